Background: an optimization exercise with open tools, aiming at small area. Do not read the settings as production practice.
In this exercise RTL edits were held to simulation tests only and were not proved equivalent to the original.
Order is by start time. A run may have started before the one above it ended, and the first run may already hold edits.
The series may have gaps, and a smaller design here may also do less where the tests do not look.
No activity file was given, so power comes from the tool's default toggle rates.

==> flow/design.v <==
module dcpu16_core (
    input  wire        clk,
    input  wire        rst,
    output reg         mem_req,
    output reg         mem_we,
    output wire [15:0] mem_addr,
    output wire [15:0] mem_wdata,
    input  wire        mem_ack,
    input  wire [15:0] mem_rdata,
    output wire        halted
);
    localparam [3:0] OP_EXT = 4'h0, OP_SET = 4'h1, OP_ADD = 4'h2, OP_SUB = 4'h3,
                     OP_MUL = 4'h4, OP_DIV = 4'h5, OP_MOD = 4'h6, OP_SHL = 4'h7,
                     OP_SHR = 4'h8, OP_AND = 4'h9, OP_BOR = 4'hA, OP_XOR = 4'hB,
                     OP_IFE = 4'hC, OP_IFN = 4'hD, OP_IFG = 4'hE, OP_IFB = 4'hF;
    localparam [5:0] EOP_JSR = 6'h01, EOP_INT = 6'h08, EOP_IAG = 6'h09, EOP_IAS = 6'h0A,
                     EOP_HWN = 6'h10, EOP_HWQ = 6'h11, EOP_HWI = 6'h12;
    localparam [5:0] OPC_POP = 6'h18, OPC_PEEK = 6'h19, OPC_PUSH = 6'h1A, OPC_SP = 6'h1B,
                     OPC_PC = 6'h1C, OPC_EX = 6'h1D, OPC_IA = 6'h1E, OPC_NW = 6'h1F;
    localparam [4:0] S_F0    = 5'd0,    
                     S_FETCH = 5'd1,    
                     S_DEC   = 5'd2,    
                     S_SKIP  = 5'd3,    
                     S_BNW   = 5'd4,    
                     S_BLOC  = 5'd5,    
                     S_BRD   = 5'd6,    
                     S_BMV   = 5'd7,    
                     S_APC   = 5'd8,    
                     S_ANW   = 5'd9,    
                     S_ALOC  = 5'd10,   
                     S_ARD   = 5'd11,   
                     S_SPUPD = 5'd12,   
                     S_REST  = 5'd13,   
                     S_EXEC  = 5'd14,   
                     S_STEP  = 5'd15,   
                     S_POST  = 5'd16,   
                     S_EXC   = 5'd17,   
                     S_WB    = 5'd18,   
                     S_WR    = 5'd19,   
                     S_JPC   = 5'd20,   
                     S_JSP   = 5'd21,   
                     S_I0    = 5'd22,   
                     S_ISP2  = 5'd23,   
                     S_IRA   = 5'd24,   
                     S_IA    = 5'd25,   
                     S_IIA   = 5'd26,   
                     S_HWQ0  = 5'd27,   
                     S_HWQ1  = 5'd28,   
                     S_HALT  = 5'd29;
    reg [4:0] state;
    reg [15:0] g0, g1, g2, g3, g4, g5, g6, g7;   
    reg [15:0] s0, s1;                           
    reg [2:0]  rp;           
    reg        clr;          
    wire       sclr = clr && rp[2:1] == 2'b00;    
    reg [15:0] pc, ex;
    reg [15:0] ir;
    reg [15:0] adr;          
    reg [15:0] va;           
    reg [15:0] vb;           
    reg [15:0] r;            
    reg [4:0]  cnt;
    reg        skip;
    reg        c;            
    reg        iph;          
    assign mem_addr  = adr;
    assign mem_wdata = vb;
    assign halted    = (state == S_HALT);
    wire [3:0] op    = ir[3:0];
    wire [5:0] bcode = ir[9:4];
    wire [5:0] acode = ir[15:10];
    wire [5:0] eop   = ir[9:4];
    wire       is_basic = (op != OP_EXT);
    wire e_jsr = !is_basic && eop == EOP_JSR;
    wire e_int = !is_basic && eop == EOP_INT;
    wire e_iag = !is_basic && eop == EOP_IAG;
    wire e_ias = !is_basic && eop == EOP_IAS;
    wire e_hwn = !is_basic && eop == EOP_HWN;
    wire e_hwq = !is_basic && eop == EOP_HWQ;
    wire e_hwi = !is_basic && eop == EOP_HWI;
    wire ext_assigned = e_jsr | e_int | e_iag | e_ias | e_hwn | e_hwq | e_hwi;
    wire has_d = is_basic | e_iag | e_hwn;           
    wire has_s = !(e_iag | e_hwn);                   
    wire [5:0] dcode = is_basic ? bcode : acode;
    wire rd_d  = is_basic && op != OP_SET;           
    wire is_cond = is_basic && op[3:2] == 2'b11;
    wire is_mc   = is_basic && (op == OP_MUL || op == OP_DIV || op == OP_MOD ||
                                op == OP_SHL || op == OP_SHR);
    function automatic f_nw(input [5:0] cd);
        f_nw = (cd[5:3] == 3'b010) || (cd == OPC_NW);
    endfunction
    function automatic f_mem(input [5:0] cd);
        f_mem = (cd[5:3] == 3'b010) || (cd[5:3] == 3'b001) ||
                (cd == OPC_POP) || (cd == OPC_PEEK) || (cd == OPC_PUSH);
    endfunction
    wire d_nw  = has_d && f_nw(dcode);
    wire s_nw  = has_s && f_nw(acode);
    wire d_mem = has_d && f_mem(dcode);
    wire s_mem = has_s && f_mem(acode);
    wire d_gpr = has_d && dcode[5:3] == 3'b000;
    wire d_pop  = has_d && dcode == OPC_POP;
    wire d_push = has_d && dcode == OPC_PUSH;
    wire s_pop  = has_s && acode == OPC_POP;
    wire s_push = has_s && acode == OPC_PUSH;
    wire [2:0] dd  = d_pop ? 3'd1 : d_push ? 3'b111 : 3'd0;
    wire [2:0] ds  = s_pop ? 3'd1 : s_push ? 3'b111 : 3'd0;
    wire [2:0] spd = dd + ds;                         
    wire [2:0] aoff = dd + (s_push ? 3'b111 : 3'd0);  
    function automatic [2:0] f_off(input [2:0] o);    
        case (o)
            3'd1:    f_off = 3'b001;
            3'd2:    f_off = 3'b011;
            3'd7:    f_off = 3'b100;
            3'd6:    f_off = 3'b110;
            default: f_off = 3'b000;
        endcase
    endfunction
    localparam [3:0] X_0 = 4'd0, X_T = 4'd1, X_U = 4'd2, X_PC = 4'd3, X_EX = 4'd4,
                     X_VB = 4'd5, X_R = 4'd6, X_RSH = 4'd7, X_LIT = 4'd8;
    localparam [1:0] A_ADD = 2'd0, A_AND = 2'd1, A_OR = 2'd2, A_XOR = 2'd3;
    reg [3:0]  xsel;
    reg        yva, yinv, k1, cin;
    reg [1:0]  aop;
    reg [4:0]  lit;
    reg [15:0] x;
    always @(*) begin
        case (xsel)
            X_T:     x = clr ? 16'h0000 : g0;
            X_U:     x = sclr ? 16'h0000 : s0;
            X_PC:    x = pc;
            X_EX:    x = ex;
            X_VB:    x = vb;
            X_R:     x = r;
            X_RSH:   x = {r[14:0], vb[15]};
            X_LIT:   x = {11'd0, lit};
            default: x = 16'h0000;
        endcase
    end
    wire [15:0] y = ((va & {16{yva}}) | {15'd0, k1}) ^ {16{yinv}};
    reg [16:0] cy;
    reg [15:0] sum;
    integer k;
    always @(*) begin
        cy[0] = cin;
        for (k = 0; k < 16; k = k + 1) begin
            sum[k]   = x[k] ^ y[k] ^ cy[k];
            cy[k+1]  = (x[k] & y[k]) | (cy[k] & (x[k] ^ y[k]));
        end
    end
    wire cout = cy[16];
    reg [15:0] z;
    always @(*) begin
        case (aop)
            A_AND:   z = x & y;
            A_OR:    z = x | y;
            A_XOR:   z = x ^ y;
            default: z = sum;
        endcase
    end
    wire zzero = (z == 16'h0000);
    wire ge = cout | r[15];
    wire [2:0] gidx_d = dcode[2:0];
    wire [2:0] gidx_a = acode[2:0];
    wire       al_sp  = !rp[0];
    wire       al_ia  = rp[0];
    wire       va_zero = (va == 16'h0000);
    wire       va_big  = (va[15:5] != 11'd0);
    reg        gwe, swe;                  
    reg        pc_ld, adr_ld, vb_ld, r_ld, ex_ld, va_ld;
    reg        va_rd, ir_rd;              
    reg [4:0]  nstate;
    reg        skip_n, c_ld, iph_n;
    reg [1:0]  cnt_op;                    
    reg [4:0]  cnt_in;
    reg [1:0]  sh;                        
    reg        div_step;
    function automatic [2:0] f_cls(input [5:0] cd);
        if (cd[5])                 f_cls = 3'd5;
        else if (cd[4:3] == 2'b00) f_cls = 3'd0;
        else if (cd[4:3] == 2'b01) f_cls = 3'd1;
        else if (cd[4:3] == 2'b10) f_cls = 3'd2;
        else if (cd[2:0] <= 3'd2)  f_cls = 3'd3;
        else if (cd[2:0] == 3'd3)  f_cls = 3'd4;
        else if (cd[2:0] == 3'd6)  f_cls = 3'd6;
        else                       f_cls = 3'd5;
    endfunction
    wire [2:0] dcls = f_cls(dcode);
    wire [2:0] acls = f_cls(acode);
    wire [4:0] after_a = (spd != 3'd0) ? S_SPUPD :
                         (d_mem && (s_nw || s_mem)) ? S_REST : S_EXEC;
    wire [4:0] after_b = !has_s ? after_a :
                         s_nw ? (d_mem ? S_APC : S_ANW) : S_ALOC;
    always @(*) begin
        gwe = 1'b0; swe = 1'b0;
        pc_ld = 1'b0; adr_ld = 1'b0; vb_ld = 1'b0; r_ld = 1'b0; ex_ld = 1'b0; va_ld = 1'b0;
        va_rd = 1'b0; ir_rd = 1'b0;
        xsel = X_0; yva = 1'b0; yinv = 1'b0; k1 = 1'b0; cin = 1'b0; aop = A_ADD;
        lit = dcode[4:0];
        mem_req = 1'b0; mem_we = 1'b0;
        nstate = state;
        skip_n = skip; c_ld = 1'b0; iph_n = iph;
        cnt_op = 2'd0; cnt_in = 5'd0;
        sh = 2'd0; div_step = 1'b0;
        case (state)
            S_F0: begin
                xsel = X_PC; adr_ld = 1'b1;
                nstate = S_FETCH;
            end
            S_FETCH: begin
                mem_req = 1'b1;
                xsel = X_PC; cin = 1'b1;
                if (mem_ack) begin
                    ir_rd = 1'b1; pc_ld = 1'b1; adr_ld = 1'b1;
                    nstate = S_DEC;
                end
            end
            S_DEC: begin
                if (!is_basic && !ext_assigned)
                    nstate = S_HALT;
                else if (skip)
                    nstate = S_SKIP;
                else if (has_d)
                    nstate = d_nw ? S_BNW : S_BLOC;
                else
                    nstate = s_nw ? S_ANW : S_ALOC;
            end
            S_SKIP: begin
                xsel = X_PC;
                k1  = d_nw & s_nw;
                cin = d_nw | s_nw;
                pc_ld = 1'b1; adr_ld = 1'b1;
                skip_n = 1'b0;
                nstate = S_FETCH;
            end
            S_BNW: begin
                mem_req = 1'b1;
                xsel = X_PC; cin = 1'b1;
                if (mem_ack) begin
                    va_rd = 1'b1; pc_ld = 1'b1; adr_ld = 1'b1;
                    nstate = S_BLOC;
                end
            end
            S_BLOC: begin
                lit = dcode[4:0];
                case (dcls)
                    3'd0: begin
                        if (is_mc) begin
                            xsel = X_T;
                            if (rp == gidx_d) begin vb_ld = 1'b1; nstate = after_b; end
                        end else
                            nstate = after_b;
                    end
                    3'd1, 3'd2: begin
                        xsel = X_T; yva = (dcls == 3'd2);
                        if (rp == gidx_d) begin
                            adr_ld = 1'b1; r_ld = 1'b1;
                            nstate = rd_d ? S_BRD : after_b;
                        end
                    end
                    3'd3: begin
                        xsel = X_U; yinv = (dcode == OPC_PUSH);
                        if (al_sp) begin
                            adr_ld = 1'b1; r_ld = 1'b1;
                            nstate = rd_d ? S_BRD : after_b;
                        end
                    end
                    3'd4: begin
                        xsel = X_U;
                        if (!rd_d) nstate = after_b;
                        else if (al_sp) begin vb_ld = 1'b1; nstate = after_b; end
                    end
                    3'd6: begin
                        xsel = X_U;
                        if (!rd_d) nstate = after_b;
                        else if (al_ia) begin vb_ld = 1'b1; nstate = after_b; end
                    end
                    default: begin
                        xsel = (dcode == OPC_PC) ? X_PC : (dcode == OPC_EX) ? X_EX :
                               (dcode == OPC_NW) ? X_0 : X_LIT;
                        yva  = (dcode == OPC_NW);
                        vb_ld = rd_d;
                        nstate = after_b;
                    end
                endcase
            end
            S_BRD: begin
                mem_req = 1'b1;
                if (mem_ack) begin
                    va_rd = 1'b1;
                    nstate = S_BMV;
                end
            end
            S_BMV: begin
                yva = 1'b1; vb_ld = 1'b1;
                nstate = after_b;
            end
            S_APC: begin
                xsel = X_PC; adr_ld = 1'b1;
                nstate = S_ANW;
            end
            S_ANW: begin
                mem_req = 1'b1;
                xsel = X_PC; cin = 1'b1;
                if (mem_ack) begin
                    va_rd = 1'b1; pc_ld = 1'b1; adr_ld = 1'b1;
                    nstate = S_ALOC;
                end
            end
            S_ALOC: begin
                lit = acode[4:0];
                case (acls)
                    3'd0: begin
                        xsel = X_T;
                        if (rp == gidx_a) begin va_ld = 1'b1; nstate = after_a; end
                    end
                    3'd1, 3'd2: begin
                        xsel = X_T; yva = (acls == 3'd2);
                        if (rp == gidx_a) begin adr_ld = 1'b1; nstate = S_ARD; end
                    end
                    3'd3: begin
                        xsel = X_U;
                        {yinv, k1, cin} = f_off(aoff);
                        if (al_sp) begin adr_ld = 1'b1; nstate = S_ARD; end
                    end
                    3'd4: begin
                        xsel = X_U;
                        {yinv, k1, cin} = f_off(dd);
                        if (al_sp) begin va_ld = 1'b1; nstate = after_a; end
                    end
                    3'd6: begin
                        xsel = X_U;
                        if (al_ia) begin va_ld = 1'b1; nstate = after_a; end
                    end
                    default: begin
                        if (acode == OPC_NW)
                            nstate = after_a;
                        else begin
                            xsel = (acode == OPC_PC) ? X_PC : (acode == OPC_EX) ? X_EX : X_LIT;
                            va_ld = 1'b1;
                            nstate = after_a;
                        end
                    end
                endcase
            end
            S_ARD: begin
                mem_req = 1'b1;
                if (mem_ack) begin
                    va_rd = 1'b1;
                    nstate = after_a;
                end
            end
            S_SPUPD: begin
                xsel = X_U;
                {yinv, k1, cin} = f_off(spd);
                if (al_sp) begin
                    swe = 1'b1;
                    nstate = (d_mem && (s_nw || s_mem)) ? S_REST : S_EXEC;
                end
            end
            S_REST: begin
                xsel = X_R; adr_ld = 1'b1;
                nstate = S_EXEC;
            end
            S_EXEC: begin
                if (is_basic) begin
                    case (op)
                        OP_MUL: begin
                            ex_ld = 1'b1;
                            cnt_op = 2'd1; cnt_in = 5'd16;
                            nstate = S_STEP;
                        end
                        OP_DIV, OP_MOD: begin
                            if (va_zero) begin
                                vb_ld = 1'b1; ex_ld = (op == OP_DIV);
                                nstate = S_WB;
                            end else begin
                                ex_ld = (op == OP_DIV); r_ld = 1'b1;
                                cnt_op = 2'd1; cnt_in = (op == OP_DIV) ? 5'd0 : 5'd16;
                                nstate = S_STEP;
                            end
                        end
                        OP_SHL, OP_SHR: begin
                            if (va_big) begin
                                vb_ld = 1'b1; ex_ld = 1'b1;
                                nstate = S_WB;
                            end else begin
                                ex_ld = 1'b1; r_ld = 1'b1;
                                cnt_op = 2'd1; cnt_in = va[4:0];
                                nstate = (va[4:0] == 5'd0) ? S_POST : S_STEP;
                            end
                        end
                        default: begin
                            xsel = (op == OP_SET) ? X_0 : (d_gpr ? X_T : X_VB);
                            yva  = 1'b1;
                            yinv = (op == OP_SUB) || (op == OP_IFG);
                            cin  = (op == OP_SUB) || (op == OP_IFG);
                            aop  = (op == OP_AND || op == OP_IFB) ? A_AND :
                                   (op == OP_BOR) ? A_OR :
                                   (op == OP_XOR || op == OP_IFE || op == OP_IFN) ? A_XOR : A_ADD;
                            if (!d_gpr || rp == gidx_d) begin
                                c_ld = 1'b1;
                                if (is_cond) begin
                                    case (op)
                                        OP_IFE:  skip_n = !zzero;
                                        OP_IFN:  skip_n = zzero;
                                        OP_IFG:  skip_n = !(cout && !zzero);
                                        default: skip_n = zzero;
                                    endcase
                                    nstate = S_F0;
                                end else begin
                                    gwe   = d_gpr;
                                    vb_ld = !d_gpr;
                                    nstate = (op == OP_ADD || op == OP_SUB) ? S_EXC :
                                             d_gpr ? S_F0 : S_WB;
                                end
                            end
                        end
                    endcase
                end else begin
                    case (eop)
                        EOP_JSR: nstate = S_JPC;
                        EOP_INT: nstate = S_I0;
                        EOP_IAG: begin
                            xsel = X_U;
                            if (al_ia) begin vb_ld = 1'b1; nstate = S_WB; end
                        end
                        EOP_IAS: begin
                            yva = 1'b1;
                            if (al_ia) begin swe = 1'b1; nstate = S_F0; end
                        end
                        EOP_HWN: begin
                            vb_ld = 1'b1; nstate = S_WB;
                        end
                        EOP_HWQ: nstate = S_HWQ0;
                        default: nstate = S_F0;      
                    endcase
                end
            end
            S_STEP: begin
                cnt_op = 2'd2;
                if (op == OP_MUL || op == OP_SHR) begin
                    xsel = X_EX; yva = (op == OP_MUL) & vb[0];
                    sh = 2'd1;
                end else begin
                    xsel = X_RSH; yva = 1'b1; yinv = 1'b1; cin = 1'b1;
                    sh = 2'd2; div_step = (op != OP_SHL);
                end
                if (cnt == 5'd1) nstate = S_POST;
            end
            S_POST: begin
                xsel = X_R;
                vb_ld = (op == OP_MOD);
                ex_ld = (op == OP_SHL || op == OP_SHR);
                nstate = S_WB;
            end
            S_EXC: begin
                yinv = (op == OP_SUB); cin = c;
                ex_ld = 1'b1;
                nstate = d_gpr ? S_F0 : S_WB;
            end
            S_WB: begin
                xsel = X_VB;
                case (dcls)
                    3'd0: if (rp == gidx_d) begin gwe = 1'b1; nstate = S_F0; end
                    3'd1, 3'd2, 3'd3: nstate = S_WR;
                    3'd4: if (al_sp) begin swe = 1'b1; nstate = S_F0; end
                    3'd6: if (al_ia) begin swe = 1'b1; nstate = S_F0; end
                    default: begin
                        if (dcode == OPC_PC) begin
                            pc_ld = 1'b1; adr_ld = 1'b1; nstate = S_FETCH;
                        end else if (dcode == OPC_EX) begin
                            ex_ld = 1'b1; nstate = S_F0;
                        end else
                            nstate = S_F0;
                    end
                endcase
            end
            S_WR: begin
                mem_req = 1'b1; mem_we = 1'b1;
                if (mem_ack) begin
                    if (e_jsr) begin
                        yva = 1'b1; pc_ld = 1'b1; adr_ld = 1'b1;
                        nstate = S_FETCH;
                    end else if (e_int) begin
                        iph_n = 1'b1;
                        nstate = iph ? S_IA : S_ISP2;
                    end else begin
                        xsel = X_PC; adr_ld = 1'b1;
                        nstate = S_FETCH;
                    end
                end
            end
            S_JPC: begin
                xsel = X_PC; vb_ld = 1'b1;
                nstate = S_JSP;
            end
            S_JSP, S_ISP2: begin
                xsel = X_U; yinv = 1'b1;
                if (al_sp) begin
                    swe = 1'b1; adr_ld = 1'b1;
                    nstate = (state == S_JSP) ? S_WR : S_IRA;
                end
            end
            S_I0: begin
                xsel = X_U;
                iph_n = 1'b0;
                if (al_ia) nstate = zzero ? S_F0 : S_JPC;
            end
            S_IRA: begin
                xsel = X_T;
                if (rp == 3'd0) begin vb_ld = 1'b1; nstate = S_WR; end
            end
            S_IA: begin
                yva = 1'b1;
                if (rp == 3'd0) begin gwe = 1'b1; nstate = S_IIA; end
            end
            S_IIA: begin
                xsel = X_U;
                if (al_ia) begin pc_ld = 1'b1; adr_ld = 1'b1; nstate = S_FETCH; end
            end
            S_HWQ0: begin
                if (rp == 3'd0) begin gwe = 1'b1; nstate = S_HWQ1; end
            end
            S_HWQ1: begin
                gwe = 1'b1;
                if (rp == 3'd4) nstate = S_F0;
            end
            default: nstate = S_HALT;    
        endcase
    end
    wire [15:0] gtap = clr ? 16'h0000 : g0;
    wire [15:0] stap = sclr ? 16'h0000 : s0;
    always @(posedge clk) begin
        g0 <= g1; g1 <= g2; g2 <= g3; g3 <= g4; g4 <= g5; g5 <= g6; g6 <= g7;
        g7 <= (gwe && !rst) ? z : gtap;
        s0 <= s1;
        s1 <= (swe && !rst) ? z : stap;
        if (rst) begin
            rp    <= 3'd0;
            clr   <= 1'b1;
            state <= S_FETCH;
            pc    <= 16'h0000;
            adr   <= 16'h0000;
            ex    <= 16'h0000;
            skip  <= 1'b0;
        end else begin
            rp <= rp + 3'd1;
            if (rp == 3'd7) clr <= 1'b0;
            state <= nstate;
            skip  <= skip_n;
            iph   <= iph_n;
            if (c_ld) c <= cout;
            if (pc_ld)  pc  <= z;
            if (adr_ld) adr <= z;
            if (ir_rd)  ir  <= mem_rdata;
            if (va_rd)      va <= mem_rdata;
            else if (va_ld) va <= z;
            if (sh == 2'd1) begin
                ex <= {cout & (op == OP_MUL), z[15:1]};
                vb <= {z[0], vb[15:1]};
                r  <= {vb[0], r[15:1]};
            end else if (sh == 2'd2) begin
                r  <= (div_step && ge) ? z : {r[14:0], vb[15]};
                if (op == OP_MOD)
                    vb <= {vb[14:0], ge};
                else begin
                    vb <= {vb[14:0], ex[15]};
                    ex <= {ex[14:0], div_step & ge};
                end
            end else begin
                if (vb_ld) vb <= z;
                if (r_ld)  r  <= z;
                if (ex_ld) ex <= z;
            end
            case (cnt_op)
                2'd1: cnt <= cnt_in;
                2'd2: cnt <= cnt - 5'd1;
                default: ;
            endcase
        end
    end
endmodule
==> flow/run.sh <==
#!/bin/bash
# synth_recipe.tcl (not shown) runs the flow's synth.tcl, then flattens the netlist and writes it again
# the make line also repeats each setting of config.mk as NAME=value (left out here)
make -C /OpenROAD-flow-scripts/flow DESIGN_CONFIG=/design/flow/config.mk WORK_HOME=/design/flow/orfs CLKGATE_MAP_FILE= SYNTH_SCRIPT=/design/flow/synth_recipe.tcl finish
==> flow/constraint.sdc <==
create_clock -name core_clock -period 10.0 [get_ports {clk}]
set_input_delay 2.0000 -clock core_clock [delete_from_list [all_inputs] [get_ports {clk}]]
set_output_delay 2.0000 -clock core_clock [all_outputs]
set_load 0.01 [all_outputs]
==> flow/config.mk <==
export PLATFORM = sky130hd
export DESIGN_NAME = dcpu16_core
export DESIGN_NICKNAME = dcpu16_core
export VERILOG_FILES = /design/flow/design.v
export SDC_FILE = /design/flow/constraint.sdc
export NUM_CORES = 4
export LEC_CHECK = 0
export CAP_MARGIN = 30
export CORE_MARGIN = 2
export CORE_UTILIZATION = 30
export SLEW_MARGIN = 30
==> results of run 1 <==
-- worst max path at each step --
stage	end	slack, ns	cells past startpoint
after floorplan	skip$_SDFFE_PP0P_	-0.07	33
after global placement	skip$_SDFFE_PP0P_	-1.17	35
after detailed placement	skip$_SDFFE_PP0P_	-1.26	35
after CTS	skip$_SDFFE_PP0P_	-0.07	37
after global routing	skip$_SDFFE_PP0P_	-0.34	37
final	skip$_SDFFE_PP0P_	-0.05	35
-- metal layers --
layer / vias to the layer above / share of wire / global-route usage / routed length (um)
met5: - / 0 / 0 / 0
met4: 0 / 0.029 / 0.06982 / 1932
met3: 107 / 0.081 / 0.04329 / 5457
met2: 764 / 0.44 / 0.3719 / 29690
met1: 7476 / 0.45 / 0.3475 / 30300
li1: 6892 / - / - / -
-- cell type report --
class,instances,area share
tap,688,0.04325
clock inverter,14,0.009745
timing repair buffer,274,0.1142
clock buffer,47,0.04872
multi-input combinational,1332,0.4511
inverter,35,0.006601
sequential,289,0.3264
-- timing repair --
| action | CTS | global route |
|---|---|---|
| resized for setup | 13 | 39 |
| gates cloned | 0 | 1 |
| endpoints found under the setup margin | 32 | 31 |
| setup buffers | 2 | 11 |
| pin swaps | 5 | 14 |
-- power groups by stage --
| stage | clock, mW | combinational [mW] | sequential, mW |
|---|---|---|---|
| 4_1_cts | 1.30 | 4.01 | 1.50 |
| 5_1_grt | 1.34 | 4.45 | 1.51 |
| 3_3_place_gp | 0 | 3.92 | 1.52 |
| 6_report | 1.27 | 4.21 | 1.50 |
| 3_5_place_dp | 0 | 3.94 | 1.52 |
| 2_1_floorplan | 0 | 2.21 | 1.49 |
-- worst reg2reg max path, delay by kind of cell (launching register included) --
family | cells | cell delay [ns]
xor gates and xnor gates | 1 | 0.22
and+or+nand+nor | 4 | 1.34
DFF | 1 | 0.39
buffers and inverters | 6 | 0.54
AOI/OAI and AO/OA | 8 | 1.31
adders and majority gates | 18 | 6.11
-- layout by cell type, fill, tap and decap left out, types with 7 or more instances in the layout --
| master | synthesis | layout |
|---|---|---|
| and2_1 | 19 | 19 |
| nand2b_1 | 24 | 24 |
| a22o_1 | 12 | 12 |
| a221o_1 | 9 | 9 |
| o211ai_1 | 23 | 23 |
| a211oi_1 | 39 | 37 |
| o21ai_0 | 116 | 106 |
| mux2i_1 | 69 | 69 |
| mux2_2 | 9 | 9 |
| nand4_1 | 11 | 11 |
| and3_1 | 19 | 19 |
| fa_2 | 0 | 16 |
| xor2_1 | 23 | 22 |
| o21a_1 | 7 | 7 |
| a31oi_1 | 42 | 41 |
| ha_1 | 40 | 39 |
| dfxtp_1 | 218 | 218 |
| xnor2_1 | 30 | 30 |
| o31ai_1 | 17 | 17 |
| clkdlybuf4s50_1 | 0 | 51 |
| nand2_1 | 225 | 221 |
| a21o_1 | 14 | 14 |
| nand3_1 | 49 | 48 |
| o21ai_1 | 4 | 11 |
| clkbuf_8 | 0 | 7 |
| edfxtp_1 | 71 | 71 |
| a221oi_1 | 14 | 11 |
| or3_1 | 7 | 7 |
| nor2_1 | 152 | 147 |
| a311oi_1 | 9 | 9 |
| inv_1 | 33 | 29 |
| nor4_1 | 15 | 13 |
| a21oi_1 | 91 | 87 |
| clkbuf_16 | 0 | 35 |
| nor2b_1 | 24 | 22 |
| buf_4 | 3 | 213 |
| nor3_1 | 42 | 42 |
| a211o_1 | 20 | 20 |
-- through the flow --
| step | util | hold WS (ns) |
|---|---|---|
| after global routing | 0.3795 | 0.3184 |
| final | 0.3795 | 0.3174 |
| after detailed placement | 0.3522 | 0.3121 |
| after CTS | 0.3752 | 0.3182 |
| after floorplan | - | 0.3096 |
| after global placement | 0.3518 | 0.3097 |
-- cell families (layout without fill, tap and decap cells) --
family,after synthesis,after routing
xor+xnor,53,53
simple gates,638,638
buf+inv,164,370
fa+ha+maj,62,62
flops,289,289
mux,79,79
compound gates,500,500
==> summary.txt, run 1 <==
Outcome
  • Status: failed layout checks
  • SO Faults: setup timing

Pwr
  • LEAKAGE: about 7.6 nW
  • Switching Fraction: 0.4682
  • Comb pwr share: 0.603
  • Pwr dens: 351.1 mW/mm2
  • Cell Int Power: roughly 3.7 mW
  • Total power: approximately 7 mW
  • Reg power frac: 0.215
  • Clock share of power: 0.182
  • Peak supply drop: 0.1675 mV
  • NetSw: roughly 3.3 mW

Worst setup path
  • Maximum fanout along the worst path: 3
  • Critical Path Slowest Stage Cell: fa_2
  • Crit start category: input port
  • Worst path bufs/invs: 5
  • Reg2Reg Launch Point: ir[3]$_DFFE_PP_
  • CP Class: input port to flop
  • Crit path DAT: between 10 and 15 ns
  • Critical path's largest stage delay: between 0.4 and 0.5 ns
  • Most Frequent Cell on Critical Path: fa_2
  • FF-to-FF End: skip$_SDFFE_PP0P_
  • Delay-heaviest family, CP: adder cells
  • CP Capture Type: flop
  • Worst EP required: approximately 10 ns
  • R2R cell count: 37
  • Worst setup path start: mem_ack
  • R2r setup slk: 0 ns

STA
  • Tightest Pin Transition: around 1.1 ns
  • Fin. max-slew vios: 0
  • Fmax: around 0.1 GHz
  • Setup TNS: -0.05692 ns
  • Slew margin rel.: 0.2955
  • Setup-failing EPs final: 2
  • Hold Vio Cnt, Final: 0
  • Post-layout min period: about 10 ns
  • RSZ-0062 raised after global routing: yes
  • Clock Skews: roughly 0.023 ns
  • Setup ws final: -0.04671 ns
  • Final period utilization: 1.005

Die
  • Core box area: between 0.05 and 0.06 mm2
  • Die H: approximately 230 um
  • Starting Density: 0.3030
  • Top-Level Pins: 54
  • Number of core rows: 84
  • Total die area: 0.05483 mm2
  • Die width: around 230 um

Logic synthesis
  • Post-synth top area share: 0.2746
  • Top FF cell, synth: dfxtp_1
  • #FFs+latches synth: ~290
  • Simple-gate share of the synthesized area: 0.1951
  • Sequential-to-total area share from yosys stat: 0.4088
  • Post-synthesis compound-gate area fraction: 0.2148
  • Xor/xnor share of the synthesized area: 0.02921
  • Most common library cells after synthesis: nand2_1 (225), dfxtp_1 (218), nor2_1 (152)
  • Post-synthesis adder-cell area fraction: 0.05795
  • Synth area leaders: dfxtp_1 (27%), edfxtp_1 (13%), nand2_1 (5.3%)
  • Cells after synthesis: 1,785
  • Largest family of logic cells by synthesized area: compound AO/OA/AOI/OAI gates
  • Count leader, synth: nand2_1
  • Synth area leader: dfxtp_1
  • Post-synthesis area per instance: 8.903 um2
  • Mux contribution to synthesized area: 0.05070
  • Cell Area, Synth: roughly 0.016 mm2
  • Netlist cell types: 100
  • Number of synthesized flops with an enable pin: 71
  • Yosys warns: 1
  • Synth async-reset ratio: 0

Global route
  • First-pass GRT wire length: slightly below 100,000 um
  • GRT overflow: 0
  • Total GRT Usage: 0.2427
  • Vias in the first global route: 14,140
  • Largest net degree at the start of global routing: between 60 and 70
  • Initial antenna violation count: 0

CTS
  • TritonCTS clock tree: built
  • Clk latency of the worst-skew pair: 0.57 ns
  • CTS Hold Bufs: 0
  • Reg clk slew, reported paths: 0.06 ns
  • CTS H-Tree Depth: 2
  • Root buf cell: clkbuf_16
  • Clock Path Buffers: 3
  • Cts bufs inserted: 34
  • # clock sinks: between 200 and 300

Place
  • Hpwl dp: a little over 50,000 um
  • Placed insts: around 2,600
  • Dpl ws: -1.260 ns
  • DP Area: approximately 0.018 mm2
  • Quantity of I/O buffers inserted on ports: between 50 and 60
  • Global placer's final weighted congestion: 0.9902

Cells and area
  • Register area: about 0.0065 mm2
  • Diodes inserted: 0
  • Fin nets: roughly 2,000
  • Post-Layout Inst Area: between 0.015 and 0.02 mm2
  • Area Growth Syn to Fin: 25.23%
  • Fillers: about 5,200
  • Layout Cells excl Fill: approximately 2,700
  • Share of cells above drive strength 1: 0.1868
  • Area of the multi-input gates: roughly 0.009 mm2

Route
  • Vias/cell: ~5.7
  • Wire length per cell: between 20 and 30 um
  • # DRC: 0
  • Number of DRC markers in iteration 0: around 1,900
  • Length of the first detailed-routing pass in iterations: 8
  • Vias: roughly 15,000
  • Post-route ant nets: 0
  • Routed WL: a little under 70,000 um

Worst hold path
  • HP Class: flop to flop
  • Hold Path Depth: 0
  • Worst Hold Launch: g6[5]$_DFF_P_
  • Hold EP: g5[5]$_DFF_P_

Run
  • Max Cap Violations: 0
==> run 2: changes to the inputs <==
==> flow/design.v (replaced) <==
module dcpu16_core (
    input  wire        clk,
    input  wire        rst,
    output reg         mem_req,
    output reg         mem_we,
    output wire [15:0] mem_addr,
    output wire [15:0] mem_wdata,
    input  wire        mem_ack,
    input  wire [15:0] mem_rdata,
    output wire        halted
);
    localparam [3:0] OP_EXT = 4'h0, OP_SET = 4'h1, OP_ADD = 4'h2, OP_SUB = 4'h3,
                     OP_MUL = 4'h4, OP_DIV = 4'h5, OP_MOD = 4'h6, OP_SHL = 4'h7,
                     OP_SHR = 4'h8, OP_AND = 4'h9, OP_BOR = 4'hA, OP_XOR = 4'hB,
                     OP_IFE = 4'hC, OP_IFN = 4'hD, OP_IFG = 4'hE, OP_IFB = 4'hF;
    localparam [5:0] EOP_JSR = 6'h01, EOP_INT = 6'h08, EOP_IAG = 6'h09, EOP_IAS = 6'h0A,
                     EOP_HWN = 6'h10, EOP_HWQ = 6'h11, EOP_HWI = 6'h12;
    localparam [5:0] OPC_POP = 6'h18, OPC_PEEK = 6'h19, OPC_PUSH = 6'h1A, OPC_SP = 6'h1B,
                     OPC_PC = 6'h1C, OPC_EX = 6'h1D, OPC_IA = 6'h1E, OPC_NW = 6'h1F;
    localparam [4:0] S_F0    = 5'd0,    
                     S_FETCH = 5'd1,    
                     S_DEC   = 5'd2,    
                     S_SKIP  = 5'd3,    
                     S_NW    = 5'd4,    
                     S_LOC   = 5'd5,    
                     S_RD    = 5'd6,    
                     S_BMV   = 5'd7,    
                     S_APC   = 5'd8,    
                     S_SPUPD = 5'd9,    
                     S_REST  = 5'd10,   
                     S_EXEC  = 5'd11,   
                     S_SHR1  = 5'd12,   
                     S_STEP  = 5'd13,   
                     S_POST  = 5'd14,   
                     S_POST2 = 5'd15,   
                     S_EXC   = 5'd16,   
                     S_WB    = 5'd17,   
                     S_WR    = 5'd18,   
                     S_JPC   = 5'd19,   
                     S_JSP   = 5'd20,   
                     S_I0    = 5'd21,   
                     S_ISP2  = 5'd22,   
                     S_IRA   = 5'd23,   
                     S_IA    = 5'd24,   
                     S_IIA   = 5'd25,   
                     S_HWQ0  = 5'd26,   
                     S_HWQ1  = 5'd27,   
                     S_HALT  = 5'd28,
                     S_COND  = 5'd29,   
                     S_I1    = 5'd30;   
    reg [4:0] state;
    reg [15:0] g0, g1, g2, g3, g4, g5, g6, g7;   
    reg [15:0] s0, s1;                           
    reg [2:0]  rp;           
    reg        clr;          
    wire       sclr = clr && rp[2:1] == 2'b00;    
    reg [15:0] pc, ex;
    reg [15:0] ir;
    reg [15:0] adr;          
    reg [15:0] va;           
    reg [15:0] vb;           
    reg [15:0] r;            
    reg [4:0]  cnt;
    reg        ph;           
    reg        skip;
    reg        c;            
    reg        iph;          
    assign mem_addr  = adr;
    assign mem_wdata = vb;
    assign halted    = (state == S_HALT);
    wire [3:0] op    = ir[3:0];
    wire [5:0] bcode = ir[9:4];
    wire [5:0] acode = ir[15:10];
    wire [5:0] eop   = ir[9:4];
    wire       is_basic = (op != OP_EXT);
    wire e_jsr = !is_basic && eop == EOP_JSR;
    wire e_int = !is_basic && eop == EOP_INT;
    wire e_iag = !is_basic && eop == EOP_IAG;
    wire e_ias = !is_basic && eop == EOP_IAS;
    wire e_hwn = !is_basic && eop == EOP_HWN;
    wire e_hwq = !is_basic && eop == EOP_HWQ;
    wire e_hwi = !is_basic && eop == EOP_HWI;
    wire ext_assigned = e_jsr | e_int | e_iag | e_ias | e_hwn | e_hwq | e_hwi;
    wire has_d = is_basic | e_iag | e_hwn;           
    wire has_s = !(e_iag | e_hwn);                   
    wire [5:0] dcode = is_basic ? bcode : acode;
    wire rd_d  = is_basic && op != OP_SET;           
    wire is_cond = is_basic && op[3:2] == 2'b11;
    wire is_mc   = is_basic && (op == OP_MUL || op == OP_DIV || op == OP_MOD ||
                                op == OP_SHL || op == OP_SHR);
    wire op_div  = op == OP_DIV;
    wire op_mod  = op == OP_MOD;
    function automatic f_nw(input [5:0] cd);
        f_nw = (cd[5:3] == 3'b010) || (cd == OPC_NW);
    endfunction
    function automatic f_mem(input [5:0] cd);
        f_mem = (cd[5:3] == 3'b010) || (cd[5:3] == 3'b001) ||
                (cd == OPC_POP) || (cd == OPC_PEEK) || (cd == OPC_PUSH);
    endfunction
    wire d_nw  = has_d && f_nw(dcode);
    wire s_nw  = has_s && f_nw(acode);
    wire d_mem = has_d && f_mem(dcode);
    wire s_mem = has_s && f_mem(acode);
    wire d_gpr = has_d && dcode[5:3] == 3'b000;
    wire d_pop  = has_d && dcode == OPC_POP;
    wire d_push = has_d && dcode == OPC_PUSH;
    wire s_pop  = has_s && acode == OPC_POP;
    wire s_push = has_s && acode == OPC_PUSH;
    localparam [2:0] O_M2 = 3'b110, O_M1 = 3'b100, O_0 = 3'b000, O_P1 = 3'b001, O_P2 = 3'b011;
    reg [2:0] o_spd, o_aoff, o_dd;      
    always @(*) begin
        o_dd   = d_pop ? O_P1 : d_push ? O_M1 : O_0;
        case ({d_pop, d_push, s_pop, s_push})
            4'b1010: o_spd = O_P2;
            4'b0101: o_spd = O_M2;
            4'b1000, 4'b0010: o_spd = O_P1;
            4'b0100, 4'b0001: o_spd = O_M1;
            default: o_spd = O_0;
        endcase
        case ({d_pop, d_push, s_push})
            3'b101: o_aoff = O_0;
            3'b011: o_aoff = O_M2;
            3'b100: o_aoff = O_P1;
            3'b010, 3'b001: o_aoff = O_M1;
            default: o_aoff = O_0;
        endcase
    end
    wire sp_chg = d_pop ^ d_push ^ s_pop ^ s_push ? 1'b1 : (d_pop & s_pop) | (d_push & s_push);
    wire [5:0] cd   = ph ? acode : dcode;
    wire [2:0] cls  = f_cls(cd);
    wire [2:0] soff = ph ? o_aoff : (d_push ? O_M1 : O_0);     
    wire [2:0] voff = ph ? o_dd : O_0;                           
    wire       want = ph | rd_d;                                 
    wire       g_al = (rp == cd[2:0]);
    wire       gd_al = (rp == dcode[2:0]);
    function automatic [2:0] f_cls(input [5:0] c6);
        if (c6[5])                 f_cls = 3'd5;
        else if (c6[4:3] == 2'b00) f_cls = 3'd0;
        else if (c6[4:3] == 2'b01) f_cls = 3'd1;
        else if (c6[4:3] == 2'b10) f_cls = 3'd2;
        else if (c6[2:0] <= 3'd2)  f_cls = 3'd3;
        else if (c6[2:0] == 3'd3)  f_cls = 3'd4;
        else if (c6[2:0] == 3'd6)  f_cls = 3'd6;
        else                       f_cls = 3'd5;
    endfunction
    wire [2:0] dcls = f_cls(dcode);
    localparam [3:0] X_0 = 4'd0, X_T = 4'd1, X_U = 4'd2, X_PC = 4'd3, X_EX = 4'd4,
                     X_VB = 4'd5, X_R = 4'd6, X_RSH = 4'd7, X_LIT = 4'd8;
    localparam [1:0] A_ADD = 2'd0, A_AND = 2'd1, A_OR = 2'd2, A_XOR = 2'd3;
    reg [3:0]  xsel;
    reg        yva, yinv, k1, cin;
    reg [1:0]  aop;
    reg [15:0] x;
    always @(*) begin
        case (xsel)
            X_T:     x = clr ? 16'h0000 : g0;
            X_U:     x = sclr ? 16'h0000 : s0;
            X_PC:    x = pc;
            X_EX:    x = ex;
            X_VB:    x = vb;
            X_R:     x = r;
            X_RSH:   x = {r[14:0], vb[15]};
            X_LIT:   x = {11'd0, cd[4:0]};
            default: x = 16'h0000;
        endcase
    end
    wire [15:0] y = ((va & {16{yva}}) | {15'd0, k1}) ^ {16{yinv}};
    reg [16:0] cy;
    reg [15:0] sum;
    integer k;
    always @(*) begin
        cy[0] = cin;
        for (k = 0; k < 16; k = k + 1) begin
            sum[k]   = x[k] ^ y[k] ^ cy[k];
            cy[k+1]  = (x[k] & y[k]) | (cy[k] & (x[k] ^ y[k]));
        end
    end
    wire cout = cy[16];
    reg [15:0] za;
    always @(*) begin
        case (aop)
            A_AND:   za = x & y;
            A_OR:    za = x | y;
            A_XOR:   za = x ^ y;
            default: za = sum;
        endcase
    end
    wire [15:0] z = za & {16{!rst}};    
    wire zzero = (za == 16'h0000);
    reg  zf;                             
    reg  sgn;                            
    wire ns = r[15] ^ cout ^ !sgn;
    wire qb = !ns & (op_div | op_mod);   
    wire       al_sp  = !rp[0];
    wire       al_ia  = rp[0];
    wire       va_zero = (va == 16'h0000);
    wire       va_big  = (va[15:5] != 11'd0);
    reg        gwe, swe;                  
    reg        pc_ld, adr_ld, vb_ld, r_ld, ex_ld, va_ld;
    reg        va_rd, ir_rd;              
    reg        val_ld;                    
    reg [4:0]  nstate;
    reg        skip_n, c_ld, iph_n, ph_n;
    reg [1:0]  cnt_op;                    
    reg [4:0]  cnt_in;
    reg [1:0]  sh;                        
    reg        adv;                       
    reg        sgn_clr;
    wire [4:0] after_a = sp_chg ? S_SPUPD :
                         (d_mem && (s_nw || s_mem)) ? S_REST : S_EXEC;
    wire [4:0] to_a    = s_nw ? (d_mem ? S_APC : S_NW) : S_LOC;
    wire       go_a    = !ph && has_s;
    wire [4:0] next_op = go_a ? to_a : after_a;
    wire [4:0] to_dst  = d_mem ? S_WR : S_WB;
    always @(*) begin
        gwe = 1'b0; swe = 1'b0;
        pc_ld = 1'b0; adr_ld = 1'b0; vb_ld = 1'b0; r_ld = 1'b0; ex_ld = 1'b0; va_ld = 1'b0;
        va_rd = 1'b0; ir_rd = 1'b0; val_ld = 1'b0;
        xsel = X_0; yva = 1'b0; yinv = 1'b0; k1 = 1'b0; cin = 1'b0; aop = A_ADD;
        mem_req = 1'b0; mem_we = 1'b0;
        nstate = state;
        skip_n = skip; c_ld = 1'b0; iph_n = iph; ph_n = ph;
        cnt_op = 2'd0; cnt_in = 5'd0;
        sh = 2'd0; adv = 1'b0; sgn_clr = 1'b0;
        case (state)
            S_F0: begin
                xsel = X_PC; adr_ld = 1'b1;
                nstate = S_FETCH;
            end
            S_FETCH: begin
                mem_req = 1'b1;
                xsel = X_PC; cin = 1'b1;
                if (mem_ack) begin
                    ir_rd = 1'b1; pc_ld = 1'b1; adr_ld = 1'b1;
                    nstate = S_DEC;
                end
            end
            S_DEC: begin
                ph_n = !has_d;
                if (!is_basic && !ext_assigned)
                    nstate = S_HALT;
                else if (skip)
                    nstate = S_SKIP;
                else if (has_d)
                    nstate = d_nw ? S_NW : S_LOC;
                else
                    nstate = s_nw ? S_NW : S_LOC;
            end
            S_SKIP: begin
                xsel = X_PC;
                k1  = d_nw & s_nw;
                cin = d_nw | s_nw;
                pc_ld = 1'b1; adr_ld = 1'b1;
                skip_n = 1'b0;
                nstate = S_FETCH;
            end
            S_NW: begin
                mem_req = 1'b1;
                xsel = X_PC; cin = 1'b1;
                if (mem_ack) begin
                    va_rd = 1'b1; pc_ld = 1'b1; adr_ld = 1'b1;
                    nstate = S_LOC;
                end
            end
            S_LOC: begin
                case (cls)
                    3'd0: begin
                        xsel = X_T;
                        if (!want) begin nstate = next_op; adv = 1'b1; end
                        else if (g_al) begin val_ld = 1'b1; begin nstate = next_op; adv = 1'b1; end end
                    end
                    3'd1, 3'd2: begin
                        xsel = X_T; yva = (cls == 3'd2);
                        if (g_al) begin
                            adr_ld = 1'b1; r_ld = !ph;
                            begin nstate = want ? S_RD : next_op; adv = !want; end
                        end
                    end
                    3'd3: begin
                        xsel = X_U;
                        {yinv, k1, cin} = soff;
                        if (al_sp) begin
                            adr_ld = 1'b1; r_ld = !ph;
                            begin nstate = want ? S_RD : next_op; adv = !want; end
                        end
                    end
                    3'd4: begin
                        xsel = X_U;
                        {yinv, k1, cin} = voff;
                        if (!want) begin nstate = next_op; adv = 1'b1; end
                        else if (al_sp) begin val_ld = 1'b1; begin nstate = next_op; adv = 1'b1; end end
                    end
                    3'd6: begin
                        xsel = X_U;
                        if (!want) begin nstate = next_op; adv = 1'b1; end
                        else if (al_ia) begin val_ld = 1'b1; begin nstate = next_op; adv = 1'b1; end end
                    end
                    default: begin
                        xsel = (cd == OPC_PC) ? X_PC : (cd == OPC_EX) ? X_EX :
                               (cd == OPC_NW) ? X_0 : X_LIT;
                        yva  = (cd == OPC_NW);
                        val_ld = want;
                        begin nstate = next_op; adv = 1'b1; end
                    end
                endcase
            end
            S_RD: begin
                mem_req = 1'b1;
                if (mem_ack) begin
                    va_rd = 1'b1;
                    nstate = ph ? after_a : S_BMV;
                end
            end
            S_BMV: begin
                yva = 1'b1; vb_ld = 1'b1;
                adv = 1'b1;
                nstate = next_op;
            end
            S_APC: begin
                xsel = X_PC; adr_ld = 1'b1;
                nstate = S_NW;
            end
            S_SPUPD: begin
                xsel = X_U;
                {yinv, k1, cin} = o_spd;
                if (al_sp) begin
                    swe = 1'b1;
                    nstate = (d_mem && (s_nw || s_mem)) ? S_REST : S_EXEC;
                end
            end
            S_REST: begin
                xsel = X_R; adr_ld = 1'b1;
                nstate = S_EXEC;
            end
            S_EXEC: begin
                if (is_basic) begin
                    case (op)
                        OP_MUL: begin
                            r_ld = 1'b1;
                            cnt_op = 2'd1; cnt_in = 5'd16;
                            nstate = S_STEP;
                        end
                        OP_DIV, OP_MOD: begin
                            if (va_zero) begin
                                vb_ld = 1'b1; ex_ld = op_div;
                                nstate = to_dst;
                            end else begin
                                ex_ld = op_div; r_ld = 1'b1; sgn_clr = 1'b1;
                                cnt_op = 2'd1; cnt_in = op_div ? 5'd0 : 5'd16;
                                nstate = S_STEP;
                            end
                        end
                        OP_SHL, OP_SHR: begin
                            cnt_op = 2'd1; cnt_in = va[4:0];
                            if (va_big) begin
                                vb_ld = 1'b1; ex_ld = 1'b1;
                                nstate = to_dst;
                            end else if (op == OP_SHL) begin
                                r_ld = 1'b1;
                                nstate = (va[4:0] == 5'd0) ? S_POST : S_STEP;
                            end else begin
                                xsel = X_VB; r_ld = 1'b1;
                                nstate = S_SHR1;
                            end
                        end
                        default: begin
                            xsel = (op == OP_SET) ? X_0 : X_VB;
                            yva  = 1'b1;
                            yinv = (op == OP_SUB) || (op == OP_IFG);
                            cin  = (op == OP_SUB) || (op == OP_IFG);
                            aop  = (op == OP_AND || op == OP_IFB) ? A_AND :
                                   (op == OP_BOR) ? A_OR :
                                   (op == OP_XOR || op == OP_IFE || op == OP_IFN) ? A_XOR : A_ADD;
                            c_ld = 1'b1;
                            if (is_cond) begin
                                nstate = S_COND;
                            end else begin
                                vb_ld = 1'b1;
                                nstate = (op == OP_ADD || op == OP_SUB) ? S_EXC : to_dst;
                            end
                        end
                    endcase
                end else begin
                    case (eop)
                        EOP_JSR: nstate = S_JPC;
                        EOP_INT: nstate = S_I0;
                        EOP_IAG: begin
                            xsel = X_U;
                            if (al_ia) begin vb_ld = 1'b1; nstate = to_dst; end
                        end
                        EOP_IAS: begin
                            yva = 1'b1;
                            if (al_ia) begin swe = 1'b1; nstate = S_F0; end
                        end
                        EOP_HWN: begin
                            vb_ld = 1'b1; nstate = to_dst;
                        end
                        EOP_HWQ: nstate = S_HWQ0;
                        default: nstate = S_F0;      
                    endcase
                end
            end
            S_COND: begin
                case (op)
                    OP_IFE:  skip_n = !zf;
                    OP_IFN:  skip_n = zf;
                    OP_IFG:  skip_n = !(c && !zf);
                    default: skip_n = zf;
                endcase
                nstate = S_F0;
            end
            S_I1: begin
                nstate = zf ? S_F0 : S_JPC;
            end
            S_SHR1: begin
                vb_ld = 1'b1;
                nstate = (va[4:0] == 5'd0) ? S_POST : S_STEP;
            end
            S_STEP: begin
                cnt_op = 2'd2;
                if (op == OP_MUL || op == OP_SHR) begin
                    xsel = X_R; yva = (op == OP_MUL) & vb[0];
                    sh = 2'd1;
                end else begin
                    xsel = X_RSH; yva = (op != OP_SHL); yinv = !sgn; cin = !sgn;
                    sh = 2'd2;
                end
                if (cnt == 5'd1) nstate = op_div ? to_dst : S_POST;
            end
            S_POST: begin
                xsel = (op == OP_SHR) ? X_VB : X_R;
                yva  = op_mod;
                r_ld  = op_mod && sgn;
                ex_ld = !op_mod;                  
                nstate = (op == OP_SHR || op_mod) ? S_POST2 : to_dst;
            end
            S_POST2: begin
                xsel = X_R; vb_ld = 1'b1;
                nstate = to_dst;
            end
            S_EXC: begin
                yinv = (op == OP_SUB); cin = c;
                ex_ld = 1'b1;
                nstate = to_dst;
            end
            S_WB: begin
                xsel = X_VB;
                case (dcls)
                    3'd0: if (gd_al) begin gwe = 1'b1; nstate = S_F0; end
                    3'd4: if (al_sp) begin swe = 1'b1; nstate = S_F0; end
                    3'd6: if (al_ia) begin swe = 1'b1; nstate = S_F0; end
                    default: begin
                        if (dcode == OPC_PC) begin
                            pc_ld = 1'b1; adr_ld = 1'b1; nstate = S_FETCH;
                        end else if (dcode == OPC_EX) begin
                            ex_ld = 1'b1; nstate = S_F0;
                        end else
                            nstate = S_F0;
                    end
                endcase
            end
            S_WR: begin
                mem_req = 1'b1; mem_we = 1'b1;
                xsel = e_jsr ? X_0 : X_PC; yva = e_jsr;
                if (mem_ack) begin
                    if (e_jsr) begin
                        pc_ld = 1'b1; adr_ld = 1'b1;
                        nstate = S_FETCH;
                    end else if (e_int) begin
                        iph_n = 1'b1;
                        nstate = iph ? S_IA : S_ISP2;
                    end else begin
                        adr_ld = 1'b1;
                        nstate = S_FETCH;
                    end
                end
            end
            S_JPC: begin
                xsel = X_PC; vb_ld = 1'b1;
                nstate = S_JSP;
            end
            S_JSP, S_ISP2: begin
                xsel = X_U; yinv = 1'b1;
                if (al_sp) begin
                    swe = 1'b1; adr_ld = 1'b1;
                    nstate = (state == S_JSP) ? S_WR : S_IRA;
                end
            end
            S_I0: begin
                xsel = X_U;
                iph_n = 1'b0;
                if (al_ia) nstate = S_I1;
            end
            S_IRA: begin
                xsel = X_T;
                if (rp == 3'd0) begin vb_ld = 1'b1; nstate = S_WR; end
            end
            S_IA: begin
                yva = 1'b1;
                if (rp == 3'd0) begin gwe = 1'b1; nstate = S_IIA; end
            end
            S_IIA: begin
                xsel = X_U;
                if (al_ia) begin pc_ld = 1'b1; adr_ld = 1'b1; nstate = S_FETCH; end
            end
            S_HWQ0: begin
                if (rp == 3'd0) begin gwe = 1'b1; nstate = S_HWQ1; end
            end
            S_HWQ1: begin
                gwe = 1'b1;
                if (rp == 3'd4) nstate = S_F0;
            end
            default: nstate = S_HALT;    
        endcase
        if (adv && go_a) ph_n = 1'b1;
        if (val_ld) begin
            if (ph) va_ld = 1'b1; else vb_ld = 1'b1;
        end
        if (rst) begin
            gwe = 1'b0; swe = 1'b0;
            pc_ld = 1'b1; adr_ld = 1'b1; ex_ld = 1'b1;
            sh = 2'd0;
        end
    end
    wire [15:0] gtap = clr ? 16'h0000 : g0;
    wire [15:0] stap = sclr ? 16'h0000 : s0;
    always @(posedge clk) begin
        g0 <= g1; g1 <= g2; g2 <= g3; g3 <= g4; g4 <= g5; g5 <= g6; g6 <= g7;
        g7 <= gwe ? z : gtap;
        s0 <= s1;
        s1 <= swe ? z : stap;
        if (pc_ld)  pc  <= z;
        if (adr_ld) adr <= z;
        if (sh == 2'd1) begin
            r  <= {cout, z[15:1]};
            vb <= {z[0], vb[15:1]};
        end else if (sh == 2'd2) begin
            r   <= z;
            sgn <= ns;
            vb  <= {vb[14:0], op_div ? ex[15] : qb};
            if (op_div) ex <= {ex[14:0], qb};
        end else begin
            if (vb_ld) vb <= z;
            if (r_ld)  r  <= z;
            if (ex_ld) ex <= z;
        end
        if (rst) begin
            rp    <= 3'd0;
            clr   <= 1'b1;
            state <= S_FETCH;
            skip  <= 1'b0;
        end else begin
            rp <= rp + 3'd1;
            if (rp == 3'd7) clr <= 1'b0;
            state <= nstate;
            skip  <= skip_n;
            iph   <= iph_n;
            ph    <= ph_n;
            if (c_ld) c <= cout;
            if (sgn_clr) sgn <= 1'b0;
            zf <= zzero;
            if (ir_rd)  ir  <= mem_rdata;
            if (va_rd)      va <= mem_rdata;
            else if (va_ld) va <= z;
            case (cnt_op)
                2'd1: cnt <= cnt_in;
                2'd2: cnt <= cnt - 5'd1;
                default: ;
            endcase
        end
    end
endmodule
==> run 2 against run 1 <==
Net effect:
- the run now finishes clean
- clock skew down 0.011 ns
- worst hold slack better by 0.0022 ns
- synthesized area is 6.8% lower
- register-to-register slack better by 0.34 ns
- critical path depth is 6 lower
- sequential cell count increased by 3
- power shrank 30%
- cell area is 8.7% lower
- via count is 13% lower
- count of clock-buffer cells in the layout decreased by 1
- largest power group unchanged
==> summary.txt, run 2 <==
Global route
  • Met1 GRT Util: 0.2697 (-0.07778)
  • Met3 Resource Use GR: 0.03123 (-0.01206)
  • Initial antenna violation count: 1 (+1)
  • Met2 usage: 0.3648 (-0.007102)
  • First-pass GRT wire length: 83,360 um (-15%)
  • Total GRT Usage: 0.2166 (-0.02612)
  • GRT Max-Usage Layer: met2
  • GRT overflow: 0 (unchanged)
  • Vias in the first global route: 13,050 (-7.7%)
  • Largest net degree at the start of global routing: 54 (-18%)

Cells and area
  • Fin nets: 1,764 (-14%)
  • Area Growth Syn to Fin: 22.79%
  • Diodes inserted: 0 (unchanged)
  • Post-Layout Inst Area: 0.01818 mm2 (-8.7%)
  • Most frequent cells in the layout: nand2_1 (192), buf_4 (175), dfxtp_1 (171)
  • Commonest non-fill, non-tap cell in the layout: nand2_1
  • Share of cells above drive strength 1: 0.1708 (-0.01608)
  • Fillers: 4,966 (-5.3%)

Worst setup path
  • Critical path's largest stage delay: 0.60 ns (+0.19 ns)
  • Maximum fanout along the worst path: 4 (+1)
  • Critical Path Slowest Stage Cell: or4_4
  • CP Capture Type: flop
  • Worst EP required: 10.32 ns (-0.14 ns)
  • Most Frequent Cell on Critical Path: fa_2
  • CP Class: flop to flop
  • Crit path DAT: 9.98 ns (-0.52 ns)
  • Crit start category: flop

Logic synthesis
  • #FFs+latches synth: 292 (+1.0%)
  • Netlist cell types: 80 (-20%)
  • Synth area leader: edfxtp_1
  • Yosys warns: 1 (unchanged)
  • Cells after synthesis: 1,541 (-14%)
  • Count leader, synth: nand2_1
  • Synth async-reset ratio: 0 (unchanged)
  • Top FF cell, synth: dfxtp_1
  • Cell Area, Synth: 0.01480 mm2 (-6.8%)
  • Synth area leaders: edfxtp_1 (25%), dfxtp_1 (23%), nand2_1 (4.9%)
  • Post-synthesis area per instance: 9.607 um2 (+7.9%)
  • Sequential-to-total area share from yosys stat: 0.4767 (+0.06789)
  • Most common library cells after synthesis: nand2_1 (192), dfxtp_1 (171), edfxtp_1 (121)
  • Post-synth top area share: 0.2454 (-0.02919)
  • Number of synthesized flops with an enable pin: 121 (+70%)

Die
  • Top-Level Pins: 54 (unchanged)
  • Starting Density: 0.3031 (about the same)
  • Die width: 226.1 um (-3.4%)
  • Total die area: 0.05114 mm2 (-6.7%)
  • Core box area: 0.04885 mm2 (-6.9%)
  • Number of core rows: 81 (-3.6%)
  • Die H: 226.1 um (-3.4%)

STA
  • Clock Skews: 0.01273 ns (-0.01065 ns)
  • Hold WS: 0.3196 ns (+0.002200 ns)
  • Setup TNS: 0 ns (+0.05692 ns)
  • Final period utilization: 0.9660 (-0.03868)
  • Tightest Pin Transition: 1.055 ns (-0.002072 ns)
  • Post-layout min period: 9.660 ns (-0.3868 ns)
  • RSZ-0062 raised after global routing: no
  • Slew margin rel.: 0.2969 (+0.001381)
  • Fmax: 0.1035 GHz (+4.0%)
  • Setup-failing EPs final: 0 (-2)
  • Hold Vio Cnt, Final: 0 (unchanged)
  • Fin. max-slew vios: 0 (unchanged)

Pwr
  • Reg power frac: 0.320 (+0.105)
  • Switching Fraction: 0.3998 (-0.06838)
  • Peak supply drop: 0.1620 mV (-3.3%)
  • Comb pwr share: 0.457 (-0.146)
  • Total power: 4.915 mW (-30%)
  • Clock share of power: 0.224 (+0.042)
  • NetSw: 1.965 mW (-40%)
  • Pwr dens: 270.4 mW/mm2 (-23%)
  • Cell Int Power: 2.950 mW (-21%)
  • LEAKAGE: 6.857 nW (-10%)

Run
  • Max Cap Violations: 0 (unchanged)

Route
  • Routed WL: 55,710 um (-17%)
  • Vias/cell: 5.553 (-2.4%)
  • Number of DRC markers in iteration 0: 1,230 (-34%)
  • Wire length per cell: 23.47 um (-6.7%)
  • Vias: 13,180 (-13%)
  • Length of the first detailed-routing pass in iterations: 7 (-1)
  • Post-route ant nets: 0 (unchanged)
  • # DRC: 0 (unchanged)

Place
  • DP Area: 0.01707 mm2 (-7.6%)
  • Quantity of I/O buffers inserted on ports: 53 (unchanged)
  • Hpwl dp: 42,190 um (-17%)
  • Global placer's final weighted congestion: 0.9757 (-1.5%)

Outcome
  • Status: no timing/DRC/antenna violations

CTS
  • Cts bufs inserted: 29 (-15%)
  • Reg clk slew, reported paths: 0.07 ns (about the same)
  • Clock Path Buffers: 3 (unchanged)
  • Clk latency of the worst-skew pair: 0.57 ns (about the same)
  • # clock sinks: 292 (+1.0%)
  • TritonCTS clock tree: built
  • Root buf cell: clkbuf_16
  • CTS H-Tree Depth: 1 (-1)

Worst hold path
  • HP Class: flop to flop
## run 2: cell types whose count changed after synthesis, moves of 30 or more
cell | previous run | this run
a31oi_1 | 42 | 12
dfxtp_1 | 218 | 171
edfxtp_1 | 71 | 121
mux2i_1 | 69 | 27
nand2_1 | 225 | 192
nor2_1 | 152 | 95
o21ai_0 | 116 | 79
## run 2: routing by layer
| metal | wire (um) | up-vias |
|---|---|---|
| li1 | - | 5988 |
| met1 | 22250 | 6380 |
| met2 | 26490 | 640 |
| met3 | 3744 | 173 |
| met4 | 3210 | 2 |
| met5 | 14 | - |
## run 2: worst max-delay path: cells and delay by family, from the launching register on
kind,cells,cell delay (ns)
flops,1,0.39
simple gates,6,2.08
compound gates,3,0.91
buf+inv,4,0.33
fa+ha+maj,16,5.68
## run 2: logic make-up (layout without fill, tap and decap cells)
logic type	count (synthesis)	after routing	share of synthesized area
flip-flops	292	292	0.4767
AO/OA/AOI/OAI	438	438	0.2033
adder cells (fa/ha/maj)	57	57	0.05629
multiplexers	33	33	0.02282
buffers and inverters	160	329	0.04319
XOR/XNOR	53	53	0.03136
AND/OR/NAND/NOR	508	508	0.1663
## run 2: area by class of cell
cell class | count | area (um2) | area share
multi-input cells | 1089 | 7289 | 0.4010
flip-flops and latches | 292 | 7057 | 0.3882
repair buffers | 229 | 1851 | 0.1018
clock buffers | 46 | 908.4 | 0.04997
well taps | 664 | 830.8 | 0.04570
inverters | 47 | 176.4 | 0.009705
clock inverters | 7 | 65.06 | 0.003579
## run 2: worst paths after layout
| path | cells past startpoint | slack [ns] | to | start |
|---|---|---|---|---|
| max | 29 | 0.34 | vb[15]$_DFFE_PP_ | ir[2]$_DFFE_PP_ |
| min | 0 | 0.32 | g2[11]$_DFF_P_ | g3[11]$_DFF_P_ |
| max reg2reg | 29 | 0.34 | vb[15]$_DFFE_PP_ | ir[2]$_DFFE_PP_ |
| min reg2reg | 0 | 0.32 | g2[11]$_DFF_P_ | g3[11]$_DFF_P_ |
## run 2: what timing repair did
| action | CTS | global route |
|---|---|---|
| resized for setup | 17 | 15 |
| hold buffers | 0 | 0 |
| setup buffers | 2 | 0 |
| pin swaps | 3 | 5 |
| endpoints found under the setup margin | 13 | 16 |
## run 2: power groups by stage
stage          Sequential, mW  Clock, mW  Combinational [mW]
2_1_floorplan            1.57          0                1.27
3_3_place_gp             1.59          0                2.15
3_5_place_dp             1.60          0                2.15
4_1_cts                  1.57       1.12                2.20
5_1_grt                  1.58       1.17                2.41
6_report                 1.57       1.10                2.24
## run 2: through the flow
stage	cells	worst slack [ns]	util
2_1_floorplan	1541	0.03870	-
3_3_place_gp	2319	-0.1954	0.3493
3_5_place_dp	2319	-0.3979	0.3494
4_1_cts	2374	0.03789	0.3708
5_1_grt	2374	0.03784	0.3721
6_report	2374	0.3401	0.3721
==> run 3: changes to the inputs <==
--- a/flow/config.mk
+++ b/flow/config.mk
@@ -6,6 +6,6 @@
 export NUM_CORES = 4
 export LEC_CHECK = 0
-export CAP_MARGIN = 30
+export CAP_MARGIN = 10
 export CORE_MARGIN = 2
 export CORE_UTILIZATION = 30
-export SLEW_MARGIN = 30
+export SLEW_MARGIN = 10
==> run 3 against run 2 <==
Net effect:
- still clean
- power up 0.36%
- synthesized area unchanged
- global-route usage about the same
- critical path type unchanged
==> summary.txt, run 3 <==
Route
  • Length of the first detailed-routing pass in iterations: 6 (-1)
  • Post-route ant nets: 0 (unchanged)
  • Vias/cell: 5.544 (-0.16%)
  • Number of DRC markers in iteration 0: 1,304 (+6.0%)
  • Routed WL: 55,540 um (-0.30%)
  • Wire length per cell: 23.35 um (-0.51%)
  • # DRC: 0 (unchanged)
  • Vias: 13,190 (+0.053%)

Logic synthesis
  • Yosys warns: 1 (unchanged)
  • Netlist cell types: 80 (unchanged)
  • Top FF cell, synth: dfxtp_1
  • Synth area leader: edfxtp_1
  • Synth async-reset ratio: 0 (unchanged)
  • Number of synthesized flops with an enable pin: 121 (unchanged)
  • Cell Area, Synth: 0.01480 mm2 (unchanged)
  • Count leader, synth: nand2_1
  • Cells after synthesis: 1,541 (unchanged)
  • #FFs+latches synth: 292 (unchanged)
  • Sequential-to-total area share from yosys stat: 0.4767 (unchanged)
  • Post-synth top area share: 0.2454 (unchanged)
  • Post-synthesis area per instance: 9.607 um2 (unchanged)
  • Synth area leaders: edfxtp_1 (25%), dfxtp_1 (23%), nand2_1 (4.9%)
  • Most common library cells after synthesis: nand2_1 (192), dfxtp_1 (171), edfxtp_1 (121)

CTS
  • TritonCTS clock tree: built
  • Clock Path Buffers: 3 (unchanged)
  • CTS H-Tree Depth: 1 (unchanged)
  • CTS Hold Bufs: 0 (unchanged)
  • # clock sinks: 292 (unchanged)
  • Clk latency of the worst-skew pair: 0.61 ns (+0.04 ns)
  • Cts bufs inserted: 30 (+3.4%)
  • Root buf cell: clkbuf_16
  • Reg clk slew, reported paths: 0.07 ns (about the same)

STA
  • Clock Skews: 0.02577 ns (+0.01304 ns)
  • Setup-failing EPs final: 0 (unchanged)
  • Post-layout min period: 9.685 ns (+0.02520 ns)
  • Hold Vio Cnt, Final: 0 (unchanged)
  • Fin. max-slew vios: 0 (unchanged)
  • Fmax: 0.1033 GHz (-0.26%)
  • Slew margin rel.: 0.1988 (-0.09816)
  • Final period utilization: 0.9685 (+0.002520)
  • Setup TNS: 0 ns (unchanged)
  • Tightest Pin Transition: 1.198 ns (+0.1439 ns)

Worst setup path
  • Maximum fanout along the worst path: 7 (+3)
  • CP Capture Type: flop
  • Crit path DAT: 10.03 ns (+0.05 ns)
  • Worst EP required: 10.34 ns (+0.02 ns)
  • Most Frequent Cell on Critical Path: fa_2
  • Crit start category: flop
  • Critical Path Slowest Stage Cell: or4_4
  • Critical path's largest stage delay: 0.59 ns (about the same)
  • CP Class: flop to flop

Global route
  • Largest net degree at the start of global routing: 54 (unchanged)
  • Total GRT Usage: 0.2165 (about the same)
  • First-pass GRT wire length: 83,030 um (-0.40%)
  • GRT overflow: 0 (unchanged)
  • Initial antenna violation count: 1 (unchanged)
  • Vias in the first global route: 12,910 (-1.1%)

Cells and area
  • Area of the multi-input gates: 0.007257 mm2 (-0.45%)
  • Register area: 0.007057 mm2 (unchanged)
  • Commonest non-fill, non-tap cell in the layout: nand2_1
  • Fin nets: 1,767 (+0.17%)
  • Fillers: 4,997 (+0.62%)
  • Area Growth Syn to Fin: 22.79% (unchanged)
  • Diodes inserted: 0 (unchanged)
  • Most frequent cells in the layout: nand2_1 (192), buf_4 (178), dfxtp_1 (171)
  • Layout Cells excl Fill: 2,379 (+0.21%)
  • Share of cells above drive strength 1: 0.1691 (-0.001664)

Place
  • Quantity of I/O buffers inserted on ports: 53 (unchanged)
  • Placed insts: 2,319 (unchanged)
  • Global placer's final weighted congestion: 0.9757 (unchanged)
  • Hpwl dp: 42,250 um (+0.14%)

Outcome
  • Status: no timing/DRC/antenna violations

Pwr
  • Pwr dens: 271.4 mW/mm2 (+0.36%)
  • Peak supply drop: 0.1662 mV (+2.6%)
  • LEAKAGE: 6.874 nW (+0.25%)

Die
  • Top-Level Pins: 54 (unchanged)
  • Die width: 226.1 um (unchanged)
  • Number of core rows: 81 (unchanged)
  • Core box area: 0.04885 mm2 (unchanged)
  • Starting Density: 0.3031 (unchanged)
  • Die H: 226.1 um (unchanged)
  • Total die area: 0.05114 mm2 (unchanged)

Run
  • Max Cap Violations: 0 (unchanged)

Worst hold path
  • HP Class: flop to flop
## run 3: cell count changes in the layout (fill, tap and decap cells not counted), sizes merged
cell / change
clkinvlp: -1
clkinv: +6
buf: +2
clkbuf: -2
## run 3: final cells by class
class                           count  share of cell area
Clock buffer                       44             0.04901
Clock inverter                     12            0.005713
Inverter                           47            0.009705
Multi-Input combinational cell   1089              0.3992
Sequential cell                   292              0.3882
Tap cell                          664             0.04570
Timing Repair Buffer              231              0.1024
## run 3: metal layers
layer  share of wire  vias up  GRT usage
met5         0.00023        -          0
met4           0.063        2     0.1233
met3           0.064      172    0.03292
met2            0.47      599     0.3596
met1            0.40     6411     0.2681
li1                -     6006          -
## run 3: stage by stage
| stage | utilization | power, mW | setup slack (ns) | instance area, um2 | hold WS [ns] |
|---|---|---|---|---|---|
| floorplan | - | 2.841 | 0.03870 | 14840 | 0.3096 |
| global placement | 0.3493 | 3.745 | -0.1954 | 17070 | 0.3104 |
| detailed placement | 0.3493 | 3.751 | -0.3602 | 17070 | 0.3121 |
| CTS | 0.3712 | 4.916 | 0.05285 | 18130 | 0.3113 |
| global route | 0.3721 | 5.182 | -0.009058 | 18180 | 0.3253 |
| finish | 0.3721 | 4.933 | 0.3149 | 18180 | 0.3103 |
## run 3: repair_timing
item,CTS,global route
pin swaps,6,3
gates resized for setup,17,11
endpoints found under the setup margin,13,15
setup buffers,2,2
## run 3: path summary, 6_finish.rpt
check                                startpoint               end  slack (ns)  cells after the start
worst max-delay path            ir[2]$_DFFE_PP_  vb[15]$_DFFE_PP_        0.31                     33
worst min-delay path              g2[5]$_DFF_P_     g1[5]$_DFF_P_        0.31                      0
worst max register to register  ir[2]$_DFFE_PP_  vb[15]$_DFFE_PP_        0.31                     33
worst min register to register    g2[5]$_DFF_P_     g1[5]$_DFF_P_        0.31                      0
## run 3: kinds of logic after synthesis
family	share of synthesized area
and+or+nand+nor	0.1663
AOI/OAI and AO/OA	0.2033
DFF	0.4767
buffers and inverters	0.04319
adders and majority gates	0.05629
xor gates and xnor gates	0.03136
muxes	0.02282
## run 3: report_power, final
| group | switching [mW] | internal (mW) |
|---|---|---|
| clock | 0.491 | 0.626 |
| combinational | 1.40 | 0.849 |
| sequential | 0.0917 | 1.48 |
| total | 1.98 | 2.95 |
## run 3: critical path, delay by kind of cell (launching register included)
| family | cells | cell delay [ns] |
|---|---|---|
| adders and majority gates | 16 | 5.71 |
| buffers and inverters | 6 | 0.68 |
| and+or+nand+nor | 5 | 1.38 |
| DFF | 1 | 0.39 |
| AOI/OAI and AO/OA | 6 | 1.24 |
==> run 4: changes to the inputs <==
--- a/flow/design.v
+++ b/flow/design.v
@@ -48,5 +48,6 @@
                      S_HALT  = 5'd28,
                      S_COND  = 5'd29,   
-                     S_I1    = 5'd30;   
+                     S_I1    = 5'd30,   
+                     S_LOGIC = 5'd31;   
     reg [4:0] state;
     reg [15:0] g0, g1, g2, g3, g4, g5, g6, g7;   
@@ -145,24 +146,17 @@
     endfunction
     wire [2:0] dcls = f_cls(dcode);
-    localparam [3:0] X_0 = 4'd0, X_T = 4'd1, X_U = 4'd2, X_PC = 4'd3, X_EX = 4'd4,
-                     X_VB = 4'd5, X_R = 4'd6, X_RSH = 4'd7, X_LIT = 4'd8;
-    localparam [1:0] A_ADD = 2'd0, A_AND = 2'd1, A_OR = 2'd2, A_XOR = 2'd3;
-    reg [3:0]  xsel;
+    localparam [9:0] X_0 = 10'd0, X_T = 10'd1, X_U = 10'd2, X_PC = 10'd4, X_EX = 10'd8,
+                     X_VB = 10'd16, X_R = 10'd32, X_RSH = 10'd64, X_LIT = 10'd128, X_VA = 10'd256;
+    reg [9:0]  xsel;                       
     reg        yva, yinv, k1, cin;
-    reg [1:0]  aop;
-    reg [15:0] x;
-    always @(*) begin
-        case (xsel)
-            X_T:     x = clr ? 16'h0000 : g0;
-            X_U:     x = sclr ? 16'h0000 : s0;
-            X_PC:    x = pc;
-            X_EX:    x = ex;
-            X_VB:    x = vb;
-            X_R:     x = r;
-            X_RSH:   x = {r[14:0], vb[15]};
-            X_LIT:   x = {11'd0, cd[4:0]};
-            default: x = 16'h0000;
-        endcase
-    end
+    wire [15:0] x = ({16{xsel[0] & !clr}}  & g0) |
+                    ({16{xsel[1] & !sclr}} & s0) |
+                    ({16{xsel[2]}} & pc) |
+                    ({16{xsel[3]}} & ex) |
+                    ({16{xsel[4]}} & vb) |
+                    ({16{xsel[5]}} & r)  |
+                    ({16{xsel[6]}} & {r[14:0], vb[15]}) |
+                    ({16{xsel[7]}} & {11'd0, cd[4:0]}) |
+                    ({16{xsel[8]}} & va);
     wire [15:0] y = ((va & {16{yva}}) | {15'd0, k1}) ^ {16{yinv}};
     reg [16:0] cy;
@@ -177,13 +171,5 @@
     end
     wire cout = cy[16];
-    reg [15:0] za;
-    always @(*) begin
-        case (aop)
-            A_AND:   za = x & y;
-            A_OR:    za = x | y;
-            A_XOR:   za = x ^ y;
-            default: za = sum;
-        endcase
-    end
+    wire [15:0] za = sum;
     wire [15:0] z = za & {16{!rst}};    
     wire zzero = (za == 16'h0000);
@@ -217,5 +203,5 @@
         pc_ld = 1'b0; adr_ld = 1'b0; vb_ld = 1'b0; r_ld = 1'b0; ex_ld = 1'b0; va_ld = 1'b0;
         va_rd = 1'b0; ir_rd = 1'b0; val_ld = 1'b0;
-        xsel = X_0; yva = 1'b0; yinv = 1'b0; k1 = 1'b0; cin = 1'b0; aop = A_ADD;
+        xsel = X_0; yva = 1'b0; yinv = 1'b0; k1 = 1'b0; cin = 1'b0; 
         mem_req = 1'b0; mem_we = 1'b0;
         nstate = state;
@@ -365,13 +351,14 @@
                         end
                         default: begin
-                            xsel = (op == OP_SET) ? X_0 : X_VB;
-                            yva  = 1'b1;
-                            yinv = (op == OP_SUB) || (op == OP_IFG);
-                            cin  = (op == OP_SUB) || (op == OP_IFG);
-                            aop  = (op == OP_AND || op == OP_IFB) ? A_AND :
-                                   (op == OP_BOR) ? A_OR :
-                                   (op == OP_XOR || op == OP_IFE || op == OP_IFN) ? A_XOR : A_ADD;
+                            xsel = (op == OP_SET) ? X_0 : (op == OP_BOR) ? (X_VB | X_VA) : X_VB;
+                            yva  = (op != OP_BOR);
+                            yinv = (op == OP_SUB) || (op == OP_IFE) || (op == OP_IFN) || (op == OP_IFG);
+                            cin  = yinv;
                             c_ld = 1'b1;
-                            if (is_cond) begin
+                            if (op == OP_AND || op == OP_XOR || op == OP_IFB) begin
+                                r_ld = 1'b1;
+                                cnt_op = 2'd1; cnt_in = (op == OP_XOR) ? 5'd4 : 5'd2;
+                                nstate = S_LOGIC;
+                            end else if (is_cond) begin
                                 nstate = S_COND;
                             end else begin
@@ -401,9 +388,21 @@
                 end
             end
+            S_LOGIC: begin
+                cnt_op = 2'd2;
+                if (cnt[2] || (cnt == 5'd2 && op != OP_XOR)) begin
+                    xsel = X_VB | X_VA; va_ld = 1'b1;
+                end else begin
+                    xsel = X_R; yva = 1'b1; yinv = 1'b1; cin = 1'b1;
+                    va_ld = (cnt == 5'd3);
+                    r_ld  = (cnt == 5'd2);
+                    vb_ld = (cnt == 5'd1);
+                end
+                if (cnt == 5'd1) nstate = is_cond ? S_COND : to_dst;
+            end
             S_COND: begin
                 case (op)
                     OP_IFE:  skip_n = !zf;
                     OP_IFN:  skip_n = zf;
-                    OP_IFG:  skip_n = !(c && !zf);
+                    OP_IFG:  skip_n = !(c && !zf);    
                     default: skip_n = zf;
                 endcase
--- a/flow/config.mk
+++ b/flow/config.mk
@@ -6,6 +6,8 @@
 export NUM_CORES = 4
 export LEC_CHECK = 0
-export CAP_MARGIN = 10
+export CAP_MARGIN = 30
 export CORE_MARGIN = 2
 export CORE_UTILIZATION = 30
-export SLEW_MARGIN = 10
+export CTS_BUF_LIST = sky130_fd_sc_hd__clkbuf_8
+export GPL_TIMING_DRIVEN = 0
+export SLEW_MARGIN = 30
==> run 4 against run 3 <==
Net effect:
- synthesized area shrank 5.3%
- die area shrank 5.2%
- worst setup slack lost 0.069 ns
- clock skew grew 0.022 ns
- cell area shrank 7.9%
- count of clock-buffer cells in the layout grew 8
- register-to-register slack lost 0.07 ns
- wire length shrank 5.8%
- core utilization shrank 1.1 points
- critical path type unchanged
- highest routed layer is now met4
==> summary.txt, run 4 <==
Route
  • # DRC: 0 (unchanged)
  • Vias/cell: 5.657 (+2.0%)
  • Wire length per cell: 23.68 um (+1.4%)
  • Length of the first detailed-routing pass in iterations: 9 (+3)
  • Post-route ant nets: 0 (unchanged)
  • Vias: 12,500 (-5.3%)
  • Number of DRC markers in iteration 0: 1,675 (+28%)
  • Routed WL: 52,310 um (-5.8%)

STA
  • Post-layout min period: 9.755 ns (+0.06949 ns)
  • Setup-failing EPs final: 0 (unchanged)
  • Tightest Pin Transition: 0.9895 ns (-0.2090 ns)
  • Slew margin rel.: 0.3364 (+0.1376)
  • Setup TNS: 0 ns (unchanged)
  • Final period utilization: 0.9755 (+0.006949)
  • Hold Vio Cnt, Final: 0 (unchanged)
  • Hold WS: 0.3113 ns (+0.0009700 ns)
  • Fin. max-slew vios: 0 (unchanged)
  • Clock Skews: 0.04753 ns (+0.02176 ns)
  • RSZ-0062 raised after global routing: yes
  • Fmax: 0.1025 GHz (-0.71%)
  • Setup ws final: 0.2454 ns (-0.06948 ns)

Pwr
  • Cell Int Power: 2.666 mW (-9.7%)
  • LEAKAGE: 5.905 nW (-14%)
  • Reg power frac: 0.359 (+0.041)
  • Comb pwr share: 0.385 (-0.070)
  • NetSw: 1.678 mW (-15%)
  • Peak supply drop: 0.1895 mV (+14%)
  • Switching Fraction: 0.3863 (-0.01513)
  • Clock share of power: 0.256 (+0.030)
  • Pwr dens: 259.3 mW/mm2 (-4.4%)
  • Total power: 4.344 mW (-12%)

Worst setup path
  • CP Capture Type: flop
  • R2R cell count: 34 (+3.0%)
  • Worst path bufs/invs: 4 (-2)
  • Worst EP required: 10.45 ns (+0.11 ns)
  • CP Class: flop to flop
  • Delay-heaviest family, CP: adder cells
  • R2r setup slk: 0.25 ns (-0.07 ns)
  • Reg2Reg Launch Point: ir[0]$_DFFE_PP_
  • FF-to-FF End: vb[0]$_DFFE_PP_
  • Crit start category: flop
  • Critical Path Slowest Stage Cell: or4_4
  • Maximum fanout along the worst path: 7 (unchanged)
  • Crit path DAT: 10.21 ns (+0.18 ns)
  • Most Frequent Cell on Critical Path: fa_2
  • Critical path's largest stage delay: 0.51 ns (-0.08 ns)

CTS
  • # clock sinks: 292 (unchanged)
  • CTS H-Tree Depth: 2 (+1)
  • Root buf cell: clkbuf_8
  • Reg clk slew, reported paths: 0.07 ns (about the same)
  • Clock Path Buffers: 3 (unchanged)
  • Clk latency of the worst-skew pair: 0.59 ns (-0.02 ns)
  • Cts bufs inserted: 48 (+60%)
  • TritonCTS clock tree: built

Global route
  • GRT overflow: 0 (unchanged)
  • Vias in the first global route: 12,180 (-5.6%)
  • Total GRT Usage: 0.2153 (-0.001242)
  • Initial antenna violation count: 0 (-1)
  • First-pass GRT wire length: 78,620 um (-5.3%)
  • Largest net degree at the start of global routing: 17 (-69%)

Die
  • Top-Level Pins: 54 (unchanged)
  • Total die area: 0.04849 mm2 (-5.2%)
  • Number of core rows: 79 (-2.5%)
  • Die H: 220.2 um (-2.6%)
  • Core box area: 0.04636 mm2 (-5.1%)
  • Starting Density: 0.3025 (-0.0005293)
  • Die width: 220.2 um (-2.6%)

Logic synthesis
  • Synth area leader: edfxtp_1
  • Post-synthesis area per instance: 9.726 um2 (+1.2%)
  • Number of synthesized flops with an enable pin: 121 (unchanged)
  • Cell Area, Synth: 0.01402 mm2 (-5.3%)
  • Yosys warns: 1 (unchanged)
  • Synth async-reset ratio: 0 (unchanged)
  • Count leader, synth: nand2_1
  • Top FF cell, synth: dfxtp_1
  • Most common library cells after synthesis: nand2_1 (194), dfxtp_1 (171), edfxtp_1 (121)
  • #FFs+latches synth: 292 (unchanged)
  • Cells after synthesis: 1,442 (-6.4%)
  • Synth area leaders: edfxtp_1 (26%), dfxtp_1 (24%), nand2_1 (5.2%)
  • Netlist cell types: 98 (+23%)
  • Post-synth top area share: 0.2591 (+0.01364)
  • Sequential-to-total area share from yosys stat: 0.5032 (+0.02649)

Outcome
  • Status: no timing/DRC/antenna violations

Cells and area
  • Commonest non-fill, non-tap cell in the layout: nand2_1
  • Diodes inserted: 0 (unchanged)
  • Layout Cells excl Fill: 2,209 (-7.1%)
  • Most frequent cells in the layout: nand2_1 (193), dfxtp_1 (171), edfxtp_1 (121)
  • Share of cells above drive strength 1: 0.1305 (-0.03863)
  • Area Growth Syn to Fin: 19.43%
  • Fillers: 4,657 (-6.8%)
  • Fin nets: 1,610 (-8.9%)

Run
  • Max Cap Violations: 0 (unchanged)

Place
  • Hpwl dp: 39,200 um (-7.2%)
  • Placed insts: 2,103 (-9.3%)
  • Dpl ws: -1.095 ns (-0.7351 ns)
  • Quantity of I/O buffers inserted on ports: 52 (-1.9%)
  • Global placer's final weighted congestion: 0.9923 (+1.7%)

Worst hold path
  • HP Class: flop to flop
  • Worst Hold Launch: s1[15]$_DFF_P_
  • Hold Path Depth: 0 (unchanged)
  • Hold EP: s0[15]$_DFF_P_
## run 4: cell count changes after synthesis, sizes merged, moves of 10 or more
cell    delta
buf       +10
a21oi     -37
o21ai     +17
a221oi    -20
ha        -30
and2      -12
and3      -19
a22oi     +13
nor2      +23
nand3     +10
xnor2     -19
clkbuf    -24
## run 4: worst register-to-register path, delay by kind of cell (launching register included)
| kind | cells | cell delay [ns] |
|---|---|---|
| buffers and inverters | 4 | 0.52 |
| adders and majority gates | 17 | 6.05 |
| AOI/OAI and AO/OA | 4 | 1.00 |
| xor gates and xnor gates | 3 | 0.53 |
| and+or+nand+nor | 6 | 1.15 |
| DFF | 1 | 0.38 |
## run 4: worst max path at each step
stage	from	to	slack, ns	cells after the start
3_3_place_gp	ir[3]$_DFFE_PP_	va[15]$_DFFE_PP_	-1.26	28
5_1_grt	ir[0]$_DFFE_PP_	vb[0]$_DFFE_PP_	-0.13	34
2_1_floorplan	ir[0]$_DFFE_PP_	zf$_DFFE_PN_	0.05	33
3_5_place_dp	ir[6]$_DFFE_PP_	va[15]$_DFFE_PP_	-1.10	28
4_1_cts	ir[5]$_DFFE_PP_	vb[0]$_DFFE_PP_	0.005	29
6_report	ir[0]$_DFFE_PP_	vb[0]$_DFFE_PP_	0.25	34
## run 4: cell families after synthesis
kind of cell | Yosys count | synth area share
AO/OA/AOI/OAI | 386 | 0.1896
XOR/XNOR | 34 | 0.02177
adder cells (fa/ha/maj) | 28 | 0.03337
buffers and inverters | 148 | 0.04425
flip-flops | 292 | 0.5032
multiplexers | 39 | 0.02899
AND/OR/NAND/NOR | 515 | 0.1789
## run 4: metrics by stage
step / utilization / area, um2
after floorplan: - / 14040
after global placement: 0.3305 / 15320
after detailed placement: 0.3319 / 15380
after CTS: 0.3588 / 16630
after global routing: 0.3613 / 16750
final: 0.3613 / 16750
## run 4: routing by layer
metal,part of all wire,wire [um],GRT usage,up-vias
met3,0.086,4503,0.03395,146
met4,0.045,2377,0.09463,0
li1,-,-,-,5556
met2,0.45,23730,0.3438,704
met5,0,0,0,-
met1,0.41,21700,0.2881,6091
## run 4: repair_timing
action                     4_1_cts  5_1_grt
setup buffers                   14        8
setup endpoints to repair       28       18
pin swaps                       15       16
gates resized for setup         40       19
hold buffers                     0        0
## run 4: final cells by class
type | count | area (um2) | area share
Buffer | 95 | 442.9 | 0.02644
Clock buffer | 52 | 715.7 | 0.04273
Clock inverter | 36 | 307.8 | 0.01838
Inverter | 49 | 187.7 | 0.01120
Multi-Input combinational cell | 1002 | 6575 | 0.3925
Sequential cell | 292 | 7057 | 0.4213
Tap cell | 607 | 759.5 | 0.04534
Timing Repair Buffer | 76 | 704.4 | 0.04206
## run 4: power groups by stage
| stage | logic (mW) | clock network (mW) | registers [mW] |
|---|---|---|---|
| floorplan | 0.957 | 0 | 1.56 |
| global placement | 1.56 | 0 | 1.58 |
| detailed placement | 1.56 | 0 | 1.58 |
| CTS | 1.62 | 1.13 | 1.56 |
| global route | 1.78 | 1.19 | 1.57 |
| finish | 1.67 | 1.11 | 1.56 |
==> run 5: changes to the inputs <==
--- a/flow/design.v
+++ b/flow/design.v
@@ -160,13 +160,21 @@
                     ({16{xsel[8]}} & va);
     wire [15:0] y = ((va & {16{yva}}) | {15'd0, k1}) ^ {16{yinv}};
-    reg [16:0] cy;
-    reg [15:0] sum;
+    wire [15:0] ap = x ^ y;
+    wire [15:0] ag = x & y;
+    reg  [16:0] cy;
+    reg  [15:0] sum;
     integer k;
     always @(*) begin
         cy[0] = cin;
-        for (k = 0; k < 16; k = k + 1) begin
-            sum[k]   = x[k] ^ y[k] ^ cy[k];
-            cy[k+1]  = (x[k] & y[k]) | (cy[k] & (x[k] ^ y[k]));
+        for (k = 0; k < 16; k = k + 4) begin
+            cy[k+1] = ag[k] | (ap[k] & cy[k]);
+            cy[k+2] = ag[k+1] | (ap[k+1] & ag[k]) | (ap[k+1] & ap[k] & cy[k]);
+            cy[k+3] = ag[k+2] | (ap[k+2] & ag[k+1]) | (ap[k+2] & ap[k+1] & ag[k]) |
+                      (ap[k+2] & ap[k+1] & ap[k] & cy[k]);
+            cy[k+4] = ag[k+3] | (ap[k+3] & ag[k+2]) | (ap[k+3] & ap[k+2] & ag[k+1]) |
+                      (ap[k+3] & ap[k+2] & ap[k+1] & ag[k]) |
+                      (ap[k+3] & ap[k+2] & ap[k+1] & ap[k] & cy[k]);
         end
+        sum = ap ^ cy[15:0];
     end
     wire cout = cy[16];
--- a/flow/config.mk
+++ b/flow/config.mk
@@ -6,4 +6,5 @@
 export NUM_CORES = 4
 export LEC_CHECK = 0
+export ABC_AREA = 1
 export CAP_MARGIN = 30
 export CORE_MARGIN = 2
==> run 5 against run 4 <==
Net effect:
- still clean
- worst setup slack improved by 2.3 ns
- sequential cell count unchanged
- core utilization fell by 0.28 points
- power decreased by 3.7%
- via count is 1.1% lower
- die area down 0.74%
- critical path depth is 2 lower
- wire length is 1.2% higher
- synthesized cell count is 12% higher
- clock power hardly changed
- register-to-register slack better by 2.3 ns
==> summary.txt, run 5 <==
Outcome
  • Status: no timing/DRC/antenna violations

Logic synthesis
  • Synth async-reset ratio: 0 (unchanged)
  • Synth area leaders: edfxtp_1 (26%), dfxtp_1 (25%), nand2_1 (9.0%)
  • Synth area leader: edfxtp_1
  • Cells after synthesis: 1,622 (+12%)
  • Netlist cell types: 65 (-34%)
  • Cell Area, Synth: 0.01392 mm2 (-0.76%)
  • #FFs+latches synth: 292 (unchanged)
  • Number of synthesized flops with an enable pin: 121 (unchanged)
  • Yosys warns: 1 (unchanged)
  • Post-synth top area share: 0.2611 (+0.001980)
  • Sequential-to-total area share from yosys stat: 0.5070 (+0.003845)
  • Post-synthesis area per instance: 8.581 um2 (-12%)
  • Count leader, synth: nand2_1
  • Top FF cell, synth: dfxtp_1
  • Most common library cells after synthesis: nand2_1 (333), inv_1 (206), dfxtp_1 (171)

Worst hold path
  • Hold Path Depth: 0 (unchanged)
  • Hold EP: s0[0]$_DFF_P_
  • HP Class: flop to flop
  • Worst Hold Launch: s1[0]$_DFF_P_

STA
  • Setup TNS: 0 ns (unchanged)
  • Tightest Pin Transition: 1.059 ns (+0.06979 ns)
  • Final period utilization: 0.7430 (-0.2325)
  • Fmax: 0.1346 GHz (+31%)
  • Setup-failing EPs final: 0 (unchanged)
  • Post-layout min period: 7.430 ns (-2.325 ns)
  • Fin. max-slew vios: 0 (unchanged)
  • Slew margin rel.: 0.2912 (-0.04516)
  • Clock Skews: 0.05811 ns (+0.01058 ns)
  • RSZ-0062 raised after global routing: no
  • Hold Vio Cnt, Final: 0 (unchanged)

Worst setup path
  • CP Capture Type: flop
  • R2r setup slk: 2.57 ns (+2.33 ns)
  • CP Class: flop to flop
  • Most Frequent Cell on Critical Path: inv_1
  • FF-to-FF End: vb[13]$_DFFE_PP_
  • Reg2Reg Launch Point: ir[0]$_DFFE_PP_
  • Crit path DAT: 7.84 ns (-2.37 ns)
  • R2R cell count: 32 (-5.9%)
  • Worst EP required: 10.41 ns (-0.04 ns)
  • Crit start category: flop
  • Critical path's largest stage delay: 0.61 ns (+0.10 ns)
  • Critical Path Slowest Stage Cell: edfxtp_1
  • Maximum fanout along the worst path: 10 (+3)

CTS
  • # clock sinks: 292 (unchanged)
  • Root buf cell: clkbuf_8
  • Post-CTS Setup Repair Bufs: 0 (-14)
  • CTS H-Tree Depth: 2 (unchanged)
  • CTS Hold Bufs: 0 (unchanged)
  • Cts bufs inserted: 49 (+2.1%)
  • Clk latency of the worst-skew pair: 0.66 ns (+0.07 ns)
  • TritonCTS clock tree: built
  • Reg clk slew, reported paths: 0.07 ns (about the same)
  • Resized Gates After CTS: 0 (-100%)
  • Clock Path Buffers: 3 (unchanged)

Die
  • Starting Density: 0.3054 (+0.002857)
  • Top-Level Pins: 54 (unchanged)
  • Core box area: 0.04558 mm2 (-1.7%)
  • Die H: 219.4 um (-0.37%)
  • Number of core rows: 78 (-1.3%)
  • Die width: 219.4 um (-0.37%)
  • Total die area: 0.04813 mm2 (-0.74%)

Pwr
  • Pwr dens: 256.1 mW/mm2 (-1.2%)
  • NetSw: 1.627 mW (-3.0%)
  • Clock share of power: 0.272 (+0.016)
  • Cell Int Power: 2.558 mW (-4.0%)
  • LEAKAGE: 6.685 nW (+13%)
  • Switching Fraction: 0.3887 (+0.002468)
  • Peak supply drop: 0.1889 mV (-0.31%)
  • Comb pwr share: 0.350 (-0.035)
  • Reg power frac: 0.377 (+0.018)

Cells and area
  • Area Growth Syn to Fin: 17.40%
  • Final Core Density: 0.3585 (-0.002778)
  • Area of the multi-input gates: 0.005877 mm2 (-11%)
  • Diodes inserted: 0 (unchanged)
  • Register area: 0.007057 mm2 (unchanged)
  • Commonest non-fill, non-tap cell in the layout: nand2_1
  • Share of cells above drive strength 1: 0.1023 (-0.02814)
  • Fillers: 4,694 (+0.79%)
  • Most frequent cells in the layout: nand2_1 (332), inv_1 (225), dfxtp_1 (171)
  • Fin nets: 1,780 (+11%)

Run
  • Max Cap Violations: 0 (unchanged)

Global route
  • GRT overflow: 0 (unchanged)
  • Total GRT Usage: 0.2223 (+0.006979)
  • Vias in the first global route: 11,840 (-2.8%)
  • Largest net degree at the start of global routing: 17 (unchanged)
  • First-pass GRT wire length: 78,180 um (-0.56%)
  • Initial antenna violation count: 0 (unchanged)

Route
  • Post-route ant nets: 0 (unchanged)
  • Wire length per cell: 22.34 um (-5.7%)
  • Routed WL: 52,920 um (+1.2%)
  • Length of the first detailed-routing pass in iterations: 5 (-4)
  • Number of DRC markers in iteration 0: 1,548 (-7.6%)
  • Vias: 12,360 (-1.1%)
  • # DRC: 0 (unchanged)
  • Vias/cell: 5.215 (-7.8%)

Place
  • Quantity of I/O buffers inserted on ports: 53 (+1.9%)
  • Hpwl dp: 40,010 um (+2.1%)
  • Global placer's final weighted congestion: 0.9670 (-2.5%)
## run 5: cell types whose count changed in the layout (fill, tap and decap cells not counted), sizes merged, moves of 31 or more
cell	change
buf	-36
nor2	+50
inv	+172
o21ai	+35
nand3	+71
a21oi	-31
nand2	+171
## run 5: worst max path at each step
stage / from / end / slack (ns) / cells past startpoint
floorplan: ir[1]$_DFFE_PP_ / zf$_DFFE_PN_ / 4.98 / 33
global placement: ir[0]$_DFFE_PP_ / vb[13]$_DFFE_PP_ / 2.76 / 28
detailed placement: ir[0]$_DFFE_PP_ / vb[13]$_DFFE_PP_ / 2.98 / 32
CTS: ir[0]$_DFFE_PP_ / vb[13]$_DFFE_PP_ / 2.88 / 32
global route: ir[0]$_DFFE_PP_ / vb[13]$_DFFE_PP_ / 2.36 / 32
finish: ir[0]$_DFFE_PP_ / vb[13]$_DFFE_PP_ / 2.57 / 32
## run 5: power groups by stage
stage	registers, mW	clock network, mW	logic [mW]
floorplan	1.59	0	0.867
global placement	1.60	0	1.42
detailed placement	1.60	0	1.44
CTS	1.58	1.17	1.45
global route	1.59	1.22	1.58
finish	1.58	1.14	1.47
## run 5: cell families (layout without fill, tap and decap cells)
logic type / Yosys count / count (layout) / synth area share
and+or+nand+nor: 712 / 712 / 0.2376
AOI/OAI and AO/OA: 296 / 296 / 0.1340
DFF: 292 / 292 / 0.5070
buffers and inverters: 264 / 411 / 0.07434
adders and majority gates: 31 / 31 / 0.03003
xor gates and xnor gates: 27 / 27 / 0.01699
## run 5: final cells by class
class                           instances  share of cell area
Inverter                              220             0.05069
Clock inverter                         33             0.01623
Buffer                                 44             0.01263
Tap cell                              600             0.04594
Multi-Input combinational cell       1066              0.3596
Sequential cell                       292              0.4319
Clock buffer                           57             0.04801
Timing Repair Buffer                   57             0.03499
## run 5: critical path: cells and delay by family, from the launching register on
family / cells / cell delay [ns]
AND/OR/NAND/NOR: 13 / 2.21
AO/OA/AOI/OAI: 8 / 1.64
buffers and inverters: 8 / 1.55
adder cells (fa/ha/maj): 2 / 0.86
flip-flops: 1 / 0.61
XOR/XNOR: 1 / 0.29
## run 5: stage by stage
stage	cells	hold slack, ns	cell area [um2]	total power, mW	setup slack (ns)
floorplan	1622	0.3096	13920	2.455	4.977
global placement	2275	0.3097	15200	3.024	2.763
detailed placement	2279	0.3121	15290	3.035	2.980
finish	2369	0.2782	16340	4.185	2.570
CTS	2369	0.2794	16340	4.189	2.885
global route	2369	0.2964	16340	4.396	2.360
## run 5: layer usage
layer	GRT usage	wire [um]	part of all wire	vias up
li1	-	-	-	5721
met1	0.2937	21880	0.41	5844
met2	0.3548	23710	0.45	660
met3	0.03756	4654	0.088	130
met4	0.1014	2685	0.051	0
met5	0	0	0	-
==> run 6: changes to the inputs <==
--- a/flow/design.v
+++ b/flow/design.v
@@ -27,5 +27,5 @@
                      S_BMV   = 5'd7,    
                      S_APC   = 5'd8,    
-                     S_SPUPD = 5'd9,    
+                     S_POPI  = 5'd9,    
                      S_REST  = 5'd10,   
                      S_EXEC  = 5'd11,   
@@ -108,31 +108,8 @@
     wire s_pop  = has_s && acode == OPC_POP;
     wire s_push = has_s && acode == OPC_PUSH;
-    localparam [2:0] O_M2 = 3'b110, O_M1 = 3'b100, O_0 = 3'b000, O_P1 = 3'b001, O_P2 = 3'b011;
-    reg [2:0] o_spd, o_aoff, o_dd;      
-    always @(*) begin
-        o_dd   = d_pop ? O_P1 : d_push ? O_M1 : O_0;
-        case ({d_pop, d_push, s_pop, s_push})
-            4'b1010: o_spd = O_P2;
-            4'b0101: o_spd = O_M2;
-            4'b1000, 4'b0010: o_spd = O_P1;
-            4'b0100, 4'b0001: o_spd = O_M1;
-            default: o_spd = O_0;
-        endcase
-        case ({d_pop, d_push, s_push})
-            3'b101: o_aoff = O_0;
-            3'b011: o_aoff = O_M2;
-            3'b100: o_aoff = O_P1;
-            3'b010, 3'b001: o_aoff = O_M1;
-            default: o_aoff = O_0;
-        endcase
-    end
-    wire sp_chg = d_pop ^ d_push ^ s_pop ^ s_push ? 1'b1 : (d_pop & s_pop) | (d_push & s_push);
     wire [5:0] cd   = ph ? acode : dcode;
     wire [2:0] cls  = f_cls(cd);
-    wire [2:0] soff = ph ? o_aoff : (d_push ? O_M1 : O_0);     
-    wire [2:0] voff = ph ? o_dd : O_0;                           
     wire       want = ph | rd_d;                                 
     wire       g_al = (rp == cd[2:0]);
-    wire       gd_al = (rp == dcode[2:0]);
     function automatic [2:0] f_cls(input [5:0] c6);
         if (c6[5])                 f_cls = 3'd5;
@@ -145,5 +122,4 @@
         else                       f_cls = 3'd5;
     endfunction
-    wire [2:0] dcls = f_cls(dcode);
     localparam [9:0] X_0 = 10'd0, X_T = 10'd1, X_U = 10'd2, X_PC = 10'd4, X_EX = 10'd8,
                      X_VB = 10'd16, X_R = 10'd32, X_RSH = 10'd64, X_LIT = 10'd128, X_VA = 10'd256;
@@ -201,6 +177,5 @@
     reg        adv;                       
     reg        sgn_clr;
-    wire [4:0] after_a = sp_chg ? S_SPUPD :
-                         (d_mem && (s_nw || s_mem)) ? S_REST : S_EXEC;
+    wire [4:0] after_a = (d_mem && (s_nw || s_mem)) ? S_REST : S_EXEC;
     wire [4:0] to_a    = s_nw ? (d_mem ? S_APC : S_NW) : S_LOC;
     wire       go_a    = !ph && has_s;
@@ -273,13 +248,13 @@
                     3'd3: begin
                         xsel = X_U;
-                        {yinv, k1, cin} = soff;
+                        yinv = (cd == OPC_PUSH);
                         if (al_sp) begin
-                            adr_ld = 1'b1; r_ld = !ph;
-                            begin nstate = want ? S_RD : next_op; adv = !want; end
+                            adr_ld = 1'b1; r_ld = !ph; swe = (cd == OPC_PUSH);
+                            if (cd == OPC_POP) nstate = S_POPI;
+                            else begin nstate = want ? S_RD : next_op; adv = !want; end
                         end
                     end
                     3'd4: begin
                         xsel = X_U;
-                        {yinv, k1, cin} = voff;
                         if (!want) begin nstate = next_op; adv = 1'b1; end
                         else if (al_sp) begin val_ld = 1'b1; begin nstate = next_op; adv = 1'b1; end end
@@ -304,4 +279,5 @@
                     va_rd = 1'b1;
                     nstate = ph ? after_a : S_BMV;
+                    ph_n = 1'b0;
                 end
             end
@@ -315,10 +291,9 @@
                 nstate = S_NW;
             end
-            S_SPUPD: begin
-                xsel = X_U;
-                {yinv, k1, cin} = o_spd;
+            S_POPI: begin
+                xsel = X_U; cin = 1'b1;
                 if (al_sp) begin
                     swe = 1'b1;
-                    nstate = (d_mem && (s_nw || s_mem)) ? S_REST : S_EXEC;
+                    nstate = want ? S_RD : next_op; adv = !want;
                 end
             end
@@ -453,12 +428,12 @@
             S_WB: begin
                 xsel = X_VB;
-                case (dcls)
-                    3'd0: if (gd_al) begin gwe = 1'b1; nstate = S_F0; end
+                case (cls)
+                    3'd0: if (g_al) begin gwe = 1'b1; nstate = S_F0; end
                     3'd4: if (al_sp) begin swe = 1'b1; nstate = S_F0; end
                     3'd6: if (al_ia) begin swe = 1'b1; nstate = S_F0; end
                     default: begin
-                        if (dcode == OPC_PC) begin
+                        if (cd == OPC_PC) begin
                             pc_ld = 1'b1; adr_ld = 1'b1; nstate = S_FETCH;
-                        end else if (dcode == OPC_EX) begin
+                        end else if (cd == OPC_EX) begin
                             ex_ld = 1'b1; nstate = S_F0;
                         end else
@@ -520,5 +495,5 @@
             default: nstate = S_HALT;    
         endcase
-        if (adv && go_a) ph_n = 1'b1;
+        if (adv) ph_n = go_a;    
         if (val_ld) begin
             if (ph) va_ld = 1'b1; else vb_ld = 1'b1;
==> run 6 against run 5 <==
Net effect:
- power is 8.6% lower
- non-clock buffer count is 1 lower
- worst hold slack better by 0.035 ns
- largest power group unchanged
- sequential cell count stayed put
- largest cell class unchanged
- sequential share of layout area is 1.5 points higher
- via count is 3.0% lower
==> summary.txt, run 6 <==
Logic synthesis
  • Most common library cells after synthesis: nand2_1 (366), inv_1 (179), dfxtp_1 (171)
  • Cell Area, Synth: 0.01355 mm2 (-2.7%)
  • Top FF cell, synth: dfxtp_1
  • Number of synthesized flops with an enable pin: 121 (unchanged)
  • Sequential-to-total area share from yosys stat: 0.5209 (+0.01386)
  • Cells after synthesis: 1,597 (-1.5%)
  • Synth area leaders: edfxtp_1 (27%), dfxtp_1 (25%), nand2_1 (10%)
  • Post-synth top area share: 0.2682 (+0.007136)
  • Synth area leader: edfxtp_1
  • Post-synthesis area per instance: 8.483 um2 (-1.1%)
  • Yosys warns: 1 (unchanged)
  • #FFs+latches synth: 292 (unchanged)
  • Netlist cell types: 57 (-12%)
  • Synth async-reset ratio: 0 (unchanged)
  • Count leader, synth: nand2_1

Global route
  • Initial antenna violation count: 0 (unchanged)
  • Total GRT Usage: 0.2087 (-0.01355)
  • GRT overflow: 0 (unchanged)
  • Largest net degree at the start of global routing: 17 (unchanged)
  • First-pass GRT wire length: 73,660 um (-5.8%)
  • Vias in the first global route: 11,600 (-2.0%)

Pwr
  • Pwr dens: 242.4 mW/mm2 (-5.4%)
  • Peak supply drop: 0.1514 mV (-20%)
  • LEAKAGE: 6.416 nW (-4.0%)
  • Total power: 3.827 mW (-8.6%)

STA
  • Setup TNS: 0 ns (unchanged)
  • Setup ws final: 2.862 ns (+0.2919 ns)
  • Setup-failing EPs final: 0 (unchanged)
  • Post-layout min period: 7.138 ns (-0.2919 ns)
  • Hold Vio Cnt, Final: 0 (unchanged)
  • Final period utilization: 0.7138 (-0.02919)
  • Fin. max-slew vios: 0 (unchanged)
  • RSZ-0062 raised after global routing: no
  • Tightest Pin Transition: 0.9164 ns (-0.1429 ns)
  • Fmax: 0.1401 GHz (+4.1%)
  • Clock Skews: 0.03311 ns (-0.02500 ns)
  • Slew margin rel.: 0.3844 (+0.09315)

CTS
  • Cts bufs inserted: 47 (-4.1%)
  • Root buf cell: clkbuf_8
  • Clock Path Buffers: 3 (unchanged)
  • CTS H-Tree Depth: 2 (unchanged)
  • Reg clk slew, reported paths: 0.07 ns (about the same)
  • Post-CTS Setup Repair Bufs: 0 (unchanged)
  • Resized Gates After CTS: 0 (unchanged)
  • # clock sinks: 292 (unchanged)
  • CTS Hold Bufs: 0 (unchanged)
  • Clk latency of the worst-skew pair: 0.59 ns (-0.07 ns)
  • TritonCTS clock tree: built

Cells and area
  • Layout Cells excl Fill: 2,329 (-1.7%)
  • Area Growth Syn to Fin: 16.55%
  • Diodes inserted: 0 (unchanged)
  • Post-Layout Inst Area: 0.01579 mm2 (-3.4%)
  • Commonest non-fill, non-tap cell in the layout: nand2_1
  • Share of cells above drive strength 1: 0.09326 (-0.009053)
  • Fillers: 4,580 (-2.4%)
  • Most frequent cells in the layout: nand2_1 (366), inv_1 (192), dfxtp_1 (171)
  • Fin nets: 1,751 (-1.6%)

Worst hold path
  • Worst Hold Launch: g6[15]$_DFF_P_
  • HP Class: flop to flop
  • Hold Path Depth: 0 (unchanged)
  • Hold EP: g5[15]$_DFF_P_

Route
  • Number of DRC markers in iteration 0: 1,332 (-14%)
  • Vias: 11,980 (-3.0%)
  • Routed WL: 49,470 um (-6.5%)
  • # DRC: 0 (unchanged)
  • Post-route ant nets: 0 (unchanged)
  • Vias/cell: 5.143 (-1.4%)
  • Wire length per cell: 21.24 um (-4.9%)
  • Length of the first detailed-routing pass in iterations: 8 (+3)

Outcome
  • Status: no timing/DRC/antenna violations

Place
  • Quantity of I/O buffers inserted on ports: 53 (unchanged)
  • Global placer's final weighted congestion: 0.9396 (-2.8%)
  • DP Area: 0.01488 mm2 (-2.7%)
  • Hpwl dp: 38,720 um (-3.2%)
  • Placed insts: 2,247 (-1.4%)
  • Dpl ws: 3.089 ns (+0.1090 ns)

Worst setup path
  • Critical path's largest stage delay: 0.50 ns (-0.11 ns)
  • Maximum fanout along the worst path: 10 (unchanged)
  • Most Frequent Cell on Critical Path: nand2_1
  • Crit path DAT: 7.53 ns (-0.31 ns)
  • Crit start category: flop
  • FF-to-FF End: zf$_DFFE_PN_
  • CP Capture Type: flop
  • Critical Path Slowest Stage Cell: a221oi_1
  • CP Class: flop to flop
  • Reg2Reg Launch Point: state[1]$_SDFFE_PP0P_
  • Worst EP required: 10.39 ns (-0.02 ns)
  • R2r setup slk: 2.86 ns (+0.29 ns)
  • R2R cell count: 30 (-6.3%)

Die
  • Starting Density: 0.3050 (-0.0003464)
  • Die width: 216.5 um (-1.3%)
  • Number of core rows: 77 (-1.3%)
  • Top-Level Pins: 54 (unchanged)
  • Die H: 216.5 um (-1.3%)
  • Total die area: 0.04688 mm2 (-2.6%)
  • Core box area: 0.04441 mm2 (-2.6%)

Run
  • Max Cap Violations: 0 (unchanged)
-- run 6: per-layer routing --
layer  part of all wire  GRT usage
met5                  0          0
met4              0.037    0.07763
met3              0.063    0.02905
met2               0.47     0.3471
met1               0.43     0.2758
-- run 6: cell type report --
cell class / count / area, um2 / share of cell area
plain buffers: 42 / 206.4 / 0.01307
clock buffers: 48 / 660.6 / 0.04184
flip-flops and latches: 292 / 7057 / 0.4469
clock inverters: 34 / 245.2 / 0.01553
repair buffers: 58 / 573.1 / 0.03629
multi-input cells: 1066 / 5565 / 0.3525
inverters: 197 / 742.0 / 0.04699
well taps: 592 / 740.7 / 0.04691
-- run 6: how the worst max path moves through the flow --
stage                                end  cells after the start  slack (ns)                  start
after floorplan             zf$_DFFE_PN_                     36        5.19        ir[1]$_DFFE_PP_
after global placement    g7[13]$_DFF_P_                     26        3.00  state[1]$_SDFFE_PP0P_
after detailed placement    zf$_DFFE_PN_                     30        3.09  state[1]$_SDFFE_PP0P_
after CTS                   zf$_DFFE_PN_                     30        3.05  state[1]$_SDFFE_PP0P_
after global routing        zf$_DFFE_PN_                     30        2.53  state[1]$_SDFFE_PP0P_
final                       zf$_DFFE_PN_                     30        2.86  state[1]$_SDFFE_PP0P_
-- run 6: per-stage QoR --
stage / hold slack, ns / util
after floorplan: 0.3096 / -
after global routing: 0.3153 / 0.3555
after CTS: 0.3017 / 0.3555
after detailed placement: 0.3121 / 0.3351
after global placement: 0.3099 / 0.3337
final: 0.3130 / 0.3555
-- run 6: cell families after synthesis --
logic type,after synthesis,synth area share
and+or+nand+nor,723,0.2335
DFF,292,0.5209
AOI/OAI and AO/OA,290,0.1314
buffers and inverters,239,0.07000
adders and majority gates,28,0.02808
xor gates and xnor gates,25,0.01616
-- run 6: power by group --
part	internal, mW	switching [mW]	leakage [nW]
registers	1.45	0.0798	2.56
clock network	0.529	0.487	0.510
logic	0.381	0.904	3.34
total	2.36	1.47	6.42
-- run 6: worst max-delay path: cells and delay by family, from the launching register on --
family          cells  cell delay, ns
simple gates       16            2.64
buf+inv             6            1.56
compound gates      6            1.46
fa+ha+maj           2            0.83
flops               1            0.45
==> run 7: changes to the inputs <==
--- a/flow/design.v
+++ b/flow/design.v
@@ -40,13 +40,9 @@
                      S_JSP   = 5'd20,   
                      S_I0    = 5'd21,   
-                     S_ISP2  = 5'd22,   
                      S_IRA   = 5'd23,   
                      S_IA    = 5'd24,   
                      S_IIA   = 5'd25,   
-                     S_HWQ0  = 5'd26,   
-                     S_HWQ1  = 5'd27,   
+                     S_HWQ   = 5'd26,   
                      S_HALT  = 5'd28,
-                     S_COND  = 5'd29,   
-                     S_I1    = 5'd30,   
                      S_LOGIC = 5'd31;   
     reg [4:0] state;
@@ -156,7 +152,6 @@
     wire cout = cy[16];
     wire [15:0] za = sum;
-    wire [15:0] z = za & {16{!rst}};    
+    wire [15:0] z = za;
     wire zzero = (za == 16'h0000);
-    reg  zf;                             
     reg  sgn;                            
     wire ns = r[15] ^ cout ^ !sgn;
@@ -344,5 +339,10 @@
                                 nstate = S_LOGIC;
                             end else if (is_cond) begin
-                                nstate = S_COND;
+                                case (op)
+                                    OP_IFE:  skip_n = !zzero;
+                                    OP_IFN:  skip_n = zzero;
+                                    default: skip_n = !(cout && !zzero);    
+                                endcase
+                                nstate = S_F0;
                             end else begin
                                 vb_ld = 1'b1;
@@ -353,5 +353,5 @@
                 end else begin
                     case (eop)
-                        EOP_JSR: nstate = S_JPC;
+                        EOP_JSR: begin iph_n = 1'b0; nstate = S_JPC; end
                         EOP_INT: nstate = S_I0;
                         EOP_IAG: begin
@@ -366,5 +366,5 @@
                             vb_ld = 1'b1; nstate = to_dst;
                         end
-                        EOP_HWQ: nstate = S_HWQ0;
+                        EOP_HWQ: begin cnt_op = 2'd1; cnt_in = 5'd8; nstate = S_HWQ; end
                         default: nstate = S_F0;      
                     endcase
@@ -381,17 +381,8 @@
                     vb_ld = (cnt == 5'd1);
                 end
-                if (cnt == 5'd1) nstate = is_cond ? S_COND : to_dst;
-            end
-            S_COND: begin
-                case (op)
-                    OP_IFE:  skip_n = !zf;
-                    OP_IFN:  skip_n = zf;
-                    OP_IFG:  skip_n = !(c && !zf);    
-                    default: skip_n = zf;
-                endcase
-                nstate = S_F0;
-            end
-            S_I1: begin
-                nstate = zf ? S_F0 : S_JPC;
+                if (cnt == 5'd1) begin
+                    nstate = is_cond ? S_F0 : to_dst;
+                    if (is_cond) skip_n = zzero;               
+                end
             end
             S_SHR1: begin
@@ -451,5 +442,5 @@
                     end else if (e_int) begin
                         iph_n = 1'b1;
-                        nstate = iph ? S_IA : S_ISP2;
+                        nstate = iph ? S_IA : S_JSP;
                     end else begin
                         adr_ld = 1'b1;
@@ -462,9 +453,9 @@
                 nstate = S_JSP;
             end
-            S_JSP, S_ISP2: begin
+            S_JSP: begin
                 xsel = X_U; yinv = 1'b1;
                 if (al_sp) begin
                     swe = 1'b1; adr_ld = 1'b1;
-                    nstate = (state == S_JSP) ? S_WR : S_IRA;
+                    nstate = iph ? S_IRA : S_WR;
                 end
             end
@@ -472,5 +463,5 @@
                 xsel = X_U;
                 iph_n = 1'b0;
-                if (al_ia) nstate = S_I1;
+                if (al_ia) nstate = zzero ? S_F0 : S_JPC;
             end
             S_IRA: begin
@@ -486,10 +477,8 @@
                 if (al_ia) begin pc_ld = 1'b1; adr_ld = 1'b1; nstate = S_FETCH; end
             end
-            S_HWQ0: begin
-                if (rp == 3'd0) begin gwe = 1'b1; nstate = S_HWQ1; end
-            end
-            S_HWQ1: begin
-                gwe = 1'b1;
-                if (rp == 3'd4) nstate = S_F0;
+            S_HWQ: begin
+                gwe = (rp <= 3'd4);
+                cnt_op = 2'd2;
+                if (cnt == 5'd1) nstate = S_F0;
             end
             default: nstate = S_HALT;    
@@ -502,4 +491,5 @@
             gwe = 1'b0; swe = 1'b0;
             pc_ld = 1'b1; adr_ld = 1'b1; ex_ld = 1'b1;
+            xsel = X_0; yva = 1'b0; yinv = 1'b0; k1 = 1'b0; cin = 1'b0;
             sh = 2'd0;
         end
@@ -541,5 +531,4 @@
             if (c_ld) c <= cout;
             if (sgn_clr) sgn <= 1'b0;
-            zf <= zzero;
             if (ir_rd)  ir  <= mem_rdata;
             if (va_rd)      va <= mem_rdata;
--- a/flow/config.mk
+++ b/flow/config.mk
@@ -11,4 +11,6 @@
 export CORE_UTILIZATION = 30
 export CTS_BUF_LIST = sky130_fd_sc_hd__clkbuf_8
+export CTS_CLUSTER_DIAMETER = 60
+export CTS_CLUSTER_SIZE = 14
 export GPL_TIMING_DRIVEN = 0
 export SLEW_MARGIN = 30
==> run 7 against run 6 <==
Net effect:
- register-to-register slack worse by 0.46 ns
- via count down 1.7%
- core utilization down 0.57 points
- worst hold slack better by 0.012 ns
- final cell count down 3.3%
- die area down 1.1%
- critical path depth up 7
- global-route usage down 0.45 points
- combinational power up 7%
- count of clock-buffer cells in the layout down 18
- worst setup slack worse by 1.0 ns
- first-iteration DRC count down 7.6%
- critical path type is now input port to flop
==> summary.txt, run 7 <==
Outcome
  • Status: no timing/DRC/antenna violations

Route
  • Post-route ant nets: 0 (unchanged)
  • Wire length per cell: 21.48 um (+1.1%)
  • Routed WL: 48,390 um (-2.2%)
  • Vias/cell: 5.226 (+1.6%)
  • Number of DRC markers in iteration 0: 1,231 (-7.6%)
  • Length of the first detailed-routing pass in iterations: 5 (-3)
  • Vias: 11,780 (-1.7%)
  • # DRC: 0 (unchanged)

Worst setup path
  • FF-to-FF End: state[0]$_SDFFE_PP1P_
  • Worst setup path start: rst
  • Critical Path Slowest Stage Cell: clkbuf_1
  • R2r setup slk: 2.40 ns (-0.46 ns)
  • Reg2Reg Launch Point: state[0]$_SDFFE_PP1P_
  • Crit start category: input port
  • Worst setup endpoint: state[0]$_SDFFE_PP1P_
  • CP Class: input port to flop
  • CP Capture Type: flop
  • Most Frequent Cell on Critical Path: nand2_1
  • Maximum fanout along the worst path: 10 (unchanged)
  • Worst EP required: 10.52 ns (+0.13 ns)
  • Critical path's largest stage delay: 0.56 ns (+0.06 ns)
  • R2R cell count: 39 (+30%)
  • Crit path DAT: 8.70 ns (+1.17 ns)

Logic synthesis
  • Synth area leaders: edfxtp_1 (27%), dfxtp_1 (26%), nand2_1 (8.9%)
  • Count leader, synth: nand2_1
  • #FFs+latches synth: 291 (-0.34%)
  • Synth async-reset ratio: 0 (unchanged)
  • Sequential-to-total area share from yosys stat: 0.5246 (+0.003694)
  • Most common library cells after synthesis: nand2_1 (316), inv_1 (185), dfxtp_1 (171)
  • Synth area leader: edfxtp_1
  • Yosys warns: 1 (unchanged)
  • Cells after synthesis: 1,550 (-2.9%)
  • Number of synthesized flops with an enable pin: 120 (-0.83%)
  • Post-synthesis area per instance: 8.642 um2 (+1.9%)
  • Netlist cell types: 55 (-3.5%)
  • Cell Area, Synth: 0.01340 mm2 (-1.1%)
  • Post-synth top area share: 0.2690 (+0.0008145)
  • Top FF cell, synth: dfxtp_1

Die
  • Number of core rows: 77 (unchanged)
  • Die width: 215.3 um (-0.55%)
  • Die H: 215.3 um (-0.55%)
  • Core box area: 0.04412 mm2 (-0.65%)
  • Starting Density: 0.3036 (-0.001461)
  • Top-Level Pins: 54 (unchanged)
  • Total die area: 0.04636 mm2 (-1.1%)

CTS
  • Cts bufs inserted: 30 (-36%)
  • CTS H-Tree Depth: 1 (-1)
  • Clock Path Buffers: 3 (unchanged)
  • Clk latency of the worst-skew pair: 0.66 ns (+0.07 ns)
  • Post-CTS Setup Repair Bufs: 0 (unchanged)
  • Root buf cell: clkbuf_8
  • Reg clk slew, reported paths: 0.10 ns (+0.03 ns)
  • # clock sinks: 291 (-0.34%)
  • Resized Gates After CTS: 0 (unchanged)
  • CTS Hold Bufs: 0 (unchanged)
  • TritonCTS clock tree: built

Place
  • Placed insts: 2,202 (-2.0%)
  • Global placer's final weighted congestion: 0.9738 (+3.6%)
  • Quantity of I/O buffers inserted on ports: 52 (-1.9%)
  • Hpwl dp: 37,920 um (-2.0%)

Run
  • Max Cap Violations: 0 (unchanged)

Cells and area
  • Register area: 0.007027 mm2 (-0.43%)
  • Area of the multi-input gates: 0.005463 mm2 (-1.8%)
  • Fillers: 4,676 (+2.1%)
  • Area Growth Syn to Fin: 15.24%
  • Share of cells above drive strength 1: 0.08067 (-0.01259)
  • Layout Cells excl Fill: 2,253 (-3.3%)
  • Diodes inserted: 0 (unchanged)
  • Fin nets: 1,690 (-3.5%)
  • Most frequent cells in the layout: nand2_1 (316), inv_1 (190), dfxtp_1 (171)
  • Commonest non-fill, non-tap cell in the layout: nand2_1

Worst hold path
  • Hold Path Depth: 0 (unchanged)
  • HP Class: flop to flop

STA
  • Setup TNS: 0 ns (unchanged)
  • Tightest Pin Transition: 0.9341 ns (+0.01771 ns)
  • Hold Vio Cnt, Final: 0 (unchanged)
  • Clock Skews: 0.04423 ns (+0.01112 ns)
  • Fin. max-slew vios: 0 (unchanged)
  • Setup-failing EPs final: 0 (unchanged)
  • RSZ-0062 raised after global routing: no
  • Post-layout min period: 8.187 ns (+1.049 ns)
  • Final period utilization: 0.8187 (+0.1049)
  • Slew margin rel.: 0.3757 (-0.008676)
  • Fmax: 0.1221 GHz (-13%)

Pwr
  • Peak supply drop: 0.1502 mV (-0.78%)
  • LEAKAGE: 6.171 nW (-3.8%)
  • Pwr dens: 246.6 mW/mm2 (+1.8%)

Global route
  • Initial antenna violation count: 0 (unchanged)
  • GRT overflow: 0 (unchanged)
  • Largest net degree at the start of global routing: 18 (+1)
  • Total GRT Usage: 0.2042 (-0.004500)
  • First-pass GRT wire length: 71,790 um (-2.5%)
  • Vias in the first global route: 11,280 (-2.8%)
-- run 7: cell types whose count changed after synthesis, moves of 6 or more --
cell | previous run | this run
nor3_1 | 24 | 31
o211ai_1 | 13 | 20
o221ai_1 | 4 | 13
a21oi_1 | 50 | 57
o21bai_1 | 6 | 0
o21ai_0 | 101 | 94
clkbuf_1 | 21 | 28
nor2_1 | 154 | 130
nand2_1 | 366 | 316
buf_2 | 15 | 7
inv_1 | 179 | 185
a221oi_1 | 8 | 17
nand3_1 | 108 | 101
-- run 7: layout make-up --
| class | count | share of cell area |
|---|---|---|
| clock buffer | 30 | 0.02675 |
| inverter | 207 | 0.05033 |
| timing repair buffer | 61 | 0.03834 |
| tap | 592 | 0.04798 |
| buffer | 39 | 0.01102 |
| multi-input combinational | 1013 | 0.3539 |
| sequential | 291 | 0.4552 |
| clock inverter | 20 | 0.01653 |
-- run 7: kinds of logic (layout without fill, tap and decap cells) --
| logic type | count (synthesis) | in the layout | synth area share |
|---|---|---|---|
| XOR/XNOR | 24 | 24 | 0.01569 |
| AND/OR/NAND/NOR | 651 | 651 | 0.2137 |
| flip-flops | 291 | 291 | 0.5246 |
| adder cells (fa/ha/maj) | 28 | 28 | 0.02840 |
| buffers and inverters | 246 | 357 | 0.07071 |
| AO/OA/AOI/OAI | 310 | 310 | 0.1469 |
-- run 7: worst min-delay path by stage --
stage / startpoint / end / slack (ns)
after CTS: g3[9]$_DFF_P_ / g2[9]$_DFF_P_ / 0.33
after global placement: s1[8]$_DFF_P_ / s0[8]$_DFF_P_ / 0.31
final: g5[13]$_DFF_P_ / g4[13]$_DFF_P_ / 0.32
after floorplan: g1[0]$_DFF_P_ / g0[0]$_DFF_P_ / 0.31
after detailed placement: g3[12]$_DFF_P_ / g2[12]$_DFF_P_ / 0.31
after global routing: g1[12]$_DFF_P_ / g0[12]$_DFF_P_ / 0.33
-- run 7: metal layers --
| layer | track usage | vias up | routed length, um |
|---|---|---|---|
| met1 | 0.2656 | 5612 | 20010 |
| met3 | 0.03454 | 126 | 3571 |
| met4 | 0.08023 | 0 | 2125 |
| met5 | 0 | - | 0 |
| li1 | - | 5470 | - |
| met2 | 0.3382 | 567 | 22690 |
-- run 7: power breakdown --
| part | leakage (nW) | internal (mW) | switching, mW |
|---|---|---|---|
| Combinational | 3.26 | 0.417 | 0.949 |
| Clock | 0.359 | 0.400 | 0.448 |
| Sequential | 2.55 | 1.49 | 0.100 |
-- run 7: per-stage QoR --
stage / total power, mW / hold WS [ns] / instance area (um2) / setup slack, ns / utilization
after floorplan: 2.384 / 0.3096 / 13400 / 3.454 / -
after global placement: 2.942 / 0.3097 / 14660 / 1.401 / 0.3322
after detailed placement: 2.953 / 0.3121 / 14760 / 1.402 / 0.3344
after CTS: 3.800 / 0.3287 / 15420 / 2.016 / 0.3496
after global routing: 3.993 / 0.3265 / 15440 / 1.345 / 0.3499
final: 3.807 / 0.3249 / 15440 / 1.813 / 0.3499
-- run 7: worst max-delay path: cells and delay by family --
kind / cells / cell delay [ns]
AOI/OAI and AO/OA: 5 / 0.90
xor gates and xnor gates: 1 / 0.27
adders and majority gates: 2 / 0.75
buffers and inverters: 7 / 1.93
and+or+nand+nor: 22 / 2.82
==> run 8: changes to the inputs <==
--- a/flow/design.v
+++ b/flow/design.v
@@ -45,5 +45,6 @@
                      S_HWQ   = 5'd26,   
                      S_HALT  = 5'd28,
-                     S_LOGIC = 5'd31;   
+                     S_LOGIC = 5'd31,   
+                     S_DIV2  = 5'd29;   
     reg [4:0] state;
     reg [15:0] g0, g1, g2, g3, g4, g5, g6, g7;   
@@ -63,4 +64,5 @@
     reg        c;            
     reg        iph;          
+    reg        p2;           
     assign mem_addr  = adr;
     assign mem_wdata = vb;
@@ -128,5 +130,5 @@
                     ({16{xsel[4]}} & vb) |
                     ({16{xsel[5]}} & r)  |
-                    ({16{xsel[6]}} & {r[14:0], vb[15]}) |
+                    ({16{xsel[6]}} & {r[14:0], vb[15] & !p2}) |
                     ({16{xsel[7]}} & {11'd0, cd[4:0]}) |
                     ({16{xsel[8]}} & va);
@@ -166,5 +168,5 @@
     reg        val_ld;                    
     reg [4:0]  nstate;
-    reg        skip_n, c_ld, iph_n, ph_n;
+    reg        skip_n, c_ld, iph_n, ph_n, p2_n;
     reg [1:0]  cnt_op;                    
     reg [4:0]  cnt_in;
@@ -177,4 +179,6 @@
     wire [4:0] next_op = go_a ? to_a : after_a;
     wire [4:0] to_dst  = d_mem ? S_WR : S_WB;
+    wire       div_more = op_div && !p2 && !va_zero;
+    wire [4:0] wb_done  = div_more ? S_DIV2 : S_F0;
     always @(*) begin
         gwe = 1'b0; swe = 1'b0;
@@ -184,5 +188,5 @@
         mem_req = 1'b0; mem_we = 1'b0;
         nstate = state;
-        skip_n = skip; c_ld = 1'b0; iph_n = iph; ph_n = ph;
+        skip_n = skip; c_ld = 1'b0; iph_n = iph; ph_n = ph; p2_n = p2;
         cnt_op = 2'd0; cnt_in = 5'd0;
         sh = 2'd0; adv = 1'b0; sgn_clr = 1'b0;
@@ -201,5 +205,5 @@
             end
             S_DEC: begin
-                ph_n = !has_d;
+                ph_n = !has_d; p2_n = 1'b0;
                 if (!is_basic && !ext_assigned)
                     nstate = S_HALT;
@@ -310,6 +314,6 @@
                                 nstate = to_dst;
                             end else begin
-                                ex_ld = op_div; r_ld = 1'b1; sgn_clr = 1'b1;
-                                cnt_op = 2'd1; cnt_in = op_div ? 5'd0 : 5'd16;
+                                r_ld = 1'b1; sgn_clr = 1'b1; p2_n = 1'b0;
+                                cnt_op = 2'd1; cnt_in = 5'd16;
                                 nstate = S_STEP;
                             end
@@ -399,12 +403,17 @@
                     sh = 2'd2;
                 end
-                if (cnt == 5'd1) nstate = op_div ? to_dst : S_POST;
+                if (cnt == 5'd1) nstate = (op_div && !p2) ? to_dst : S_POST;
             end
             S_POST: begin
-                xsel = (op == OP_SHR) ? X_VB : X_R;
+                xsel = (op == OP_SHR || op_div) ? X_VB : X_R;
                 yva  = op_mod;
                 r_ld  = op_mod && sgn;
-                ex_ld = !op_mod;                  
-                nstate = (op == OP_SHR || op_mod) ? S_POST2 : to_dst;
+                ex_ld = !op_mod && !(op_div && cd == OPC_EX);    
+                nstate = op_div ? (d_mem ? S_FETCH : S_F0) : (op == OP_SHR || op_mod) ? S_POST2 : to_dst;
+            end
+            S_DIV2: begin
+                p2_n = 1'b1;
+                cnt_op = 2'd1; cnt_in = 5'd16;
+                nstate = S_STEP;
             end
             S_POST2: begin
@@ -420,14 +429,14 @@
                 xsel = X_VB;
                 case (cls)
-                    3'd0: if (g_al) begin gwe = 1'b1; nstate = S_F0; end
-                    3'd4: if (al_sp) begin swe = 1'b1; nstate = S_F0; end
-                    3'd6: if (al_ia) begin swe = 1'b1; nstate = S_F0; end
+                    3'd0: if (g_al) begin gwe = 1'b1; nstate = wb_done; end
+                    3'd4: if (al_sp) begin swe = 1'b1; nstate = wb_done; end
+                    3'd6: if (al_ia) begin swe = 1'b1; nstate = wb_done; end
                     default: begin
                         if (cd == OPC_PC) begin
-                            pc_ld = 1'b1; adr_ld = 1'b1; nstate = S_FETCH;
+                            pc_ld = 1'b1; adr_ld = 1'b1; nstate = div_more ? S_DIV2 : S_FETCH;
                         end else if (cd == OPC_EX) begin
-                            ex_ld = 1'b1; nstate = S_F0;
+                            ex_ld = 1'b1; nstate = wb_done;
                         end else
-                            nstate = S_F0;
+                            nstate = wb_done;
                     end
                 endcase
@@ -445,5 +454,5 @@
                     end else begin
                         adr_ld = 1'b1;
-                        nstate = S_FETCH;
+                        nstate = div_more ? S_DIV2 : S_FETCH;
                     end
                 end
@@ -510,6 +519,5 @@
             r   <= z;
             sgn <= ns;
-            vb  <= {vb[14:0], op_div ? ex[15] : qb};
-            if (op_div) ex <= {ex[14:0], qb};
+            vb  <= {vb[14:0], qb};
         end else begin
             if (vb_ld) vb <= z;
@@ -528,4 +536,5 @@
             skip  <= skip_n;
             iph   <= iph_n;
+            p2    <= p2_n;
             ph    <= ph_n;
             if (c_ld) c <= cout;
==> run 8 against run 7 <==
Net effect:
- synthesized area is 0.50% lower
- clock skew is 0.019 ns higher
- count of clock-buffer cells in the layout stayed put
- first-iteration DRC count is 6.5% higher
- critical path type unchanged
- critical endpoint unchanged
- largest power group unchanged
==> summary.txt, run 8 <==
Outcome
  • Status: no timing/DRC/antenna violations

CTS
  • Cts bufs inserted: 29 (-3.3%)
  • Clock Path Buffers: 3 (unchanged)
  • # clock sinks: 292 (+0.34%)
  • Root buf cell: clkbuf_8
  • CTS Hold Bufs: 0 (unchanged)
  • Resized Gates After CTS: 0 (unchanged)
  • TritonCTS clock tree: built
  • CTS H-Tree Depth: 1 (unchanged)
  • Clk latency of the worst-skew pair: 0.67 ns (about the same)
  • Reg clk slew, reported paths: 0.09 ns (about the same)
  • Post-CTS Setup Repair Bufs: 0 (unchanged)

Route
  • Post-route ant nets: 0 (unchanged)
  • Length of the first detailed-routing pass in iterations: 6 (+1)
  • Vias/cell: 5.191 (-0.68%)
  • Number of DRC markers in iteration 0: 1,311 (+6.5%)
  • Wire length per cell: 21.09 um (-1.8%)
  • # DRC: 0 (unchanged)
  • Vias: 11,640 (-1.1%)
  • Routed WL: 47,310 um (-2.2%)

Logic synthesis
  • Number of synthesized flops with an enable pin: 121 (+0.83%)
  • #FFs+latches synth: 292 (+0.34%)
  • Synth async-reset ratio: 0 (unchanged)
  • Synth area leader: edfxtp_1
  • Count leader, synth: nand2_1
  • Yosys warns: 1 (unchanged)
  • Cell Area, Synth: 0.01333 mm2 (-0.50%)
  • Sequential-to-total area share from yosys stat: 0.5294 (+0.004863)
  • Post-synth top area share: 0.2726 (+0.003591)
  • Synth area leaders: edfxtp_1 (27%), dfxtp_1 (26%), nand2_1 (8.4%)
  • Netlist cell types: 54 (-1.8%)
  • Cells after synthesis: 1,541 (-0.58%)
  • Post-synthesis area per instance: 8.650 um2 (about the same)
  • Top FF cell, synth: dfxtp_1
  • Most common library cells after synthesis: nand2_1 (300), inv_1 (191), dfxtp_1 (171)

STA
  • Final period utilization: 0.8088 (-0.009868)
  • Hold Vio Cnt, Final: 0 (unchanged)
  • Slew margin rel.: 0.3449 (-0.03076)
  • Fin. max-slew vios: 0 (unchanged)
  • Fmax: 0.1236 GHz (+1.2%)
  • Tightest Pin Transition: 0.9790 ns (+0.04488 ns)
  • RSZ-0062 raised after global routing: no
  • Hold WS: 0.3211 ns (-0.003738 ns)
  • Setup TNS: 0 ns (unchanged)
  • Setup-failing EPs final: 0 (unchanged)
  • Clock Skews: 0.06319 ns (+0.01896 ns)
  • Post-layout min period: 8.088 ns (-0.09868 ns)

Pwr
  • Pwr dens: 248.3 mW/mm2 (+0.68%)
  • Peak supply drop: 0.1137 mV (-24%)
  • Total power: 3.800 mW (-0.19%)
  • LEAKAGE: 6.144 nW (-0.44%)

Run
  • Max Cap Violations: 0 (unchanged)

Worst setup path
  • Crit path DAT: 8.58 ns (-0.12 ns)
  • Critical path's largest stage delay: 0.70 ns (+0.14 ns)
  • Worst path bufs/invs: 6 (-1)
  • CP Capture Type: flop
  • Worst EP required: 10.49 ns (-0.03 ns)
  • Maximum fanout along the worst path: 10 (unchanged)
  • Critical Path Slowest Stage Cell: nor2_1
  • R2R cell count: 39 (unchanged)
  • Crit start category: input port
  • Critical path depth in cells: 36 (-2.7%)
  • Delay-heaviest family, CP: simple AND/OR/NAND/NOR gates
  • CP Class: input port to flop

Cells and area
  • Most frequent cells in the layout: nand2_1 (300), inv_1 (201), dfxtp_1 (171)
  • Commonest non-fill, non-tap cell in the layout: nand2_1
  • Diodes inserted: 0 (unchanged)
  • Share of cells above drive strength 1: 0.08056 (-0.0001171)
  • Area Growth Syn to Fin: 14.82%
  • Fin nets: 1,679 (-0.65%)

Die
  • Starting Density: 0.3027 (-0.0008419)
  • Die width: 214.8 um (-0.24%)
  • Number of core rows: 77 (unchanged)
  • Top-Level Pins: 54 (unchanged)
  • Die H: 214.8 um (-0.24%)
  • Total die area: 0.04613 mm2 (-0.49%)
  • Core box area: 0.04403 mm2 (-0.22%)

Global route
  • Vias in the first global route: 11,290 (+0.044%)
  • Total GRT Usage: 0.2001 (-0.004153)
  • Largest net degree at the start of global routing: 17 (-1)
  • Initial antenna violation count: 0 (unchanged)
  • First-pass GRT wire length: 70,370 um (-2.0%)
  • GRT overflow: 0 (unchanged)

Place
  • Global placer's final weighted congestion: 0.9706 (-0.33%)
  • Hpwl dp: 37,000 um (-2.4%)
  • Quantity of I/O buffers inserted on ports: 52 (unchanged)

Worst hold path
  • HP Class: flop to flop
  • Hold Path Depth: 0 (unchanged)
run 8: layout make-up:
class | count | area, um2
Tap cell | 592 | 740.7
Inverter | 208 | 782.0
Buffer | 36 | 168.9
Sequential cell | 292 | 7057
Clock inverter | 20 | 165.2
Multi-Input combinational cell | 1005 | 5360
Clock buffer | 30 | 412.9
Fill cell | 4654 | 28720
Timing Repair Buffer | 60 | 618.1
run 8: cells by family (layout without fill, tap and decap cells):
kind of cell | after synthesis | in the layout | synth area share
flops | 292 | 292 | 0.5294
xor+xnor | 24 | 24 | 0.01577
buf+inv | 244 | 354 | 0.07134
fa+ha+maj | 28 | 28 | 0.02854
simple gates | 679 | 679 | 0.2288
compound gates | 274 | 274 | 0.1262
run 8: layer usage:
metal  part of all wire  vias to the layer above  GRT usage
met3              0.067                      104    0.02803
met1               0.40                     5614     0.2479
met4              0.044                        0    0.08079
met2               0.49                      503     0.3496
li1                   -                     5422          -
met5                  0                        -          0
run 8: where the power goes:
| part | internal (mW) | switching, mW | leakage, nW |
|---|---|---|---|
| logic | 0.443 | 1.01 | 3.25 |
| registers | 1.51 | 0.0806 | 2.56 |
| clock network | 0.319 | 0.443 | 0.331 |
run 8: final timing paths:
kind | startpoint | endpoint | slack (ns)
setup / recovery | rst | state[0]$_SDFFE_PP1P_ | 1.91
hold / removal | g1[12]$_DFF_P_ | g0[12]$_DFF_P_ | 0.32
setup reg to reg | ir[0]$_DFFE_PP_ | state[0]$_SDFFE_PP1P_ | 2.14
hold reg to reg | g1[12]$_DFF_P_ | g0[12]$_DFF_P_ | 0.32
run 8: worst reg2reg max path, delay by kind of cell (launching register included):
family / cells / cell delay [ns]
and+or+nand+nor: 27 / 3.87
AOI/OAI and AO/OA: 4 / 1.10
buffers and inverters: 5 / 1.06
adders and majority gates: 2 / 0.81
DFF: 1 / 0.54
xor gates and xnor gates: 1 / 0.31
run 8: metrics by stage:
step                setup slack [ns]  cells  utilization  cell area (um2)
finish                         1.912   2243       0.3476            15300
global route                   1.527   2243       0.3476            15300
CTS                            2.177   2242       0.3473            15290
detailed placement             1.511   2192       0.3342            14710
global placement               1.495   2185       0.3314            14590
floorplan                      3.655   1541            -            13330
==> run 9: changes to the inputs <==
==> flow/flow/run.sh (new file) <==
#!/bin/bash
# The standard layout (standard.sh: standard synthesis, ORFS from
# floorplan to finish), except that the input and output ports are buffered
# with the platform's smallest buffer, sky130_fd_sc_hd__buf_1, instead of the
# buffer_ports default. Every port still gets its own buffer.
set -euo pipefail
export BUFFER_PORTS_ARGS="-buffer_cell sky130_fd_sc_hd__buf_1"
bash standard.sh > standard.log 2>&1
==> flow/standard.sh (new file) <==
#!/bin/bash
# synth_recipe.tcl (not shown) runs the flow's synth.tcl, then flattens the netlist and writes it again
# the make line also repeats each setting of config.mk as NAME=value (left out here)
make -C /OpenROAD-flow-scripts/flow DESIGN_CONFIG=/design/flow/config.mk WORK_HOME=/design/flow/orfs CLKGATE_MAP_FILE= SYNTH_SCRIPT=/design/flow/synth_recipe.tcl "${@:-finish}"
removed: flow/run.sh
==> run 9 against run 8 <==
Net effect:
- wire length increased by 2.2%
- highest routed layer unchanged
- clock skew down 0.039 ns
- critical path depth is the same
- sequential share of layout area rose by 1.3 points
- sequential power about the same
- critical path type unchanged
- cell area down 2.7%
- clock power fell by 7.5%
- register-to-register slack better by 0.04 ns
==> summary.txt, run 9 <==
Route
  • Vias/cell: 5.168 (-0.44%)
  • Wire length per cell: 21.62 um (+2.5%)
  • Number of DRC markers in iteration 0: 1,030 (-21%)
  • Vias: 11,560 (-0.70%)
  • Post-route ant nets: 0 (unchanged)
  • Length of the first detailed-routing pass in iterations: 5 (-1)
  • Routed WL: 48,370 um (+2.2%)
  • # DRC: 0 (unchanged)

Logic synthesis
  • #FFs+latches synth: 292 (unchanged)
  • Post-synthesis area per instance: 8.650 um2 (unchanged)
  • Netlist cell types: 54 (unchanged)
  • Cells after synthesis: 1,541 (unchanged)
  • Synth async-reset ratio: 0 (unchanged)
  • Post-synth top area share: 0.2726 (unchanged)
  • Cell Area, Synth: 0.01333 mm2 (unchanged)
  • Sequential-to-total area share from yosys stat: 0.5294 (unchanged)
  • Yosys warns: 1 (unchanged)
  • Synth area leaders: edfxtp_1 (27%), dfxtp_1 (26%), nand2_1 (8.4%)
  • Number of synthesized flops with an enable pin: 121 (unchanged)
  • Most common library cells after synthesis: nand2_1 (300), inv_1 (191), dfxtp_1 (171)
  • Synth area leader: edfxtp_1
  • Count leader, synth: nand2_1
  • Top FF cell, synth: dfxtp_1

STA
  • Slew margin rel.: 0.3030 (-0.04190)
  • Setup-failing EPs final: 0 (unchanged)
  • Fmax: 0.1264 GHz (+2.3%)
  • Post-layout min period: 7.909 ns (-0.1792 ns)
  • Final period utilization: 0.7909 (-0.01792)
  • RSZ-0062 raised after global routing: no
  • Hold WS: 0.3176 ns (-0.003548 ns)
  • Setup TNS: 0 ns (unchanged)
  • Hold Vio Cnt, Final: 0 (unchanged)
  • Tightest Pin Transition: 1.035 ns (+0.05554 ns)
  • Fin. max-slew vios: 0 (unchanged)
  • Clock Skews: 0.02384 ns (-0.03935 ns)

CTS
  • Root buf cell: clkbuf_8
  • Cts bufs inserted: 28 (-3.4%)
  • Clock Path Buffers: 3 (unchanged)
  • Clk latency of the worst-skew pair: 0.65 ns (-0.02 ns)
  • CTS Hold Bufs: 0 (unchanged)
  • Reg clk slew, reported paths: 0.09 ns (about the same)
  • CTS H-Tree Depth: 1 (unchanged)
  • Resized Gates After CTS: 0 (unchanged)
  • TritonCTS clock tree: built
  • Post-CTS Setup Repair Bufs: 0 (unchanged)
  • # clock sinks: 292 (unchanged)

Cells and area
  • Most frequent cells in the layout: nand2_1 (300), inv_1 (198), dfxtp_1 (171)
  • Diodes inserted: 0 (unchanged)
  • Area Growth Syn to Fin: 11.75%
  • Commonest non-fill, non-tap cell in the layout: nand2_1
  • Fin nets: 1,678 (-0.060%)
  • Final Core Density: 0.3383 (-0.009293)
  • Fillers: 4,644 (-0.21%)
  • Share of cells above drive strength 1: 0.07842 (-0.002138)

Global route
  • Met2 usage: 0.3456 (-0.003991)
  • Largest net degree at the start of global routing: 17 (unchanged)
  • First-pass GRT wire length: 71,150 um (+1.1%)
  • Met1 GRT Util: 0.2546 (+0.006648)
  • Vias in the first global route: 11,230 (-0.55%)
  • Met3 Resource Use GR: 0.02788 (-0.0001415)
  • GRT overflow: 0 (unchanged)
  • Initial antenna violation count: 0 (unchanged)
  • Total GRT Usage: 0.2048 (+0.004692)
  • GRT Max-Usage Layer: met2

Pwr
  • Total power: 3.697 mW (-2.7%)
  • Peak supply drop: 0.1170 mV (+2.9%)
  • Pwr dens: 248.2 mW/mm2 (about the same)
  • LEAKAGE: 5.954 nW (-3.1%)

Worst setup path
  • R2R cell count: 43 (+10%)
  • CP Class: input port to flop
  • Worst setup endpoint: state[1]$_SDFFE_PP0P_
  • Worst setup path start: rst
  • FF-to-FF End: state[1]$_SDFFE_PP0P_
  • Critical path's largest stage delay: 0.68 ns (-0.02 ns)
  • R2r setup slk: 2.18 ns (+0.04 ns)
  • Reg2Reg Launch Point: ph$_DFFE_PP_
  • Crit start category: input port
  • Critical Path Slowest Stage Cell: xnor2_1
  • CP Capture Type: flop
  • Worst EP required: 10.56 ns (+0.07 ns)
  • Maximum fanout along the worst path: 10 (unchanged)
  • Crit path DAT: 8.47 ns (-0.11 ns)

Die
  • Starting Density: 0.3027 (unchanged)
  • Number of core rows: 77 (unchanged)
  • Die H: 214.8 um (unchanged)
  • Die width: 214.8 um (unchanged)
  • Core box area: 0.04403 mm2 (unchanged)
  • Top-Level Pins: 54 (unchanged)
  • Total die area: 0.04613 mm2 (unchanged)

Place
  • Hpwl dp: 38,140 um (+3.1%)
  • Global placer's final weighted congestion: 0.9832 (+1.3%)
  • Quantity of I/O buffers inserted on ports: 52 (unchanged)

Outcome
  • Status: no timing/DRC/antenna violations

Run
  • Max Cap Violations: 0 (unchanged)

Worst hold path
  • Hold Path Depth: 0 (unchanged)
  • HP Class: flop to flop
## run 9: cell counts after synthesis
Identical to the previous run, type by type.
## run 9: where the power goes
group          switching (mW)  leakage [nW]  total, mW  internal [mW]
Combinational            1.03          3.11       1.41          0.373
Sequential             0.0787          2.56       1.58           1.50
Clock                   0.432         0.281      0.705          0.273
Total                    1.55          5.95       3.70           2.15
## run 9: metrics by stage
stage	worst slack, ns	cell area (um2)	instances
finish	2.091	14900	2237
global route	1.774	14900	2237
CTS	2.213	14900	2237
detailed placement	1.577	14400	2193
global placement	1.725	14260	2185
floorplan	3.655	13330	1541
## run 9: layout make-up
| class | count | area (um2) | share of cell area |
|---|---|---|---|
| Buffer | 36 | 168.9 | 0.01134 |
| Clock buffer | 28 | 385.4 | 0.02587 |
| Timing Repair Buffer | 60 | 286.5 | 0.01924 |
| Tap cell | 592 | 740.7 | 0.04973 |
| Inverter | 208 | 782.0 | 0.05250 |
| Sequential cell | 292 | 7057 | 0.4738 |
| Clock inverter | 16 | 115.1 | 0.007728 |
| Multi-Input combinational cell | 1005 | 5360 | 0.3598 |
## run 9: routing by layer
layer,vias to the layer above,routed length [um]
li1,5407,-
met1,5539,19670
met2,475,23040
met3,140,2820
met4,0,2843
met5,-,0
## run 9: worst max-delay path, delay by kind of cell
kind,cells,cell delay [ns]
xor gates and xnor gates,1,0.68
buffers and inverters,6,1.35
AOI/OAI and AO/OA,5,0.70
adders and majority gates,2,0.59
and+or+nand+nor,22,3.12
## run 9: logic make-up (layout without fill, tap and decap cells)
group | Yosys count | count (layout) | synth area share
and+or+nand+nor | 679 | 679 | 0.2288
DFF | 292 | 292 | 0.5294
AOI/OAI and AO/OA | 274 | 274 | 0.1262
buffers and inverters | 244 | 348 | 0.07134
adders and majority gates | 28 | 28 | 0.02854
xor gates and xnor gates | 24 | 24 | 0.01577
## run 9: worst min path at each step
stage | startpoint | to
after global routing | g4[4]$_DFF_P_ | g3[4]$_DFF_P_
after detailed placement | g7[8]$_DFF_P_ | g6[8]$_DFF_P_
final | g4[4]$_DFF_P_ | g3[4]$_DFF_P_
after floorplan | g1[0]$_DFF_P_ | g0[0]$_DFF_P_
after CTS | g4[4]$_DFF_P_ | g3[4]$_DFF_P_
after global placement | g1[10]$_DFF_P_ | g0[10]$_DFF_P_
==> run 10: changes to the inputs <==
==> flow/flow/run.sh (replaced) <==
#!/bin/bash
# The standard layout (standard.sh: standard synthesis, ORFS from
# floorplan to finish), except that:
#  - the input and output ports are buffered with the platform's smallest
#    buffer, sky130_fd_sc_hd__buf_1 (every port still gets its own buffer);
#  - clock tree synthesis adds no dummy loads to the clock nets.
set -euo pipefail
export BUFFER_PORTS_ARGS="-buffer_cell sky130_fd_sc_hd__buf_1"
export CTS_ARGS="-sink_clustering_enable -repair_clock_nets -sink_clustering_size 14 -sink_clustering_max_diameter 60 -buf_list sky130_fd_sc_hd__clkbuf_8 -dont_use_dummy_load"
bash standard.sh > standard.log 2>&1
==> run 10 against run 9 <==
Net effect:
- critical path type unchanged
- count of clock-buffer cells in the layout stayed put
- critical endpoint unchanged
- still clean
- combinational power hardly changed
- sequential share of layout area is 0.37 points higher
- sequential cell count stayed put
==> summary.txt, run 10 <==
Global route
  • Vias in the first global route: 11,230 (+0.018%)
  • Largest net degree at the start of global routing: 17 (unchanged)
  • Total GRT Usage: 0.2043 (-0.0004445)
  • GRT overflow: 0 (unchanged)
  • Initial antenna violation count: 0 (unchanged)
  • First-pass GRT wire length: 71,080 um (-0.11%)

Logic synthesis
  • Count leader, synth: nand2_1
  • Most common library cells after synthesis: nand2_1 (300), inv_1 (191), dfxtp_1 (171)
  • Number of synthesized flops with an enable pin: 121 (unchanged)
  • Synth async-reset ratio: 0 (unchanged)
  • Netlist cell types: 54 (unchanged)
  • Synth area leaders: edfxtp_1 (27%), dfxtp_1 (26%), nand2_1 (8.4%)
  • #FFs+latches synth: 292 (unchanged)
  • Sequential-to-total area share from yosys stat: 0.5294 (unchanged)
  • Cell Area, Synth: 0.01333 mm2 (unchanged)
  • Post-synthesis area per instance: 8.650 um2 (unchanged)
  • Cells after synthesis: 1,541 (unchanged)
  • Top FF cell, synth: dfxtp_1
  • Synth area leader: edfxtp_1
  • Yosys warns: 1 (unchanged)
  • Post-synth top area share: 0.2726 (unchanged)

Cells and area
  • Fillers: 4,651 (+0.15%)
  • Diodes inserted: 0 (unchanged)
  • Register area: 0.007057 mm2 (unchanged)
  • Commonest non-fill, non-tap cell in the layout: nand2_1
  • Share of cells above drive strength 1: 0.07428 (-0.004141)
  • Most frequent cells in the layout: nand2_1 (300), inv_1 (191), dfxtp_1 (171)
  • Fin nets: 1,678 (unchanged)
  • Area of the multi-input gates: 0.005360 mm2 (unchanged)
  • Area Growth Syn to Fin: 10.89%

CTS
  • Root buf cell: clkbuf_8
  • Clk latency of the worst-skew pair: 0.64 ns (about the same)
  • Clock Path Buffers: 3 (unchanged)
  • TritonCTS clock tree: built
  • Post-CTS Setup Repair Bufs: 0 (unchanged)
  • CTS Hold Bufs: 0 (unchanged)
  • CTS H-Tree Depth: 1 (unchanged)
  • Cts bufs inserted: 28 (unchanged)
  • Reg clk slew, reported paths: 0.08 ns (about the same)
  • # clock sinks: 292 (unchanged)
  • Resized Gates After CTS: 0 (unchanged)

Pwr
  • Switching Fraction: 0.4130 (-0.005189)
  • LEAKAGE: 5.874 nW (-1.3%)
  • Comb pwr share: 0.388 (+0.007)
  • Peak supply drop: 0.1169 mV (about the same)
  • Pwr dens: 245.1 mW/mm2 (-1.3%)
  • Cell Int Power: 2.126 mW (-1.1%)
  • Reg power frac: 0.438 (+0.010)
  • Clock share of power: 0.174 (-0.017)
  • NetSw: 1.496 mW (-3.2%)

STA
  • Slew margin rel.: 0.3068 (+0.003769)
  • Fin. max-slew vios: 0 (unchanged)
  • Hold Vio Cnt, Final: 0 (unchanged)
  • Post-layout min period: 8.132 ns (+0.2233 ns)
  • Fmax: 0.1230 GHz (-2.7%)
  • Tightest Pin Transition: 1.029 ns (-0.005595 ns)
  • Setup-failing EPs final: 0 (unchanged)
  • RSZ-0062 raised after global routing: no
  • Hold WS: 0.3048 ns (-0.01280 ns)
  • Final period utilization: 0.8132 (+0.02233)
  • Clock Skews: 0.08074 ns (+0.05690 ns)
  • Setup TNS: 0 ns (unchanged)

Worst setup path
  • Crit path DAT: 8.62 ns (+0.15 ns)
  • Crit start category: input port
  • Critical path's largest stage delay: 0.80 ns (+0.12 ns)
  • CP Class: input port to flop
  • Critical Path Slowest Stage Cell: xnor2_1
  • Worst EP required: 10.49 ns (-0.07 ns)
  • Maximum fanout along the worst path: 10 (unchanged)
  • CP Capture Type: flop
  • Most Frequent Cell on Critical Path: inv_1

Route
  • M1 wire length: 19,600 um (-0.35%)
  • Vias: 11,560 (+0.0086%)
  • Vias/cell: 5.206 (+0.73%)
  • Max layer used: met4
  • Length of the first detailed-routing pass in iterations: 6 (+1)
  • Routed WL: 48,380 um (about the same)
  • Post-route ant nets: 0 (unchanged)
  • Met3 wire length: 2979 um (+5.6%)
  • WL met2: 22,940 um (-0.41%)
  • Number of DRC markers in iteration 0: 1,072 (+4.1%)
  • # DRC: 0 (unchanged)
  • Wire length per cell: 21.78 um (+0.73%)

Place
  • Hpwl dp: 38,140 um (unchanged)
  • Global placer's final weighted congestion: 0.9832 (unchanged)
  • Quantity of I/O buffers inserted on ports: 52 (unchanged)

Die
  • Starting Density: 0.3027 (unchanged)
  • Number of core rows: 77 (unchanged)
  • Core box area: 0.04403 mm2 (unchanged)
  • Die width: 214.8 um (unchanged)
  • Total die area: 0.04613 mm2 (unchanged)
  • Die H: 214.8 um (unchanged)
  • Top-Level Pins: 54 (unchanged)

Worst hold path
  • HP Class: flop to flop

Run
  • Max Cap Violations: 0 (unchanged)

Outcome
  • Status: no timing/DRC/antenna violations
[run 10: routing by layer]
metal  vias to the layer above  GRT usage
li1                       5393          -
met1                      5568     0.2514
met2                       464     0.3452
met3                       137    0.03057
met4                         0     0.1093
met5                         -          0
[run 10: layout make-up]
class	count	area share
sequential	292	0.4774
clock buffer	28	0.02607
tap	592	0.05011
multi-input combinational	1005	0.3627
timing repair buffer	60	0.01939
buffer	36	0.01143
inverter	208	0.05291
[run 10: through the flow]
step / instance area (um2) / power, mW / utilization / worst slack (ns) / instances
after floorplan: 13330 / 2.427 / - / 3.655 / 1541
after detailed placement: 14400 / 2.989 / 0.3269 / 1.577 / 2193
after CTS: 14780 / 3.615 / 0.3357 / 2.134 / 2221
after global routing: 14780 / 3.806 / 0.3357 / 1.709 / 2221
after global placement: 14260 / 2.954 / 0.3240 / 1.725 / 2185
final: 14780 / 3.622 / 0.3357 / 1.868 / 2221
[run 10: power by group through the flow]
| stage | registers, mW | logic [mW] | clock network (mW) |
|---|---|---|---|
| finish | 1.58 | 1.41 | 0.630 |
| global route | 1.60 | 1.52 | 0.684 |
| CTS | 1.58 | 1.38 | 0.647 |
| detailed placement | 1.61 | 1.38 | 0 |
| global placement | 1.61 | 1.34 | 0 |
| floorplan | 1.61 | 0.812 | 0 |
[run 10: kinds of logic after synthesis]
logic type               Yosys count  share of synthesized area
AO/OA/AOI/OAI                    274                     0.1262
XOR/XNOR                          24                    0.01577
adder cells (fa/ha/maj)           28                    0.02854
buffers and inverters            244                    0.07134
flip-flops                       292                     0.5294
AND/OR/NAND/NOR                  679                     0.2288
[run 10: worst paths after layout]
kind	end	start	slack (ns)	depth (start not counted)
worst min-delay path	g3[4]$_DFF_P_	g4[4]$_DFF_P_	0.30	0
worst min register to register	g3[4]$_DFF_P_	g4[4]$_DFF_P_	0.30	0
worst max register to register	state[1]$_SDFFE_PP0P_	ph$_DFFE_PP_	2.12	41
worst max-delay path	state[1]$_SDFFE_PP0P_	rst	1.87	34
[run 10: worst max-delay path, delay by kind of cell]
| family | cells | cell delay, ns |
|---|---|---|
| adder cells (fa/ha/maj) | 2 | 0.61 |
| XOR/XNOR | 1 | 0.80 |
| AND/OR/NAND/NOR | 20 | 3.05 |
| AO/OA/AOI/OAI | 5 | 0.72 |
| buffers and inverters | 6 | 1.41 |
==> run 11: changes to the inputs <==
--- a/flow/flow/run.sh
+++ b/flow/flow/run.sh
@@ -7,4 +7,4 @@
 set -euo pipefail
 export BUFFER_PORTS_ARGS="-buffer_cell sky130_fd_sc_hd__buf_1"
-export CTS_ARGS="-sink_clustering_enable -repair_clock_nets -sink_clustering_size 14 -sink_clustering_max_diameter 60 -buf_list sky130_fd_sc_hd__clkbuf_8 -dont_use_dummy_load"
+export CTS_ARGS="-sink_clustering_enable -repair_clock_nets -sink_clustering_size 10 -sink_clustering_max_diameter 45 -buf_list sky130_fd_sc_hd__clkbuf_4 -dont_use_dummy_load"
 bash standard.sh > standard.log 2>&1
--- a/flow/config.mk
+++ b/flow/config.mk
@@ -10,7 +10,7 @@
 export CORE_MARGIN = 2
 export CORE_UTILIZATION = 30
-export CTS_BUF_LIST = sky130_fd_sc_hd__clkbuf_8
-export CTS_CLUSTER_DIAMETER = 60
-export CTS_CLUSTER_SIZE = 14
+export CTS_BUF_LIST = sky130_fd_sc_hd__clkbuf_4
+export CTS_CLUSTER_DIAMETER = 45
+export CTS_CLUSTER_SIZE = 10
 export GPL_TIMING_DRIVEN = 0
 export SLEW_MARGIN = 30
==> run 11 against run 10 <==
Net effect:
- worst setup slack improved by 0.22 ns
- first-iteration DRC count decreased by 1.3%
- sequential share of layout area up 0.22 points
- non-clock buffer count unchanged
- critical path depth up 2
- clock skew is 0.044 ns higher
- clock power shrank about 10%
- core utilization down 0.15 points
- sequential power is essentially flat
- via count did not move
- largest power group unchanged
==> summary.txt, run 11 <==
CTS
  • Resized Gates After CTS: 0 (unchanged)
  • TritonCTS clock tree: built
  • Clk latency of the worst-skew pair: 0.71 ns (+0.07 ns)
  • Post-CTS Setup Repair Bufs: 0 (unchanged)
  • CTS Hold Bufs: 0 (unchanged)
  • Cts bufs inserted: 42 (+50%)
  • Reg clk slew, reported paths: 0.10 ns (+0.02 ns)
  • Clock Path Buffers: 3 (unchanged)
  • # clock sinks: 292 (unchanged)
  • Root buf cell: clkbuf_4
  • CTS H-Tree Depth: 2 (+1)

Route
  • # DRC: 0 (unchanged)
  • Length of the first detailed-routing pass in iterations: 5 (-1)
  • Vias/cell: 5.171 (-0.67%)
  • Wire length per cell: 21.61 um (-0.80%)
  • Vias: 11,560 (unchanged)
  • Routed WL: 48,310 um (-0.13%)
  • Post-route ant nets: 0 (unchanged)
  • Number of DRC markers in iteration 0: 1,058 (-1.3%)

Place
  • Hpwl dp: 38,140 um (unchanged)
  • Quantity of I/O buffers inserted on ports: 52 (unchanged)
  • Global placer's final weighted congestion: 0.9832 (unchanged)

Die
  • Die width: 214.8 um (unchanged)
  • Top-Level Pins: 54 (unchanged)
  • Die H: 214.8 um (unchanged)
  • Core box area: 0.04403 mm2 (unchanged)
  • Total die area: 0.04613 mm2 (unchanged)
  • Number of core rows: 77 (unchanged)
  • Starting Density: 0.3027 (unchanged)

STA
  • Slew margin rel.: 0.3261 (+0.01930)
  • Hold WS: 0.2634 ns (-0.04138 ns)
  • Setup TNS: 0 ns (unchanged)
  • Fmax: 0.1263 GHz (+2.7%)
  • Tightest Pin Transition: 1.000 ns (-0.02864 ns)
  • Post-layout min period: 7.917 ns (-0.2158 ns)
  • Setup-failing EPs final: 0 (unchanged)
  • Fin. max-slew vios: 0 (unchanged)
  • Clock Skews: 0.1249 ns (+0.04420 ns)
  • Final period utilization: 0.7917 (-0.02158)
  • RSZ-0062 raised after global routing: no
  • Hold Vio Cnt, Final: 0 (unchanged)

Cells and area
  • Most frequent cells in the layout: nand2_1 (300), inv_1 (191), dfxtp_1 (171)
  • Commonest non-fill, non-tap cell in the layout: nand2_1
  • Fin nets: 1,692 (+0.83%)
  • Final Core Density: 0.3342 (-0.001534)
  • Area Growth Syn to Fin: 10.38%
  • Share of cells above drive strength 1: 0.08217 (+0.007888)

Logic synthesis
  • Netlist cell types: 54 (unchanged)
  • Cell Area, Synth: 0.01333 mm2 (unchanged)
  • Synth area leaders: edfxtp_1 (27%), dfxtp_1 (26%), nand2_1 (8.4%)
  • Cells after synthesis: 1,541 (unchanged)
  • Yosys warns: 1 (unchanged)
  • #FFs+latches synth: 292 (unchanged)
  • Number of synthesized flops with an enable pin: 121 (unchanged)
  • Count leader, synth: nand2_1
  • Post-synth top area share: 0.2726 (unchanged)
  • Synth async-reset ratio: 0 (unchanged)
  • Top FF cell, synth: dfxtp_1
  • Synth area leader: edfxtp_1
  • Post-synthesis area per instance: 8.650 um2 (unchanged)
  • Sequential-to-total area share from yosys stat: 0.5294 (unchanged)
  • Most common library cells after synthesis: nand2_1 (300), inv_1 (191), dfxtp_1 (171)

Global route
  • GRT overflow: 0 (unchanged)
  • Vias in the first global route: 11,360 (+1.1%)
  • Total GRT Usage: 0.2049 (+0.0005422)
  • Initial antenna violation count: 2 (+2)
  • First-pass GRT wire length: 71,050 um (about the same)
  • Largest net degree at the start of global routing: 17 (unchanged)

Worst setup path
  • Most Frequent Cell on Critical Path: inv_1
  • Maximum fanout along the worst path: 10 (unchanged)
  • CP Capture Type: flop
  • Critical path's largest stage delay: 0.68 ns (-0.12 ns)
  • Critical Path Slowest Stage Cell: xnor2_1
  • CP Class: input port to flop
  • Crit start category: input port
  • Worst EP required: 10.55 ns (+0.06 ns)
  • Crit path DAT: 8.46 ns (-0.16 ns)

Pwr
  • LEAKAGE: 5.866 nW (-0.14%)
  • Total power: 3.557 mW (-1.8%)
  • Peak supply drop: 0.1156 mV (-1.1%)
  • Pwr dens: 241.7 mW/mm2 (-1.4%)

Outcome
  • Status: no timing/DRC/antenna violations

Worst hold path
  • HP Class: flop to flop

Run
  • Max Cap Violations: 0 (unchanged)
-- run 11: cell count changes in the layout (fill, tap and decap cells not counted) --
| cell | change |
|---|---|
| clkbuf_8 | -28 |
| diode_2 | +1 |
| clkbuf_4 | +42 |
-- run 11: worst paths after layout --
check	slack, ns	cells after the start	end	start
setup / recovery	2.08	36	skip$_SDFFE_PP0P_	rst
hold / removal	0.26	0	g1[15]$_DFF_P_	g2[15]$_DFF_P_
setup reg to reg	2.25	43	skip$_SDFFE_PP0P_	ph$_DFFE_PP_
hold reg to reg	0.26	0	g1[15]$_DFF_P_	g2[15]$_DFF_P_
-- run 11: final cells by class --
| cell class | instances | area (um2) |
|---|---|---|
| fillers | 4667 | 29320 |
| flip-flops and latches | 292 | 7057 |
| multi-input cells | 1005 | 5360 |
| inverters | 208 | 782.0 |
| well taps | 592 | 740.7 |
| clock buffers | 42 | 315.3 |
| repair buffers | 60 | 286.5 |
| plain buffers | 36 | 168.9 |
| diodes | 1 | 2.502 |
-- run 11: kinds of logic (layout without fill, tap and decap cells) --
kind of cell             count (synthesis)  in the layout  synth area share
adder cells (fa/ha/maj)                 28             28           0.02854
buffers and inverters                  244            346           0.07134
AND/OR/NAND/NOR                        679            679            0.2288
flip-flops                             292            292            0.5294
other                                    0              1                 0
XOR/XNOR                                24             24           0.01577
AO/OA/AOI/OAI                          274            274            0.1262
-- run 11: critical path, delay by kind of cell --
kind	cells	cell delay (ns)
buffers and inverters	6	1.34
adder cells (fa/ha/maj)	2	0.60
AND/OR/NAND/NOR	22	3.11
XOR/XNOR	1	0.68
AO/OA/AOI/OAI	5	0.71
-- run 11: metrics by stage --
step                      std cells  cell area (um2)  setup slack (ns)
final                          2236            14710             2.083
after global routing           2236            14710             1.765
after CTS                      2235            14710             2.224
after detailed placement       2193            14400             1.577
after global placement         2185            14260             1.725
after floorplan                1541            13330             3.655
-- run 11: routing by layer --
metal  wire [um]  GRT usage  part of all wire  up-vias
li1            -          -                 -     5424
met1       19470     0.2513              0.40     5531
met2       22910     0.3439              0.47      459
met3        2979    0.03241             0.062      148
met4        2950     0.1134             0.061        0
met5           0          0                 0        -
-- run 11: report_power, final --
| part | switching (mW) | internal (mW) |
|---|---|---|
| sequential | 0.0789 | 1.51 |
| combinational | 1.03 | 0.373 |
| clock | 0.375 | 0.192 |
==> run 12: changes to the inputs <==
--- a/flow/config.mk
+++ b/flow/config.mk
@@ -9,5 +9,5 @@
 export CAP_MARGIN = 30
 export CORE_MARGIN = 2
-export CORE_UTILIZATION = 30
+export CORE_UTILIZATION = 40
 export CTS_BUF_LIST = sky130_fd_sc_hd__clkbuf_4
 export CTS_CLUSTER_DIAMETER = 45
==> run 12 against run 11 <==
Net effect:
- still clean on timing, DRC and antenna
- synthesized cell count did not move
- register-to-register slack got worse by 0.26 ns
- global-route usage rose by 6.3 points
- critical endpoint is now state[0]$_SDFFE_PP1P_
- highest routed layer unchanged
==> summary.txt, run 12 <==
STA
  • Final period utilization: 0.8359 (+0.04420)
  • RSZ-0062 raised after global routing: no
  • Tightest Pin Transition: 1.002 ns (+0.002202 ns)
  • Setup-failing EPs final: 0 (unchanged)
  • Slew margin rel.: 0.3269 (+0.0007770)
  • Fin. max-slew vios: 0 (unchanged)
  • Clock Skews: 0.09383 ns (-0.03111 ns)
  • Fmax: 0.1196 GHz (-5.3%)
  • Hold WS: 0.2696 ns (+0.006191 ns)
  • Hold Vio Cnt, Final: 0 (unchanged)
  • Setup TNS: 0 ns (unchanged)
  • Post-layout min period: 8.359 ns (+0.4420 ns)

Worst setup path
  • Critical Path Slowest Stage Cell: nor2_1
  • CP Capture Type: flop
  • CP Class: input port to flop
  • Maximum fanout along the worst path: 10 (unchanged)
  • Crit start category: input port
  • Crit path DAT: 8.80 ns (+0.34 ns)
  • Critical path's largest stage delay: 0.72 ns (+0.04 ns)
  • Worst EP required: 10.44 ns (-0.11 ns)

Cells and area
  • Area Growth Syn to Fin: 8.852%
  • Fin nets: 1,689 (-0.18%)
  • Final Core Density: 0.4437 (+0.1095)
  • Most frequent cells in the layout: nand2_1 (300), inv_1 (191), dfxtp_1 (171)
  • Commonest non-fill, non-tap cell in the layout: nand2_1
  • Share of cells above drive strength 1: 0.08049 (-0.001679)
  • Post-Layout Inst Area: 0.01451 mm2 (-1.4%)
  • Fillers: 3,353 (-28%)

CTS
  • Cts bufs inserted: 41 (-2.4%)
  • CTS Hold Bufs: 0 (unchanged)
  • Clock Path Buffers: 3 (unchanged)
  • Post-CTS Setup Repair Bufs: 0 (unchanged)
  • CTS H-Tree Depth: 2 (unchanged)
  • Reg clk slew, reported paths: 0.11 ns (about the same)
  • Resized Gates After CTS: 0 (unchanged)
  • # clock sinks: 292 (unchanged)
  • TritonCTS clock tree: built
  • Root buf cell: clkbuf_4
  • Clk latency of the worst-skew pair: 0.68 ns (-0.03 ns)

Global route
  • Total GRT Usage: 0.2682 (+0.06335)
  • Vias in the first global route: 11,230 (-1.1%)
  • Largest net degree at the start of global routing: 17 (unchanged)
  • Initial antenna violation count: 1 (-1)
  • First-pass GRT wire length: 70,390 um (-0.92%)
  • GRT overflow: 0 (unchanged)

Run
  • Max Cap Violations: 0 (unchanged)

Logic synthesis
  • Post-synthesis area per instance: 8.650 um2 (unchanged)
  • Sequential-to-total area share from yosys stat: 0.5294 (unchanged)
  • Cell Area, Synth: 0.01333 mm2 (unchanged)
  • Synth async-reset ratio: 0 (unchanged)
  • #FFs+latches synth: 292 (unchanged)
  • Top FF cell, synth: dfxtp_1
  • Synth area leader: edfxtp_1
  • Synth area leaders: edfxtp_1 (27%), dfxtp_1 (26%), nand2_1 (8.4%)
  • Yosys warns: 1 (unchanged)
  • Cells after synthesis: 1,541 (unchanged)
  • Post-synth top area share: 0.2726 (unchanged)
  • Number of synthesized flops with an enable pin: 121 (unchanged)
  • Netlist cell types: 54 (unchanged)
  • Count leader, synth: nand2_1
  • Most common library cells after synthesis: nand2_1 (300), inv_1 (191), dfxtp_1 (171)

Route
  • Wire length per cell: 22.73 um (+5.2%)
  • Routed WL: 47,370 um (-1.9%)
  • Number of DRC markers in iteration 0: 1,121 (+6.0%)
  • Post-route ant nets: 0 (unchanged)
  • Vias/cell: 5.599 (+8.3%)
  • Length of the first detailed-routing pass in iterations: 6 (+1)
  • # DRC: 0 (unchanged)
  • Vias: 11,670 (+0.93%)

Die
  • Core box area: 0.03270 mm2 (-26%)
  • Starting Density: 0.4076 (+0.1049)
  • Die H: 186.5 um (-13%)
  • Die width: 186.5 um (-13%)
  • Number of core rows: 66 (-14%)
  • Total die area: 0.03480 mm2 (-25%)
  • Top-Level Pins: 54 (unchanged)

Place
  • DP Area: 0.01420 mm2 (-1.4%)
  • Quantity of I/O buffers inserted on ports: 52 (unchanged)
  • Hpwl dp: 36,580 um (-4.1%)
  • Global placer's final weighted congestion: 1.021 (+3.9%)

Worst hold path
  • HP Class: flop to flop

Outcome
  • Status: no timing/DRC/antenna violations

Pwr
  • Peak supply drop: 0.1408 mV (+22%)
  • Pwr dens: 243.2 mW/mm2 (+0.62%)
  • LEAKAGE: 5.843 nW (-0.39%)
  • Total power: 3.529 mW (-0.78%)
[run 12: cell counts after synthesis]
Identical to the previous run, type by type.
[run 12: area by class of cell]
| cell class | count | area (um2) | area share |
|---|---|---|---|
| clock buffers | 41 | 307.8 | 0.02121 |
| inverters | 208 | 782.0 | 0.05390 |
| diodes | 2 | 5.005 | 0.0003449 |
| plain buffers | 36 | 168.9 | 0.01164 |
| multi-input cells | 1005 | 5388 | 0.3713 |
| repair buffers | 58 | 247.7 | 0.01707 |
| flip-flops and latches | 292 | 7057 | 0.4864 |
| well taps | 442 | 553.0 | 0.03812 |
[run 12: final timing paths]
check / startpoint / endpoint / cells past startpoint / slack, ns
max: rst / state[0]$_SDFFE_PP1P_ / 36 / 1.64
min: s1[13]$_DFF_P_ / s0[13]$_DFF_P_ / 0 / 0.27
max reg2reg: ph$_DFFE_PP_ / state[0]$_SDFFE_PP1P_ / 43 / 1.99
min reg2reg: s1[13]$_DFF_P_ / s0[13]$_DFF_P_ / 0 / 0.27
[run 12: cells by family (layout without fill, tap and decap cells)]
| family | count (synthesis) | in the layout | synth area share |
|---|---|---|---|
| flops | 292 | 292 | 0.5294 |
| fa+ha+maj | 28 | 28 | 0.02854 |
| buf+inv | 244 | 343 | 0.07134 |
| compound gates | 274 | 274 | 0.1262 |
| simple gates | 679 | 679 | 0.2288 |
| xor+xnor | 24 | 24 | 0.01577 |
| other cells | 0 | 2 | 0 |
[run 12: critical path: cells and delay by family]
kind,cells,cell delay (ns)
fa+ha+maj,2,0.54
buf+inv,5,1.19
simple gates,23,3.90
compound gates,5,0.77
xor+xnor,1,0.36
[run 12: power by group]
part / internal [mW] / switching, mW / total, mW
registers: 1.51 / 0.0852 / 1.59
clock network: 0.188 / 0.380 / 0.568
logic: 0.367 / 1.00 / 1.37
total: 2.06 / 1.47 / 3.53
[run 12: per-stage QoR]
stage                     cells  setup slack (ns)
after floorplan            1541             3.655
after global placement     2035             1.200
after detailed placement   2041             1.247
after CTS                  2082             1.857
after global routing       2084             1.455
final                      2084             1.641
[run 12: metal layers]
| layer | global-route usage | up-vias | share of wire |
|---|---|---|---|
| met5 | 0 | - | 0 |
| met4 | 0.1480 | 0 | 0.060 |
| met3 | 0.04269 | 139 | 0.074 |
| met2 | 0.4351 | 592 | 0.46 |
| met1 | 0.3435 | 5511 | 0.41 |
| li1 | - | 5427 | - |
==> run 13: changes to the inputs <==
--- a/flow/flow/run.sh
+++ b/flow/flow/run.sh
@@ -4,7 +4,10 @@
 #  - the input and output ports are buffered with the platform's smallest
 #    buffer, sky130_fd_sc_hd__buf_1 (every port still gets its own buffer);
+#  - the buffers ABC inserted during synthesis are removed at floorplan
+#    (ORFS's REMOVE_ABC_BUFFERS); the resizer re-buffers where needed;
 #  - clock tree synthesis adds no dummy loads to the clock nets.
 set -euo pipefail
 export BUFFER_PORTS_ARGS="-buffer_cell sky130_fd_sc_hd__buf_1"
+export REMOVE_ABC_BUFFERS=1
 export CTS_ARGS="-sink_clustering_enable -repair_clock_nets -sink_clustering_size 10 -sink_clustering_max_diameter 45 -buf_list sky130_fd_sc_hd__clkbuf_4 -dont_use_dummy_load"
 bash standard.sh > standard.log 2>&1
==> run 13 against run 12 <==
Net effect:
- count of clock-buffer cells in the layout rose by 1
- critical path depth fell by 1
- power fell by 1.3%
- still clean
- worst hold slack improved by 0.0094 ns
- global-route usage fell by 1.5 points
==> summary.txt, run 13 <==
Pwr
  • LEAKAGE: 5.858 nW (+0.25%)
  • Comb pwr share: 0.381 (-0.007)
  • Pwr dens: 238.9 mW/mm2 (-1.8%)
  • Peak supply drop: 0.1298 mV (-7.8%)
  • Clock share of power: 0.163 (+0.002)
  • Switching Fraction: 0.4027 (-0.01316)
  • Reg power frac: 0.456 (+0.005)
  • NetSw: 1.402 mW (-4.4%)
  • Cell Int Power: 2.080 mW (+0.90%)

Logic synthesis
  • Synth async-reset ratio: 0 (unchanged)
  • Count leader, synth: nand2_1
  • Synth area leaders: edfxtp_1 (27%), dfxtp_1 (26%), nand2_1 (8.4%)
  • Cell Area, Synth: 0.01333 mm2 (unchanged)
  • Netlist cell types: 54 (unchanged)
  • Sequential-to-total area share from yosys stat: 0.5294 (unchanged)
  • Post-synthesis area per instance: 8.650 um2 (unchanged)
  • Synth area leader: edfxtp_1
  • Yosys warns: 1 (unchanged)
  • #FFs+latches synth: 292 (unchanged)
  • Number of synthesized flops with an enable pin: 121 (unchanged)
  • Post-synth top area share: 0.2726 (unchanged)
  • Cells after synthesis: 1,541 (unchanged)
  • Top FF cell, synth: dfxtp_1
  • Most common library cells after synthesis: nand2_1 (300), inv_1 (191), dfxtp_1 (171)

Cells and area
  • Fillers: 3,295 (-1.7%)
  • Area of the multi-input gates: 0.005435 mm2 (+0.88%)
  • Register area: 0.007057 mm2 (unchanged)
  • Share of cells above drive strength 1: 0.08550 (+0.005014)
  • Area Growth Syn to Fin: 9.359%
  • Layout Cells excl Fill: 2,057 (-1.3%)
  • Fin nets: 1,663 (-1.5%)
  • Commonest non-fill, non-tap cell in the layout: nand2_1
  • Most frequent cells in the layout: nand2_1 (300), inv_1 (191), dfxtp_1 (171)

Route
  • Vias: 11,450 (-1.9%)
  • Vias/cell: 5.567 (-0.58%)
  • # DRC: 0 (unchanged)
  • Length of the first detailed-routing pass in iterations: 5 (-1)
  • Post-route ant nets: 0 (unchanged)
  • Wire length per cell: 21.57 um (-5.1%)
  • Number of DRC markers in iteration 0: 1,274 (+14%)
  • Routed WL: 44,370 um (-6.3%)

CTS
  • Clock Path Buffers: 3 (unchanged)
  • CTS Hold Bufs: 0 (unchanged)
  • CTS H-Tree Depth: 2 (unchanged)
  • TritonCTS clock tree: built
  • Post-CTS Setup Repair Bufs: 0 (unchanged)
  • Root buf cell: clkbuf_4
  • Cts bufs inserted: 42 (+2.4%)
  • Resized Gates After CTS: 0 (unchanged)
  • Reg clk slew, reported paths: 0.10 ns (about the same)
  • Clk latency of the worst-skew pair: 0.70 ns (+0.02 ns)
  • # clock sinks: 292 (unchanged)

STA
  • Fin. max-slew vios: 0 (unchanged)
  • Slew margin rel.: 0.3607 (+0.03381)
  • RSZ-0062 raised after global routing: no
  • Setup ws final: 0.6854 ns (-0.9561 ns)
  • Fmax: 0.1074 GHz (-10%)
  • Tightest Pin Transition: 0.9348 ns (-0.06769 ns)
  • Setup TNS: 0 ns (unchanged)
  • Clock Skews: 0.1103 ns (+0.01648 ns)
  • Final period utilization: 0.9315 (+0.09561)
  • Hold Vio Cnt, Final: 0 (unchanged)
  • Post-layout min period: 9.315 ns (+0.9561 ns)
  • Setup-failing EPs final: 0 (unchanged)

Worst hold path
  • HP Class: flop to flop

Global route
  • First-pass GRT wire length: 67,510 um (-4.1%)
  • Vias in the first global route: 11,060 (-1.5%)
  • GRT overflow: 0 (unchanged)
  • Initial antenna violation count: 1 (unchanged)
  • Largest net degree at the start of global routing: 27 (+10)
  • Total GRT Usage: 0.2536 (-0.01460)

Die
  • Core box area: 0.03270 mm2 (unchanged)
  • Die width: 186.5 um (unchanged)
  • Starting Density: 0.4076 (unchanged)
  • Total die area: 0.03480 mm2 (unchanged)
  • Number of core rows: 66 (unchanged)
  • Die H: 186.5 um (unchanged)
  • Top-Level Pins: 54 (unchanged)

Place
  • Global placer's final weighted congestion: 0.9484 (-7.1%)
  • Hpwl dp: 33,560 um (-8.3%)
  • Quantity of I/O buffers inserted on ports: 53 (+1.9%)
  • Placed insts: 2,013 (-1.4%)
  • Dpl ws: 0.2776 ns (-0.9691 ns)

Worst setup path
  • CP Class: input port to flop
  • Crit start category: input port
  • Critical path's largest stage delay: 0.82 ns (+0.10 ns)
  • Delay-heaviest family, CP: simple AND/OR/NAND/NOR gates
  • Maximum fanout along the worst path: 19 (+9)
  • Critical Path Slowest Stage Cell: clkinv_1
  • CP Capture Type: flop
  • Worst EP required: 10.53 ns (+0.09 ns)
  • Worst path bufs/invs: 5 (unchanged)
  • Crit path DAT: 9.84 ns (+1.04 ns)

Outcome
  • Status: no timing/DRC/antenna violations

Run
  • Max Cap Violations: 0 (unchanged)
run 13: cell counts after synthesis:
No cell type changed its count.
run 13: power groups by stage:
stage               Sequential [mW]  Combinational (mW)  Clock [mW]
global route                   1.61                1.46       0.637
CTS                            1.59                1.32       0.592
finish                         1.59                1.33       0.567
detailed placement             1.61                1.31           0
floorplan                      1.62               0.801           0
global placement               1.62                1.26           0
run 13: logic make-up (layout without fill, tap and decap cells):
family | count (synthesis) | in the layout | synth area share
compound gates | 274 | 274 | 0.1262
xor+xnor | 24 | 24 | 0.01577
fa+ha+maj | 28 | 28 | 0.02854
buf+inv | 244 | 317 | 0.07134
flops | 292 | 292 | 0.5294
other cells | 0 | 1 | 0
simple gates | 679 | 679 | 0.2288
run 13: path summary, 6_finish.rpt:
| kind | slack [ns] | endpoint | startpoint | depth (start not counted) |
|---|---|---|---|---|
| hold reg to reg | 0.28 | g0[7]$_DFF_P_ | g1[7]$_DFF_P_ | 0 |
| setup reg to reg | 1.43 | skip$_SDFFE_PP0P_ | state[0]$_SDFFE_PP1P_ | 37 |
| hold / removal | 0.28 | g0[7]$_DFF_P_ | g1[7]$_DFF_P_ | 0 |
| setup / recovery | 0.69 | skip$_SDFFE_PP0P_ | rst | 35 |
run 13: layout make-up:
type                    instances  area share
diodes                          1   0.0001717
clock buffers                  42     0.02163
inverters                     208     0.05373
multi-input cells            1005      0.3729
flip-flops and latches        292      0.4841
well taps                     442     0.03794
repair buffers                 67     0.02953
run 13: layer usage:
| layer | vias to the layer above | wire length, um | part of all wire | GRT usage |
|---|---|---|---|---|
| met5 | - | 0 | 0 | 0 |
| met4 | 0 | 1959 | 0.044 | 0.1071 |
| met3 | 111 | 2809 | 0.063 | 0.03498 |
| met2 | 490 | 20000 | 0.45 | 0.4066 |
| met1 | 5474 | 19600 | 0.44 | 0.3453 |
| li1 | 5376 | - | - | - |
run 13: stage by stage:
step                      hold WS [ns]  utilization  total power, mW  area [um2]
after floorplan                 0.3096            -            2.417       13160
after global placement          0.3097       0.4254            2.876       13910
after detailed placement        0.3121       0.4355            2.922       14240
after CTS                       0.2815       0.4451            3.495       14560
after global routing            0.2780       0.4457            3.704       14580
final                           0.2790       0.4457            3.482       14580
==> run 14: changes to the inputs <==
==> flow/flow/run.sh (replaced) <==
#!/bin/bash
# The standard layout (standard.sh: standard synthesis, ORFS from
# floorplan to finish), except that:
#  - the input and output ports are buffered with the platform's smallest
#    buffer, sky130_fd_sc_hd__buf_1 (every port still gets its own buffer);
#  - clock tree synthesis adds no dummy loads to the clock nets.
set -euo pipefail
export BUFFER_PORTS_ARGS="-buffer_cell sky130_fd_sc_hd__buf_1"
export CTS_ARGS="-sink_clustering_enable -repair_clock_nets -sink_clustering_size 10 -sink_clustering_max_diameter 45 -buf_list sky130_fd_sc_hd__clkbuf_4 -dont_use_dummy_load"
bash standard.sh > standard.log 2>&1
--- a/flow/config.mk
+++ b/flow/config.mk
@@ -7,5 +7,5 @@
 export LEC_CHECK = 0
 export ABC_AREA = 1
-export CAP_MARGIN = 30
+export CAP_MARGIN = 20
 export CORE_MARGIN = 2
 export CORE_UTILIZATION = 40
@@ -14,3 +14,3 @@
 export CTS_CLUSTER_SIZE = 10
 export GPL_TIMING_DRIVEN = 0
-export SLEW_MARGIN = 30
+export SLEW_MARGIN = 20
==> run 14 against run 13 <==
Net effect:
- still clean on timing, DRC and antenna
- worst hold slack better by 0.020 ns
- clock skew is 0.031 ns lower
- synthesized cell count stayed put
- via count is 2.2% higher
- register-to-register slack better by 0.67 ns
- wire length is 6.5% higher
- non-clock buffer count is 29 higher
- critical path depth stayed put
- maximum frequency is 10% higher
- core utilization is 0.17 points lower
==> summary.txt, run 14 <==
Outcome
  • Status: no timing/DRC/antenna violations

Global route
  • Vias in the first global route: 11,210 (+1.3%)
  • Largest net degree at the start of global routing: 17 (-37%)
  • GRT overflow: 0 (unchanged)
  • Total GRT Usage: 0.2670 (+0.01344)
  • Initial antenna violation count: 1 (unchanged)
  • First-pass GRT wire length: 69,720 um (+3.3%)

STA
  • Slew margin rel.: 0.3147 (-0.04603)
  • Setup ws final: 1.541 ns (+0.8556 ns)
  • RSZ-0062 raised after global routing: no
  • Fmax: 0.1182 GHz (+10%)
  • Setup TNS: 0 ns (unchanged)
  • Setup-failing EPs final: 0 (unchanged)
  • Final period utilization: 0.8459 (-0.08556)
  • Tightest Pin Transition: 1.021 ns (+0.08588 ns)
  • Clock Skews: 0.07900 ns (-0.03131 ns)
  • Post-layout min period: 8.459 ns (-0.8556 ns)
  • Hold Vio Cnt, Final: 0 (unchanged)
  • Fin. max-slew vios: 0 (unchanged)

Die
  • Top-Level Pins: 54 (unchanged)
  • Total die area: 0.03480 mm2 (unchanged)
  • Die H: 186.5 um (unchanged)
  • Die width: 186.5 um (unchanged)
  • Core box area: 0.03270 mm2 (unchanged)
  • Number of core rows: 66 (unchanged)
  • Starting Density: 0.4076 (unchanged)

Pwr
  • NetSw: 1.470 mW (+4.8%)
  • Pwr dens: 243.6 mW/mm2 (+2.0%)
  • Cell Int Power: 2.068 mW (-0.57%)
  • Peak supply drop: 0.1239 mV (-4.6%)
  • LEAKAGE: 5.861 nW (about the same)
  • Comb pwr share: 0.390 (+0.009)
  • Switching Fraction: 0.4154 (+0.01272)
  • Clock share of power: 0.160 (-0.003)
  • Reg power frac: 0.450 (-0.006)

Worst hold path
  • HP Class: flop to flop

Logic synthesis
  • Top FF cell, synth: dfxtp_1
  • Most common library cells after synthesis: nand2_1 (300), inv_1 (191), dfxtp_1 (171)
  • Synth async-reset ratio: 0 (unchanged)
  • Cell Area, Synth: 0.01333 mm2 (unchanged)
  • Number of synthesized flops with an enable pin: 121 (unchanged)
  • Synth area leader: edfxtp_1
  • Netlist cell types: 54 (unchanged)
  • Cells after synthesis: 1,541 (unchanged)
  • Sequential-to-total area share from yosys stat: 0.5294 (unchanged)
  • Post-synthesis area per instance: 8.650 um2 (unchanged)
  • #FFs+latches synth: 292 (unchanged)
  • Synth area leaders: edfxtp_1 (27%), dfxtp_1 (26%), nand2_1 (8.4%)
  • Post-synth top area share: 0.2726 (unchanged)
  • Count leader, synth: nand2_1
  • Yosys warns: 1 (unchanged)

Worst setup path
  • FF-to-FF End: skip$_SDFFE_PP0P_
  • R2R cell count: 41 (+11%)
  • CP Capture Type: flop
  • CP Class: input port to flop
  • Worst setup endpoint: skip$_SDFFE_PP0P_
  • Worst EP required: 10.57 ns (+0.04 ns)
  • R2r setup slk: 2.10 ns (+0.67 ns)
  • Crit start category: input port
  • Crit path DAT: 9.03 ns (-0.81 ns)
  • Critical Path Slowest Stage Cell: nor2_1
  • Reg2Reg Launch Point: ir[3]$_DFFE_PP_
  • Worst setup path start: rst
  • Critical path's largest stage delay: 0.81 ns (about the same)
  • Maximum fanout along the worst path: 10 (-9)

Place
  • Quantity of I/O buffers inserted on ports: 52 (-1.9%)
  • Dpl ws: 1.170 ns (+0.8921 ns)
  • Placed insts: 2,043 (+1.5%)
  • Global placer's final weighted congestion: 1.021 (+7.7%)
  • Hpwl dp: 36,510 um (+8.8%)

CTS
  • Resized Gates After CTS: 0 (unchanged)
  • Clock Path Buffers: 3 (unchanged)
  • CTS H-Tree Depth: 2 (unchanged)
  • Clk latency of the worst-skew pair: 0.70 ns (about the same)
  • # clock sinks: 292 (unchanged)
  • Reg clk slew, reported paths: 0.09 ns (about the same)
  • CTS Hold Bufs: 0 (unchanged)
  • TritonCTS clock tree: built
  • Cts bufs inserted: 41 (-2.4%)
  • Post-CTS Setup Repair Bufs: 0 (unchanged)
  • Root buf cell: clkbuf_4

Cells and area
  • Register area: 0.007057 mm2 (unchanged)
  • Area Growth Syn to Fin: 8.946%
  • Commonest non-fill, non-tap cell in the layout: nand2_1
  • Share of cells above drive strength 1: 0.08161 (-0.003894)
  • Layout Cells excl Fill: 2,085 (+1.4%)
  • Most frequent cells in the layout: nand2_1 (300), inv_1 (191), dfxtp_1 (171)
  • Area of the multi-input gates: 0.005360 mm2 (-1.4%)
  • Fin nets: 1,691 (+1.7%)
  • Fillers: 3,314 (+0.58%)

Route
  • # DRC: 0 (unchanged)
  • Routed WL: 47,260 um (+6.5%)
  • Wire length per cell: 22.66 um (+5.1%)
  • Vias/cell: 5.611 (+0.79%)
  • Post-route ant nets: 0 (unchanged)
  • Length of the first detailed-routing pass in iterations: 6 (+1)
  • Vias: 11,700 (+2.2%)
  • Number of DRC markers in iteration 0: 1,015 (-20%)

Run
  • Max Cap Violations: 0 (unchanged)
run 14: cell counts after synthesis:
No cell type changed its count.
run 14: routing by layer:
metal	up-vias	track usage	share of wire
li1	5440	-	-
met1	5541	0.3412	0.41
met2	573	0.4315	0.46
met3	145	0.03724	0.070
met4	0	0.1615	0.064
met5	-	0	0
run 14: worst max-delay path, delay by kind of cell:
kind,cells,cell delay [ns]
AND/OR/NAND/NOR,21,3.88
buffers and inverters,5,1.19
AO/OA/AOI/OAI,6,1.02
adder cells (fa/ha/maj),2,0.56
XOR/XNOR,1,0.36
run 14: power by group through the flow:
stage          clock, mW  combinational [mW]  sequential, mW
2_1_floorplan          0               0.812            1.61
3_3_place_gp           0                1.32            1.62
3_5_place_dp           0                1.35            1.62
4_1_cts            0.584                1.36            1.59
5_1_grt            0.631                1.50            1.61
6_report           0.565                1.38            1.59
run 14: cell families after synthesis:
kind of cell | after synthesis | synth area share
simple gates | 679 | 0.2288
flops | 292 | 0.5294
compound gates | 274 | 0.1262
buf+inv | 244 | 0.07134
fa+ha+maj | 28 | 0.02854
xor+xnor | 24 | 0.01577
run 14: worst min path at each step:
stage	cells past startpoint	slack, ns	end	from
after floorplan	0	0.31	g0[0]$_DFF_P_	g1[0]$_DFF_P_
after global placement	0	0.31	s0[10]$_DFF_P_	s1[10]$_DFF_P_
after detailed placement	0	0.31	g6[7]$_DFF_P_	g7[7]$_DFF_P_
after CTS	0	0.29	g2[1]$_DFF_P_	g3[1]$_DFF_P_
after global routing	0	0.29	g2[1]$_DFF_P_	g3[1]$_DFF_P_
final	0	0.30	g2[1]$_DFF_P_	g3[1]$_DFF_P_
run 14: per-stage QoR:
stage	total power, mW	utilization	hold WS [ns]	area (um2)
5_1_grt	3.735	0.4441	0.2934	14520
3_3_place_gp	2.943	0.4305	0.3096	14080
4_1_cts	3.534	0.4440	0.2908	14520
2_1_floorplan	2.427	-	0.3096	13330
6_report	3.538	0.4441	0.2993	14520
3_5_place_dp	2.965	0.4346	0.3121	14210
run 14: final cells by class:
class | instances | area share
repair buffers | 60 | 0.01999
diodes | 1 | 0.0001723
multi-input cells | 1005 | 0.3691
clock buffers | 41 | 0.02120
inverters | 208 | 0.05385
well taps | 442 | 0.03808
flip-flops and latches | 292 | 0.4860
plain buffers | 36 | 0.01163

port drivers added, routing unchanged:
In the flow no input, the clock included, has a driving cell. The finished layouts below were timed again as built, in two steps. Step 1 sets driving cells, clkbuf_16 on the clock port and buf_2 on the other inputs (assumed; they add their load-dependent delay and slew). Step 2 also shifts input and output timing later by t, the mid clock arrival at the registers, as if the neighbouring blocks saw the same clock. Three values: ideal ports, drivers, drivers and shift; two values: the first two.
run | t (ns) | slack for setup (ns) | clock arrival spread, ns | worst register clock-pin slew, ns | worst data-port slew with drivers (ns)
run 1 | 0.612 | -0.047 / -0.027 / -0.639 | 0.024 / 0.024 | 0.07 / 0.07 | 0.05
run 2 | 0.613 | 0.340 / 0.340 / 0.340 | 0.013 / 0.013 | 0.07 / 0.07 | 0.04
run 3 | 0.649 | 0.315 / 0.315 / 0.315 | 0.026 / 0.026 | 0.07 / 0.07 | 0.05
run 4 | 0.617 | 0.245 / 0.245 / 0.245 | 0.048 / 0.047 | 0.07 / 0.07 | 0.04
run 5 | 0.675 | 2.570 / 2.570 / 2.570 | 0.058 / 0.059 | 0.07 / 0.07 | 0.05
run 6 | 0.627 | 2.862 / 2.862 / 2.862 | 0.034 / 0.034 | 0.07 / 0.07 | 0.05
run 7 | 0.684 | 1.813 / 1.833 / 1.149 | 0.044 / 0.044 | 0.10 / 0.10 | 0.04
run 8 | 0.685 | 1.912 / 1.936 / 1.250 | 0.063 / 0.063 | 0.11 / 0.11 | 0.05
run 9 | 0.688 | 2.091 / 2.117 / 1.429 | 0.024 / 0.024 | 0.10 / 0.10 | 0.06
run 10 | 0.651 | 1.868 / 1.894 / 1.243 | 0.081 / 0.080 | 0.09 / 0.09 | 0.06
run 11 | 0.701 | 2.083 / 2.109 / 1.408 | 0.125 / 0.125 | 0.12 / 0.12 | 0.05
run 12 | 0.683 | 1.641 / 1.666 / 0.983 | 0.094 / 0.094 | 0.12 / 0.12 | 0.03
run 13 | 0.697 | 0.685 / 0.708 / 0.011 | 0.110 / 0.110 | 0.11 / 0.11 | 0.04
run 14 | 0.710 | 1.541 / 1.567 / 0.857 | 0.079 / 0.079 | 0.12 / 0.12 | 0.03
For run 14, which loses most, drivers alone change the setup slack by +0.026 ns; drivers and shift together by -0.684 ns.
